What follows belongs to an exercise in optimizing a design on an open flow for small area, a short achievable clock period and few clock cycles per item; a production flow would make more cautious choices. Function was checked by simulation only, so behaviour that the tests miss may differ from the original. The runs stand in the order in which they began. Some may have run side by side, so a run need not build on the results above it, and the first need not be the original design. Some runs may be left out. An edit can pass the tests and still lose a function that they never use. No activity file was given, so power comes from the tool's default toggle rates.

[flow/config.mk]
export PLATFORM = sky130hd
export DESIGN_NAME = sine_renderer
export DESIGN_NICKNAME = sine_renderer
export VERILOG_FILES = /design/flow/design.v
export SDC_FILE = /design/flow/constraint.sdc
export NUM_CORES = 4
export LEC_CHECK = 0
export CAP_MARGIN = 20
export CORE_MARGIN = 2
export CORE_UTILIZATION = 30
export PLACE_DENSITY = 0.5
export SLEW_MARGIN = 20
[flow/constraint.sdc]
create_clock -name core_clock -period 12.0 [get_ports {clk}]
set_input_delay 2.4000 -clock core_clock [delete_from_list [all_inputs] [get_ports {clk}]]
set_output_delay 2.4000 -clock core_clock [all_outputs]
set_load 0.01 [all_outputs]
[flow/design.v]
module sine_renderer (
  input  wire        clk,
  input  wire        rst,
  input  wire        cmd_valid,
  output wire        cmd_ready,
  input  wire [63:0] cmd_data,
  output wire        wr_valid,
  output wire [31:0] wr_addr,
  output wire        wr_size,
  output wire [31:0] wr_data,
  input  wire        wr_ready,
  input  wire        wr_resp_valid,
  input  wire        wr_resp_err,
  output reg  [2:0]  st_phase,
  output wire        st_done,
  output wire        st_fault,
  output reg  [3:0]  st_cause,
  output reg  [31:0] st_nsamp,
  output reg  [63:0] st_finfo
);
  localparam [31:0] PMOD      = 32'd2890137600;    
  localparam [31:0] PHALF     = 32'd1445068800;    
  localparam [31:0] PQUART    = 32'd722534400;     
  localparam [31:0] MAX_SAMP  = 32'd2147483626;    
  localparam        NIT       = 48;                
  localparam        ZFRAC     = 28;                
  localparam        XYFRAC    = 40;                
  localparam signed [56:0] X_INIT = 57'sd20030449891301057;  
  localparam [2:0] PH_READY = 3'd0, PH_TONE = 3'd1, PH_HEADER = 3'd2,
                   PH_DONE  = 3'd3, PH_FAULT = 3'd4;
  localparam [3:0] C_IOERR = 4'd1, C_ILLEGAL = 4'd2, C_OVERFLOW = 4'd3;
  localparam [2:0] S_READY = 3'd0, S_CALC = 3'd1, S_TWR = 3'd2, S_TRESP = 3'd3,
                   S_HWR   = 3'd4, S_HRESP = 3'd5, S_DONE = 3'd6, S_FAULT = 3'd7;
  reg  [2:0]  state;
  reg  [31:0] f_step;      
  reg  [21:0] n_samp;      
  reg  [21:0] idx;         
  reg  [31:0] phase;       
  reg  [3:0]  hidx;
  reg  [5:0]         it;       
  reg                it_load;  
  reg                neg;      
  reg  signed [56:0] cx, cy;
  reg  signed [58:0] cz;
  wire [3:0]  op      = cmd_data[63:60];
  wire [11:0] rsv     = cmd_data[59:48];
  wire [15:0] dur     = cmd_data[47:32];
  wire [31:0] freq    = cmd_data[31:0];
  wire is_tone   = (op == 4'd1) && (rsv == 12'd0) && (dur != 16'd0);
  wire is_finish = (cmd_data == 64'h2000_0000_0000_0000);
  wire [40:0] n_prod  = dur * 25'd23121101;
  wire [21:0] n_new   = n_prod[40:19];
  wire [32:0] nsum    = {1'b0, st_nsamp} + {11'd0, n_new};
  wire        overflow = nsum > {1'b0, MAX_SAMP};
  wire [31:0] f_mod   = (freq >= PMOD) ? (freq - PMOD) : freq;
  wire accept = cmd_valid && (state == S_READY);
  wire        fold_neg = (phase >= PHALF);
  wire [31:0] ph1      = fold_neg ? (phase - PHALF) : phase;
  wire [31:0] xfold    = (ph1 > PQUART) ? (PHALF - ph1) : ph1;
  wire [32:0] ph_add   = {1'b0, phase} + {1'b0, f_step};
  wire [31:0] ph_next  = (ph_add >= {1'b0, PMOD}) ? (ph_add[31:0] - PMOD) : ph_add[31:0];
  reg [58:0] atan_tab;
  always @(*) begin
    case (it)
      6'd0: atan_tab = 59'd96976925569843200;
      6'd1: atan_tab = 59'd57248822016857059;
      6'd2: atan_tab = 59'd30248705290428976;
      6'd3: atan_tab = 59'd15354715114474790;
      6'd4: atan_tab = 59'd7707153611044218;
      6'd5: atan_tab = 59'd3857333951834485;
      6'd6: atan_tab = 59'd1929137650382661;
      6'd7: atan_tab = 59'd964627691812243;
      6'd8: atan_tab = 59'd482321205244202;
      6'd9: atan_tab = 59'd241161522570943;
      6'd10: atan_tab = 59'd120580876280064;
      6'd11: atan_tab = 59'd60290452514387;
      6'd12: atan_tab = 59'd30145228053989;
      6'd13: atan_tab = 59'd15072614251594;
      6'd14: atan_tab = 59'd7536307153872;
      6'd15: atan_tab = 59'd3768153580445;
      6'd16: atan_tab = 59'd1884076790661;
      6'd17: atan_tab = 59'd942038395385;
      6'd18: atan_tab = 59'd471019197700;
      6'd19: atan_tab = 59'd235509598851;
      6'd20: atan_tab = 59'd117754799425;
      6'd21: atan_tab = 59'd58877399713;
      6'd22: atan_tab = 59'd29438699856;
      6'd23: atan_tab = 59'd14719349928;
      6'd24: atan_tab = 59'd7359674964;
      6'd25: atan_tab = 59'd3679837482;
      6'd26: atan_tab = 59'd1839918741;
      6'd27: atan_tab = 59'd919959371;
      6'd28: atan_tab = 59'd459979685;
      6'd29: atan_tab = 59'd229989843;
      6'd30: atan_tab = 59'd114994921;
      6'd31: atan_tab = 59'd57497461;
      6'd32: atan_tab = 59'd28748730;
      6'd33: atan_tab = 59'd14374365;
      6'd34: atan_tab = 59'd7187183;
      6'd35: atan_tab = 59'd3593591;
      6'd36: atan_tab = 59'd1796796;
      6'd37: atan_tab = 59'd898398;
      6'd38: atan_tab = 59'd449199;
      6'd39: atan_tab = 59'd224599;
      6'd40: atan_tab = 59'd112300;
      6'd41: atan_tab = 59'd56150;
      6'd42: atan_tab = 59'd28075;
      6'd43: atan_tab = 59'd14037;
      6'd44: atan_tab = 59'd7019;
      6'd45: atan_tab = 59'd3509;
      6'd46: atan_tab = 59'd1755;
      6'd47: atan_tab = 59'd877;
      default: atan_tab = 59'd0;
    endcase
  end
  wire signed [56:0] cx_sh = cx >>> it;
  wire signed [56:0] cy_sh = cy >>> it;
  wire               rot_pos = !cz[58];
  wire signed [56:0] cy_rnd  = cy + (57'sd1 <<< (XYFRAC - 1));
  wire signed [15:0] mag     = cy_rnd[XYFRAC+15:XYFRAC];
  wire signed [15:0] sample  = neg ? -mag : mag;
  wire [31:0] ds = {st_nsamp[30:0], 1'b0};
  reg  [31:0] h_addr;
  reg         h_size;
  reg  [31:0] h_val;
  always @(*) begin
    case (hidx)
      4'd0:    begin h_addr = 32'd0;  h_size = 1'b1; h_val = 32'h46464952;   end  
      4'd1:    begin h_addr = 32'd4;  h_size = 1'b1; h_val = ds + 32'd36;    end  
      4'd2:    begin h_addr = 32'd8;  h_size = 1'b1; h_val = 32'h45564157;   end  
      4'd3:    begin h_addr = 32'd12; h_size = 1'b1; h_val = 32'h20746D66;   end  
      4'd4:    begin h_addr = 32'd16; h_size = 1'b1; h_val = 32'd16;         end  
      4'd5:    begin h_addr = 32'd20; h_size = 1'b0; h_val = 32'd1;          end  
      4'd6:    begin h_addr = 32'd22; h_size = 1'b0; h_val = 32'd1;          end  
      4'd7:    begin h_addr = 32'd24; h_size = 1'b1; h_val = 32'd44100;      end  
      4'd8:    begin h_addr = 32'd28; h_size = 1'b1; h_val = 32'd88200;      end  
      4'd9:    begin h_addr = 32'd32; h_size = 1'b0; h_val = 32'd2;          end  
      4'd10:   begin h_addr = 32'd34; h_size = 1'b0; h_val = 32'd16;         end  
      4'd11:   begin h_addr = 32'd36; h_size = 1'b1; h_val = 32'h61746164;   end  
      default: begin h_addr = 32'd40; h_size = 1'b1; h_val = ds;             end  
    endcase
  end
  assign cmd_ready = (state == S_READY);
  assign wr_valid  = (state == S_TWR) || (state == S_HWR);
  assign st_done   = (st_phase == PH_DONE);
  assign st_fault  = (st_phase == PH_FAULT);
  wire in_header = (state == S_HWR) || (state == S_HRESP);
  assign wr_addr = in_header ? h_addr : (32'd44 + {st_nsamp[30:0], 1'b0});
  assign wr_size = in_header ? h_size : 1'b0;
  assign wr_data = in_header ? h_val  : {16'd0, sample};
  always @(posedge clk) begin
    if (rst) begin
      state    <= S_READY;
      st_phase <= PH_READY;
      st_cause <= 4'd0;
      st_finfo <= 64'd0;
      st_nsamp <= 32'd0;
      f_step   <= 32'd0;
      n_samp   <= 22'd0;
      idx      <= 22'd0;
      phase    <= 32'd0;
      hidx     <= 4'd0;
      it       <= 6'd0;
      it_load  <= 1'b0;
      neg      <= 1'b0;
      cx       <= 57'sd0;
      cy       <= 57'sd0;
      cz       <= 59'sd0;
    end else begin
      case (state)
        S_READY: if (accept) begin
          if (is_tone) begin
            if (overflow) begin
              state    <= S_FAULT;
              st_phase <= PH_FAULT;
              st_cause <= C_OVERFLOW;
              st_finfo <= cmd_data;
            end else begin
              f_step   <= f_mod;
              n_samp   <= n_new;
              idx      <= 22'd0;
              phase    <= 32'd0;
              it_load  <= 1'b1;
              state    <= S_CALC;
              st_phase <= PH_TONE;
            end
          end else if (is_finish) begin
            hidx     <= 4'd0;
            state    <= S_HWR;
            st_phase <= PH_HEADER;
          end else begin
            state    <= S_FAULT;
            st_phase <= PH_FAULT;
            st_cause <= C_ILLEGAL;
            st_finfo <= cmd_data;
          end
        end
        S_CALC: begin
          if (it_load) begin
            it_load <= 1'b0;
            it      <= 6'd0;
            neg     <= fold_neg;
            cx      <= X_INIT;
            cy      <= 57'sd0;
            cz      <= $signed({1'b0, xfold[29:0], {ZFRAC{1'b0}}});
          end else begin
            if (rot_pos) begin
              cx <= cx - cy_sh;
              cy <= cy + cx_sh;
              cz <= cz - $signed(atan_tab);
            end else begin
              cx <= cx + cy_sh;
              cy <= cy - cx_sh;
              cz <= cz + $signed(atan_tab);
            end
            if (it == NIT - 1) begin
              state <= S_TWR;
            end else begin
              it <= it + 6'd1;
            end
          end
        end
        S_TWR: if (wr_ready) state <= S_TRESP;
        S_TRESP: if (wr_resp_valid) begin
          if (wr_resp_err) begin
            state    <= S_FAULT;
            st_phase <= PH_FAULT;
            st_cause <= C_IOERR;
            st_finfo <= {32'd0, wr_addr};
          end else begin
            st_nsamp <= st_nsamp + 32'd1;
            if (idx + 22'd1 == n_samp) begin
              state    <= S_READY;
              st_phase <= PH_READY;
            end else begin
              idx     <= idx + 22'd1;
              phase   <= ph_next;
              it_load <= 1'b1;
              state   <= S_CALC;
            end
          end
        end
        S_HWR: if (wr_ready) state <= S_HRESP;
        S_HRESP: if (wr_resp_valid) begin
          if (wr_resp_err) begin
            state    <= S_FAULT;
            st_phase <= PH_FAULT;
            st_cause <= C_IOERR;
            st_finfo <= {32'd0, wr_addr};
          end else if (hidx == 4'd12) begin
            state    <= S_DONE;
            st_phase <= PH_DONE;
          end else begin
            hidx  <= hidx + 4'd1;
            state <= S_HWR;
          end
        end
        default: ;  
      endcase
    end
  end
endmodule
[flow/run.sh]
#!/bin/bash
# synth_recipe.tcl (not shown) runs the flow's synth.tcl, then flattens the netlist and writes it again
# the make line also repeats each setting of config.mk as NAME=value (left out here)
make -C /OpenROAD-flow-scripts/flow DESIGN_CONFIG=/design/flow/config.mk WORK_HOME=/design/flow/orfs CLKGATE_MAP_FILE= SYNTH_SCRIPT=/design/flow/synth_recipe.tcl finish
==> impl_metrics.env, run 1 <==
export IMPL_viasPerCell=5.868
export IMPL_postRouteAntennaNets=0
export IMPL_die_area_sq_um=192600
export IMPL_cp_max_fo=37
export IMPL_met1_usage_pct=32.65
export IMPL_period_needed_ns=11.49
export IMPL_place_congestion=1.027
export IMPL_slew_viol_final=0
export IMPL_end_kind="register"
export IMPL_wl_per_cell_microns=25.35
export IMPL_use_met2_pct=41.81
export IMPL_die_x_microns=438.8
export IMPL_postLayoutCellArea_sq_um=65230
export IMPL_insertion_delay_ns=0.73
export IMPL_power_density_nw_per_um2=348.9
export IMPL_grt_pass1_wl_mm=374.7
export IMPL_routed_wl_mm=254.3
export IMPL_hold_viol=0
export IMPL_maxClockFrequency_mhz=87.06
export IMPL_cts_num_sinks=454
export IMPL_io_pins=242
export IMPL_fin_util_pct=34.73
export IMPL_area_growth_pct=15.00
export IMPL_switching_share_pct=53.40
export IMPL_drive_above_1_share_pct=10.71
export IMPL_grt_max_degree=171
export IMPL_outcome="timing/DRC/antenna clean"
export IMPL_antenna_found_initial=9
export IMPL_busiest_layer="met2"
export IMPL_synth_edf_count=0
export IMPL_rr_worst_depth=23
export IMPL_io_buffer_count=238
export IMPL_crit_arrival_ns=12.11
export IMPL_async_reset_ff_share_pct=0
export IMPL_rsz0062_at_grt="no"
export IMPL_ys_seq_area_share_pct=16.02
export IMPL_synth_seq_cells=454
export IMPL_die_y_microns=438.8
export IMPL_dpl_cell_count=9907
export IMPL_pwr_share_seq_pct=10.5
export IMPL_path_clk_slew_ns=0.06
export IMPL_h_tree_depth=3
export IMPL_cts_made_buffers=66
export IMPL_drt_first_pass_iters=8
export IMPL_crit_path_top_delay_cell="fa_2"
export IMPL_skew_ns=0.05856
export IMPL_p_switching_uw=12150
export IMPL_synthCells=7313
export IMPL_yosys_warnings=1
export IMPL_crit_family="adder cells"
export IMPL_maxCapViolCount=0
export IMPL_vias=58860
export IMPL_syn_cell_area_sq_um=56720
export IMPL_core_area_sq_um=187800
export IMPL_synth_cell_types=110
export IMPL_setup_violations=0
export IMPL_clock_power_share_pct=9.1
export IMPL_synth_flop_cell="dfxtp_1"
export IMPL_nets=8086
export IMPL_row_count=159
export IMPL_worstMarginPinSlew_ns=1.242
export IMPL_power_frac_comb_pct=80.4
export IMPL_avgSynthCellArea_sq_um=7.756
export IMPL_met3_usage_pct=3.336
export IMPL_period_share_pct=95.72
export IMPL_total_power_uw=22760
export IMPL_path_class="primary input to register"
export IMPL_instances_no_fill=10030
export IMPL_cp_num_cells=41
export IMPL_hp_class="register to register"
export IMPL_p_int_uw=10600
export IMPL_cts_buffer_depth=3
export IMPL_cpPeakStageDelay_ns=0.63
export IMPL_hpwl_mm=196.4
export IMPL_crit_top_cell="inv_1"
export IMPL_drc=0
export IMPL_worst_ir_drop_vdd_mv=0.2466
export IMPL_track_usage_pct=25.35
export IMPL_cts_tree="built"
export IMPL_grt_pass1_vias=56340
export IMPL_relSlewSlack_pct=16.64
export IMPL_fin_setup_tns_ns=0
export IMPL_drt_iter0_markers=5927
export IMPL_leakagePower_uw=0.02666
export IMPL_start_util_pct=30.20
export IMPL_place_area_sq_um=62950
export IMPL_worstSetupStartpointType="primary input"
export IMPL_crit_required_ns=12.62
export IMPL_grt_ovfl_total=0
export IMPL_holdPathStages=2
export IMPL_crit_buf_inv=11
export IMPL_cts_root_buf="clkbuf_16"
==> placed cells by master, fill, tap and decap left out, drive strengths merged, types with 34 or more instances in the layout <==
master and n:
fa 103, o21bai 50, a22oi 103, and3 86, a21oi 633, a21o 153
or3 60, inv 367, mux2i 214, o311a 36, o22ai 56, clkdlybuf4s50 237
clkbuf 99, dfxtp 454, nand2 542, xor2 224, o21a 62, mux4 155
buf 346, a211oi 68, nand3 239, a31oi 105, nor2b 75, o211ai 51
ha 433, nor4 63, a221oi 34, nor3 144, nor2 738, and2 63
a311oi 35, o21ai 414, nand4 75, nand2b 65, mux2 100, o31ai 38
xnor2 297
==> path summary, 6_finish.rpt <==
kind | start | endpoint | slack, ns
max | cmd_data[37] | st_finfo[51] | 0.51
min | st_finfo[33] | st_finfo[33] | 0.46
max reg2reg | it[3] | cy[56] | 2.47
min reg2reg | st_finfo[33] | st_finfo[33] | 0.46
==> power by group through the flow <==
| stage | combinational [uW] | sequential (uW) | clock (uW) |
|---|---|---|---|
| floorplan | 12400 | 2180 | 0 |
| global placement | 17900 | 2410 | 0 |
| detailed placement | 18000 | 2410 | 0 |
| CTS | 18100 | 2390 | 2120 |
| global route | 20000 | 2430 | 2170 |
| finish | 18300 | 2390 | 2060 |
==> repair_timing <==
item,in CTS,in global routing
pin swaps,0,3
gates resized for setup,1,20
endpoints found under the setup margin,61,179
hold buffers,0,0
setup buffers,0,0
==> per-stage QoR <==
step,setup WS (ns),hold slack (ns)
after floorplan,0.5749,0.4315
final,0.5138,0.4613
after global placement,-0.7744,0.4523
after global routing,0.0009237,0.4863
after detailed placement,-0.7909,0.4556
after CTS,0.06852,0.4637
==> registers in the layout, summed over array words and instances (netlist names), 6 cells and up <==
signal	cells
st_finfo	64
atan_tab	57
it	6
st_nsamp	32
cx	57
phase	32
cz	59
f_step	32
n_samp	22
idx	22
cy	57
==> synthesized netlist by cell type, types with 34 or more instances <==
cell,n,area [sq um]
a311oi_1,35,306.5
nor2b_1,75,469.2
or3_1,60,375.4
xor2_1,224,1962
a21o_1,153,1149
o311a_1,36,360.4
nand3_1,239,1196
a31oi_1,105,656.9
mux2_2,96,1081
ha_1,433,5418
a22oi_1,103,773.2
buf_2,70,350.3
xnor2_1,297,2601
o21ai_0,407,2037
o21bai_1,50,375.4
a221oi_1,34,297.8
o21a_1,62,465.5
buf_1,51,191.4
inv_1,361,1355
o211ai_1,51,382.9
nor2_1,738,2770
mux2i_1,214,2142
mux4_2,143,3221
clkbuf_1,334,1254
a21oi_1,633,3168
and3_1,86,538.0
nor3_1,142,710.7
o22ai_1,56,350.3
nand2b_1,65,406.6
nor4_1,62,387.9
a211oi_1,68,510.5
and2_1,59,369.1
o31ai_1,38,285.3
dfxtp_1,454,9089
fa_1,103,2062
nand4_1,75,469.2
nand2_1,541,2031
==> per-layer routing <==
layer / vias up / share of wire, %
met5: - / 0.0047
met4: 2 / 5.3
met3: 518 / 6.1
met2: 2310 / 46
met1: 28670 / 42
li1: 27370 / -
==> kinds of logic (layout without fill, tap and decap cells) <==
family          after synthesis  count (layout)  share of synthesized area (%)
simple gates               2297            2297                          19.37
other cells                   1               8                       0.006611
compound gates             2180            2180                          25.18
xor+xnor                    522             522                          8.087
fa+ha+maj                   536             536                          13.19
mux                         469             469                          12.00
flops                       454             454                          16.02
buf+inv                     854            1071                          6.146
==> tightest hold or removal path: stages (launching register included) <==
cell	delay, ns
dfxtp_1	0.31
nand3_1	0.06
a21oi_1	0.05
==> layout make-up <==
cell class	instances	area (sq um)
well taps	2495	3122
clock inverters	21	239.0
clock buffers	99	1951
multi-input cells	6007	44300
repair buffers	583	5110
diodes	5	12.51
fillers	19890	122600
flip-flops and latches	454	9111
inverters	368	1381
Testbench counts, summed over its fixed seeds: cycles 3,904,931, items 76,561.
==> inputs of run 2 (changes only) <==
==> flow/design.v (replaced) <==
module sine_renderer (
  input  wire        clk,
  input  wire        rst,
  input  wire        cmd_valid,
  output wire        cmd_ready,
  input  wire [63:0] cmd_data,
  output wire        wr_valid,
  output wire [31:0] wr_addr,
  output wire        wr_size,
  output wire [31:0] wr_data,
  input  wire        wr_ready,
  input  wire        wr_resp_valid,
  input  wire        wr_resp_err,
  output reg  [2:0]  st_phase,
  output wire        st_done,
  output wire        st_fault,
  output wire [3:0]  st_cause,
  output reg  [31:0] st_nsamp,
  output reg  [63:0] st_finfo
);
  localparam [2:0] PH_READY = 3'd0, PH_TONE = 3'd1, PH_HEADER = 3'd2,
                   PH_DONE  = 3'd3, PH_FAULT = 3'd4;
  reg  [1:0]  cause;
  reg  [3:0]  hidx;
  reg         wv;          
  reg         outst;       
  reg  [24:0] rem10;       
  reg         par;         
  reg         vC, v1, v2, vO;  
  reg  signed [30:0] w;    
  reg         nh;          
  reg  [30:0] f1;          
  reg         fh;          
  wire [3:0]  op   = cmd_data[63:60];
  wire [11:0] rsv  = cmd_data[59:48];
  wire [15:0] dur  = cmd_data[47:32];
  wire [31:0] freq = cmd_data[31:0];
  wire is_tone   = (op == 4'd1) && (rsv == 12'd0) && (dur != 16'd0);
  wire is_finish = (cmd_data == 64'h2000_0000_0000_0000);
  wire [24:0] m441   = dur * 9'd441;
  wire [31:0] remn   = 32'd2147483626 - st_nsamp;
  wire [25:0] lim    = {4'd0, remn[21:0]} * 4'd10 + 26'd9;
  wire        ovf    = (remn[31:22] == 10'd0) && ({1'b0, m441} > lim);
  wire        fge1   = freq[31:16] >= 16'd22050;
  wire        fge2   = freq[31:16] >= 16'd44100;
  wire [15:0] fsub   = fge2 ? 16'd44100 : (fge1 ? 16'd22050 : 16'd0);
  wire [15:0] fhi    = freq[31:16] - fsub;
  wire accept = cmd_valid && (st_phase == PH_READY);
  wire take   = wv && wr_ready;
  wire resp   = outst && wr_resp_valid;
  wire resp_ok = resp && !wr_resp_err;
  wire in_tone = (st_phase == PH_TONE);
  wire last_samp = rem10 < 25'd20;
  wire       step   = in_tone && par && (!vO || take);
  wire [2:0] infl   = {2'd0, vC} + {2'd0, v1} + {2'd0, v2} + {2'd0, vO} + {2'd0, outst};
  reg  [5:0] thr10;
  always @(*) begin
    case (infl)
      3'd0: thr10 = 6'd10;
      3'd1: thr10 = 6'd20;
      3'd2: thr10 = 6'd30;
      3'd3: thr10 = 6'd40;
      3'd4: thr10 = 6'd50;
      default: thr10 = 6'd60;
    endcase
  end
  wire issue = step && (rem10 >= {19'd0, thr10});
  wire signed [32:0] s1    = {{2{w[30]}}, w} + {2'b0, f1};
  wire               cwrap = s1 >= 33'sd722534400;
  wire signed [32:0] s2    = s1 - 33'sd1445068800;
  wire signed [30:0] w_nx  = cwrap ? s2[30:0] : s1[30:0];
  wire               nh_nx = nh ^ fh ^ cwrap;
  wire        wneg = w[30];
  wire [29:0] aa   = wneg ? ~w[29:0] : w[29:0];
  wire [6:0]  hP   = aa[29:23] + {6'd0, aa[22]};
  wire signed [22:0] lP = aa[22:0];
  wire [22:0] cv_nl = ~lP;
  wire [6:0] cv_1_t = lP[22:16];
  wire [10:0] cv_5_t = cv_nl[22:12];
  wire [14:0] cv_9_t = lP[22:8];
  wire [17:0] cv_12_t = lP[22:5];
  wire [20:0] cv_15_t = cv_nl[22:2];
  wire [22:0] cv_18_t = cv_nl;
  wire [22:0] cv_20_t = lP;
  wire [22:0] cv_22_t = lP;
  wire [22:0] cv_25_t = lP;
  wire [22:0] cv_28_t = cv_nl;
  wire [22:0] cv_30_t = cv_nl;
  wire [22:0] cv_32_t = lP;
  wire [22:0] cv_34_t = cv_nl;
  wire [22:0] cv_36_t = cv_nl;
  wire [22:0] cv_38_t = cv_nl;
  wire [22:0] cv_40_t = cv_nl;
  wire [22:0] cv_42_t = lP;
  wire [22:0] cv_44_t = lP;
  wire [51:0] cvs_q0 = {~cv_1_t[6], cv_1_t[5:0]};
  wire [51:0] cvs_q1 = {~cv_5_t[10], cv_5_t[9:0]};
  wire [51:0] cvs_q2 = {~cv_9_t[14], cv_9_t[13:0]};
  wire [51:0] cvs_q3 = {~cv_12_t[17], cv_12_t[16:0]};
  wire [51:0] cvs_q4 = {~cv_15_t[20], cv_15_t[19:0]};
  wire [51:0] cvs_q5 = {~cv_18_t[22], cv_18_t[21:0]};
  wire [51:0] cvs_q6 = {~cv_20_t[22], cv_20_t[21:0]};
  wire [51:0] cvs_q7 = {~cv_22_t[22], cv_22_t[21:0]};
  wire [51:0] cvs_q8 = {~cv_25_t[22], cv_25_t[21:0]};
  wire [51:0] cvs_q9 = {~cv_28_t[22], cv_28_t[21:0]};
  wire [51:0] cvs_q10 = {~cv_30_t[22], cv_30_t[21:0]};
  wire [51:0] cvs_q11 = {~cv_32_t[22], cv_32_t[21:0]};
  wire [51:0] cvs_q12 = {~cv_34_t[22], cv_34_t[21:0]};
  wire [51:0] cvs_q13 = {~cv_36_t[22], cv_36_t[21:0]};
  wire [51:0] cvs_q14 = {~cv_38_t[22], cv_38_t[21:0]};
  wire [51:0] cvs_q15 = {~cv_40_t[22], cv_40_t[21:0]};
  wire [51:0] cvs_q16 = {~cv_42_t[22], cv_42_t[21:0]};
  wire [51:0] cvs_q17 = {~cv_44_t[22], cv_44_t[21:0]};
  wire [51:0] cvs_q18 = ({28{wneg}} & 28'd156653861);
  wire [51:0] cvs = cvs_q0 + cvs_q1 + cvs_q2 + cvs_q3 + cvs_q4 + (cvs_q5 << 1) + (cvs_q6 << 3) + (cvs_q7 << 5) + (cvs_q8 << 8) + (cvs_q9 << 11) + (cvs_q10 << 13) + (cvs_q11 << 15) + (cvs_q12 << 17) + (cvs_q13 << 19) + (cvs_q14 << 21) + (cvs_q15 << 23) + (cvs_q16 << 25) + (cvs_q17 << 27) + cvs_q18 + 52'd3753001312838594;
  wire [44:0] th = cvs[50:6];        
  reg signed [50:0] tx, ty;
  always @(*) begin
    case (hP)
      7'd0: begin tx = 51'sd1030750209917239; ty = 51'sd0; end
      7'd1: begin tx = 51'sd1030578808702042; ty = 51'sd18796656583340; end
      7'd2: begin tx = 51'sd1030064662060323; ty = 51'sd37587061856228; end
      7'd3: begin tx = 51'sd1029207940984741; ty = 51'sd56364966587248; end
      7'd4: begin tx = 51'sd1028008930399872; ty = 51'sd75124125702356; end
      7'd5: begin tx = 51'sd1026468029067451; ty = 51'sd93858300361848; end
      7'd6: begin tx = 51'sd1024585749453754; ty = 51'sd112561260035238; end
      7'd7: begin tx = 51'sd1022362717559165; ty = 51'sd131226784573386; end
      7'd8: begin tx = 51'sd1019799672709982; ty = 51'sd149848666277169; end
      7'd9: begin tx = 51'sd1016897467312533; ty = 51'sd168420711962004; end
      7'd10: begin tx = 51'sd1013657066569692; ty = 51'sd186936745017558; end
      7'd11: begin tx = 51'sd1010079548159871; ty = 51'sd205390607461935; end
      7'd12: begin tx = 51'sd1006166101878614; ty = 51'sd223776161989670; end
      7'd13: begin tx = 51'sd1001918029242896; ty = 51'sd242087294012848; end
      7'd14: begin tx = 51'sd997336743058275; ty = 51'sd260317913694668; end
      7'd15: begin tx = 51'sd992423766949022; ty = 51'sd278461957974776; end
      7'd16: begin tx = 51'sd987180734851405; ty = 51'sd296513392585685; end
      7'd17: begin tx = 51'sd981609390470279; ty = 51'sd314466214059634; end
      7'd18: begin tx = 51'sd975711586699174; ty = 51'sd332314451725189; end
      7'd19: begin tx = 51'sd969489285004065; ty = 51'sd350052169692945; end
      7'd20: begin tx = 51'sd962944554771041; ty = 51'sd367673468829658; end
      7'd21: begin tx = 51'sd956079572618072; ty = 51'sd385172488720154; end
      7'd22: begin tx = 51'sd948896621671121; ty = 51'sd402543409616361; end
      7'd23: begin tx = 51'sd941398090804834; ty = 51'sd419780454372813; end
      7'd24: begin tx = 51'sd933586473848056; ty = 51'sd436877890367990; end
      7'd25: begin tx = 51'sd925464368754444; ty = 51'sd453830031410847; end
      7'd26: begin tx = 51'sd917034476738453; ty = 51'sd470631239631904; end
      7'd27: begin tx = 51'sd908299601376977; ty = 51'sd487275927358265; end
      7'd28: begin tx = 51'sd899262647676944; ty = 51'sd503758558971938; end
      7'd29: begin tx = 51'sd889926621109189; ty = 51'sd520073652750852; end
      7'd30: begin tx = 51'sd880294626608899; ty = 51'sd536215782691940; end
      7'd31: begin tx = 51'sd870369867542995; ty = 51'sd552179580315699; end
      7'd32: begin tx = 51'sd860155644644762; ty = 51'sd567959736451613; end
      7'd33: begin tx = 51'sd849655354916114; ty = 51'sd583551003003854; end
      7'd34: begin tx = 51'sd838872490497827; ty = 51'sd598948194696674; end
      7'd35: begin tx = 51'sd827810637508142; ty = 51'sd614146190798897; end
      7'd36: begin tx = 51'sd816473474850108; ty = 51'sd629139936826953; end
      7'd37: begin tx = 51'sd804864772988066; ty = 51'sd643924446225875; end
      7'd38: begin tx = 51'sd792988392693691; ty = 51'sd658494802027706; end
      7'd39: begin tx = 51'sd780848283761985; ty = 51'sd672846158486763; end
      7'd40: begin tx = 51'sd768448483697678; ty = 51'sd686973742691212; end
      7'd41: begin tx = 51'sd755793116372448; ty = 51'sd700872856150425; end
      7'd42: begin tx = 51'sd742886390653424; ty = 51'sd714538876357585; end
      7'd43: begin tx = 51'sd729732599003419; ty = 51'sd727967258327012; end
      7'd44: begin tx = 51'sd716336116053360; ty = 51'sd741153536105724; end
      7'd45: begin tx = 51'sd702701397147393; ty = 51'sd754093324258698; end
      7'd46: begin tx = 51'sd688832976861144; ty = 51'sd766782319327361; end
      7'd47: begin tx = 51'sd674735467493630; ty = 51'sd779216301260814; end
      7'd48: begin tx = 51'sd660413557533321; ty = 51'sd791391134819323; end
      7'd49: begin tx = 51'sd645872010098860; ty = 51'sd803302770949591; end
      7'd50: begin tx = 51'sd631115661354969; ty = 51'sd814947248131382; end
      7'd51: begin tx = 51'sd616149418904057; ty = 51'sd826320693695023; end
      7'd52: begin tx = 51'sd600978260154071; ty = 51'sd837419325109361; end
      7'd53: begin tx = 51'sd585607230663131; ty = 51'sd848239451239737; end
      7'd54: begin tx = 51'sd570041442461501; ty = 51'sd858777473575572; end
      7'd55: begin tx = 51'sd554286072351450; ty = 51'sd869029887427144; end
      7'd56: begin tx = 51'sd538346360185577; ty = 51'sd878993283091158; end
      7'd57: begin tx = 51'sd522227607124160; ty = 51'sd888664346984735; end
      7'd58: begin tx = 51'sd505935173872122; ty = 51'sd898039862747427; end
      7'd59: begin tx = 51'sd489474478896190; ty = 51'sd907116712310900; end
      7'd60: begin tx = 51'sd472850996622844; ty = 51'sd915891876935927; end
      7'd61: begin tx = 51'sd456070255617656; ty = 51'sd924362438216351; end
      7'd62: begin tx = 51'sd439137836746628; ty = 51'sd932525579049671; end
      7'd63: begin tx = 51'sd422059371320123; ty = 51'sd940378584573944; end
      7'd64: begin tx = 51'sd404840539220037; ty = 51'sd947918843070683; end
      7'd65: begin tx = 51'sd387487067010804; ty = 51'sd955143846833448; end
      7'd66: begin tx = 51'sd370004726034881; ty = 51'sd962051193001851; end
      7'd67: begin tx = 51'sd352399330493340; ty = 51'sd968638584360688; end
      7'd68: begin tx = 51'sd334676735512207; ty = 51'sd974903830103936; end
      7'd69: begin tx = 51'sd316842835195187; ty = 51'sd980844846563363; end
      7'd70: begin tx = 51'sd298903560663432; ty = 51'sd986459657901505; end
      7'd71: begin tx = 51'sd280864878082993; ty = 51'sd991746396768779; end
      7'd72: begin tx = 51'sd262732786680617; ty = 51'sd996703304924524; end
      7'd73: begin tx = 51'sd244513316748554; ty = 51'sd1001328733821742; end
      7'd74: begin tx = 51'sd226212527639023; ty = 51'sd1005621145155369; end
      7'd75: begin tx = 51'sd207836505749023; ty = 51'sd1009579111373877; end
      7'd76: begin tx = 51'sd189391362496147; ty = 51'sd1013201316154043; end
      7'd77: begin tx = 51'sd170883232286067; ty = 51'sd1016486554838724; end
      7'd78: begin tx = 51'sd152318270472387; ty = 51'sd1019433734837499; end
      7'd79: begin tx = 51'sd133702651309517; ty = 51'sd1022041875990039; end
      7'd80: begin tx = 51'sd115042565899269; ty = 51'sd1024310110892080; end
      7'd81: begin tx = 51'sd96344220131846; ty = 51'sd1026237685183904; end
      7'd82: begin tx = 51'sd77613832621916; ty = 51'sd1027823957801222; end
      7'd83: begin tx = 51'sd58857632640450; ty = 51'sd1029068401188373; end
      7'd84: begin tx = 51'sd40081858043017; ty = 51'sd1029970601473776; end
      7'd85: begin tx = 51'sd21292753195229; ty = 51'sd1030530258607577; end
      7'd86: begin tx = 51'sd2496566896014; ty = 51'sd1030747186461436; end
      default: begin tx = 51'sd0; ty = 51'sd0; end
    endcase
  end
  reg signed [50:0] xC, yC;
  reg  [9:0]  bC;     
  reg  [34:0] rhoC;   
  reg         nhC;
  reg  signed [50:0] xm1, ym1;
  wire signed [50:0] u1_x0 = par ? xm1 : xC;
  wire signed [50:0] u1_y0 = par ? ym1 : yC;
  wire signed [50:0] u1_x1_ys = par ? (u1_y0 >>> 9) : (u1_y0 >>> 7);
  wire signed [50:0] u1_x1_xs = par ? (u1_x0 >>> 9) : (u1_x0 >>> 7);
  wire u1_x1_b = par ? bC[2] : bC[0];
  wire signed [50:0] u1_x1 = u1_x1_b ? u1_x0 - u1_x1_ys : u1_x0 + u1_x1_ys;
  wire signed [50:0] u1_y1 = u1_x1_b ? u1_y0 + u1_x1_xs : u1_y0 - u1_x1_xs;
  wire signed [50:0] u1_x2_ys = par ? (u1_y1 >>> 10) : (u1_y1 >>> 8);
  wire signed [50:0] u1_x2_xs = par ? (u1_x1 >>> 10) : (u1_x1 >>> 8);
  wire u1_x2_b = par ? bC[3] : bC[1];
  wire signed [50:0] u1_x2 = u1_x2_b ? u1_x1 - u1_x2_ys : u1_x1 + u1_x2_ys;
  wire signed [50:0] u1_y2 = u1_x2_b ? u1_y1 + u1_x2_xs : u1_y1 - u1_x2_xs;
  wire signed [50:0] u1x = u1_x2;
  wire signed [50:0] u1y = u1_y2;
  wire [35:0] thr_u = {rhoC[34], rhoC} + ({29{bC[0]}} & 29'd357900834) + ({26{bC[1]}} & 26'd44738834) + ({23{bC[2]}} & 23'd5592392) + ({20{bC[3]}} & 20'd699050) + ({17{bC[4]}} & 17'd87382) + ({14{bC[5]}} & 14'd10922) + ({11{bC[6]}} & 11'd1366) + ({8{bC[7]}} & 8'd170) + ({5{bC[8]}} & 5'd22) + ({2{bC[9]}} & 2'd2) + 36'd68514961249;
  wire signed [35:0] thr = thr_u;
  reg signed [50:0] x1, y1;
  reg  [5:0]  b1;
  reg  [35:0] th1;
  reg         nh1;
  reg  signed [50:0] xm2, ym2;
  wire signed [50:0] u2_x0 = par ? xm2 : x1;
  wire signed [50:0] u2_y0 = par ? ym2 : y1;
  wire signed [50:0] u2_x1_ys = par ? (u2_y0 >>> 13) : (u2_y0 >>> 11);
  wire signed [50:0] u2_x1_xs = par ? (u2_x0 >>> 13) : (u2_x0 >>> 11);
  wire u2_x1_b = par ? b1[2] : b1[0];
  wire signed [50:0] u2_x1 = u2_x1_b ? u2_x0 - u2_x1_ys : u2_x0 + u2_x1_ys;
  wire signed [50:0] u2_y1 = u2_x1_b ? u2_y0 + u2_x1_xs : u2_y0 - u2_x1_xs;
  wire signed [50:0] u2_x2_ys = par ? (u2_y1 >>> 14) : (u2_y1 >>> 12);
  wire signed [50:0] u2_x2_xs = par ? (u2_x1 >>> 14) : (u2_x1 >>> 12);
  wire u2_x2_b = par ? b1[3] : b1[1];
  wire signed [50:0] u2_x2 = u2_x2_b ? u2_x1 - u2_x2_ys : u2_x1 + u2_x2_ys;
  wire signed [50:0] u2_y2 = u2_x2_b ? u2_y1 + u2_x2_xs : u2_y1 - u2_x2_xs;
  wire signed [50:0] u2x = u2_x2;
  wire signed [50:0] u2y = u2_y2;
  wire signed [17:0] ths = th1[35:18];
  wire [18:0] sq_bx = {ths, 1'b0};
  wire sq_0_b1 = sq_bx[2], sq_0_b0 = sq_bx[1], sq_0_bm = sq_bx[0];
  wire sq_0_s1 = sq_0_b0 ^ sq_0_bm;
  wire sq_0_s2 = (sq_0_b1 & ~sq_0_b0 & ~sq_0_bm) | (~sq_0_b1 & sq_0_b0 & sq_0_bm);
  wire sq_0_n = sq_0_b1;
  wire [18:0] sq_0_m = ({19{sq_0_s1}} & {ths[17], ths}) | ({19{sq_0_s2}} & {ths, 1'b0});
  wire [18:0] sq_0_r = sq_0_m ^ {19{sq_0_n}};
  wire [10:0] sq_0_t = sq_0_r[18:8];
  wire sq_1_b1 = sq_bx[4], sq_1_b0 = sq_bx[3], sq_1_bm = sq_bx[2];
  wire sq_1_s1 = sq_1_b0 ^ sq_1_bm;
  wire sq_1_s2 = (sq_1_b1 & ~sq_1_b0 & ~sq_1_bm) | (~sq_1_b1 & sq_1_b0 & sq_1_bm);
  wire sq_1_n = sq_1_b1;
  wire [18:0] sq_1_m = ({19{sq_1_s1}} & {ths[17], ths}) | ({19{sq_1_s2}} & {ths, 1'b0});
  wire [18:0] sq_1_r = sq_1_m ^ {19{sq_1_n}};
  wire [12:0] sq_1_t = sq_1_r[18:6];
  wire sq_2_b1 = sq_bx[6], sq_2_b0 = sq_bx[5], sq_2_bm = sq_bx[4];
  wire sq_2_s1 = sq_2_b0 ^ sq_2_bm;
  wire sq_2_s2 = (sq_2_b1 & ~sq_2_b0 & ~sq_2_bm) | (~sq_2_b1 & sq_2_b0 & sq_2_bm);
  wire sq_2_n = sq_2_b1;
  wire [18:0] sq_2_m = ({19{sq_2_s1}} & {ths[17], ths}) | ({19{sq_2_s2}} & {ths, 1'b0});
  wire [18:0] sq_2_r = sq_2_m ^ {19{sq_2_n}};
  wire [14:0] sq_2_t = sq_2_r[18:4];
  wire sq_3_b1 = sq_bx[8], sq_3_b0 = sq_bx[7], sq_3_bm = sq_bx[6];
  wire sq_3_s1 = sq_3_b0 ^ sq_3_bm;
  wire sq_3_s2 = (sq_3_b1 & ~sq_3_b0 & ~sq_3_bm) | (~sq_3_b1 & sq_3_b0 & sq_3_bm);
  wire sq_3_n = sq_3_b1;
  wire [18:0] sq_3_m = ({19{sq_3_s1}} & {ths[17], ths}) | ({19{sq_3_s2}} & {ths, 1'b0});
  wire [18:0] sq_3_r = sq_3_m ^ {19{sq_3_n}};
  wire [16:0] sq_3_t = sq_3_r[18:2];
  wire sq_4_b1 = sq_bx[10], sq_4_b0 = sq_bx[9], sq_4_bm = sq_bx[8];
  wire sq_4_s1 = sq_4_b0 ^ sq_4_bm;
  wire sq_4_s2 = (sq_4_b1 & ~sq_4_b0 & ~sq_4_bm) | (~sq_4_b1 & sq_4_b0 & sq_4_bm);
  wire sq_4_n = sq_4_b1;
  wire [18:0] sq_4_m = ({19{sq_4_s1}} & {ths[17], ths}) | ({19{sq_4_s2}} & {ths, 1'b0});
  wire [18:0] sq_4_r = sq_4_m ^ {19{sq_4_n}};
  wire sq_5_b1 = sq_bx[12], sq_5_b0 = sq_bx[11], sq_5_bm = sq_bx[10];
  wire sq_5_s1 = sq_5_b0 ^ sq_5_bm;
  wire sq_5_s2 = (sq_5_b1 & ~sq_5_b0 & ~sq_5_bm) | (~sq_5_b1 & sq_5_b0 & sq_5_bm);
  wire sq_5_n = sq_5_b1;
  wire [18:0] sq_5_m = ({19{sq_5_s1}} & {ths[17], ths}) | ({19{sq_5_s2}} & {ths, 1'b0});
  wire [18:0] sq_5_r = sq_5_m ^ {19{sq_5_n}};
  wire sq_6_b1 = sq_bx[14], sq_6_b0 = sq_bx[13], sq_6_bm = sq_bx[12];
  wire sq_6_s1 = sq_6_b0 ^ sq_6_bm;
  wire sq_6_s2 = (sq_6_b1 & ~sq_6_b0 & ~sq_6_bm) | (~sq_6_b1 & sq_6_b0 & sq_6_bm);
  wire sq_6_n = sq_6_b1;
  wire [18:0] sq_6_m = ({19{sq_6_s1}} & {ths[17], ths}) | ({19{sq_6_s2}} & {ths, 1'b0});
  wire [18:0] sq_6_r = sq_6_m ^ {19{sq_6_n}};
  wire sq_7_b1 = sq_bx[16], sq_7_b0 = sq_bx[15], sq_7_bm = sq_bx[14];
  wire sq_7_s1 = sq_7_b0 ^ sq_7_bm;
  wire sq_7_s2 = (sq_7_b1 & ~sq_7_b0 & ~sq_7_bm) | (~sq_7_b1 & sq_7_b0 & sq_7_bm);
  wire sq_7_n = sq_7_b1;
  wire [18:0] sq_7_m = ({19{sq_7_s1}} & {ths[17], ths}) | ({19{sq_7_s2}} & {ths, 1'b0});
  wire [18:0] sq_7_r = sq_7_m ^ {19{sq_7_n}};
  wire sq_8_b1 = sq_bx[18], sq_8_b0 = sq_bx[17], sq_8_bm = sq_bx[16];
  wire sq_8_s1 = sq_8_b0 ^ sq_8_bm;
  wire sq_8_s2 = (sq_8_b1 & ~sq_8_b0 & ~sq_8_bm) | (~sq_8_b1 & sq_8_b0 & sq_8_bm);
  wire sq_8_n = sq_8_b1;
  wire [18:0] sq_8_m = ({19{sq_8_s1}} & {ths[17], ths}) | ({19{sq_8_s2}} & {ths, 1'b0});
  wire [18:0] sq_8_r = sq_8_m ^ {19{sq_8_n}};
  wire [29:0] sqs_q0 = {~sq_0_t[10], sq_0_t[9:0]};
  wire [29:0] sqs_q1 = {~sq_1_t[12], sq_1_t[11:0]};
  wire [29:0] sqs_q2 = {~sq_2_t[14], sq_2_t[13:0]};
  wire [29:0] sqs_q3 = {~sq_3_t[16], sq_3_t[15:0]};
  wire [29:0] sqs_q4 = {~sq_4_r[18], sq_4_r[17:0]};
  wire [29:0] sqs_q5 = sq_4_n;
  wire [29:0] sqs_q6 = {~sq_5_r[18], sq_5_r[17:0]};
  wire [29:0] sqs_q7 = sq_5_n;
  wire [29:0] sqs_q8 = {~sq_6_r[18], sq_6_r[17:0]};
  wire [29:0] sqs_q9 = sq_6_n;
  wire [29:0] sqs_q10 = {~sq_7_r[18], sq_7_r[17:0]};
  wire [29:0] sqs_q11 = sq_7_n;
  wire [29:0] sqs_q12 = {~sq_8_r[18], sq_8_r[17:0]};
  wire [29:0] sqs_q13 = sq_8_n;
  wire [29:0] sqs = sqs_q0 + sqs_q1 + sqs_q2 + sqs_q3 + sqs_q4 + sqs_q5 + (sqs_q6 << 2) + (sqs_q7 << 2) + (sqs_q8 << 4) + (sqs_q9 << 4) + (sqs_q10 << 6) + (sqs_q11 << 6) + (sqs_q12 << 8) + (sqs_q13 << 8) + 30'd984263680;
  wire [21:0] qn = sqs[26:5];
  reg signed [50:0] x2, y2;
  reg  [1:0]  b2;
  reg signed [35:0] thT;
  reg  [21:0] qT;
  reg         nhT;
  wire signed [50:0] u3_x0 = x2;
  wire signed [50:0] u3_y0 = y2;
  wire signed [50:0] u3_x1_ys = u3_y0 >>> 15;
  wire signed [50:0] u3_x1_xs = u3_x0 >>> 15;
  wire u3_x1_b = b2[0];
  wire signed [50:0] u3_x1 = u3_x1_b ? u3_x0 - u3_x1_ys : u3_x0 + u3_x1_ys;
  wire signed [50:0] u3_y1 = u3_x1_b ? u3_y0 + u3_x1_xs : u3_y0 - u3_x1_xs;
  wire signed [50:0] u3_x2_ys = u3_y1 >>> 16;
  wire signed [50:0] u3_x2_xs = u3_x1 >>> 16;
  wire u3_x2_b = b2[1];
  wire signed [50:0] u3_x2 = u3_x2_b ? u3_x1 - u3_x2_ys : u3_x1 + u3_x2_ys;
  wire signed [50:0] u3_y2 = u3_x2_b ? u3_y1 + u3_x2_xs : u3_y1 - u3_x2_xs;
  wire signed [50:0] u3x = u3_x2;
  wire signed [50:0] u3y = u3_y2;
  reg signed [50:0] xT;
  reg signed [50:0] yTf;
  wire signed [33:0] ytT = yTf[50:17];
  wire signed [18:0] xt   = xT[50:32];
  wire [36:0] t1_bx = {thT, 1'b0};
  wire t1_0_b1 = t1_bx[2], t1_0_b0 = t1_bx[1], t1_0_bm = t1_bx[0];
  wire t1_0_s1 = t1_0_b0 ^ t1_0_bm;
  wire t1_0_s2 = (t1_0_b1 & ~t1_0_b0 & ~t1_0_bm) | (~t1_0_b1 & t1_0_b0 & t1_0_bm);
  wire t1_0_n = ~t1_0_b1;
  wire [34:0] t1_0_m = ({35{t1_0_s1}} & {ytT[33], ytT}) | ({35{t1_0_s2}} & {ytT, 1'b0});
  wire [34:0] t1_0_r = t1_0_m ^ {35{t1_0_n}};
  wire [7:0] t1_0_t = t1_0_r[34:27];
  wire t1_1_b1 = t1_bx[4], t1_1_b0 = t1_bx[3], t1_1_bm = t1_bx[2];
  wire t1_1_s1 = t1_1_b0 ^ t1_1_bm;
  wire t1_1_s2 = (t1_1_b1 & ~t1_1_b0 & ~t1_1_bm) | (~t1_1_b1 & t1_1_b0 & t1_1_bm);
  wire t1_1_n = ~t1_1_b1;
  wire [34:0] t1_1_m = ({35{t1_1_s1}} & {ytT[33], ytT}) | ({35{t1_1_s2}} & {ytT, 1'b0});
  wire [34:0] t1_1_r = t1_1_m ^ {35{t1_1_n}};
  wire [9:0] t1_1_t = t1_1_r[34:25];
  wire t1_2_b1 = t1_bx[6], t1_2_b0 = t1_bx[5], t1_2_bm = t1_bx[4];
  wire t1_2_s1 = t1_2_b0 ^ t1_2_bm;
  wire t1_2_s2 = (t1_2_b1 & ~t1_2_b0 & ~t1_2_bm) | (~t1_2_b1 & t1_2_b0 & t1_2_bm);
  wire t1_2_n = ~t1_2_b1;
  wire [34:0] t1_2_m = ({35{t1_2_s1}} & {ytT[33], ytT}) | ({35{t1_2_s2}} & {ytT, 1'b0});
  wire [34:0] t1_2_r = t1_2_m ^ {35{t1_2_n}};
  wire [11:0] t1_2_t = t1_2_r[34:23];
  wire t1_3_b1 = t1_bx[8], t1_3_b0 = t1_bx[7], t1_3_bm = t1_bx[6];
  wire t1_3_s1 = t1_3_b0 ^ t1_3_bm;
  wire t1_3_s2 = (t1_3_b1 & ~t1_3_b0 & ~t1_3_bm) | (~t1_3_b1 & t1_3_b0 & t1_3_bm);
  wire t1_3_n = ~t1_3_b1;
  wire [34:0] t1_3_m = ({35{t1_3_s1}} & {ytT[33], ytT}) | ({35{t1_3_s2}} & {ytT, 1'b0});
  wire [34:0] t1_3_r = t1_3_m ^ {35{t1_3_n}};
  wire [13:0] t1_3_t = t1_3_r[34:21];
  wire t1_4_b1 = t1_bx[10], t1_4_b0 = t1_bx[9], t1_4_bm = t1_bx[8];
  wire t1_4_s1 = t1_4_b0 ^ t1_4_bm;
  wire t1_4_s2 = (t1_4_b1 & ~t1_4_b0 & ~t1_4_bm) | (~t1_4_b1 & t1_4_b0 & t1_4_bm);
  wire t1_4_n = ~t1_4_b1;
  wire [34:0] t1_4_m = ({35{t1_4_s1}} & {ytT[33], ytT}) | ({35{t1_4_s2}} & {ytT, 1'b0});
  wire [34:0] t1_4_r = t1_4_m ^ {35{t1_4_n}};
  wire [15:0] t1_4_t = t1_4_r[34:19];
  wire t1_5_b1 = t1_bx[12], t1_5_b0 = t1_bx[11], t1_5_bm = t1_bx[10];
  wire t1_5_s1 = t1_5_b0 ^ t1_5_bm;
  wire t1_5_s2 = (t1_5_b1 & ~t1_5_b0 & ~t1_5_bm) | (~t1_5_b1 & t1_5_b0 & t1_5_bm);
  wire t1_5_n = ~t1_5_b1;
  wire [34:0] t1_5_m = ({35{t1_5_s1}} & {ytT[33], ytT}) | ({35{t1_5_s2}} & {ytT, 1'b0});
  wire [34:0] t1_5_r = t1_5_m ^ {35{t1_5_n}};
  wire [17:0] t1_5_t = t1_5_r[34:17];
  wire t1_6_b1 = t1_bx[14], t1_6_b0 = t1_bx[13], t1_6_bm = t1_bx[12];
  wire t1_6_s1 = t1_6_b0 ^ t1_6_bm;
  wire t1_6_s2 = (t1_6_b1 & ~t1_6_b0 & ~t1_6_bm) | (~t1_6_b1 & t1_6_b0 & t1_6_bm);
  wire t1_6_n = ~t1_6_b1;
  wire [34:0] t1_6_m = ({35{t1_6_s1}} & {ytT[33], ytT}) | ({35{t1_6_s2}} & {ytT, 1'b0});
  wire [34:0] t1_6_r = t1_6_m ^ {35{t1_6_n}};
  wire [19:0] t1_6_t = t1_6_r[34:15];
  wire t1_7_b1 = t1_bx[16], t1_7_b0 = t1_bx[15], t1_7_bm = t1_bx[14];
  wire t1_7_s1 = t1_7_b0 ^ t1_7_bm;
  wire t1_7_s2 = (t1_7_b1 & ~t1_7_b0 & ~t1_7_bm) | (~t1_7_b1 & t1_7_b0 & t1_7_bm);
  wire t1_7_n = ~t1_7_b1;
  wire [34:0] t1_7_m = ({35{t1_7_s1}} & {ytT[33], ytT}) | ({35{t1_7_s2}} & {ytT, 1'b0});
  wire [34:0] t1_7_r = t1_7_m ^ {35{t1_7_n}};
  wire [21:0] t1_7_t = t1_7_r[34:13];
  wire t1_8_b1 = t1_bx[18], t1_8_b0 = t1_bx[17], t1_8_bm = t1_bx[16];
  wire t1_8_s1 = t1_8_b0 ^ t1_8_bm;
  wire t1_8_s2 = (t1_8_b1 & ~t1_8_b0 & ~t1_8_bm) | (~t1_8_b1 & t1_8_b0 & t1_8_bm);
  wire t1_8_n = ~t1_8_b1;
  wire [34:0] t1_8_m = ({35{t1_8_s1}} & {ytT[33], ytT}) | ({35{t1_8_s2}} & {ytT, 1'b0});
  wire [34:0] t1_8_r = t1_8_m ^ {35{t1_8_n}};
  wire [23:0] t1_8_t = t1_8_r[34:11];
  wire t1_9_b1 = t1_bx[20], t1_9_b0 = t1_bx[19], t1_9_bm = t1_bx[18];
  wire t1_9_s1 = t1_9_b0 ^ t1_9_bm;
  wire t1_9_s2 = (t1_9_b1 & ~t1_9_b0 & ~t1_9_bm) | (~t1_9_b1 & t1_9_b0 & t1_9_bm);
  wire t1_9_n = ~t1_9_b1;
  wire [34:0] t1_9_m = ({35{t1_9_s1}} & {ytT[33], ytT}) | ({35{t1_9_s2}} & {ytT, 1'b0});
  wire [34:0] t1_9_r = t1_9_m ^ {35{t1_9_n}};
  wire [25:0] t1_9_t = t1_9_r[34:9];
  wire t1_10_b1 = t1_bx[22], t1_10_b0 = t1_bx[21], t1_10_bm = t1_bx[20];
  wire t1_10_s1 = t1_10_b0 ^ t1_10_bm;
  wire t1_10_s2 = (t1_10_b1 & ~t1_10_b0 & ~t1_10_bm) | (~t1_10_b1 & t1_10_b0 & t1_10_bm);
  wire t1_10_n = ~t1_10_b1;
  wire [34:0] t1_10_m = ({35{t1_10_s1}} & {ytT[33], ytT}) | ({35{t1_10_s2}} & {ytT, 1'b0});
  wire [34:0] t1_10_r = t1_10_m ^ {35{t1_10_n}};
  wire [27:0] t1_10_t = t1_10_r[34:7];
  wire t1_11_b1 = t1_bx[24], t1_11_b0 = t1_bx[23], t1_11_bm = t1_bx[22];
  wire t1_11_s1 = t1_11_b0 ^ t1_11_bm;
  wire t1_11_s2 = (t1_11_b1 & ~t1_11_b0 & ~t1_11_bm) | (~t1_11_b1 & t1_11_b0 & t1_11_bm);
  wire t1_11_n = ~t1_11_b1;
  wire [34:0] t1_11_m = ({35{t1_11_s1}} & {ytT[33], ytT}) | ({35{t1_11_s2}} & {ytT, 1'b0});
  wire [34:0] t1_11_r = t1_11_m ^ {35{t1_11_n}};
  wire [29:0] t1_11_t = t1_11_r[34:5];
  wire t1_12_b1 = t1_bx[26], t1_12_b0 = t1_bx[25], t1_12_bm = t1_bx[24];
  wire t1_12_s1 = t1_12_b0 ^ t1_12_bm;
  wire t1_12_s2 = (t1_12_b1 & ~t1_12_b0 & ~t1_12_bm) | (~t1_12_b1 & t1_12_b0 & t1_12_bm);
  wire t1_12_n = ~t1_12_b1;
  wire [34:0] t1_12_m = ({35{t1_12_s1}} & {ytT[33], ytT}) | ({35{t1_12_s2}} & {ytT, 1'b0});
  wire [34:0] t1_12_r = t1_12_m ^ {35{t1_12_n}};
  wire [31:0] t1_12_t = t1_12_r[34:3];
  wire t1_13_b1 = t1_bx[28], t1_13_b0 = t1_bx[27], t1_13_bm = t1_bx[26];
  wire t1_13_s1 = t1_13_b0 ^ t1_13_bm;
  wire t1_13_s2 = (t1_13_b1 & ~t1_13_b0 & ~t1_13_bm) | (~t1_13_b1 & t1_13_b0 & t1_13_bm);
  wire t1_13_n = ~t1_13_b1;
  wire [34:0] t1_13_m = ({35{t1_13_s1}} & {ytT[33], ytT}) | ({35{t1_13_s2}} & {ytT, 1'b0});
  wire [34:0] t1_13_r = t1_13_m ^ {35{t1_13_n}};
  wire [33:0] t1_13_t = t1_13_r[34:1];
  wire t1_14_b1 = t1_bx[30], t1_14_b0 = t1_bx[29], t1_14_bm = t1_bx[28];
  wire t1_14_s1 = t1_14_b0 ^ t1_14_bm;
  wire t1_14_s2 = (t1_14_b1 & ~t1_14_b0 & ~t1_14_bm) | (~t1_14_b1 & t1_14_b0 & t1_14_bm);
  wire t1_14_n = ~t1_14_b1;
  wire [34:0] t1_14_m = ({35{t1_14_s1}} & {ytT[33], ytT}) | ({35{t1_14_s2}} & {ytT, 1'b0});
  wire [34:0] t1_14_r = t1_14_m ^ {35{t1_14_n}};
  wire t1_15_b1 = t1_bx[32], t1_15_b0 = t1_bx[31], t1_15_bm = t1_bx[30];
  wire t1_15_s1 = t1_15_b0 ^ t1_15_bm;
  wire t1_15_s2 = (t1_15_b1 & ~t1_15_b0 & ~t1_15_bm) | (~t1_15_b1 & t1_15_b0 & t1_15_bm);
  wire t1_15_n = ~t1_15_b1;
  wire [34:0] t1_15_m = ({35{t1_15_s1}} & {ytT[33], ytT}) | ({35{t1_15_s2}} & {ytT, 1'b0});
  wire [34:0] t1_15_r = t1_15_m ^ {35{t1_15_n}};
  wire t1_16_b1 = t1_bx[34], t1_16_b0 = t1_bx[33], t1_16_bm = t1_bx[32];
  wire t1_16_s1 = t1_16_b0 ^ t1_16_bm;
  wire t1_16_s2 = (t1_16_b1 & ~t1_16_b0 & ~t1_16_bm) | (~t1_16_b1 & t1_16_b0 & t1_16_bm);
  wire t1_16_n = ~t1_16_b1;
  wire [34:0] t1_16_m = ({35{t1_16_s1}} & {ytT[33], ytT}) | ({35{t1_16_s2}} & {ytT, 1'b0});
  wire [34:0] t1_16_r = t1_16_m ^ {35{t1_16_n}};
  wire t1_17_b1 = t1_bx[36], t1_17_b0 = t1_bx[35], t1_17_bm = t1_bx[34];
  wire t1_17_s1 = t1_17_b0 ^ t1_17_bm;
  wire t1_17_s2 = (t1_17_b1 & ~t1_17_b0 & ~t1_17_bm) | (~t1_17_b1 & t1_17_b0 & t1_17_bm);
  wire t1_17_n = ~t1_17_b1;
  wire [34:0] t1_17_m = ({35{t1_17_s1}} & {ytT[33], ytT}) | ({35{t1_17_s2}} & {ytT, 1'b0});
  wire [34:0] t1_17_r = t1_17_m ^ {35{t1_17_n}};
  wire [22:0] t2_bx = {qT, 1'b0};
  wire t2_0_b1 = t2_bx[2], t2_0_b0 = t2_bx[1], t2_0_bm = t2_bx[0];
  wire t2_0_s1 = t2_0_b0 ^ t2_0_bm;
  wire t2_0_s2 = (t2_0_b1 & ~t2_0_b0 & ~t2_0_bm) | (~t2_0_b1 & t2_0_b0 & t2_0_bm);
  wire t2_0_n = ~t2_0_b1;
  wire [19:0] t2_0_m = ({20{t2_0_s1}} & {xt[18], xt}) | ({20{t2_0_s2}} & {xt, 1'b0});
  wire [19:0] t2_0_r = t2_0_m ^ {20{t2_0_n}};
  wire [5:0] t2_0_t = t2_0_r[19:14];
  wire t2_1_b1 = t2_bx[4], t2_1_b0 = t2_bx[3], t2_1_bm = t2_bx[2];
  wire t2_1_s1 = t2_1_b0 ^ t2_1_bm;
  wire t2_1_s2 = (t2_1_b1 & ~t2_1_b0 & ~t2_1_bm) | (~t2_1_b1 & t2_1_b0 & t2_1_bm);
  wire t2_1_n = ~t2_1_b1;
  wire [19:0] t2_1_m = ({20{t2_1_s1}} & {xt[18], xt}) | ({20{t2_1_s2}} & {xt, 1'b0});
  wire [19:0] t2_1_r = t2_1_m ^ {20{t2_1_n}};
  wire [7:0] t2_1_t = t2_1_r[19:12];
  wire t2_2_b1 = t2_bx[6], t2_2_b0 = t2_bx[5], t2_2_bm = t2_bx[4];
  wire t2_2_s1 = t2_2_b0 ^ t2_2_bm;
  wire t2_2_s2 = (t2_2_b1 & ~t2_2_b0 & ~t2_2_bm) | (~t2_2_b1 & t2_2_b0 & t2_2_bm);
  wire t2_2_n = ~t2_2_b1;
  wire [19:0] t2_2_m = ({20{t2_2_s1}} & {xt[18], xt}) | ({20{t2_2_s2}} & {xt, 1'b0});
  wire [19:0] t2_2_r = t2_2_m ^ {20{t2_2_n}};
  wire [9:0] t2_2_t = t2_2_r[19:10];
  wire t2_3_b1 = t2_bx[8], t2_3_b0 = t2_bx[7], t2_3_bm = t2_bx[6];
  wire t2_3_s1 = t2_3_b0 ^ t2_3_bm;
  wire t2_3_s2 = (t2_3_b1 & ~t2_3_b0 & ~t2_3_bm) | (~t2_3_b1 & t2_3_b0 & t2_3_bm);
  wire t2_3_n = ~t2_3_b1;
  wire [19:0] t2_3_m = ({20{t2_3_s1}} & {xt[18], xt}) | ({20{t2_3_s2}} & {xt, 1'b0});
  wire [19:0] t2_3_r = t2_3_m ^ {20{t2_3_n}};
  wire [11:0] t2_3_t = t2_3_r[19:8];
  wire t2_4_b1 = t2_bx[10], t2_4_b0 = t2_bx[9], t2_4_bm = t2_bx[8];
  wire t2_4_s1 = t2_4_b0 ^ t2_4_bm;
  wire t2_4_s2 = (t2_4_b1 & ~t2_4_b0 & ~t2_4_bm) | (~t2_4_b1 & t2_4_b0 & t2_4_bm);
  wire t2_4_n = ~t2_4_b1;
  wire [19:0] t2_4_m = ({20{t2_4_s1}} & {xt[18], xt}) | ({20{t2_4_s2}} & {xt, 1'b0});
  wire [19:0] t2_4_r = t2_4_m ^ {20{t2_4_n}};
  wire [13:0] t2_4_t = t2_4_r[19:6];
  wire t2_5_b1 = t2_bx[12], t2_5_b0 = t2_bx[11], t2_5_bm = t2_bx[10];
  wire t2_5_s1 = t2_5_b0 ^ t2_5_bm;
  wire t2_5_s2 = (t2_5_b1 & ~t2_5_b0 & ~t2_5_bm) | (~t2_5_b1 & t2_5_b0 & t2_5_bm);
  wire t2_5_n = ~t2_5_b1;
  wire [19:0] t2_5_m = ({20{t2_5_s1}} & {xt[18], xt}) | ({20{t2_5_s2}} & {xt, 1'b0});
  wire [19:0] t2_5_r = t2_5_m ^ {20{t2_5_n}};
  wire [15:0] t2_5_t = t2_5_r[19:4];
  wire t2_6_b1 = t2_bx[14], t2_6_b0 = t2_bx[13], t2_6_bm = t2_bx[12];
  wire t2_6_s1 = t2_6_b0 ^ t2_6_bm;
  wire t2_6_s2 = (t2_6_b1 & ~t2_6_b0 & ~t2_6_bm) | (~t2_6_b1 & t2_6_b0 & t2_6_bm);
  wire t2_6_n = ~t2_6_b1;
  wire [19:0] t2_6_m = ({20{t2_6_s1}} & {xt[18], xt}) | ({20{t2_6_s2}} & {xt, 1'b0});
  wire [19:0] t2_6_r = t2_6_m ^ {20{t2_6_n}};
  wire [17:0] t2_6_t = t2_6_r[19:2];
  wire t2_7_b1 = t2_bx[16], t2_7_b0 = t2_bx[15], t2_7_bm = t2_bx[14];
  wire t2_7_s1 = t2_7_b0 ^ t2_7_bm;
  wire t2_7_s2 = (t2_7_b1 & ~t2_7_b0 & ~t2_7_bm) | (~t2_7_b1 & t2_7_b0 & t2_7_bm);
  wire t2_7_n = ~t2_7_b1;
  wire [19:0] t2_7_m = ({20{t2_7_s1}} & {xt[18], xt}) | ({20{t2_7_s2}} & {xt, 1'b0});
  wire [19:0] t2_7_r = t2_7_m ^ {20{t2_7_n}};
  wire t2_8_b1 = t2_bx[18], t2_8_b0 = t2_bx[17], t2_8_bm = t2_bx[16];
  wire t2_8_s1 = t2_8_b0 ^ t2_8_bm;
  wire t2_8_s2 = (t2_8_b1 & ~t2_8_b0 & ~t2_8_bm) | (~t2_8_b1 & t2_8_b0 & t2_8_bm);
  wire t2_8_n = ~t2_8_b1;
  wire [19:0] t2_8_m = ({20{t2_8_s1}} & {xt[18], xt}) | ({20{t2_8_s2}} & {xt, 1'b0});
  wire [19:0] t2_8_r = t2_8_m ^ {20{t2_8_n}};
  wire t2_9_b1 = t2_bx[20], t2_9_b0 = t2_bx[19], t2_9_bm = t2_bx[18];
  wire t2_9_s1 = t2_9_b0 ^ t2_9_bm;
  wire t2_9_s2 = (t2_9_b1 & ~t2_9_b0 & ~t2_9_bm) | (~t2_9_b1 & t2_9_b0 & t2_9_bm);
  wire t2_9_n = ~t2_9_b1;
  wire [19:0] t2_9_m = ({20{t2_9_s1}} & {xt[18], xt}) | ({20{t2_9_s2}} & {xt, 1'b0});
  wire [19:0] t2_9_r = t2_9_m ^ {20{t2_9_n}};
  wire t2_10_b1 = t2_bx[22], t2_10_b0 = t2_bx[21], t2_10_bm = t2_bx[20];
  wire t2_10_s1 = t2_10_b0 ^ t2_10_bm;
  wire t2_10_s2 = (t2_10_b1 & ~t2_10_b0 & ~t2_10_bm) | (~t2_10_b1 & t2_10_b0 & t2_10_bm);
  wire t2_10_n = ~t2_10_b1;
  wire [19:0] t2_10_m = ({20{t2_10_s1}} & {xt[18], xt}) | ({20{t2_10_s2}} & {xt, 1'b0});
  wire [19:0] t2_10_r = t2_10_m ^ {20{t2_10_n}};
  wire [57:0] fin_q0 = {~xT[50], xT[49:0]};
  wire [57:0] fin_q1 = {~t1_0_t[7], t1_0_t[6:0]};
  wire [57:0] fin_q2 = {~t1_1_t[9], t1_1_t[8:0]};
  wire [57:0] fin_q3 = {~t1_2_t[11], t1_2_t[10:0]};
  wire [57:0] fin_q4 = {~t1_3_t[13], t1_3_t[12:0]};
  wire [57:0] fin_q5 = {~t1_4_t[15], t1_4_t[14:0]};
  wire [57:0] fin_q6 = {~t1_5_t[17], t1_5_t[16:0]};
  wire [57:0] fin_q7 = {~t1_6_t[19], t1_6_t[18:0]};
  wire [57:0] fin_q8 = {~t1_7_t[21], t1_7_t[20:0]};
  wire [57:0] fin_q9 = {~t1_8_t[23], t1_8_t[22:0]};
  wire [57:0] fin_q10 = {~t1_9_t[25], t1_9_t[24:0]};
  wire [57:0] fin_q11 = {~t1_10_t[27], t1_10_t[26:0]};
  wire [57:0] fin_q12 = {~t1_11_t[29], t1_11_t[28:0]};
  wire [57:0] fin_q13 = {~t1_12_t[31], t1_12_t[30:0]};
  wire [57:0] fin_q14 = {~t1_13_t[33], t1_13_t[32:0]};
  wire [57:0] fin_q15 = {~t1_14_r[34], t1_14_r[33:0]};
  wire [57:0] fin_q16 = t1_14_n;
  wire [57:0] fin_q17 = {~t1_15_r[34], t1_15_r[33:0]};
  wire [57:0] fin_q18 = t1_15_n;
  wire [57:0] fin_q19 = {~t1_16_r[34], t1_16_r[33:0]};
  wire [57:0] fin_q20 = t1_16_n;
  wire [57:0] fin_q21 = {~t1_17_r[34], t1_17_r[33:0]};
  wire [57:0] fin_q22 = t1_17_n;
  wire [57:0] fin_q23 = {~t2_0_t[5], t2_0_t[4:0]};
  wire [57:0] fin_q24 = {~t2_1_t[7], t2_1_t[6:0]};
  wire [57:0] fin_q25 = {~t2_2_t[9], t2_2_t[8:0]};
  wire [57:0] fin_q26 = {~t2_3_t[11], t2_3_t[10:0]};
  wire [57:0] fin_q27 = {~t2_4_t[13], t2_4_t[12:0]};
  wire [57:0] fin_q28 = {~t2_5_t[15], t2_5_t[14:0]};
  wire [57:0] fin_q29 = {~t2_6_t[17], t2_6_t[16:0]};
  wire [57:0] fin_q30 = {~t2_7_r[19], t2_7_r[18:0]};
  wire [57:0] fin_q31 = t2_7_n;
  wire [57:0] fin_q32 = {~t2_8_r[19], t2_8_r[18:0]};
  wire [57:0] fin_q33 = t2_8_n;
  wire [57:0] fin_q34 = {~t2_9_r[19], t2_9_r[18:0]};
  wire [57:0] fin_q35 = t2_9_n;
  wire [57:0] fin_q36 = {~t2_10_r[19], t2_10_r[18:0]};
  wire [57:0] fin_q37 = t2_10_n;
  wire [57:0] fin = (fin_q0 << 6) + fin_q1 + fin_q2 + fin_q3 + fin_q4 + fin_q5 + fin_q6 + fin_q7 + fin_q8 + fin_q9 + fin_q10 + fin_q11 + fin_q12 + fin_q13 + fin_q14 + (fin_q15 << 1) + (fin_q16 << 1) + (fin_q17 << 3) + (fin_q18 << 3) + (fin_q19 << 5) + (fin_q20 << 5) + (fin_q21 << 7) + (fin_q22 << 7) + fin_q23 + fin_q24 + fin_q25 + fin_q26 + fin_q27 + fin_q28 + fin_q29 + fin_q30 + fin_q31 + (fin_q32 << 2) + (fin_q33 << 2) + (fin_q34 << 4) + (fin_q35 << 4) + (fin_q36 << 6) + (fin_q37 << 6) + 58'd216170949549664992;
  wire        [15:0] rr   = fin[56:41];
  wire        [15:0] smp  = nhT ? (16'd0 - rr) : rr;
  reg [15:0] smpO;
  wire [31:0] ds = {st_nsamp[30:0], 1'b0};
  reg  [31:0] h_addr;
  reg         h_size;
  reg  [31:0] h_val;
  always @(*) begin
    case (hidx)
      4'd0:    begin h_addr = 32'd0;  h_size = 1'b1; h_val = 32'h46464952;   end
      4'd1:    begin h_addr = 32'd4;  h_size = 1'b1; h_val = ds + 32'd36;    end
      4'd2:    begin h_addr = 32'd8;  h_size = 1'b1; h_val = 32'h45564157;   end
      4'd3:    begin h_addr = 32'd12; h_size = 1'b1; h_val = 32'h20746D66;   end
      4'd4:    begin h_addr = 32'd16; h_size = 1'b1; h_val = 32'd16;         end
      4'd5:    begin h_addr = 32'd20; h_size = 1'b0; h_val = 32'd1;          end
      4'd6:    begin h_addr = 32'd22; h_size = 1'b0; h_val = 32'd1;          end
      4'd7:    begin h_addr = 32'd24; h_size = 1'b1; h_val = 32'd44100;      end
      4'd8:    begin h_addr = 32'd28; h_size = 1'b1; h_val = 32'd88200;      end
      4'd9:    begin h_addr = 32'd32; h_size = 1'b0; h_val = 32'd2;          end
      4'd10:   begin h_addr = 32'd34; h_size = 1'b0; h_val = 32'd16;         end
      4'd11:   begin h_addr = 32'd36; h_size = 1'b1; h_val = 32'h61746164;   end
      default: begin h_addr = 32'd40; h_size = 1'b1; h_val = ds;             end
    endcase
  end
  wire in_header = (st_phase == PH_HEADER);
  assign cmd_ready = (st_phase == PH_READY);
  assign wr_valid  = wv;
  assign wr_addr   = in_header ? h_addr : {st_nsamp[30:0] + 31'd22, 1'b0};
  assign wr_size   = in_header ? h_size : 1'b0;
  assign wr_data   = in_header ? h_val  : {16'd0, smpO};
  assign st_done   = (st_phase == PH_DONE);
  assign st_fault  = (st_phase == PH_FAULT);
  assign st_cause  = {2'b00, cause};
  wire vO_nx = step ? v2 : (take ? 1'b0 : vO);
  always @(posedge clk) begin
    if (rst) begin
      st_phase <= PH_READY;
      cause    <= 2'd0;
      st_finfo <= 64'd0;
      st_nsamp <= 32'd0;
      wv       <= 1'b0;
      outst    <= 1'b0;
      par      <= 1'b0;
      vC       <= 1'b0;
      v1       <= 1'b0;
      v2       <= 1'b0;
      vO       <= 1'b0;
    end else begin
      if (take) outst <= 1'b1;
      else if (resp) outst <= 1'b0;
      if (accept) begin
        if (is_tone) begin
          if (ovf) begin
            st_phase <= PH_FAULT;
            cause    <= 2'd3;
            st_finfo <= cmd_data;
          end else begin
            st_phase <= PH_TONE;
            rem10    <= m441;
            w        <= -31'sd722534400;
            nh       <= 1'b0;
            f1       <= {fhi[14:0], freq[15:0]};
            fh       <= fge1 && !fge2;
            par      <= 1'b1;
          end
        end else if (is_finish) begin
          st_phase <= PH_HEADER;
          hidx     <= 4'd0;
          wv       <= 1'b1;
        end else begin
          st_phase <= PH_FAULT;
          cause    <= 2'd2;
          st_finfo <= cmd_data;
        end
      end
      if (in_tone) begin
        par <= !par;
        vO  <= vO_nx;
        if (step) begin
          vC <= issue;
          v1 <= vC;
          v2 <= v1;
        end
        if (issue) begin
          w  <= w_nx;
          nh <= nh_nx;
        end
      end
      if (take) wv <= 1'b0;
      else if (!wv && in_tone && vO_nx && (!outst || (resp_ok && !last_samp))) wv <= 1'b1;
      else if (!wv && in_header && resp_ok && hidx != 4'd12) wv <= 1'b1;
      if (resp) begin
        if (wr_resp_err) begin
          st_phase <= PH_FAULT;
          cause    <= 2'd1;
          st_finfo <= {32'd0, wr_addr};
        end else if (in_tone) begin
          st_nsamp <= st_nsamp + 32'd1;
          rem10    <= rem10 - 25'd10;
          if (last_samp) st_phase <= PH_READY;
        end else if (in_header) begin
          if (hidx == 4'd12) st_phase <= PH_DONE;
          else hidx <= hidx + 4'd1;
        end
      end
    end
  end
  always @(posedge clk) begin
    if (step) begin
      xC   <= tx;
      yC   <= ty;
      bC   <= {th[35], th[36], th[37], th[38], th[39], th[40], th[41], th[42], th[43], ~th[44]};
      rhoC <= {~th[34], th[33:0]};
      nhC  <= nh;
      x1   <= u1x;
      y1   <= u1y;
      b1   <= bC[9:4];
      th1  <= thr;
      nh1  <= nhC;
      x2   <= u2x;
      y2   <= u2y;
      b2   <= b1[5:4];
      thT  <= th1;
      qT   <= qn;
      nhT  <= nh1;
      smpO <= smp;
    end
    xm1 <= u1x;
    ym1 <= u1y;
    xm2 <= u2x;
    ym2 <= u2y;
    xT  <= u3x;
    yTf <= u3y;
  end
endmodule
--- a/flow/config.mk
+++ b/flow/config.mk
@@ -11,2 +11,3 @@
 export PLACE_DENSITY = 0.5
 export SLEW_MARGIN = 20
+export SYNTH_MEMORY_MAX_BITS = 16384
==> run 2 against run 1 <==
- highest routed layer unchanged
- non-clock buffer count up 159
- combinational power down 41%
- critical endpoint is now x2[50]
- largest cell class unchanged
- power down 15%
- sequential share of layout area up 0.38 points
- synthesized cell count rose to 2.7 times the previous value
- design area rose to 2.7 times the previous value
==> impl_metrics.env, run 2 <==
export IMPL_slew_viol_final=0
export IMPL_antenna_found_initial=58
export IMPL_hpwl_mm=562.4
export IMPL_crit_end="x2[50]"
export IMPL_crit_top_cell="buf_4"
export IMPL_drt_first_pass_iters=6
export IMPL_largest_register_ff_count=64
export IMPL_final_common_cell="a21oi_1"
export IMPL_yosys_warnings=1
export IMPL_place_congestion=1.036
export IMPL_avgSynthCellArea_sq_um=7.894
export IMPL_synthCells=20060
export IMPL_synth_cell_types=130
export IMPL_viasPerCell=5.755
export IMPL_dpl_cell_count=26390
export IMPL_grt_max_degree=134
export IMPL_clock_power_share_pct=23.2
export IMPL_power_frac_comb_pct=56.0
export IMPL_outcome="timing/DRC/antenna clean"
export IMPL_drive_above_1_share_pct=6.229
export IMPL_grt_pass1_vias=145200
export IMPL_maxClockFrequency_mhz=88.57
export IMPL_postRouteAntennaNets=0
export IMPL_async_reset_ff_share_pct=0
export IMPL_cts_tree="built"
export IMPL_leakagePower_uw=0.07137
export IMPL_grt_ovfl_total=0
export IMPL_start_util_pct=30.15
export IMPL_top_register="st_finfo"
export IMPL_hp_class="register to register"
export IMPL_cts_buffer_depth=4
export IMPL_vias=153600
export IMPL_area_growth_pct=9.533
export IMPL_n_fill_cell=55740
export IMPL_synth_seq_cells=960
export IMPL_yosysTopAreaCellShare_pct=12.68
export IMPL_setup_violations=0
export IMPL_die_area_sq_um=533700
export IMPL_die_y_microns=730.5
export IMPL_p_int_uw=10530
export IMPL_cts_made_buffers=141
export IMPL_insertion_delay_ns=0.93
export IMPL_worst_ir_drop_vdd_mv=0.3475
export IMPL_io_pins=242
export IMPL_track_usage_pct=25.59
export IMPL_switching_share_pct=45.32
export IMPL_yosysTopAreaCell="fa_1"
export IMPL_path_clk_slew_ns=0.06
export IMPL_drc=0
export IMPL_drt_iter0_markers=15580
export IMPL_period_share_pct=94.08
export IMPL_post_cts_resize_count=0
export IMPL_hold_buffers=0
export IMPL_crit_arrival_ns=11.88
export IMPL_rsz0062_at_grt="no"
export IMPL_synth_edf_count=563
export IMPL_r2r_slack_ns=0.71
export IMPL_pwr_share_seq_pct=20.9
export IMPL_post_cts_buffers=0
export IMPL_synth_area_leaders="fa_1 13%, ha_1 12%, edfxtp_1 11%"
export IMPL_path_class="register to register"
export IMPL_cts_root_buf="clkbuf_16"
export IMPL_worstSetupStartpointType="register"
export IMPL_yosysMostFrequentCell="a21oi_1"
export IMPL_crit_required_ns=12.59
export IMPL_p_switching_uw=8723
export IMPL_fin_setup_tns_ns=0
export IMPL_io_buffer_count=238
export IMPL_syn_cell_area_sq_um=158400
export IMPL_skew_ns=0.1346
export IMPL_synth_flop_cell="edfxtp_1"
export IMPL_worstMarginPinSlew_ns=1.292
export IMPL_end_kind="register"
export IMPL_power_density_nw_per_um2=111.0
export IMPL_regToRegEndpoint="x2[50]"
export IMPL_period_needed_ns=11.29
export IMPL_cpPeakStageDelay_ns=0.72
export IMPL_rr_worst_depth=39
export IMPL_rr_startpoint="par"
export IMPL_regArea_sq_um=24890
export IMPL_maxCapViolCount=0
export IMPL_wl_per_cell_microns=26.61
export IMPL_multi_input_area_sq_um=123300
export IMPL_crit_path_top_delay_cell="or4_1"
export IMPL_hold_viol=0
export IMPL_instances_no_fill=26690
export IMPL_core_area_sq_um=525200
export IMPL_ys_seq_area_share_pct=15.70
export IMPL_cp_max_fo=11
export IMPL_routed_wl_mm=710.1
export IMPL_cts_num_sinks=960
export IMPL_die_x_microns=730.5
export IMPL_critPathLaunch="par"
export IMPL_final_cell_mix="1951 x a21oi_1, 1892 x nor2_1, 1581 x nand2_1, 1542 x ha_1, 1369 x inv_1"
export IMPL_grt_pass1_wl_mm=1025
export IMPL_nets=22190
export IMPL_row_count=266
export IMPL_synth_common_cells="1958 x a21oi_1, 1924 x nor2_1, 1583 x nand2_1"
export IMPL_h_tree_depth=4
export IMPL_relSlewSlack_pct=12.99
run 2: worst max-delay path: cells and delay by family (launching register included):
family                     cells  cell delay, ns
adders and majority gates      3            0.93
muxes                          1            0.27
and+or+nand+nor                8            2.64
buffers and inverters          6            1.23
xor gates and xnor gates       4            1.06
AOI/OAI and AO/OA             17            4.06
DFF                            1            0.64
run 2: cell families after synthesis:
logic type      share of synthesized area [%]
other cells                          0.002368
mux                                     3.123
compound gates                          25.76
simple gates                            15.96
fa+ha+maj                               24.90
buf+inv                                 6.696
xor+xnor                                7.863
flops                                   15.70
run 2: metal layers:
layer	GRT usage, %	wire (microns)	up-vias
li1	-	-	70980
met1	34.42	307700	74740
met2	40.61	316900	6406
met3	3.148	45470	1446
met4	12.32	40010	12
met5	0	80	-
run 2: worst min-delay path by stage:
stage	start	end	depth (start not counted)
after global placement	th1[0]	thT[0]	0
after CTS	b1[5]	b2[1]	0
after floorplan	b1[4]	b2[0]	0
final	b1[5]	b2[1]	0
after detailed placement	b1[5]	b2[1]	0
after global routing	th1[0]	thT[0]	0
run 2: power by group through the flow:
stage	registers [uW]	logic [uW]	clock network (uW)
detailed placement	4090	10500	0
global route	4020	11700	4680
finish	4020	10800	4460
global placement	4090	10500	0
CTS	4020	10600	4580
floorplan	4080	6680	0
run 2: metrics by stage:
stage / util [%] / setup WS, ns / hold WS (ns) / power [uW] / cell area [sq um]
after floorplan: - / 1.076 / 0.4003 / 10760 / 158400
after global placement: 32.07 / 0.9017 / 0.4131 / 14620 / 168400
after detailed placement: 32.07 / 0.8748 / 0.4088 / 14580 / 168400
after CTS: 32.99 / 0.9216 / 0.4222 / 19170 / 173200
after global routing: 33.02 / 0.2078 / 0.4361 / 20400 / 173400
final: 33.03 / 0.7100 / 0.4195 / 19250 / 173400
run 2: cell type report:
| type | instances | area share (%) |
|---|---|---|
| clock buffer | 174 | 2.249 |
| multi-input combinational | 16340 | 71.11 |
| clock inverter | 80 | 0.5179 |
| tap | 6968 | 5.026 |
| timing repair buffer | 742 | 3.681 |
| sequential | 960 | 14.35 |
| inverter | 1390 | 3.016 |
| antenna | 36 | 0.05194 |
Testbench counts for the RTL of run 2, summed over its fixed seeds: cycles 154,114, items 76,561.
## Run 3: large edit since run 2, in outline
flow/design.v: 719 -> 2924 lines; modules unchanged: 0
  sine_renderer: edited, 719 -> 2924 lines, shown in part
==> module sine_renderer, changes in run 3, first 48 of 2544 lines <==
@@ -27,5 +27,5 @@
   reg  [24:0] rem10;       
   reg         par;         
-  reg         vC, v1, v2, vO;  
+  reg         vC, v1, v2, v3, vO;  
   reg  signed [30:0] w;    
   reg         nh;          
@@ -39,7 +39,8 @@
   wire is_finish = (cmd_data == 64'h2000_0000_0000_0000);
   wire [24:0] m441   = dur * 9'd441;
-  wire [31:0] remn   = 32'd2147483626 - st_nsamp;
-  wire [25:0] lim    = {4'd0, remn[21:0]} * 4'd10 + 26'd9;
-  wire        ovf    = (remn[31:22] == 10'd0) && ({1'b0, m441} > lim);
+  reg  [34:0] lim10;
+  wire [35:0] dur36  = {20'd0, dur};
+  wire [35:0] ovd    = {1'b0, lim10} - (dur36 << 9) + (dur36 << 6) + (dur36 << 3) - dur36;
+  wire        ovf    = ovd[35];
   wire        fge1   = freq[31:16] >= 16'd22050;
   wire        fge2   = freq[31:16] >= 16'd44100;
@@ -53,17 +54,18 @@
   wire last_samp = rem10 < 25'd20;
   wire       step   = in_tone && par && (!vO || take);
-  wire [2:0] infl   = {2'd0, vC} + {2'd0, v1} + {2'd0, v2} + {2'd0, vO} + {2'd0, outst};
-  reg  [5:0] thr10;
+  wire [2:0] infl   = {2'd0, vC} + {2'd0, v1} + {2'd0, v2} + {2'd0, v3} + {2'd0, vO} + {2'd0, outst};
+  reg  [6:0] thr10;
   always @(*) begin
     case (infl)
-      3'd0: thr10 = 6'd10;
-      3'd1: thr10 = 6'd20;
-      3'd2: thr10 = 6'd30;
-      3'd3: thr10 = 6'd40;
-      3'd4: thr10 = 6'd50;
-      default: thr10 = 6'd60;
+      3'd0: thr10 = 7'd10;
+      3'd1: thr10 = 7'd20;
+      3'd2: thr10 = 7'd30;
+      3'd3: thr10 = 7'd40;
+      3'd4: thr10 = 7'd50;
+      3'd5: thr10 = 7'd60;
+      default: thr10 = 7'd70;
     endcase
   end
-  wire issue = step && (rem10 >= {19'd0, thr10});
+  wire issue = step && (rem10 >= {18'd0, thr10});
   wire signed [32:0] s1    = {{2{w[30]}}, w} + {2'b0, f1};
   wire               cwrap = s1 >= 33'sd722534400;
@@ -94,24 +96,735 @@
==> run 3 against run 2 <==
- register-to-register slack improved by 3.2 ns
- via count fell by 15%
- critical path depth fell by 17
- highest routed layer unchanged
- clock power rose by 17%
- core utilization rose by 0.058 points
- largest cell class unchanged
- fmax rose by 39%
- power fell by 17%
- synthesized cell count fell by 10%
- synthesized area fell by 4.1%
- combinational power fell by 43%
- global-route usage fell by 2.1 points
==> impl_metrics.env, run 3 <==
export IMPL_yosysTopAreaCell="fa_1"
export IMPL_area_growth_pct=9.948
export IMPL_top_layer_used="met5"
export IMPL_final_cell_mix="2532 x inv_1, 1708 x fa_1, 1639 x a21oi_1, 1493 x nand2_1, 1165 x nor2_1"
export IMPL_grt_max_degree=162
export IMPL_die_y_microns=715.4
export IMPL_cpPeakStageDelay_ns=0.79
export IMPL_post_cts_resize_count=0
export IMPL_p_switching_uw=6115
export IMPL_drt_first_pass_iters=8
export IMPL_cts_made_buffers=158
export IMPL_grt_ovfl_total=0
export IMPL_outcome="timing/DRC/antenna clean"
export IMPL_yosys_warnings=1
export IMPL_crit_top_cell="inv_1"
export IMPL_drc=0
export IMPL_synthCells=18000
export IMPL_largest_register_ff_count=64
export IMPL_cts_root_buf="clkbuf_16"
export IMPL_hold_viol=0
export IMPL_hpwl_mm=467.9
export IMPL_vias=130700
export IMPL_maxCapViolCount=0
export IMPL_grt_pass1_wl_mm=897.3
export IMPL_syn_cell_area_sq_um=151800
export IMPL_whs_ns=0.4176
export IMPL_final_common_cell="inv_1"
export IMPL_setup_violations=0
export IMPL_crit_required_ns=12.58
export IMPL_synth_cell_types=123
export IMPL_cts_num_sinks=1145
export IMPL_crit_family="compound AO/OA/AOI/OAI gates"
export IMPL_synth_seq_cells=1145
export IMPL_ys_seq_area_share_pct=19.33
export IMPL_drt_iter0_markers=13430
export IMPL_met1Wirelength_mm=264.6
export IMPL_place_area_sq_um=161100
export IMPL_die_x_microns=715.4
export IMPL_worstMarginPinSlew_ns=1.371
export IMPL_synth_edf_count=642
export IMPL_wl_met3_mm=48.94
export IMPL_crit_buf_inv=5
export IMPL_clock_power_share_pct=32.9
export IMPL_switching_share_pct=38.46
export IMPL_h_tree_depth=4
export IMPL_p_int_uw=9784
export IMPL_crit_arrival_ns=8.68
export IMPL_antenna_found_initial=43
export IMPL_postRouteAntennaNets=0
export IMPL_fin_ws_ns=3.899
export IMPL_leakagePower_uw=0.07013
export IMPL_place_congestion=1.046
export IMPL_insertion_delay_ns=0.91
export IMPL_yosysTopAreaCellShare_pct=22.52
export IMPL_yosysMostFrequentCell="inv_1"
export IMPL_n_fill_cell=53000
export IMPL_routed_wl_mm=614.1
export IMPL_path_class="register to register"
export IMPL_async_reset_ff_share_pct=0
export IMPL_nets=20060
export IMPL_cp_max_fo=161
export IMPL_top_register="st_finfo"
export IMPL_grt_pass1_vias=126500
export IMPL_fin_setup_tns_ns=0
export IMPL_path_clk_slew_ns=0.06
export IMPL_end_kind="register"
export IMPL_viasPerCell=5.374
export IMPL_row_count=261
export IMPL_postLayoutCellArea_sq_um=166900
export IMPL_track_usage_pct=23.49
export IMPL_rr_worst_depth=22
export IMPL_cts_tree="built"
export IMPL_core_area_sq_um=504500
export IMPL_cp_num_cells=22
export IMPL_relSlewSlack_pct=8.273
export IMPL_power_frac_comb_pct=38.4
export IMPL_io_pins=242
export IMPL_hold_buffers=0
export IMPL_io_buffer_count=238
export IMPL_worstSetupStartpointType="register"
export IMPL_period_share_pct=67.50
export IMPL_cts_buffer_depth=4
export IMPL_rsz0062_at_grt="no"
export IMPL_met2_length_mm=267.7
export IMPL_holdPathStages=0
export IMPL_dp_worst_setup_slack_ns=3.475
export IMPL_skew_ns=0.08380
export IMPL_reg_top3="st_finfo (64), fA (55)"
export IMPL_avgSynthCellArea_sq_um=8.436
export IMPL_synth_area_leaders="fa_1 23%, edfxtp_1 13%, ha_1 6.7%"
export IMPL_worst_ir_drop_vdd_mv=0.1177
export IMPL_wl_per_cell_microns=25.24
export IMPL_worstPathCellList="buf_12 > buf_4 > nor2b_1 > a21oi_1 > xnor2_1 > fa_1 > inv_1 > fa_1 > inv_1 > ha_1 > nand4_1 > nor2_1 > inv_1 > a2111oi_2 > o21ai_1 > o31ai_1 > a41oi_1 > a211oi_1 > o31a_1 > a21o_1 > nor3_1 > a311o_1"
export IMPL_pwr_share_seq_pct=28.7
export IMPL_die_area_sq_um=511800
export IMPL_slew_viol_final=0
export IMPL_synth_common_cells="2534 x inv_1, 1708 x fa_1, 1640 x a21oi_1"
export IMPL_post_cts_buffers=0
export IMPL_start_util_pct=30.09
export IMPL_synth_flop_cell="edfxtp_1"
export IMPL_maxClockFrequency_mhz=123.4
export IMPL_power_density_nw_per_um2=95.25
export IMPL_period_needed_ns=8.101
export IMPL_fin_util_pct=33.08
export IMPL_drive_above_1_share_pct=5.313
export IMPL_crit_path_top_delay_cell="buf_4"
export IMPL_hp_class="register to register"
run 3: cell count changes in the layout (fill, tap and decap cells not counted), moves of 136 or more:
cell | before | now
inv_1 | 1369 | 2532
a21o_1 | 491 | 350
a22oi_1 | 402 | 199
buf_4 | 485 | 349
ha_1 | 1542 | 800
fa_1 | 1003 | 1708
o21ai_0 | 1255 | 943
mux2i_1 | 275 | 131
nor2_1 | 1892 | 1165
a21oi_1 | 1951 | 1639
maj3_1 | 0 | 201
nor3_1 | 411 | 177
run 3: worst reg2reg max path, stage by stage (launching register included):
cell	delay, ns
dfxtp_4	0.57
buf_12	0.60
buf_4	0.91
nor2b_1	0.23
a21oi_1	0.28
xnor2_1	0.13
fa_1	0.52
inv_1	0.05
fa_1	0.49
inv_1	0.04
ha_1	0.38
nand4_1	0.19
nor2_1	0.20
inv_1	0.08
a2111oi_2	0.58
o21ai_1	0.29
o31ai_1	0.65
a41oi_1	0.33
a211oi_1	0.42
o31a_1	0.26
a21o_1	0.18
nor3_1	0.06
a311o_1	0.34
run 3: logic make-up (layout without fill, tap and decap cells):
| logic type | after synthesis | count (layout) | share of synthesized area [%] |
|---|---|---|---|
| adders and majority gates | 2716 | 2716 | 30.50 |
| AOI/OAI and AO/OA | 4781 | 4781 | 19.73 |
| muxes | 221 | 221 | 1.530 |
| xor gates and xnor gates | 1350 | 1350 | 7.793 |
| and+or+nand+nor | 3933 | 3933 | 11.58 |
| other | 1 | 25 | 0.002470 |
| buffers and inverters | 3849 | 3451 | 9.539 |
| DFF | 1145 | 1145 | 19.33 |
run 3: power by group through the flow:
stage	Combinational [uW]	Sequential (uW)	Clock [uW]
floorplan	3880	4610	0
global placement	6000	4640	0
detailed placement	6030	4640	0
CTS	6050	4560	5380
global route	6880	4570	5500
finish	6110	4560	5230
run 3: per-stage QoR:
stage	total power, uW	instances
final	15900	24330
after global routing	16960	24310
after CTS	15990	24300
after detailed placement	10670	24010
after global placement	10640	24010
after floorplan	8492	18000
run 3: cell type report:
type / instances / area (sq um) / area share [%]
well taps: 6706 / 8391 / 5.027
flip-flops and latches: 1145 / 29380 / 17.60
repair buffers: 604 / 5314 / 3.183
clock buffers: 190 / 4248 / 2.545
diodes: 22 / 55.05 / 0.03298
inverters: 2557 / 9605 / 5.754
clock inverters: 100 / 1398 / 0.8373
multi-input cells: 13000 / 108500 / 65.02
run 3: layer usage:
layer | track usage (%) | vias up
met1 | 31.98 | 64460
met3 | 4.351 | 1272
met2 | 36.28 | 5542
met4 | 10.32 | 24
met5 | 0 | -
li1 | - | 59450
run 3: worst paths after layout:
check	from	end	slack (ns)
hold / removal	th1[14]	thT[14]	0.42
setup / recovery	par	y2[45]	3.90
setup reg to reg	par	y2[45]	3.90
hold reg to reg	th1[14]	thT[14]	0.42
Testbench counts for the RTL of run 3, summed over its fixed seeds: cycles 154,402, items 76,561.
==> inputs of run 4 (changes only) <==
--- a/flow/config.mk
+++ b/flow/config.mk
@@ -8,6 +8,7 @@
 export CAP_MARGIN = 20
 export CORE_MARGIN = 2
-export CORE_UTILIZATION = 30
-export PLACE_DENSITY = 0.5
+export CORE_UTILIZATION = 40
+export PLACE_DENSITY = 0.6
+export SETUP_SLACK_MARGIN = 4.5
 export SLEW_MARGIN = 20
 export SYNTH_MEMORY_MAX_BITS = 16384
==> run 4 against run 3 <==
- global-route usage is 7.2 points higher
- core utilization is 11 points higher
- sequential power about the same
- combinational power rose by 1%
- clock-buffer cell count is 2 lower
- largest power group unchanged
- clock skew shrank 0.027 ns
- routed wire length shrank 2.3%
- highest routed layer unchanged
==> impl_metrics.env, run 4 <==
export IMPL_postRouteAntennaNets=0
export IMPL_synth_seq_cells=1145
export IMPL_insertion_delay_ns=0.89
export IMPL_ys_seq_area_share_pct=19.33
export IMPL_track_usage_pct=30.72
export IMPL_cpPeakStageDelay_ns=0.57
export IMPL_n_fill_cell=37690
export IMPL_hold_buffers=0
export IMPL_r2r_slack_ns=4.78
export IMPL_cts_buffer_depth=4
export IMPL_async_reset_ff_share_pct=0
export IMPL_worstPathCellList="buf_4 > mux2i_4 > buf_12 > xor2_4 > buf_4 > buf_4 > xnor2_1 > fa_1 > inv_1 > ha_1 > o21a_1 > o21ai_0 > or2_2 > a31oi_1 > o21ai_0 > a21oi_1 > nor2_1 > o221a_2 > o22ai_1 > o311ai_1 > o2111ai_1 > a21oi_1 > xnor2_1"
export IMPL_io_buffer_count=238
export IMPL_hpwl_mm=456.8
export IMPL_cts_root_buf="clkbuf_16"
export IMPL_drt_first_pass_iters=10
export IMPL_area_growth_pct=8.757
export IMPL_yosys_warnings=1
export IMPL_synth_edf_count=642
export IMPL_wl_per_cell_microns=26.44
export IMPL_dpl_cell_count=22350
export IMPL_die_x_microns=620.1
export IMPL_slew_viol_final=0
export IMPL_drive_above_1_share_pct=5.645
export IMPL_yosysTopAreaCellShare_pct=22.52
export IMPL_period_share_pct=60.14
export IMPL_synth_area_leaders="fa_1 23%, edfxtp_1 13%, ha_1 6.7%"
export IMPL_setup_violations=0
export IMPL_end_kind="register"
export IMPL_grt_max_degree=117
export IMPL_syn_cell_area_sq_um=151800
export IMPL_synthCells=18000
export IMPL_start_util_pct=40.13
export IMPL_io_pins=242
export IMPL_routed_wl_mm=599.8
export IMPL_largest_register_ff_count=64
export IMPL_h_tree_depth=4
export IMPL_whs_ns=0.4123
export IMPL_wl_met3_mm=51.99
export IMPL_multi_input_area_sq_um=108700
export IMPL_top_register="st_finfo"
export IMPL_leakagePower_uw=0.07026
export IMPL_avgSynthCellArea_sq_um=8.436
export IMPL_relSlewSlack_pct=7.830
export IMPL_synth_flop_cell="edfxtp_1"
export IMPL_crit_arrival_ns=7.85
export IMPL_hold_viol=0
export IMPL_final_common_cell="inv_1"
export IMPL_viasPerCell=5.807
export IMPL_instances_no_fill=22690
export IMPL_cts_num_sinks=1145
export IMPL_reg_top3="st_finfo (64), fA (55)"
export IMPL_path_clk_slew_ns=0.06
export IMPL_regArea_sq_um=29380
export IMPL_maxCapViolCount=0
export IMPL_rsz0062_at_grt="no"
export IMPL_drc=0
export IMPL_crit_required_ns=12.64
export IMPL_met1Wirelength_mm=248.4
export IMPL_synth_cell_types=123
export IMPL_crit_top_cell="buf_4"
export IMPL_worstSetupStartpointType="register"
export IMPL_fin_setup_tns_ns=0
export IMPL_cts_tree="built"
export IMPL_cp_max_fo=89
export IMPL_outcome="timing/DRC/antenna clean"
export IMPL_period_needed_ns=7.217
export IMPL_top_layer_used="met5"
export IMPL_die_y_microns=620.1
export IMPL_nets=20110
export IMPL_worst_ir_drop_vdd_mv=0.1435
export IMPL_power_density_nw_per_um2=94.06
export IMPL_antenna_found_initial=47
export IMPL_path_class="register to register"
export IMPL_cts_made_buffers=151
export IMPL_worstMarginPinSlew_ns=1.373
export IMPL_die_area_sq_um=384500
export IMPL_grt_ovfl_total=0
export IMPL_synth_common_cells="2534 x inv_1, 1708 x fa_1, 1640 x a21oi_1"
export IMPL_core_area_sq_um=378300
export IMPL_skew_ns=0.05646
export IMPL_grt_pass1_wl_mm=877.8
export IMPL_crit_path_top_delay_cell="dfxtp_4"
export IMPL_yosysTopAreaCell="fa_1"
export IMPL_place_congestion=1.035
export IMPL_row_count=226
export IMPL_vias=131800
export IMPL_hp_class="register to register"
export IMPL_final_cell_mix="2528 x inv_1, 1708 x fa_1, 1638 x a21oi_1, 1491 x nand2_1, 1168 x nor2_1"
export IMPL_yosysMostFrequentCell="inv_1"
export IMPL_met2_length_mm=263.5
export IMPL_maxClockFrequency_mhz=138.6
export IMPL_drt_iter0_markers=14540
export IMPL_grt_pass1_vias=126800
## run 4: worst max-delay path, delay by kind of cell (launching register included)
kind | cells | cell delay [ns]
flip-flops | 1 | 0.57
multiplexers | 1 | 0.23
adder cells (fa/ha/maj) | 2 | 0.89
AO/OA/AOI/OAI | 10 | 2.46
XOR/XNOR | 3 | 0.91
buffers and inverters | 5 | 1.19
AND/OR/NAND/NOR | 2 | 0.40
## run 4: what timing repair did
action	CTS	global route
gates resized for setup	11	49
pin swaps	2	2
cloned	3	0
endpoints found under the setup margin	162	158
setup buffers	7	25
## run 4: routing by layer
metal | global-route usage (%) | vias up
li1 | - | 59560
met1 | 40.60 | 64710
met2 | 47.77 | 6074
met3 | 6.177 | 1386
met4 | 15.29 | 24
met5 | 0 | -
## run 4: cells by family (layout without fill, tap and decap cells)
logic type,after synthesis,after routing,share of synthesized area (%)
AO/OA/AOI/OAI,4781,4781,19.73
XOR/XNOR,1350,1350,7.793
adder cells (fa/ha/maj),2716,2716,30.50
buffers and inverters,3849,3495,9.539
flip-flops,1145,1145,19.33
multiplexers,221,221,1.530
other,1,30,0.002470
AND/OR/NAND/NOR,3933,3933,11.58
## run 4: final cells by class
type	instances	area share, %
repair buffers	662	3.633
diodes	27	0.04092
clock inverters	88	0.6047
clock buffers	188	2.459
multi-input cells	13000	65.84
well taps	5016	3.801
flip-flops and latches	1145	17.80
inverters	2557	5.829
## run 4: through the flow
| step | cell area [sq um] | total power [uW] | util (%) | worst slack [ns] |
|---|---|---|---|---|
| floorplan | 151900 | 8494 | - | 0.6700 |
| global placement | 159300 | 10650 | 42.11 | 3.082 |
| detailed placement | 159300 | 10700 | 42.11 | 3.176 |
| CTS | 164600 | 15550 | 43.51 | 4.437 |
| global route | 165100 | 16500 | 43.63 | 4.496 |
| finish | 165100 | 15530 | 43.64 | 4.783 |
## run 4: final timing paths
| check | start | end | depth (start not counted) |
|---|---|---|---|
| max | par | x1[49] | 23 |
| min | th1[7] | thT[7] | 0 |
| min reg2reg | th1[7] | thT[7] | 0 |
| max reg2reg | par | x1[49] | 23 |
## run 4: report_power, final
| group | switching [uW] | total (uW) | internal [uW] |
|---|---|---|---|
| logic | 3990 | 6200 | 2210 |
| registers | 101 | 4560 | 4460 |
| clock network | 2050 | 4770 | 2720 |
==> inputs of run 5 (changes only) <==
--- a/flow/design.v
+++ b/flow/design.v
@@ -17,9 +17,10 @@
   output wire [3:0]  st_cause,
   output reg  [31:0] st_nsamp,
-  output reg  [63:0] st_finfo
+  output wire [63:0] st_finfo
 );
   localparam [2:0] PH_READY = 3'd0, PH_TONE = 3'd1, PH_HEADER = 3'd2,
                    PH_DONE  = 3'd3, PH_FAULT = 3'd4;
   reg  [1:0]  cause;
+  reg  [63:0] finfo;       
   reg  [3:0]  hidx;
   reg         wv;          
@@ -38,9 +39,10 @@
   wire is_tone   = (op == 4'd1) && (rsv == 12'd0) && (dur != 16'd0);
   wire is_finish = (cmd_data == 64'h2000_0000_0000_0000);
-  wire [24:0] m441   = dur * 9'd441;
-  reg  [34:0] lim10;
-  wire [35:0] dur36  = {20'd0, dur};
-  wire [35:0] ovd    = {1'b0, lim10} - (dur36 << 9) + (dur36 << 6) + (dur36 << 3) - dur36;
-  wire        ovf    = ovd[35];
+  wire [24:0] m441   = durR * 9'd441;
+  reg  [25:0] limq;
+  reg  [8:0]  limr;
+  wire        ovf    = (limq[25:16] == 10'd0) && (dur > limq[15:0]);
+  reg  [15:0] durR;        
+  reg         ini;
   wire        fge1   = freq[31:16] >= 16'd22050;
   wire        fge2   = freq[31:16] >= 16'd44100;
@@ -73,6 +75,8 @@
   wire signed [30:0] w_nx  = cwrap ? s2[30:0] : s1[30:0];
   wire               nh_nx = nh ^ fh ^ cwrap;
-  wire        wneg = w[30];
-  wire [29:0] aa   = wneg ? ~w[29:0] : w[29:0];
+  reg  [29:0] aR;
+  reg         wnegR;
+  wire        wneg = wnegR;
+  wire [29:0] aa   = aR;
   wire [6:0]  hP   = aa[29:23] + {6'd0, aa[22]};
   wire signed [22:0] lP = aa[22:0];
@@ -921,4 +925,5 @@
     endcase
   end
+  wire [9:0]  bC_nx = {th[35], th[36], th[37], th[38], th[39], th[40], th[41], th[42], th[43], ~th[44]};
   reg signed [50:0] xC, yC;
   reg  [9:0]  bC;     
@@ -926,15 +931,16 @@
   reg         nhC;
   reg  signed [50:0] xm1, ym1;
+  reg  [2:0]  u1c, u2c, u3c;
   wire signed [50:0] u1_x0 = par ? xm1 : xC;
   wire signed [50:0] u1_y0 = par ? ym1 : yC;
-  wire u1_ba = par ? bC[2] : bC[0];
-  wire u1_bb = par ? bC[3] : bC[1];
-  wire u1_bab = ~(u1_ba ^ u1_bb);   
-  wire signed [50:0] u1_ya = par ? (u1_y0 >>> 9) : (u1_y0 >>> 7);
-  wire signed [50:0] u1_yb = par ? (u1_y0 >>> 10) : (u1_y0 >>> 8);
-  wire signed [50:0] u1_yab = par ? (u1_y0 >>> 19) : (u1_y0 >>> 15);
-  wire signed [50:0] u1_xa = par ? (u1_x0 >>> 9) : (u1_x0 >>> 7);
-  wire signed [50:0] u1_xb = par ? (u1_x0 >>> 10) : (u1_x0 >>> 8);
-  wire signed [50:0] u1_xab = par ? (u1_x0 >>> 19) : (u1_x0 >>> 15);
+  wire u1_ba = u1c[0];
+  wire u1_bb = u1c[1];
+  wire u1_bab = u1c[2];   
+  wire signed [50:0] u1_ya = par ? (ym1 >>> 9) : (yC >>> 7);
+  wire signed [50:0] u1_yb = par ? (ym1 >>> 10) : (yC >>> 8);
+  wire signed [50:0] u1_yab = par ? (ym1 >>> 19) : (yC >>> 15);
+  wire signed [50:0] u1_xa = par ? (xm1 >>> 9) : (xC >>> 7);
+  wire signed [50:0] u1_xb = par ? (xm1 >>> 10) : (xC >>> 8);
+  wire signed [50:0] u1_xab = par ? (xm1 >>> 19) : (xC >>> 15);
   wire [50:0] u1_xt1 = u1_ya ^ {51{u1_ba}};
   wire [50:0] u1_xt2 = u1_yb ^ {51{u1_bb}};
@@ -954,13 +960,13 @@
   wire signed [50:0] u2_x0 = par ? xm2 : x1;
   wire signed [50:0] u2_y0 = par ? ym2 : y1;
-  wire u2_ba = par ? b1[2] : b1[0];
-  wire u2_bb = par ? b1[3] : b1[1];
-  wire u2_bab = ~(u2_ba ^ u2_bb);   
-  wire signed [50:0] u2_ya = par ? (u2_y0 >>> 13) : (u2_y0 >>> 11);
-  wire signed [50:0] u2_yb = par ? (u2_y0 >>> 14) : (u2_y0 >>> 12);
-  wire signed [50:0] u2_yab = par ? (u2_y0 >>> 27) : (u2_y0 >>> 23);
-  wire signed [50:0] u2_xa = par ? (u2_x0 >>> 13) : (u2_x0 >>> 11);
-  wire signed [50:0] u2_xb = par ? (u2_x0 >>> 14) : (u2_x0 >>> 12);
-  wire signed [50:0] u2_xab = par ? (u2_x0 >>> 27) : (u2_x0 >>> 23);
+  wire u2_ba = u2c[0];
+  wire u2_bb = u2c[1];
+  wire u2_bab = u2c[2];   
+  wire signed [50:0] u2_ya = par ? (ym2 >>> 13) : (y1 >>> 11);
+  wire signed [50:0] u2_yb = par ? (ym2 >>> 14) : (y1 >>> 12);
+  wire signed [50:0] u2_yab = par ? (ym2 >>> 27) : (y1 >>> 23);
+  wire signed [50:0] u2_xa = par ? (xm2 >>> 13) : (x1 >>> 11);
+  wire signed [50:0] u2_xb = par ? (xm2 >>> 14) : (x1 >>> 12);
+  wire signed [50:0] u2_xab = par ? (xm2 >>> 27) : (x1 >>> 23);
   wire [50:0] u2_xt1 = u2_ya ^ {51{u2_ba}};
   wire [50:0] u2_xt2 = u2_yb ^ {51{u2_bb}};
@@ -972,63 +978,82 @@
   wire [50:0] u2y = u2_y0 + u2_yt1 + u2_yt2 + u2_yt3 + {49'd0, {1'b0, ~u2_ba} + {1'b0, ~u2_bb} + {1'b0, u2_bab}};
   wire signed [17:0] ths = th1[35:18];
-  wire [18:0] sq_bx = {ths, 1'b0};
-  wire sq_0_b1 = sq_bx[2], sq_0_b0 = sq_bx[1], sq_0_bm = sq_bx[0];
-  wire sq_0_s1 = sq_0_b0 ^ sq_0_bm;
-  wire sq_0_s2 = (sq_0_b1 & ~sq_0_b0 & ~sq_0_bm) | (~sq_0_b1 & sq_0_b0 & sq_0_bm);
-  wire sq_0_n = sq_0_b1;
-  wire [18:0] sq_0_m = ({19{sq_0_s1}} & {ths[17], ths}) | ({19{sq_0_s2}} & {ths, 1'b0});
-  wire [18:0] sq_0_r = sq_0_m ^ {19{sq_0_n}};
+  wire [18:0] sq_e_bx = {ths, 1'b0};
+  wire sq_e_0_b1 = sq_e_bx[2], sq_e_0_b0 = sq_e_bx[1], sq_e_0_bm = sq_e_bx[0];
+  wire sq_e_0_s1 = sq_e_0_b0 ^ sq_e_0_bm;
+  wire sq_e_0_s2 = (sq_e_0_b1 & ~sq_e_0_b0 & ~sq_e_0_bm) | (~sq_e_0_b1 & sq_e_0_b0 & sq_e_0_bm);
+  wire sq_e_0_n = (sq_e_0_b1 & ~(sq_e_0_b0 & sq_e_0_bm));
+  wire sq_e_1_b1 = sq_e_bx[4], sq_e_1_b0 = sq_e_bx[3], sq_e_1_bm = sq_e_bx[2];
+  wire sq_e_1_s1 = sq_e_1_b0 ^ sq_e_1_bm;
+  wire sq_e_1_s2 = (sq_e_1_b1 & ~sq_e_1_b0 & ~sq_e_1_bm) | (~sq_e_1_b1 & sq_e_1_b0 & sq_e_1_bm);
+  wire sq_e_1_n = (sq_e_1_b1 & ~(sq_e_1_b0 & sq_e_1_bm));
+  wire sq_e_2_b1 = sq_e_bx[6], sq_e_2_b0 = sq_e_bx[5], sq_e_2_bm = sq_e_bx[4];
+  wire sq_e_2_s1 = sq_e_2_b0 ^ sq_e_2_bm;
+  wire sq_e_2_s2 = (sq_e_2_b1 & ~sq_e_2_b0 & ~sq_e_2_bm) | (~sq_e_2_b1 & sq_e_2_b0 & sq_e_2_bm);
+  wire sq_e_2_n = (sq_e_2_b1 & ~(sq_e_2_b0 & sq_e_2_bm));
+  wire sq_e_3_b1 = sq_e_bx[8], sq_e_3_b0 = sq_e_bx[7], sq_e_3_bm = sq_e_bx[6];
+  wire sq_e_3_s1 = sq_e_3_b0 ^ sq_e_3_bm;
+  wire sq_e_3_s2 = (sq_e_3_b1 & ~sq_e_3_b0 & ~sq_e_3_bm) | (~sq_e_3_b1 & sq_e_3_b0 & sq_e_3_bm);
+  wire sq_e_3_n = (sq_e_3_b1 & ~(sq_e_3_b0 & sq_e_3_bm));
+  wire sq_e_4_b1 = sq_e_bx[10], sq_e_4_b0 = sq_e_bx[9], sq_e_4_bm = sq_e_bx[8];
+  wire sq_e_4_s1 = sq_e_4_b0 ^ sq_e_4_bm;
+  wire sq_e_4_s2 = (sq_e_4_b1 & ~sq_e_4_b0 & ~sq_e_4_bm) | (~sq_e_4_b1 & sq_e_4_b0 & sq_e_4_bm);
+  wire sq_e_4_n = (sq_e_4_b1 & ~(sq_e_4_b0 & sq_e_4_bm));
+  wire sq_e_5_b1 = sq_e_bx[12], sq_e_5_b0 = sq_e_bx[11], sq_e_5_bm = sq_e_bx[10];
+  wire sq_e_5_s1 = sq_e_5_b0 ^ sq_e_5_bm;
+  wire sq_e_5_s2 = (sq_e_5_b1 & ~sq_e_5_b0 & ~sq_e_5_bm) | (~sq_e_5_b1 & sq_e_5_b0 & sq_e_5_bm);
+  wire sq_e_5_n = (sq_e_5_b1 & ~(sq_e_5_b0 & sq_e_5_bm));
+  wire sq_e_6_b1 = sq_e_bx[14], sq_e_6_b0 = sq_e_bx[13], sq_e_6_bm = sq_e_bx[12];
+  wire sq_e_6_s1 = sq_e_6_b0 ^ sq_e_6_bm;
+  wire sq_e_6_s2 = (sq_e_6_b1 & ~sq_e_6_b0 & ~sq_e_6_bm) | (~sq_e_6_b1 & sq_e_6_b0 & sq_e_6_bm);
+  wire sq_e_6_n = (sq_e_6_b1 & ~(sq_e_6_b0 & sq_e_6_bm));
+  wire sq_e_7_b1 = sq_e_bx[16], sq_e_7_b0 = sq_e_bx[15], sq_e_7_bm = sq_e_bx[14];
+  wire sq_e_7_s1 = sq_e_7_b0 ^ sq_e_7_bm;
+  wire sq_e_7_s2 = (sq_e_7_b1 & ~sq_e_7_b0 & ~sq_e_7_bm) | (~sq_e_7_b1 & sq_e_7_b0 & sq_e_7_bm);
+  wire sq_e_7_n = (sq_e_7_b1 & ~(sq_e_7_b0 & sq_e_7_bm));
+  wire sq_e_8_b1 = sq_e_bx[18], sq_e_8_b0 = sq_e_bx[17], sq_e_8_bm = sq_e_bx[16];
+  wire sq_e_8_s1 = sq_e_8_b0 ^ sq_e_8_bm;
+  wire sq_e_8_s2 = (sq_e_8_b1 & ~sq_e_8_b0 & ~sq_e_8_bm) | (~sq_e_8_b1 & sq_e_8_b0 & sq_e_8_bm);
+  wire sq_e_8_n = (sq_e_8_b1 & ~(sq_e_8_b0 & sq_e_8_bm));
+  wire [35:0] sq_e = {sq_e_8_s2 & sq_e_8_n, sq_e_8_s2 & ~sq_e_8_n, sq_e_8_s1 & sq_e_8_n, sq_e_8_s1 & ~sq_e_8_n, sq_e_7_s2 & sq_e_7_n, sq_e_7_s2 & ~sq_e_7_n, sq_e_7_s1 & sq_e_7_n, sq_e_7_s1 & ~sq_e_7_n, sq_e_6_s2 & sq_e_6_n, sq_e_6_s2 & ~sq_e_6_n, sq_e_6_s1 & sq_e_6_n, sq_e_6_s1 & ~sq_e_6_n, sq_e_5_s2 & sq_e_5_n, sq_e_5_s2 & ~sq_e_5_n, sq_e_5_s1 & sq_e_5_n, sq_e_5_s1 & ~sq_e_5_n, sq_e_4_s2 & sq_e_4_n, sq_e_4_s2 & ~sq_e_4_n, sq_e_4_s1 & sq_e_4_n, sq_e_4_s1 & ~sq_e_4_n, sq_e_3_s2 & sq_e_3_n, sq_e_3_s2 & ~sq_e_3_n, sq_e_3_s1 & sq_e_3_n, sq_e_3_s1 & ~sq_e_3_n, sq_e_2_s2 & sq_e_2_n, sq_e_2_s2 & ~sq_e_2_n, sq_e_2_s1 & sq_e_2_n, sq_e_2_s1 & ~sq_e_2_n, sq_e_1_s2 & sq_e_1_n, sq_e_1_s2 & ~sq_e_1_n, sq_e_1_s1 & sq_e_1_n, sq_e_1_s1 & ~sq_e_1_n, sq_e_0_s2 & sq_e_0_n, sq_e_0_s2 & ~sq_e_0_n, sq_e_0_s1 & sq_e_0_n, sq_e_0_s1 & ~sq_e_0_n};
+  wire sq_0_p1 = sq_e[0], sq_0_m1 = sq_e[1], sq_0_p2 = sq_e[2], sq_0_m2 = sq_e[3];
+  wire sq_0_n = sq_0_m1 | sq_0_m2;
+  wire [18:0] sq_0_ax = {ths[17], ths}, sq_0_a2 = {ths, 1'b0};
+  wire [18:0] sq_0_r = ({19{sq_0_p1}} & sq_0_ax) | ({19{sq_0_m1}} & ~sq_0_ax) | ({19{sq_0_p2}} & sq_0_a2) | ({19{sq_0_m2}} & ~sq_0_a2);
   wire [10:0] sq_0_t = sq_0_r[18:8];
-  wire sq_1_b1 = sq_bx[4], sq_1_b0 = sq_bx[3], sq_1_bm = sq_bx[2];
-  wire sq_1_s1 = sq_1_b0 ^ sq_1_bm;
-  wire sq_1_s2 = (sq_1_b1 & ~sq_1_b0 & ~sq_1_bm) | (~sq_1_b1 & sq_1_b0 & sq_1_bm);
-  wire sq_1_n = sq_1_b1;
-  wire [18:0] sq_1_m = ({19{sq_1_s1}} & {ths[17], ths}) | ({19{sq_1_s2}} & {ths, 1'b0});
-  wire [18:0] sq_1_r = sq_1_m ^ {19{sq_1_n}};
+  wire sq_1_p1 = sq_e[4], sq_1_m1 = sq_e[5], sq_1_p2 = sq_e[6], sq_1_m2 = sq_e[7];
+  wire sq_1_n = sq_1_m1 | sq_1_m2;
+  wire [18:0] sq_1_ax = {ths[17], ths}, sq_1_a2 = {ths, 1'b0};
+  wire [18:0] sq_1_r = ({19{sq_1_p1}} & sq_1_ax) | ({19{sq_1_m1}} & ~sq_1_ax) | ({19{sq_1_p2}} & sq_1_a2) | ({19{sq_1_m2}} & ~sq_1_a2);
   wire [12:0] sq_1_t = sq_1_r[18:6];
-  wire sq_2_b1 = sq_bx[6], sq_2_b0 = sq_bx[5], sq_2_bm = sq_bx[4];
-  wire sq_2_s1 = sq_2_b0 ^ sq_2_bm;
-  wire sq_2_s2 = (sq_2_b1 & ~sq_2_b0 & ~sq_2_bm) | (~sq_2_b1 & sq_2_b0 & sq_2_bm);
-  wire sq_2_n = sq_2_b1;
-  wire [18:0] sq_2_m = ({19{sq_2_s1}} & {ths[17], ths}) | ({19{sq_2_s2}} & {ths, 1'b0});
-  wire [18:0] sq_2_r = sq_2_m ^ {19{sq_2_n}};
+  wire sq_2_p1 = sq_e[8], sq_2_m1 = sq_e[9], sq_2_p2 = sq_e[10], sq_2_m2 = sq_e[11];
+  wire sq_2_n = sq_2_m1 | sq_2_m2;
+  wire [18:0] sq_2_ax = {ths[17], ths}, sq_2_a2 = {ths, 1'b0};
+  wire [18:0] sq_2_r = ({19{sq_2_p1}} & sq_2_ax) | ({19{sq_2_m1}} & ~sq_2_ax) | ({19{sq_2_p2}} & sq_2_a2) | ({19{sq_2_m2}} & ~sq_2_a2);
   wire [14:0] sq_2_t = sq_2_r[18:4];
-  wire sq_3_b1 = sq_bx[8], sq_3_b0 = sq_bx[7], sq_3_bm = sq_bx[6];
-  wire sq_3_s1 = sq_3_b0 ^ sq_3_bm;
-  wire sq_3_s2 = (sq_3_b1 & ~sq_3_b0 & ~sq_3_bm) | (~sq_3_b1 & sq_3_b0 & sq_3_bm);
-  wire sq_3_n = sq_3_b1;
-  wire [18:0] sq_3_m = ({19{sq_3_s1}} & {ths[17], ths}) | ({19{sq_3_s2}} & {ths, 1'b0});
-  wire [18:0] sq_3_r = sq_3_m ^ {19{sq_3_n}};
+  wire sq_3_p1 = sq_e[12], sq_3_m1 = sq_e[13], sq_3_p2 = sq_e[14], sq_3_m2 = sq_e[15];
+  wire sq_3_n = sq_3_m1 | sq_3_m2;
+  wire [18:0] sq_3_ax = {ths[17], ths}, sq_3_a2 = {ths, 1'b0};
+  wire [18:0] sq_3_r = ({19{sq_3_p1}} & sq_3_ax) | ({19{sq_3_m1}} & ~sq_3_ax) | ({19{sq_3_p2}} & sq_3_a2) | ({19{sq_3_m2}} & ~sq_3_a2);
   wire [16:0] sq_3_t = sq_3_r[18:2];
-  wire sq_4_b1 = sq_bx[10], sq_4_b0 = sq_bx[9], sq_4_bm = sq_bx[8];
-  wire sq_4_s1 = sq_4_b0 ^ sq_4_bm;
-  wire sq_4_s2 = (sq_4_b1 & ~sq_4_b0 & ~sq_4_bm) | (~sq_4_b1 & sq_4_b0 & sq_4_bm);
-  wire sq_4_n = sq_4_b1;
-  wire [18:0] sq_4_m = ({19{sq_4_s1}} & {ths[17], ths}) | ({19{sq_4_s2}} & {ths, 1'b0});
-  wire [18:0] sq_4_r = sq_4_m ^ {19{sq_4_n}};
-  wire sq_5_b1 = sq_bx[12], sq_5_b0 = sq_bx[11], sq_5_bm = sq_bx[10];
-  wire sq_5_s1 = sq_5_b0 ^ sq_5_bm;
-  wire sq_5_s2 = (sq_5_b1 & ~sq_5_b0 & ~sq_5_bm) | (~sq_5_b1 & sq_5_b0 & sq_5_bm);
-  wire sq_5_n = sq_5_b1;
-  wire [18:0] sq_5_m = ({19{sq_5_s1}} & {ths[17], ths}) | ({19{sq_5_s2}} & {ths, 1'b0});
-  wire [18:0] sq_5_r = sq_5_m ^ {19{sq_5_n}};
-  wire sq_6_b1 = sq_bx[14], sq_6_b0 = sq_bx[13], sq_6_bm = sq_bx[12];
-  wire sq_6_s1 = sq_6_b0 ^ sq_6_bm;
-  wire sq_6_s2 = (sq_6_b1 & ~sq_6_b0 & ~sq_6_bm) | (~sq_6_b1 & sq_6_b0 & sq_6_bm);
-  wire sq_6_n = sq_6_b1;
-  wire [18:0] sq_6_m = ({19{sq_6_s1}} & {ths[17], ths}) | ({19{sq_6_s2}} & {ths, 1'b0});
-  wire [18:0] sq_6_r = sq_6_m ^ {19{sq_6_n}};
-  wire sq_7_b1 = sq_bx[16], sq_7_b0 = sq_bx[15], sq_7_bm = sq_bx[14];
-  wire sq_7_s1 = sq_7_b0 ^ sq_7_bm;
-  wire sq_7_s2 = (sq_7_b1 & ~sq_7_b0 & ~sq_7_bm) | (~sq_7_b1 & sq_7_b0 & sq_7_bm);
-  wire sq_7_n = sq_7_b1;
-  wire [18:0] sq_7_m = ({19{sq_7_s1}} & {ths[17], ths}) | ({19{sq_7_s2}} & {ths, 1'b0});
-  wire [18:0] sq_7_r = sq_7_m ^ {19{sq_7_n}};
-  wire sq_8_b1 = sq_bx[18], sq_8_b0 = sq_bx[17], sq_8_bm = sq_bx[16];
-  wire sq_8_s1 = sq_8_b0 ^ sq_8_bm;
-  wire sq_8_s2 = (sq_8_b1 & ~sq_8_b0 & ~sq_8_bm) | (~sq_8_b1 & sq_8_b0 & sq_8_bm);
-  wire sq_8_n = sq_8_b1;
-  wire [18:0] sq_8_m = ({19{sq_8_s1}} & {ths[17], ths}) | ({19{sq_8_s2}} & {ths, 1'b0});
-  wire [18:0] sq_8_r = sq_8_m ^ {19{sq_8_n}};
+  wire sq_4_p1 = sq_e[16], sq_4_m1 = sq_e[17], sq_4_p2 = sq_e[18], sq_4_m2 = sq_e[19];
+  wire sq_4_n = sq_4_m1 | sq_4_m2;
+  wire [18:0] sq_4_ax = {ths[17], ths}, sq_4_a2 = {ths, 1'b0};
+  wire [18:0] sq_4_r = ({19{sq_4_p1}} & sq_4_ax) | ({19{sq_4_m1}} & ~sq_4_ax) | ({19{sq_4_p2}} & sq_4_a2) | ({19{sq_4_m2}} & ~sq_4_a2);
+  wire sq_5_p1 = sq_e[20], sq_5_m1 = sq_e[21], sq_5_p2 = sq_e[22], sq_5_m2 = sq_e[23];
+  wire sq_5_n = sq_5_m1 | sq_5_m2;
+  wire [18:0] sq_5_ax = {ths[17], ths}, sq_5_a2 = {ths, 1'b0};
+  wire [18:0] sq_5_r = ({19{sq_5_p1}} & sq_5_ax) | ({19{sq_5_m1}} & ~sq_5_ax) | ({19{sq_5_p2}} & sq_5_a2) | ({19{sq_5_m2}} & ~sq_5_a2);
+  wire sq_6_p1 = sq_e[24], sq_6_m1 = sq_e[25], sq_6_p2 = sq_e[26], sq_6_m2 = sq_e[27];
+  wire sq_6_n = sq_6_m1 | sq_6_m2;
+  wire [18:0] sq_6_ax = {ths[17], ths}, sq_6_a2 = {ths, 1'b0};
+  wire [18:0] sq_6_r = ({19{sq_6_p1}} & sq_6_ax) | ({19{sq_6_m1}} & ~sq_6_ax) | ({19{sq_6_p2}} & sq_6_a2) | ({19{sq_6_m2}} & ~sq_6_a2);
+  wire sq_7_p1 = sq_e[28], sq_7_m1 = sq_e[29], sq_7_p2 = sq_e[30], sq_7_m2 = sq_e[31];
+  wire sq_7_n = sq_7_m1 | sq_7_m2;
+  wire [18:0] sq_7_ax = {ths[17], ths}, sq_7_a2 = {ths, 1'b0};
+  wire [18:0] sq_7_r = ({19{sq_7_p1}} & sq_7_ax) | ({19{sq_7_m1}} & ~sq_7_ax) | ({19{sq_7_p2}} & sq_7_a2) | ({19{sq_7_m2}} & ~sq_7_a2);
+  wire sq_8_p1 = sq_e[32], sq_8_m1 = sq_e[33], sq_8_p2 = sq_e[34], sq_8_m2 = sq_e[35];
+  wire sq_8_n = sq_8_m1 | sq_8_m2;
+  wire [18:0] sq_8_ax = {ths[17], ths}, sq_8_a2 = {ths, 1'b0};
+  wire [18:0] sq_8_r = ({19{sq_8_p1}} & sq_8_ax) | ({19{sq_8_m1}} & ~sq_8_ax) | ({19{sq_8_p2}} & sq_8_a2) | ({19{sq_8_m2}} & ~sq_8_a2);
   wire [10:0] sqs_q0 = {~sq_0_t[10], sq_0_t[9:0]};
   wire [12:0] sqs_q1 = {~sq_1_t[12], sq_1_t[11:0]};
@@ -1289,16 +1314,136 @@
   wire [29:0] sqs_ra = {1'b1, 1'b1, 1'b1, sqs_c96, sqs_s96, sqs_c110, sqs_s110, sqs_c116, sqs_s116, sqs_c115, sqs_s115, sqs_c120, sqs_s120, sqs_c119, sqs_s119, sqs_c118, sqs_s118, sqs_c117, sqs_s117, sqs_s111, sqs_c100, sqs_c99, sqs_c98, sqs_c97, sqs_s97, sqs_c78, sqs_c77, sqs_c76, sqs_s76, sqs_s0};
   wire [29:0] sqs_rb = {1'b0, 1'b0, 1'b0, sqs_q12[18], 1'b0, sqs_s75, 1'b0, sqs_s95, 1'b0, sqs_s109, 1'b0, sqs_s108, 1'b0, sqs_s114, 1'b0, sqs_s113, 1'b0, sqs_s112, 1'b0, 1'b0, sqs_s101, sqs_s100, sqs_s99, sqs_s98, sqs_q8[1], sqs_s79, sqs_s78, sqs_s77, 1'b0, sqs_s1};
-  wire [29:0] sqs = sqs_ra + sqs_rb;
+  reg  [29:0] sqA, sqB;     
+  wire [29:0] sqs = sqA + sqB;
   wire [21:0] qn = sqs[26:5];
   reg signed [50:0] x2, y2;
-  reg  [1:0]  b2;
-  reg signed [35:0] thT;
-  reg  [21:0] qT;
+  wire [36:0] t1e_bx = {th1, 1'b0};
+  wire t1e_0_b1 = t1e_bx[2], t1e_0_b0 = t1e_bx[1], t1e_0_bm = t1e_bx[0];
+  wire t1e_0_s1 = t1e_0_b0 ^ t1e_0_bm;
+  wire t1e_0_s2 = (t1e_0_b1 & ~t1e_0_b0 & ~t1e_0_bm) | (~t1e_0_b1 & t1e_0_b0 & t1e_0_bm);
+  wire t1e_0_n = (~t1e_0_b1 & (t1e_0_b0 | t1e_0_bm));
+  wire t1e_1_b1 = t1e_bx[4], t1e_1_b0 = t1e_bx[3], t1e_1_bm = t1e_bx[2];
+  wire t1e_1_s1 = t1e_1_b0 ^ t1e_1_bm;
+  wire t1e_1_s2 = (t1e_1_b1 & ~t1e_1_b0 & ~t1e_1_bm) | (~t1e_1_b1 & t1e_1_b0 & t1e_1_bm);
+  wire t1e_1_n = (~t1e_1_b1 & (t1e_1_b0 | t1e_1_bm));
+  wire t1e_2_b1 = t1e_bx[6], t1e_2_b0 = t1e_bx[5], t1e_2_bm = t1e_bx[4];
+  wire t1e_2_s1 = t1e_2_b0 ^ t1e_2_bm;
+  wire t1e_2_s2 = (t1e_2_b1 & ~t1e_2_b0 & ~t1e_2_bm) | (~t1e_2_b1 & t1e_2_b0 & t1e_2_bm);
+  wire t1e_2_n = (~t1e_2_b1 & (t1e_2_b0 | t1e_2_bm));
+  wire t1e_3_b1 = t1e_bx[8], t1e_3_b0 = t1e_bx[7], t1e_3_bm = t1e_bx[6];
+  wire t1e_3_s1 = t1e_3_b0 ^ t1e_3_bm;
+  wire t1e_3_s2 = (t1e_3_b1 & ~t1e_3_b0 & ~t1e_3_bm) | (~t1e_3_b1 & t1e_3_b0 & t1e_3_bm);
+  wire t1e_3_n = (~t1e_3_b1 & (t1e_3_b0 | t1e_3_bm));
+  wire t1e_4_b1 = t1e_bx[10], t1e_4_b0 = t1e_bx[9], t1e_4_bm = t1e_bx[8];
+  wire t1e_4_s1 = t1e_4_b0 ^ t1e_4_bm;
+  wire t1e_4_s2 = (t1e_4_b1 & ~t1e_4_b0 & ~t1e_4_bm) | (~t1e_4_b1 & t1e_4_b0 & t1e_4_bm);
+  wire t1e_4_n = (~t1e_4_b1 & (t1e_4_b0 | t1e_4_bm));
+  wire t1e_5_b1 = t1e_bx[12], t1e_5_b0 = t1e_bx[11], t1e_5_bm = t1e_bx[10];
+  wire t1e_5_s1 = t1e_5_b0 ^ t1e_5_bm;
+  wire t1e_5_s2 = (t1e_5_b1 & ~t1e_5_b0 & ~t1e_5_bm) | (~t1e_5_b1 & t1e_5_b0 & t1e_5_bm);
+  wire t1e_5_n = (~t1e_5_b1 & (t1e_5_b0 | t1e_5_bm));
+  wire t1e_6_b1 = t1e_bx[14], t1e_6_b0 = t1e_bx[13], t1e_6_bm = t1e_bx[12];
+  wire t1e_6_s1 = t1e_6_b0 ^ t1e_6_bm;
+  wire t1e_6_s2 = (t1e_6_b1 & ~t1e_6_b0 & ~t1e_6_bm) | (~t1e_6_b1 & t1e_6_b0 & t1e_6_bm);
+  wire t1e_6_n = (~t1e_6_b1 & (t1e_6_b0 | t1e_6_bm));
+  wire t1e_7_b1 = t1e_bx[16], t1e_7_b0 = t1e_bx[15], t1e_7_bm = t1e_bx[14];
+  wire t1e_7_s1 = t1e_7_b0 ^ t1e_7_bm;
+  wire t1e_7_s2 = (t1e_7_b1 & ~t1e_7_b0 & ~t1e_7_bm) | (~t1e_7_b1 & t1e_7_b0 & t1e_7_bm);
+  wire t1e_7_n = (~t1e_7_b1 & (t1e_7_b0 | t1e_7_bm));
+  wire t1e_8_b1 = t1e_bx[18], t1e_8_b0 = t1e_bx[17], t1e_8_bm = t1e_bx[16];
+  wire t1e_8_s1 = t1e_8_b0 ^ t1e_8_bm;
+  wire t1e_8_s2 = (t1e_8_b1 & ~t1e_8_b0 & ~t1e_8_bm) | (~t1e_8_b1 & t1e_8_b0 & t1e_8_bm);
+  wire t1e_8_n = (~t1e_8_b1 & (t1e_8_b0 | t1e_8_bm));
+  wire t1e_9_b1 = t1e_bx[20], t1e_9_b0 = t1e_bx[19], t1e_9_bm = t1e_bx[18];
+  wire t1e_9_s1 = t1e_9_b0 ^ t1e_9_bm;
+  wire t1e_9_s2 = (t1e_9_b1 & ~t1e_9_b0 & ~t1e_9_bm) | (~t1e_9_b1 & t1e_9_b0 & t1e_9_bm);
+  wire t1e_9_n = (~t1e_9_b1 & (t1e_9_b0 | t1e_9_bm));
+  wire t1e_10_b1 = t1e_bx[22], t1e_10_b0 = t1e_bx[21], t1e_10_bm = t1e_bx[20];
+  wire t1e_10_s1 = t1e_10_b0 ^ t1e_10_bm;
+  wire t1e_10_s2 = (t1e_10_b1 & ~t1e_10_b0 & ~t1e_10_bm) | (~t1e_10_b1 & t1e_10_b0 & t1e_10_bm);
+  wire t1e_10_n = (~t1e_10_b1 & (t1e_10_b0 | t1e_10_bm));
+  wire t1e_11_b1 = t1e_bx[24], t1e_11_b0 = t1e_bx[23], t1e_11_bm = t1e_bx[22];
+  wire t1e_11_s1 = t1e_11_b0 ^ t1e_11_bm;
+  wire t1e_11_s2 = (t1e_11_b1 & ~t1e_11_b0 & ~t1e_11_bm) | (~t1e_11_b1 & t1e_11_b0 & t1e_11_bm);
+  wire t1e_11_n = (~t1e_11_b1 & (t1e_11_b0 | t1e_11_bm));
+  wire t1e_12_b1 = t1e_bx[26], t1e_12_b0 = t1e_bx[25], t1e_12_bm = t1e_bx[24];
+  wire t1e_12_s1 = t1e_12_b0 ^ t1e_12_bm;
+  wire t1e_12_s2 = (t1e_12_b1 & ~t1e_12_b0 & ~t1e_12_bm) | (~t1e_12_b1 & t1e_12_b0 & t1e_12_bm);
+  wire t1e_12_n = (~t1e_12_b1 & (t1e_12_b0 | t1e_12_bm));
+  wire t1e_13_b1 = t1e_bx[28], t1e_13_b0 = t1e_bx[27], t1e_13_bm = t1e_bx[26];
+  wire t1e_13_s1 = t1e_13_b0 ^ t1e_13_bm;
+  wire t1e_13_s2 = (t1e_13_b1 & ~t1e_13_b0 & ~t1e_13_bm) | (~t1e_13_b1 & t1e_13_b0 & t1e_13_bm);
+  wire t1e_13_n = (~t1e_13_b1 & (t1e_13_b0 | t1e_13_bm));
+  wire t1e_14_b1 = t1e_bx[30], t1e_14_b0 = t1e_bx[29], t1e_14_bm = t1e_bx[28];
+  wire t1e_14_s1 = t1e_14_b0 ^ t1e_14_bm;
+  wire t1e_14_s2 = (t1e_14_b1 & ~t1e_14_b0 & ~t1e_14_bm) | (~t1e_14_b1 & t1e_14_b0 & t1e_14_bm);
+  wire t1e_14_n = (~t1e_14_b1 & (t1e_14_b0 | t1e_14_bm));
+  wire t1e_15_b1 = t1e_bx[32], t1e_15_b0 = t1e_bx[31], t1e_15_bm = t1e_bx[30];
+  wire t1e_15_s1 = t1e_15_b0 ^ t1e_15_bm;
+  wire t1e_15_s2 = (t1e_15_b1 & ~t1e_15_b0 & ~t1e_15_bm) | (~t1e_15_b1 & t1e_15_b0 & t1e_15_bm);
+  wire t1e_15_n = (~t1e_15_b1 & (t1e_15_b0 | t1e_15_bm));
+  wire t1e_16_b1 = t1e_bx[34], t1e_16_b0 = t1e_bx[33], t1e_16_bm = t1e_bx[32];
+  wire t1e_16_s1 = t1e_16_b0 ^ t1e_16_bm;
+  wire t1e_16_s2 = (t1e_16_b1 & ~t1e_16_b0 & ~t1e_16_bm) | (~t1e_16_b1 & t1e_16_b0 & t1e_16_bm);
+  wire t1e_16_n = (~t1e_16_b1 & (t1e_16_b0 | t1e_16_bm));
+  wire t1e_17_b1 = t1e_bx[36], t1e_17_b0 = t1e_bx[35], t1e_17_bm = t1e_bx[34];
+  wire t1e_17_s1 = t1e_17_b0 ^ t1e_17_bm;
+  wire t1e_17_s2 = (t1e_17_b1 & ~t1e_17_b0 & ~t1e_17_bm) | (~t1e_17_b1 & t1e_17_b0 & t1e_17_bm);
+  wire t1e_17_n = (~t1e_17_b1 & (t1e_17_b0 | t1e_17_bm));
+  wire [71:0] t1e = {t1e_17_s2 & t1e_17_n, t1e_17_s2 & ~t1e_17_n, t1e_17_s1 & t1e_17_n, t1e_17_s1 & ~t1e_17_n, t1e_16_s2 & t1e_16_n, t1e_16_s2 & ~t1e_16_n, t1e_16_s1 & t1e_16_n, t1e_16_s1 & ~t1e_16_n, t1e_15_s2 & t1e_15_n, t1e_15_s2 & ~t1e_15_n, t1e_15_s1 & t1e_15_n, t1e_15_s1 & ~t1e_15_n, t1e_14_s2 & t1e_14_n, t1e_14_s2 & ~t1e_14_n, t1e_14_s1 & t1e_14_n, t1e_14_s1 & ~t1e_14_n, t1e_13_s2 & t1e_13_n, t1e_13_s2 & ~t1e_13_n, t1e_13_s1 & t1e_13_n, t1e_13_s1 & ~t1e_13_n, t1e_12_s2 & t1e_12_n, t1e_12_s2 & ~t1e_12_n, t1e_12_s1 & t1e_12_n, t1e_12_s1 & ~t1e_12_n, t1e_11_s2 & t1e_11_n, t1e_11_s2 & ~t1e_11_n, t1e_11_s1 & t1e_11_n, t1e_11_s1 & ~t1e_11_n, t1e_10_s2 & t1e_10_n, t1e_10_s2 & ~t1e_10_n, t1e_10_s1 & t1e_10_n, t1e_10_s1 & ~t1e_10_n, t1e_9_s2 & t1e_9_n, t1e_9_s2 & ~t1e_9_n, t1e_9_s1 & t1e_9_n, t1e_9_s1 & ~t1e_9_n, t1e_8_s2 & t1e_8_n, t1e_8_s2 & ~t1e_8_n, t1e_8_s1 & t1e_8_n, t1e_8_s1 & ~t1e_8_n, t1e_7_s2 & t1e_7_n, t1e_7_s2 & ~t1e_7_n, t1e_7_s1 & t1e_7_n, t1e_7_s1 & ~t1e_7_n, t1e_6_s2 & t1e_6_n, t1e_6_s2 & ~t1e_6_n, t1e_6_s1 & t1e_6_n, t1e_6_s1 & ~t1e_6_n, t1e_5_s2 & t1e_5_n, t1e_5_s2 & ~t1e_5_n, t1e_5_s1 & t1e_5_n, t1e_5_s1 & ~t1e_5_n, t1e_4_s2 & t1e_4_n, t1e_4_s2 & ~t1e_4_n, t1e_4_s1 & t1e_4_n, t1e_4_s1 & ~t1e_4_n, t1e_3_s2 & t1e_3_n, t1e_3_s2 & ~t1e_3_n, t1e_3_s1 & t1e_3_n, t1e_3_s1 & ~t1e_3_n, t1e_2_s2 & t1e_2_n, t1e_2_s2 & ~t1e_2_n, t1e_2_s1 & t1e_2_n, t1e_2_s1 & ~t1e_2_n, t1e_1_s2 & t1e_1_n, t1e_1_s2 & ~t1e_1_n, t1e_1_s1 & t1e_1_n, t1e_1_s1 & ~t1e_1_n, t1e_0_s2 & t1e_0_n, t1e_0_s2 & ~t1e_0_n, t1e_0_s1 & t1e_0_n, t1e_0_s1 & ~t1e_0_n};
+  wire [22:0] t2e_bx = {qn, 1'b0};
+  wire t2e_0_b1 = t2e_bx[2], t2e_0_b0 = t2e_bx[1], t2e_0_bm = t2e_bx[0];
+  wire t2e_0_s1 = t2e_0_b0 ^ t2e_0_bm;
+  wire t2e_0_s2 = (t2e_0_b1 & ~t2e_0_b0 & ~t2e_0_bm) | (~t2e_0_b1 & t2e_0_b0 & t2e_0_bm);
+  wire t2e_0_n = (~t2e_0_b1 & (t2e_0_b0 | t2e_0_bm));
+  wire t2e_1_b1 = t2e_bx[4], t2e_1_b0 = t2e_bx[3], t2e_1_bm = t2e_bx[2];
+  wire t2e_1_s1 = t2e_1_b0 ^ t2e_1_bm;
+  wire t2e_1_s2 = (t2e_1_b1 & ~t2e_1_b0 & ~t2e_1_bm) | (~t2e_1_b1 & t2e_1_b0 & t2e_1_bm);
+  wire t2e_1_n = (~t2e_1_b1 & (t2e_1_b0 | t2e_1_bm));
+  wire t2e_2_b1 = t2e_bx[6], t2e_2_b0 = t2e_bx[5], t2e_2_bm = t2e_bx[4];
+  wire t2e_2_s1 = t2e_2_b0 ^ t2e_2_bm;
+  wire t2e_2_s2 = (t2e_2_b1 & ~t2e_2_b0 & ~t2e_2_bm) | (~t2e_2_b1 & t2e_2_b0 & t2e_2_bm);
+  wire t2e_2_n = (~t2e_2_b1 & (t2e_2_b0 | t2e_2_bm));
+  wire t2e_3_b1 = t2e_bx[8], t2e_3_b0 = t2e_bx[7], t2e_3_bm = t2e_bx[6];
+  wire t2e_3_s1 = t2e_3_b0 ^ t2e_3_bm;
+  wire t2e_3_s2 = (t2e_3_b1 & ~t2e_3_b0 & ~t2e_3_bm) | (~t2e_3_b1 & t2e_3_b0 & t2e_3_bm);
+  wire t2e_3_n = (~t2e_3_b1 & (t2e_3_b0 | t2e_3_bm));
+  wire t2e_4_b1 = t2e_bx[10], t2e_4_b0 = t2e_bx[9], t2e_4_bm = t2e_bx[8];
+  wire t2e_4_s1 = t2e_4_b0 ^ t2e_4_bm;
+  wire t2e_4_s2 = (t2e_4_b1 & ~t2e_4_b0 & ~t2e_4_bm) | (~t2e_4_b1 & t2e_4_b0 & t2e_4_bm);
+  wire t2e_4_n = (~t2e_4_b1 & (t2e_4_b0 | t2e_4_bm));
+  wire t2e_5_b1 = t2e_bx[12], t2e_5_b0 = t2e_bx[11], t2e_5_bm = t2e_bx[10];
+  wire t2e_5_s1 = t2e_5_b0 ^ t2e_5_bm;
+  wire t2e_5_s2 = (t2e_5_b1 & ~t2e_5_b0 & ~t2e_5_bm) | (~t2e_5_b1 & t2e_5_b0 & t2e_5_bm);
+  wire t2e_5_n = (~t2e_5_b1 & (t2e_5_b0 | t2e_5_bm));
+  wire t2e_6_b1 = t2e_bx[14], t2e_6_b0 = t2e_bx[13], t2e_6_bm = t2e_bx[12];
+  wire t2e_6_s1 = t2e_6_b0 ^ t2e_6_bm;
+  wire t2e_6_s2 = (t2e_6_b1 & ~t2e_6_b0 & ~t2e_6_bm) | (~t2e_6_b1 & t2e_6_b0 & t2e_6_bm);
+  wire t2e_6_n = (~t2e_6_b1 & (t2e_6_b0 | t2e_6_bm));
+  wire t2e_7_b1 = t2e_bx[16], t2e_7_b0 = t2e_bx[15], t2e_7_bm = t2e_bx[14];
+  wire t2e_7_s1 = t2e_7_b0 ^ t2e_7_bm;
+  wire t2e_7_s2 = (t2e_7_b1 & ~t2e_7_b0 & ~t2e_7_bm) | (~t2e_7_b1 & t2e_7_b0 & t2e_7_bm);
+  wire t2e_7_n = (~t2e_7_b1 & (t2e_7_b0 | t2e_7_bm));
+  wire t2e_8_b1 = t2e_bx[18], t2e_8_b0 = t2e_bx[17], t2e_8_bm = t2e_bx[16];
+  wire t2e_8_s1 = t2e_8_b0 ^ t2e_8_bm;
+  wire t2e_8_s2 = (t2e_8_b1 & ~t2e_8_b0 & ~t2e_8_bm) | (~t2e_8_b1 & t2e_8_b0 & t2e_8_bm);
+  wire t2e_8_n = (~t2e_8_b1 & (t2e_8_b0 | t2e_8_bm));
+  wire t2e_9_b1 = t2e_bx[20], t2e_9_b0 = t2e_bx[19], t2e_9_bm = t2e_bx[18];
+  wire t2e_9_s1 = t2e_9_b0 ^ t2e_9_bm;
+  wire t2e_9_s2 = (t2e_9_b1 & ~t2e_9_b0 & ~t2e_9_bm) | (~t2e_9_b1 & t2e_9_b0 & t2e_9_bm);
+  wire t2e_9_n = (~t2e_9_b1 & (t2e_9_b0 | t2e_9_bm));
+  wire t2e_10_b1 = t2e_bx[22], t2e_10_b0 = t2e_bx[21], t2e_10_bm = t2e_bx[20];
+  wire t2e_10_s1 = t2e_10_b0 ^ t2e_10_bm;
+  wire t2e_10_s2 = (t2e_10_b1 & ~t2e_10_b0 & ~t2e_10_bm) | (~t2e_10_b1 & t2e_10_b0 & t2e_10_bm);
+  wire t2e_10_n = (~t2e_10_b1 & (t2e_10_b0 | t2e_10_bm));
+  wire [43:0] t2e = {t2e_10_s2 & t2e_10_n, t2e_10_s2 & ~t2e_10_n, t2e_10_s1 & t2e_10_n, t2e_10_s1 & ~t2e_10_n, t2e_9_s2 & t2e_9_n, t2e_9_s2 & ~t2e_9_n, t2e_9_s1 & t2e_9_n, t2e_9_s1 & ~t2e_9_n, t2e_8_s2 & t2e_8_n, t2e_8_s2 & ~t2e_8_n, t2e_8_s1 & t2e_8_n, t2e_8_s1 & ~t2e_8_n, t2e_7_s2 & t2e_7_n, t2e_7_s2 & ~t2e_7_n, t2e_7_s1 & t2e_7_n, t2e_7_s1 & ~t2e_7_n, t2e_6_s2 & t2e_6_n, t2e_6_s2 & ~t2e_6_n, t2e_6_s1 & t2e_6_n, t2e_6_s1 & ~t2e_6_n, t2e_5_s2 & t2e_5_n, t2e_5_s2 & ~t2e_5_n, t2e_5_s1 & t2e_5_n, t2e_5_s1 & ~t2e_5_n, t2e_4_s2 & t2e_4_n, t2e_4_s2 & ~t2e_4_n, t2e_4_s1 & t2e_4_n, t2e_4_s1 & ~t2e_4_n, t2e_3_s2 & t2e_3_n, t2e_3_s2 & ~t2e_3_n, t2e_3_s1 & t2e_3_n, t2e_3_s1 & ~t2e_3_n, t2e_2_s2 & t2e_2_n, t2e_2_s2 & ~t2e_2_n, t2e_2_s1 & t2e_2_n, t2e_2_s1 & ~t2e_2_n, t2e_1_s2 & t2e_1_n, t2e_1_s2 & ~t2e_1_n, t2e_1_s1 & t2e_1_n, t2e_1_s1 & ~t2e_1_n, t2e_0_s2 & t2e_0_n, t2e_0_s2 & ~t2e_0_n, t2e_0_s1 & t2e_0_n, t2e_0_s1 & ~t2e_0_n};
+  reg  [71:0] t1c;
+  reg  [43:0] t2c;
   reg         nhT;
   wire signed [50:0] u3_x0 = x2;
   wire signed [50:0] u3_y0 = y2;
-  wire u3_ba = b2[0];
-  wire u3_bb = b2[1];
-  wire u3_bab = ~(u3_ba ^ u3_bb);   
+  wire u3_ba = u3c[0];
+  wire u3_bb = u3c[1];
+  wire u3_bab = u3c[2];   
   wire signed [50:0] u3_ya = (u3_y0 >>> 15);
   wire signed [50:0] u3_yb = (u3_y0 >>> 16);
@@ -1319,201 +1464,141 @@
   wire signed [33:0] ytT = yTf[50:17];
   wire signed [18:0] xt   = xT[50:32];
-  wire [36:0] t1_bx = {thT, 1'b0};
-  wire t1_0_b1 = t1_bx[2], t1_0_b0 = t1_bx[1], t1_0_bm = t1_bx[0];
-  wire t1_0_s1 = t1_0_b0 ^ t1_0_bm;
-  wire t1_0_s2 = (t1_0_b1 & ~t1_0_b0 & ~t1_0_bm) | (~t1_0_b1 & t1_0_b0 & t1_0_bm);
-  wire t1_0_n = ~t1_0_b1;
-  wire [34:0] t1_0_m = ({35{t1_0_s1}} & {ytT[33], ytT}) | ({35{t1_0_s2}} & {ytT, 1'b0});
-  wire [34:0] t1_0_r = t1_0_m ^ {35{t1_0_n}};
+  wire t1_0_p1 = t1c[0], t1_0_m1 = t1c[1], t1_0_p2 = t1c[2], t1_0_m2 = t1c[3];
+  wire t1_0_n = t1_0_m1 | t1_0_m2;
+  wire [34:0] t1_0_ax = {ytT[33], ytT}, t1_0_a2 = {ytT, 1'b0};
+  wire [34:0] t1_0_r = ({35{t1_0_p1}} & t1_0_ax) | ({35{t1_0_m1}} & ~t1_0_ax) | ({35{t1_0_p2}} & t1_0_a2) | ({35{t1_0_m2}} & ~t1_0_a2);
   wire [7:0] t1_0_t = t1_0_r[34:27];
-  wire t1_1_b1 = t1_bx[4], t1_1_b0 = t1_bx[3], t1_1_bm = t1_bx[2];
-  wire t1_1_s1 = t1_1_b0 ^ t1_1_bm;
-  wire t1_1_s2 = (t1_1_b1 & ~t1_1_b0 & ~t1_1_bm) | (~t1_1_b1 & t1_1_b0 & t1_1_bm);
-  wire t1_1_n = ~t1_1_b1;
-  wire [34:0] t1_1_m = ({35{t1_1_s1}} & {ytT[33], ytT}) | ({35{t1_1_s2}} & {ytT, 1'b0});
-  wire [34:0] t1_1_r = t1_1_m ^ {35{t1_1_n}};
+  wire t1_1_p1 = t1c[4], t1_1_m1 = t1c[5], t1_1_p2 = t1c[6], t1_1_m2 = t1c[7];
+  wire t1_1_n = t1_1_m1 | t1_1_m2;
+  wire [34:0] t1_1_ax = {ytT[33], ytT}, t1_1_a2 = {ytT, 1'b0};
+  wire [34:0] t1_1_r = ({35{t1_1_p1}} & t1_1_ax) | ({35{t1_1_m1}} & ~t1_1_ax) | ({35{t1_1_p2}} & t1_1_a2) | ({35{t1_1_m2}} & ~t1_1_a2);
   wire [9:0] t1_1_t = t1_1_r[34:25];
-  wire t1_2_b1 = t1_bx[6], t1_2_b0 = t1_bx[5], t1_2_bm = t1_bx[4];
-  wire t1_2_s1 = t1_2_b0 ^ t1_2_bm;
-  wire t1_2_s2 = (t1_2_b1 & ~t1_2_b0 & ~t1_2_bm) | (~t1_2_b1 & t1_2_b0 & t1_2_bm);
-  wire t1_2_n = ~t1_2_b1;
-  wire [34:0] t1_2_m = ({35{t1_2_s1}} & {ytT[33], ytT}) | ({35{t1_2_s2}} & {ytT, 1'b0});
-  wire [34:0] t1_2_r = t1_2_m ^ {35{t1_2_n}};
+  wire t1_2_p1 = t1c[8], t1_2_m1 = t1c[9], t1_2_p2 = t1c[10], t1_2_m2 = t1c[11];
+  wire t1_2_n = t1_2_m1 | t1_2_m2;
+  wire [34:0] t1_2_ax = {ytT[33], ytT}, t1_2_a2 = {ytT, 1'b0};
+  wire [34:0] t1_2_r = ({35{t1_2_p1}} & t1_2_ax) | ({35{t1_2_m1}} & ~t1_2_ax) | ({35{t1_2_p2}} & t1_2_a2) | ({35{t1_2_m2}} & ~t1_2_a2);
   wire [11:0] t1_2_t = t1_2_r[34:23];
-  wire t1_3_b1 = t1_bx[8], t1_3_b0 = t1_bx[7], t1_3_bm = t1_bx[6];
-  wire t1_3_s1 = t1_3_b0 ^ t1_3_bm;
-  wire t1_3_s2 = (t1_3_b1 & ~t1_3_b0 & ~t1_3_bm) | (~t1_3_b1 & t1_3_b0 & t1_3_bm);
-  wire t1_3_n = ~t1_3_b1;
-  wire [34:0] t1_3_m = ({35{t1_3_s1}} & {ytT[33], ytT}) | ({35{t1_3_s2}} & {ytT, 1'b0});
-  wire [34:0] t1_3_r = t1_3_m ^ {35{t1_3_n}};
+  wire t1_3_p1 = t1c[12], t1_3_m1 = t1c[13], t1_3_p2 = t1c[14], t1_3_m2 = t1c[15];
+  wire t1_3_n = t1_3_m1 | t1_3_m2;
+  wire [34:0] t1_3_ax = {ytT[33], ytT}, t1_3_a2 = {ytT, 1'b0};
+  wire [34:0] t1_3_r = ({35{t1_3_p1}} & t1_3_ax) | ({35{t1_3_m1}} & ~t1_3_ax) | ({35{t1_3_p2}} & t1_3_a2) | ({35{t1_3_m2}} & ~t1_3_a2);
   wire [13:0] t1_3_t = t1_3_r[34:21];
-  wire t1_4_b1 = t1_bx[10], t1_4_b0 = t1_bx[9], t1_4_bm = t1_bx[8];
-  wire t1_4_s1 = t1_4_b0 ^ t1_4_bm;
-  wire t1_4_s2 = (t1_4_b1 & ~t1_4_b0 & ~t1_4_bm) | (~t1_4_b1 & t1_4_b0 & t1_4_bm);
-  wire t1_4_n = ~t1_4_b1;
-  wire [34:0] t1_4_m = ({35{t1_4_s1}} & {ytT[33], ytT}) | ({35{t1_4_s2}} & {ytT, 1'b0});
-  wire [34:0] t1_4_r = t1_4_m ^ {35{t1_4_n}};
+  wire t1_4_p1 = t1c[16], t1_4_m1 = t1c[17], t1_4_p2 = t1c[18], t1_4_m2 = t1c[19];
+  wire t1_4_n = t1_4_m1 | t1_4_m2;
+  wire [34:0] t1_4_ax = {ytT[33], ytT}, t1_4_a2 = {ytT, 1'b0};
+  wire [34:0] t1_4_r = ({35{t1_4_p1}} & t1_4_ax) | ({35{t1_4_m1}} & ~t1_4_ax) | ({35{t1_4_p2}} & t1_4_a2) | ({35{t1_4_m2}} & ~t1_4_a2);
   wire [15:0] t1_4_t = t1_4_r[34:19];
-  wire t1_5_b1 = t1_bx[12], t1_5_b0 = t1_bx[11], t1_5_bm = t1_bx[10];
-  wire t1_5_s1 = t1_5_b0 ^ t1_5_bm;
-  wire t1_5_s2 = (t1_5_b1 & ~t1_5_b0 & ~t1_5_bm) | (~t1_5_b1 & t1_5_b0 & t1_5_bm);
-  wire t1_5_n = ~t1_5_b1;
-  wire [34:0] t1_5_m = ({35{t1_5_s1}} & {ytT[33], ytT}) | ({35{t1_5_s2}} & {ytT, 1'b0});
-  wire [34:0] t1_5_r = t1_5_m ^ {35{t1_5_n}};
+  wire t1_5_p1 = t1c[20], t1_5_m1 = t1c[21], t1_5_p2 = t1c[22], t1_5_m2 = t1c[23];
+  wire t1_5_n = t1_5_m1 | t1_5_m2;
+  wire [34:0] t1_5_ax = {ytT[33], ytT}, t1_5_a2 = {ytT, 1'b0};
+  wire [34:0] t1_5_r = ({35{t1_5_p1}} & t1_5_ax) | ({35{t1_5_m1}} & ~t1_5_ax) | ({35{t1_5_p2}} & t1_5_a2) | ({35{t1_5_m2}} & ~t1_5_a2);
   wire [17:0] t1_5_t = t1_5_r[34:17];
-  wire t1_6_b1 = t1_bx[14], t1_6_b0 = t1_bx[13], t1_6_bm = t1_bx[12];
-  wire t1_6_s1 = t1_6_b0 ^ t1_6_bm;
-  wire t1_6_s2 = (t1_6_b1 & ~t1_6_b0 & ~t1_6_bm) | (~t1_6_b1 & t1_6_b0 & t1_6_bm);
-  wire t1_6_n = ~t1_6_b1;
-  wire [34:0] t1_6_m = ({35{t1_6_s1}} & {ytT[33], ytT}) | ({35{t1_6_s2}} & {ytT, 1'b0});
-  wire [34:0] t1_6_r = t1_6_m ^ {35{t1_6_n}};
+  wire t1_6_p1 = t1c[24], t1_6_m1 = t1c[25], t1_6_p2 = t1c[26], t1_6_m2 = t1c[27];
+  wire t1_6_n = t1_6_m1 | t1_6_m2;
+  wire [34:0] t1_6_ax = {ytT[33], ytT}, t1_6_a2 = {ytT, 1'b0};
+  wire [34:0] t1_6_r = ({35{t1_6_p1}} & t1_6_ax) | ({35{t1_6_m1}} & ~t1_6_ax) | ({35{t1_6_p2}} & t1_6_a2) | ({35{t1_6_m2}} & ~t1_6_a2);
   wire [19:0] t1_6_t = t1_6_r[34:15];
-  wire t1_7_b1 = t1_bx[16], t1_7_b0 = t1_bx[15], t1_7_bm = t1_bx[14];
-  wire t1_7_s1 = t1_7_b0 ^ t1_7_bm;
-  wire t1_7_s2 = (t1_7_b1 & ~t1_7_b0 & ~t1_7_bm) | (~t1_7_b1 & t1_7_b0 & t1_7_bm);
-  wire t1_7_n = ~t1_7_b1;
-  wire [34:0] t1_7_m = ({35{t1_7_s1}} & {ytT[33], ytT}) | ({35{t1_7_s2}} & {ytT, 1'b0});
-  wire [34:0] t1_7_r = t1_7_m ^ {35{t1_7_n}};
+  wire t1_7_p1 = t1c[28], t1_7_m1 = t1c[29], t1_7_p2 = t1c[30], t1_7_m2 = t1c[31];
+  wire t1_7_n = t1_7_m1 | t1_7_m2;
+  wire [34:0] t1_7_ax = {ytT[33], ytT}, t1_7_a2 = {ytT, 1'b0};
+  wire [34:0] t1_7_r = ({35{t1_7_p1}} & t1_7_ax) | ({35{t1_7_m1}} & ~t1_7_ax) | ({35{t1_7_p2}} & t1_7_a2) | ({35{t1_7_m2}} & ~t1_7_a2);
   wire [21:0] t1_7_t = t1_7_r[34:13];
-  wire t1_8_b1 = t1_bx[18], t1_8_b0 = t1_bx[17], t1_8_bm = t1_bx[16];
-  wire t1_8_s1 = t1_8_b0 ^ t1_8_bm;
-  wire t1_8_s2 = (t1_8_b1 & ~t1_8_b0 & ~t1_8_bm) | (~t1_8_b1 & t1_8_b0 & t1_8_bm);
-  wire t1_8_n = ~t1_8_b1;
-  wire [34:0] t1_8_m = ({35{t1_8_s1}} & {ytT[33], ytT}) | ({35{t1_8_s2}} & {ytT, 1'b0});
-  wire [34:0] t1_8_r = t1_8_m ^ {35{t1_8_n}};
+  wire t1_8_p1 = t1c[32], t1_8_m1 = t1c[33], t1_8_p2 = t1c[34], t1_8_m2 = t1c[35];
+  wire t1_8_n = t1_8_m1 | t1_8_m2;
+  wire [34:0] t1_8_ax = {ytT[33], ytT}, t1_8_a2 = {ytT, 1'b0};
+  wire [34:0] t1_8_r = ({35{t1_8_p1}} & t1_8_ax) | ({35{t1_8_m1}} & ~t1_8_ax) | ({35{t1_8_p2}} & t1_8_a2) | ({35{t1_8_m2}} & ~t1_8_a2);
   wire [23:0] t1_8_t = t1_8_r[34:11];
-  wire t1_9_b1 = t1_bx[20], t1_9_b0 = t1_bx[19], t1_9_bm = t1_bx[18];
-  wire t1_9_s1 = t1_9_b0 ^ t1_9_bm;
-  wire t1_9_s2 = (t1_9_b1 & ~t1_9_b0 & ~t1_9_bm) | (~t1_9_b1 & t1_9_b0 & t1_9_bm);
-  wire t1_9_n = ~t1_9_b1;
-  wire [34:0] t1_9_m = ({35{t1_9_s1}} & {ytT[33], ytT}) | ({35{t1_9_s2}} & {ytT, 1'b0});
-  wire [34:0] t1_9_r = t1_9_m ^ {35{t1_9_n}};
+  wire t1_9_p1 = t1c[36], t1_9_m1 = t1c[37], t1_9_p2 = t1c[38], t1_9_m2 = t1c[39];
+  wire t1_9_n = t1_9_m1 | t1_9_m2;
+  wire [34:0] t1_9_ax = {ytT[33], ytT}, t1_9_a2 = {ytT, 1'b0};
+  wire [34:0] t1_9_r = ({35{t1_9_p1}} & t1_9_ax) | ({35{t1_9_m1}} & ~t1_9_ax) | ({35{t1_9_p2}} & t1_9_a2) | ({35{t1_9_m2}} & ~t1_9_a2);
   wire [25:0] t1_9_t = t1_9_r[34:9];
-  wire t1_10_b1 = t1_bx[22], t1_10_b0 = t1_bx[21], t1_10_bm = t1_bx[20];
-  wire t1_10_s1 = t1_10_b0 ^ t1_10_bm;
-  wire t1_10_s2 = (t1_10_b1 & ~t1_10_b0 & ~t1_10_bm) | (~t1_10_b1 & t1_10_b0 & t1_10_bm);
-  wire t1_10_n = ~t1_10_b1;
-  wire [34:0] t1_10_m = ({35{t1_10_s1}} & {ytT[33], ytT}) | ({35{t1_10_s2}} & {ytT, 1'b0});
-  wire [34:0] t1_10_r = t1_10_m ^ {35{t1_10_n}};
+  wire t1_10_p1 = t1c[40], t1_10_m1 = t1c[41], t1_10_p2 = t1c[42], t1_10_m2 = t1c[43];
+  wire t1_10_n = t1_10_m1 | t1_10_m2;
+  wire [34:0] t1_10_ax = {ytT[33], ytT}, t1_10_a2 = {ytT, 1'b0};
+  wire [34:0] t1_10_r = ({35{t1_10_p1}} & t1_10_ax) | ({35{t1_10_m1}} & ~t1_10_ax) | ({35{t1_10_p2}} & t1_10_a2) | ({35{t1_10_m2}} & ~t1_10_a2);
   wire [27:0] t1_10_t = t1_10_r[34:7];
-  wire t1_11_b1 = t1_bx[24], t1_11_b0 = t1_bx[23], t1_11_bm = t1_bx[22];
-  wire t1_11_s1 = t1_11_b0 ^ t1_11_bm;
-  wire t1_11_s2 = (t1_11_b1 & ~t1_11_b0 & ~t1_11_bm) | (~t1_11_b1 & t1_11_b0 & t1_11_bm);
-  wire t1_11_n = ~t1_11_b1;
-  wire [34:0] t1_11_m = ({35{t1_11_s1}} & {ytT[33], ytT}) | ({35{t1_11_s2}} & {ytT, 1'b0});
-  wire [34:0] t1_11_r = t1_11_m ^ {35{t1_11_n}};
+  wire t1_11_p1 = t1c[44], t1_11_m1 = t1c[45], t1_11_p2 = t1c[46], t1_11_m2 = t1c[47];
+  wire t1_11_n = t1_11_m1 | t1_11_m2;
+  wire [34:0] t1_11_ax = {ytT[33], ytT}, t1_11_a2 = {ytT, 1'b0};
+  wire [34:0] t1_11_r = ({35{t1_11_p1}} & t1_11_ax) | ({35{t1_11_m1}} & ~t1_11_ax) | ({35{t1_11_p2}} & t1_11_a2) | ({35{t1_11_m2}} & ~t1_11_a2);
   wire [29:0] t1_11_t = t1_11_r[34:5];
-  wire t1_12_b1 = t1_bx[26], t1_12_b0 = t1_bx[25], t1_12_bm = t1_bx[24];
-  wire t1_12_s1 = t1_12_b0 ^ t1_12_bm;
-  wire t1_12_s2 = (t1_12_b1 & ~t1_12_b0 & ~t1_12_bm) | (~t1_12_b1 & t1_12_b0 & t1_12_bm);
-  wire t1_12_n = ~t1_12_b1;
-  wire [34:0] t1_12_m = ({35{t1_12_s1}} & {ytT[33], ytT}) | ({35{t1_12_s2}} & {ytT, 1'b0});
-  wire [34:0] t1_12_r = t1_12_m ^ {35{t1_12_n}};
+  wire t1_12_p1 = t1c[48], t1_12_m1 = t1c[49], t1_12_p2 = t1c[50], t1_12_m2 = t1c[51];
+  wire t1_12_n = t1_12_m1 | t1_12_m2;
+  wire [34:0] t1_12_ax = {ytT[33], ytT}, t1_12_a2 = {ytT, 1'b0};
+  wire [34:0] t1_12_r = ({35{t1_12_p1}} & t1_12_ax) | ({35{t1_12_m1}} & ~t1_12_ax) | ({35{t1_12_p2}} & t1_12_a2) | ({35{t1_12_m2}} & ~t1_12_a2);
   wire [31:0] t1_12_t = t1_12_r[34:3];
-  wire t1_13_b1 = t1_bx[28], t1_13_b0 = t1_bx[27], t1_13_bm = t1_bx[26];
-  wire t1_13_s1 = t1_13_b0 ^ t1_13_bm;
-  wire t1_13_s2 = (t1_13_b1 & ~t1_13_b0 & ~t1_13_bm) | (~t1_13_b1 & t1_13_b0 & t1_13_bm);
-  wire t1_13_n = ~t1_13_b1;
-  wire [34:0] t1_13_m = ({35{t1_13_s1}} & {ytT[33], ytT}) | ({35{t1_13_s2}} & {ytT, 1'b0});
-  wire [34:0] t1_13_r = t1_13_m ^ {35{t1_13_n}};
+  wire t1_13_p1 = t1c[52], t1_13_m1 = t1c[53], t1_13_p2 = t1c[54], t1_13_m2 = t1c[55];
+  wire t1_13_n = t1_13_m1 | t1_13_m2;
+  wire [34:0] t1_13_ax = {ytT[33], ytT}, t1_13_a2 = {ytT, 1'b0};
+  wire [34:0] t1_13_r = ({35{t1_13_p1}} & t1_13_ax) | ({35{t1_13_m1}} & ~t1_13_ax) | ({35{t1_13_p2}} & t1_13_a2) | ({35{t1_13_m2}} & ~t1_13_a2);
   wire [33:0] t1_13_t = t1_13_r[34:1];
-  wire t1_14_b1 = t1_bx[30], t1_14_b0 = t1_bx[29], t1_14_bm = t1_bx[28];
-  wire t1_14_s1 = t1_14_b0 ^ t1_14_bm;
-  wire t1_14_s2 = (t1_14_b1 & ~t1_14_b0 & ~t1_14_bm) | (~t1_14_b1 & t1_14_b0 & t1_14_bm);
-  wire t1_14_n = ~t1_14_b1;
-  wire [34:0] t1_14_m = ({35{t1_14_s1}} & {ytT[33], ytT}) | ({35{t1_14_s2}} & {ytT, 1'b0});
-  wire [34:0] t1_14_r = t1_14_m ^ {35{t1_14_n}};
-  wire t1_15_b1 = t1_bx[32], t1_15_b0 = t1_bx[31], t1_15_bm = t1_bx[30];
-  wire t1_15_s1 = t1_15_b0 ^ t1_15_bm;
-  wire t1_15_s2 = (t1_15_b1 & ~t1_15_b0 & ~t1_15_bm) | (~t1_15_b1 & t1_15_b0 & t1_15_bm);
-  wire t1_15_n = ~t1_15_b1;
-  wire [34:0] t1_15_m = ({35{t1_15_s1}} & {ytT[33], ytT}) | ({35{t1_15_s2}} & {ytT, 1'b0});
-  wire [34:0] t1_15_r = t1_15_m ^ {35{t1_15_n}};
-  wire t1_16_b1 = t1_bx[34], t1_16_b0 = t1_bx[33], t1_16_bm = t1_bx[32];
-  wire t1_16_s1 = t1_16_b0 ^ t1_16_bm;
-  wire t1_16_s2 = (t1_16_b1 & ~t1_16_b0 & ~t1_16_bm) | (~t1_16_b1 & t1_16_b0 & t1_16_bm);
-  wire t1_16_n = ~t1_16_b1;
-  wire [34:0] t1_16_m = ({35{t1_16_s1}} & {ytT[33], ytT}) | ({35{t1_16_s2}} & {ytT, 1'b0});
-  wire [34:0] t1_16_r = t1_16_m ^ {35{t1_16_n}};
-  wire t1_17_b1 = t1_bx[36], t1_17_b0 = t1_bx[35], t1_17_bm = t1_bx[34];
-  wire t1_17_s1 = t1_17_b0 ^ t1_17_bm;
-  wire t1_17_s2 = (t1_17_b1 & ~t1_17_b0 & ~t1_17_bm) | (~t1_17_b1 & t1_17_b0 & t1_17_bm);
-  wire t1_17_n = ~t1_17_b1;
-  wire [34:0] t1_17_m = ({35{t1_17_s1}} & {ytT[33], ytT}) | ({35{t1_17_s2}} & {ytT, 1'b0});
-  wire [34:0] t1_17_r = t1_17_m ^ {35{t1_17_n}};
-  wire [22:0] t2_bx = {qT, 1'b0};
-  wire t2_0_b1 = t2_bx[2], t2_0_b0 = t2_bx[1], t2_0_bm = t2_bx[0];
-  wire t2_0_s1 = t2_0_b0 ^ t2_0_bm;
-  wire t2_0_s2 = (t2_0_b1 & ~t2_0_b0 & ~t2_0_bm) | (~t2_0_b1 & t2_0_b0 & t2_0_bm);
-  wire t2_0_n = ~t2_0_b1;
-  wire [19:0] t2_0_m = ({20{t2_0_s1}} & {xt[18], xt}) | ({20{t2_0_s2}} & {xt, 1'b0});
-  wire [19:0] t2_0_r = t2_0_m ^ {20{t2_0_n}};
+  wire t1_14_p1 = t1c[56], t1_14_m1 = t1c[57], t1_14_p2 = t1c[58], t1_14_m2 = t1c[59];
+  wire t1_14_n = t1_14_m1 | t1_14_m2;
+  wire [34:0] t1_14_ax = {ytT[33], ytT}, t1_14_a2 = {ytT, 1'b0};
+  wire [34:0] t1_14_r = ({35{t1_14_p1}} & t1_14_ax) | ({35{t1_14_m1}} & ~t1_14_ax) | ({35{t1_14_p2}} & t1_14_a2) | ({35{t1_14_m2}} & ~t1_14_a2);
+  wire t1_15_p1 = t1c[60], t1_15_m1 = t1c[61], t1_15_p2 = t1c[62], t1_15_m2 = t1c[63];
+  wire t1_15_n = t1_15_m1 | t1_15_m2;
+  wire [34:0] t1_15_ax = {ytT[33], ytT}, t1_15_a2 = {ytT, 1'b0};
+  wire [34:0] t1_15_r = ({35{t1_15_p1}} & t1_15_ax) | ({35{t1_15_m1}} & ~t1_15_ax) | ({35{t1_15_p2}} & t1_15_a2) | ({35{t1_15_m2}} & ~t1_15_a2);
+  wire t1_16_p1 = t1c[64], t1_16_m1 = t1c[65], t1_16_p2 = t1c[66], t1_16_m2 = t1c[67];
+  wire t1_16_n = t1_16_m1 | t1_16_m2;
+  wire [34:0] t1_16_ax = {ytT[33], ytT}, t1_16_a2 = {ytT, 1'b0};
+  wire [34:0] t1_16_r = ({35{t1_16_p1}} & t1_16_ax) | ({35{t1_16_m1}} & ~t1_16_ax) | ({35{t1_16_p2}} & t1_16_a2) | ({35{t1_16_m2}} & ~t1_16_a2);
+  wire t1_17_p1 = t1c[68], t1_17_m1 = t1c[69], t1_17_p2 = t1c[70], t1_17_m2 = t1c[71];
+  wire t1_17_n = t1_17_m1 | t1_17_m2;
+  wire [34:0] t1_17_ax = {ytT[33], ytT}, t1_17_a2 = {ytT, 1'b0};
+  wire [34:0] t1_17_r = ({35{t1_17_p1}} & t1_17_ax) | ({35{t1_17_m1}} & ~t1_17_ax) | ({35{t1_17_p2}} & t1_17_a2) | ({35{t1_17_m2}} & ~t1_17_a2);
+  wire t2_0_p1 = t2c[0], t2_0_m1 = t2c[1], t2_0_p2 = t2c[2], t2_0_m2 = t2c[3];
+  wire t2_0_n = t2_0_m1 | t2_0_m2;
+  wire [19:0] t2_0_ax = {xt[18], xt}, t2_0_a2 = {xt, 1'b0};
+  wire [19:0] t2_0_r = ({20{t2_0_p1}} & t2_0_ax) | ({20{t2_0_m1}} & ~t2_0_ax) | ({20{t2_0_p2}} & t2_0_a2) | ({20{t2_0_m2}} & ~t2_0_a2);
   wire [5:0] t2_0_t = t2_0_r[19:14];
-  wire t2_1_b1 = t2_bx[4], t2_1_b0 = t2_bx[3], t2_1_bm = t2_bx[2];
-  wire t2_1_s1 = t2_1_b0 ^ t2_1_bm;
-  wire t2_1_s2 = (t2_1_b1 & ~t2_1_b0 & ~t2_1_bm) | (~t2_1_b1 & t2_1_b0 & t2_1_bm);
-  wire t2_1_n = ~t2_1_b1;
-  wire [19:0] t2_1_m = ({20{t2_1_s1}} & {xt[18], xt}) | ({20{t2_1_s2}} & {xt, 1'b0});
-  wire [19:0] t2_1_r = t2_1_m ^ {20{t2_1_n}};
+  wire t2_1_p1 = t2c[4], t2_1_m1 = t2c[5], t2_1_p2 = t2c[6], t2_1_m2 = t2c[7];
+  wire t2_1_n = t2_1_m1 | t2_1_m2;
+  wire [19:0] t2_1_ax = {xt[18], xt}, t2_1_a2 = {xt, 1'b0};
+  wire [19:0] t2_1_r = ({20{t2_1_p1}} & t2_1_ax) | ({20{t2_1_m1}} & ~t2_1_ax) | ({20{t2_1_p2}} & t2_1_a2) | ({20{t2_1_m2}} & ~t2_1_a2);
   wire [7:0] t2_1_t = t2_1_r[19:12];
-  wire t2_2_b1 = t2_bx[6], t2_2_b0 = t2_bx[5], t2_2_bm = t2_bx[4];
-  wire t2_2_s1 = t2_2_b0 ^ t2_2_bm;
-  wire t2_2_s2 = (t2_2_b1 & ~t2_2_b0 & ~t2_2_bm) | (~t2_2_b1 & t2_2_b0 & t2_2_bm);
-  wire t2_2_n = ~t2_2_b1;
-  wire [19:0] t2_2_m = ({20{t2_2_s1}} & {xt[18], xt}) | ({20{t2_2_s2}} & {xt, 1'b0});
-  wire [19:0] t2_2_r = t2_2_m ^ {20{t2_2_n}};
+  wire t2_2_p1 = t2c[8], t2_2_m1 = t2c[9], t2_2_p2 = t2c[10], t2_2_m2 = t2c[11];
+  wire t2_2_n = t2_2_m1 | t2_2_m2;
+  wire [19:0] t2_2_ax = {xt[18], xt}, t2_2_a2 = {xt, 1'b0};
+  wire [19:0] t2_2_r = ({20{t2_2_p1}} & t2_2_ax) | ({20{t2_2_m1}} & ~t2_2_ax) | ({20{t2_2_p2}} & t2_2_a2) | ({20{t2_2_m2}} & ~t2_2_a2);
   wire [9:0] t2_2_t = t2_2_r[19:10];
-  wire t2_3_b1 = t2_bx[8], t2_3_b0 = t2_bx[7], t2_3_bm = t2_bx[6];
-  wire t2_3_s1 = t2_3_b0 ^ t2_3_bm;
-  wire t2_3_s2 = (t2_3_b1 & ~t2_3_b0 & ~t2_3_bm) | (~t2_3_b1 & t2_3_b0 & t2_3_bm);
-  wire t2_3_n = ~t2_3_b1;
-  wire [19:0] t2_3_m = ({20{t2_3_s1}} & {xt[18], xt}) | ({20{t2_3_s2}} & {xt, 1'b0});
-  wire [19:0] t2_3_r = t2_3_m ^ {20{t2_3_n}};
+  wire t2_3_p1 = t2c[12], t2_3_m1 = t2c[13], t2_3_p2 = t2c[14], t2_3_m2 = t2c[15];
+  wire t2_3_n = t2_3_m1 | t2_3_m2;
+  wire [19:0] t2_3_ax = {xt[18], xt}, t2_3_a2 = {xt, 1'b0};
+  wire [19:0] t2_3_r = ({20{t2_3_p1}} & t2_3_ax) | ({20{t2_3_m1}} & ~t2_3_ax) | ({20{t2_3_p2}} & t2_3_a2) | ({20{t2_3_m2}} & ~t2_3_a2);
   wire [11:0] t2_3_t = t2_3_r[19:8];
-  wire t2_4_b1 = t2_bx[10], t2_4_b0 = t2_bx[9], t2_4_bm = t2_bx[8];
-  wire t2_4_s1 = t2_4_b0 ^ t2_4_bm;
-  wire t2_4_s2 = (t2_4_b1 & ~t2_4_b0 & ~t2_4_bm) | (~t2_4_b1 & t2_4_b0 & t2_4_bm);
-  wire t2_4_n = ~t2_4_b1;
-  wire [19:0] t2_4_m = ({20{t2_4_s1}} & {xt[18], xt}) | ({20{t2_4_s2}} & {xt, 1'b0});
-  wire [19:0] t2_4_r = t2_4_m ^ {20{t2_4_n}};
+  wire t2_4_p1 = t2c[16], t2_4_m1 = t2c[17], t2_4_p2 = t2c[18], t2_4_m2 = t2c[19];
+  wire t2_4_n = t2_4_m1 | t2_4_m2;
+  wire [19:0] t2_4_ax = {xt[18], xt}, t2_4_a2 = {xt, 1'b0};
+  wire [19:0] t2_4_r = ({20{t2_4_p1}} & t2_4_ax) | ({20{t2_4_m1}} & ~t2_4_ax) | ({20{t2_4_p2}} & t2_4_a2) | ({20{t2_4_m2}} & ~t2_4_a2);
   wire [13:0] t2_4_t = t2_4_r[19:6];
-  wire t2_5_b1 = t2_bx[12], t2_5_b0 = t2_bx[11], t2_5_bm = t2_bx[10];
-  wire t2_5_s1 = t2_5_b0 ^ t2_5_bm;
-  wire t2_5_s2 = (t2_5_b1 & ~t2_5_b0 & ~t2_5_bm) | (~t2_5_b1 & t2_5_b0 & t2_5_bm);
-  wire t2_5_n = ~t2_5_b1;
-  wire [19:0] t2_5_m = ({20{t2_5_s1}} & {xt[18], xt}) | ({20{t2_5_s2}} & {xt, 1'b0});
-  wire [19:0] t2_5_r = t2_5_m ^ {20{t2_5_n}};
+  wire t2_5_p1 = t2c[20], t2_5_m1 = t2c[21], t2_5_p2 = t2c[22], t2_5_m2 = t2c[23];
+  wire t2_5_n = t2_5_m1 | t2_5_m2;
+  wire [19:0] t2_5_ax = {xt[18], xt}, t2_5_a2 = {xt, 1'b0};
+  wire [19:0] t2_5_r = ({20{t2_5_p1}} & t2_5_ax) | ({20{t2_5_m1}} & ~t2_5_ax) | ({20{t2_5_p2}} & t2_5_a2) | ({20{t2_5_m2}} & ~t2_5_a2);
   wire [15:0] t2_5_t = t2_5_r[19:4];
-  wire t2_6_b1 = t2_bx[14], t2_6_b0 = t2_bx[13], t2_6_bm = t2_bx[12];
-  wire t2_6_s1 = t2_6_b0 ^ t2_6_bm;
-  wire t2_6_s2 = (t2_6_b1 & ~t2_6_b0 & ~t2_6_bm) | (~t2_6_b1 & t2_6_b0 & t2_6_bm);
-  wire t2_6_n = ~t2_6_b1;
-  wire [19:0] t2_6_m = ({20{t2_6_s1}} & {xt[18], xt}) | ({20{t2_6_s2}} & {xt, 1'b0});
-  wire [19:0] t2_6_r = t2_6_m ^ {20{t2_6_n}};
+  wire t2_6_p1 = t2c[24], t2_6_m1 = t2c[25], t2_6_p2 = t2c[26], t2_6_m2 = t2c[27];
+  wire t2_6_n = t2_6_m1 | t2_6_m2;
+  wire [19:0] t2_6_ax = {xt[18], xt}, t2_6_a2 = {xt, 1'b0};
+  wire [19:0] t2_6_r = ({20{t2_6_p1}} & t2_6_ax) | ({20{t2_6_m1}} & ~t2_6_ax) | ({20{t2_6_p2}} & t2_6_a2) | ({20{t2_6_m2}} & ~t2_6_a2);
   wire [17:0] t2_6_t = t2_6_r[19:2];
-  wire t2_7_b1 = t2_bx[16], t2_7_b0 = t2_bx[15], t2_7_bm = t2_bx[14];
-  wire t2_7_s1 = t2_7_b0 ^ t2_7_bm;
-  wire t2_7_s2 = (t2_7_b1 & ~t2_7_b0 & ~t2_7_bm) | (~t2_7_b1 & t2_7_b0 & t2_7_bm);
-  wire t2_7_n = ~t2_7_b1;
-  wire [19:0] t2_7_m = ({20{t2_7_s1}} & {xt[18], xt}) | ({20{t2_7_s2}} & {xt, 1'b0});
-  wire [19:0] t2_7_r = t2_7_m ^ {20{t2_7_n}};
-  wire t2_8_b1 = t2_bx[18], t2_8_b0 = t2_bx[17], t2_8_bm = t2_bx[16];
-  wire t2_8_s1 = t2_8_b0 ^ t2_8_bm;
-  wire t2_8_s2 = (t2_8_b1 & ~t2_8_b0 & ~t2_8_bm) | (~t2_8_b1 & t2_8_b0 & t2_8_bm);
-  wire t2_8_n = ~t2_8_b1;
-  wire [19:0] t2_8_m = ({20{t2_8_s1}} & {xt[18], xt}) | ({20{t2_8_s2}} & {xt, 1'b0});
-  wire [19:0] t2_8_r = t2_8_m ^ {20{t2_8_n}};
-  wire t2_9_b1 = t2_bx[20], t2_9_b0 = t2_bx[19], t2_9_bm = t2_bx[18];
-  wire t2_9_s1 = t2_9_b0 ^ t2_9_bm;
-  wire t2_9_s2 = (t2_9_b1 & ~t2_9_b0 & ~t2_9_bm) | (~t2_9_b1 & t2_9_b0 & t2_9_bm);
-  wire t2_9_n = ~t2_9_b1;
-  wire [19:0] t2_9_m = ({20{t2_9_s1}} & {xt[18], xt}) | ({20{t2_9_s2}} & {xt, 1'b0});
-  wire [19:0] t2_9_r = t2_9_m ^ {20{t2_9_n}};
-  wire t2_10_b1 = t2_bx[22], t2_10_b0 = t2_bx[21], t2_10_bm = t2_bx[20];
-  wire t2_10_s1 = t2_10_b0 ^ t2_10_bm;
-  wire t2_10_s2 = (t2_10_b1 & ~t2_10_b0 & ~t2_10_bm) | (~t2_10_b1 & t2_10_b0 & t2_10_bm);
-  wire t2_10_n = ~t2_10_b1;
-  wire [19:0] t2_10_m = ({20{t2_10_s1}} & {xt[18], xt}) | ({20{t2_10_s2}} & {xt, 1'b0});
-  wire [19:0] t2_10_r = t2_10_m ^ {20{t2_10_n}};
+  wire t2_7_p1 = t2c[28], t2_7_m1 = t2c[29], t2_7_p2 = t2c[30], t2_7_m2 = t2c[31];
+  wire t2_7_n = t2_7_m1 | t2_7_m2;
+  wire [19:0] t2_7_ax = {xt[18], xt}, t2_7_a2 = {xt, 1'b0};
+  wire [19:0] t2_7_r = ({20{t2_7_p1}} & t2_7_ax) | ({20{t2_7_m1}} & ~t2_7_ax) | ({20{t2_7_p2}} & t2_7_a2) | ({20{t2_7_m2}} & ~t2_7_a2);
+  wire t2_8_p1 = t2c[32], t2_8_m1 = t2c[33], t2_8_p2 = t2c[34], t2_8_m2 = t2c[35];
+  wire t2_8_n = t2_8_m1 | t2_8_m2;
+  wire [19:0] t2_8_ax = {xt[18], xt}, t2_8_a2 = {xt, 1'b0};
+  wire [19:0] t2_8_r = ({20{t2_8_p1}} & t2_8_ax) | ({20{t2_8_m1}} & ~t2_8_ax) | ({20{t2_8_p2}} & t2_8_a2) | ({20{t2_8_m2}} & ~t2_8_a2);
+  wire t2_9_p1 = t2c[36], t2_9_m1 = t2c[37], t2_9_p2 = t2c[38], t2_9_m2 = t2c[39];
+  wire t2_9_n = t2_9_m1 | t2_9_m2;
+  wire [19:0] t2_9_ax = {xt[18], xt}, t2_9_a2 = {xt, 1'b0};
+  wire [19:0] t2_9_r = ({20{t2_9_p1}} & t2_9_ax) | ({20{t2_9_m1}} & ~t2_9_ax) | ({20{t2_9_p2}} & t2_9_a2) | ({20{t2_9_m2}} & ~t2_9_a2);
+  wire t2_10_p1 = t2c[40], t2_10_m1 = t2c[41], t2_10_p2 = t2c[42], t2_10_m2 = t2c[43];
+  wire t2_10_n = t2_10_m1 | t2_10_m2;
+  wire [19:0] t2_10_ax = {xt[18], xt}, t2_10_a2 = {xt, 1'b0};
+  wire [19:0] t2_10_r = ({20{t2_10_p1}} & t2_10_ax) | ({20{t2_10_m1}} & ~t2_10_ax) | ({20{t2_10_p2}} & t2_10_a2) | ({20{t2_10_m2}} & ~t2_10_a2);
   wire [50:0] fin_q0 = {~xT[50], xT[49:0]};
   wire [7:0] fin_q1 = {~t1_0_t[7], t1_0_t[6:0]};
@@ -2812,4 +2897,5 @@
   assign st_fault  = (st_phase == PH_FAULT);
   assign st_cause  = {2'b00, cause};
+  assign st_finfo  = st_fault ? finfo : 64'd0;
   wire vO_nx = step ? v3 : (take ? 1'b0 : vO);
   always @(posedge clk) begin
@@ -2817,7 +2903,8 @@
       st_phase <= PH_READY;
       cause    <= 2'd0;
-      st_finfo <= 64'd0;
       st_nsamp <= 32'd0;
-      lim10    <= 35'd21474836269;
+      limq     <= 26'd48695773;
+      limr     <= 9'd376;
+      ini      <= 1'b0;
       wv       <= 1'b0;
       outst    <= 1'b0;
@@ -2829,4 +2916,6 @@
       vO       <= 1'b0;
     end else begin
+      ini <= accept;
+      if (ini) rem10 <= m441;
       if (take) outst <= 1'b1;
       else if (resp) outst <= 1'b0;
@@ -2836,13 +2925,6 @@
             st_phase <= PH_FAULT;
             cause    <= 2'd3;
-            st_finfo <= cmd_data;
           end else begin
             st_phase <= PH_TONE;
-            rem10    <= m441;
-            w        <= -31'sd722534400;
-            nh       <= 1'b0;
-            f1       <= {fhi[14:0], freq[15:0]};
-            fh       <= fge1 && !fge2;
-            par      <= 1'b0;
           end
         end else if (is_finish) begin
@@ -2853,7 +2935,17 @@
           st_phase <= PH_FAULT;
           cause    <= 2'd2;
-          st_finfo <= cmd_data;
         end
       end
+      if (accept) begin
+        durR  <= dur;
+        w     <= -31'sd722534400;
+        aR    <= 30'd722534399;
+        wnegR <= 1'b1;
+        nh    <= 1'b0;
+        f1    <= {fhi[14:0], freq[15:0]};
+        fh    <= fge1 && !fge2;
+        par   <= 1'b0;
+        finfo <= cmd_data;
+      end
       if (in_tone) begin
         par <= !par;
@@ -2866,6 +2958,8 @@
         end
         if (issue) begin
-          w  <= w_nx;
-          nh <= nh_nx;
+          w     <= w_nx;
+          aR    <= w_nx[30] ? ~w_nx[29:0] : w_nx[29:0];
+          wnegR <= w_nx[30];
+          nh    <= nh_nx;
         end
       end
@@ -2877,8 +2971,13 @@
           st_phase <= PH_FAULT;
           cause    <= 2'd1;
-          st_finfo <= {32'd0, wr_addr};
+          finfo    <= {32'd0, wr_addr};
         end else if (in_tone) begin
           st_nsamp <= st_nsamp + 32'd1;
-          lim10    <= lim10 - 35'd10;
+          if (limr < 9'd10) begin
+            limq <= limq - 26'd1;
+            limr <= limr + 9'd431;
+          end else begin
+            limr <= limr - 9'd10;
+          end
           rem10    <= rem10 - 25'd10;
           if (last_samp) st_phase <= PH_READY;
@@ -2894,5 +2993,5 @@
       xC   <= tx;
       yC   <= ty;
-      bC   <= {th[35], th[36], th[37], th[38], th[39], th[40], th[41], th[42], th[43], ~th[44]};
+      bC   <= bC_nx;
       rhoC <= {~th[34], th[33:0]};
       nhC  <= nh;
@@ -2904,7 +3003,6 @@
       x2   <= u2x;
       y2   <= u2y;
-      b2   <= b1[5:4];
-      thT  <= th1;
-      qT   <= qn;
+      t1c  <= t1e;
+      t2c  <= t2e;
       nhT  <= nh1;
       fA   <= fin_ra;
@@ -2914,5 +3012,14 @@
     end
     cvA <= cvs_ra;
+    sqA <= sqs_ra;
+    sqB <= sqs_rb;
     cvB <= cvs_rb;
+    if (step)      u1c <= {~(bC_nx[0] ^ bC_nx[1]), bC_nx[1], bC_nx[0]};
+    else if (!par) u1c <= {~(bC[2] ^ bC[3]), bC[3], bC[2]};
+    else           u1c <= {~(bC[0] ^ bC[1]), bC[1], bC[0]};
+    if (step)      u2c <= {~(bC[4] ^ bC[5]), bC[5], bC[4]};
+    else if (!par) u2c <= {~(b1[2] ^ b1[3]), b1[3], b1[2]};
+    else           u2c <= {~(b1[0] ^ b1[1]), b1[1], b1[0]};
+    if (step)      u3c <= {~(b1[4] ^ b1[5]), b1[5], b1[4]};
     xm1 <= u1x;
     ym1 <= u1y;
--- a/flow/config.mk
+++ b/flow/config.mk
@@ -10,5 +10,5 @@
 export CORE_UTILIZATION = 40
 export PLACE_DENSITY = 0.6
-export SETUP_SLACK_MARGIN = 4.5
+export SETUP_SLACK_MARGIN = 5
 export SLEW_MARGIN = 20
 export SYNTH_MEMORY_MAX_BITS = 16384
==> run 5 against run 4 <==
- largest power group is now the clock network
- via count shrank 8.1%
- critical path type is now register to output port
- still clean on timing, DRC and antenna
- flip-flop and latch count grew 158
- highest routed layer unchanged
- non-clock buffer count down 83
==> impl_metrics.env, run 5 <==
export IMPL_hp_class="register to register"
export IMPL_skew_ns=0.09911
export IMPL_nets=18370
export IMPL_syn_cell_area_sq_um=148900
export IMPL_period_share_pct=57.51
export IMPL_cp_max_fo=20
export IMPL_relSlewSlack_pct=13.81
export IMPL_slew_viol_final=0
export IMPL_largest_register_ff_count=72
export IMPL_vias=121000
export IMPL_met1_usage_pct=41.13
export IMPL_drt_iter0_markers=13450
export IMPL_cpPeakStageDelay_ns=0.85
export IMPL_cts_tree="built"
export IMPL_maxCapViolCount=0
export IMPL_synth_flop_cell="edfxtp_1"
export IMPL_cts_num_sinks=1303
export IMPL_core_area_sq_um=371400
export IMPL_end_kind="output port"
export IMPL_h_tree_depth=4
export IMPL_drt_first_pass_iters=6
export IMPL_io_pins=242
export IMPL_viasPerCell=5.773
export IMPL_track_usage_pct=30.73
export IMPL_area_growth_pct=9.483
export IMPL_crit_arrival_ns=4.50
export IMPL_drc=0
export IMPL_path_clk_slew_ns=0.06
export IMPL_period_needed_ns=6.902
export IMPL_worstPathCellList="inv_1 > ha_1 > or4_1 > and2_1 > a311oi_1 > clkdlybuf4s50_1"
export IMPL_power_density_nw_per_um2=86.84
export IMPL_leakagePower_uw=0.07005
export IMPL_hpwl_mm=441.3
export IMPL_synth_area_leaders="fa_1 23%, edfxtp_1 16%, dfxtp_1 6.6%"
export IMPL_final_common_cell="inv_1"
export IMPL_drive_above_1_share_pct=7.393
export IMPL_routed_wl_mm=587.4
export IMPL_grt_ovfl_total=0
export IMPL_synth_seq_cells=1303
export IMPL_synth_edf_count=812
export IMPL_crit_required_ns=9.60
export IMPL_crit_family="simple AND/OR/NAND/NOR gates"
export IMPL_setup_violations=0
export IMPL_yosysTopAreaCellShare_pct=22.85
export IMPL_synthCells=16000
export IMPL_grt_pass1_vias=118800
export IMPL_yosys_warnings=1
export IMPL_antenna_found_initial=49
export IMPL_worst_ir_drop_vdd_mv=0.1039
export IMPL_io_buffer_count=238
export IMPL_die_x_microns=614.0
export IMPL_cts_buffer_depth=4
export IMPL_hold_viol=0
export IMPL_top_register="t1c"
export IMPL_insertion_delay_ns=0.95
export IMPL_avgSynthCellArea_sq_um=9.301
export IMPL_wl_per_cell_microns=28.03
export IMPL_place_congestion=1.051
export IMPL_row_count=224
export IMPL_worstMarginPinSlew_ns=1.260
export IMPL_crit_buf_inv=2
export IMPL_start_util_pct=40.09
export IMPL_whs_ns=0.4088
export IMPL_busiest_layer="met2"
export IMPL_grt_max_degree=190
export IMPL_worstSetupStartpointType="register"
export IMPL_synth_cell_types=99
export IMPL_cts_root_buf="clkbuf_16"
export IMPL_grt_pass1_wl_mm=845.6
export IMPL_ys_seq_area_share_pct=22.98
export IMPL_postRouteAntennaNets=0
export IMPL_crit_path_top_delay_cell="a311oi_1"
export IMPL_cts_made_buffers=167
export IMPL_outcome="timing/DRC/antenna clean"
export IMPL_synth_common_cells="2493 x inv_1, 1699 x fa_1, 996 x a21oi_1"
export IMPL_yosysMostFrequentCell="inv_1"
export IMPL_die_area_sq_um=377000
export IMPL_path_class="register to output port"
export IMPL_use_met2_pct=44.91
export IMPL_yosysTopAreaCell="fa_1"
export IMPL_die_y_microns=614.0
export IMPL_met3_usage_pct=8.316
export IMPL_maxClockFrequency_mhz=144.9
export IMPL_reg_top3="t1c (72), finfo (64), fA (55)"
export IMPL_rsz0062_at_grt="yes"
export IMPL_async_reset_ff_share_pct=0
export IMPL_hold_buffers=0
export IMPL_n_fill_cell=36100
export IMPL_fin_setup_tns_ns=0
export IMPL_final_cell_mix="2491 x inv_1, 1699 x fa_1, 992 x a21oi_1, 986 x xnor2_1, 978 x nand2_1"
## run 5: changes by cell type in the layout (fill, tap and decap cells not counted), moves of 195 or more
cell / before / now
a211oi_1: 167 / 362
a21oi_1: 1638 / 992
a221oi_1: 248 / 52
maj3_1: 201 / 3
mux2_2: 85 / 370
mux2i_1: 130 / 591
nand2_1: 1491 / 978
nor2_1: 1168 / 713
nor2b_1: 276 / 505
o21ai_0: 939 / 600
## run 5: cell type report
| type | count | area (sq um) | area share, % |
|---|---|---|---|
| clock buffers | 218 | 4652 | 2.854 |
| multi-input cells | 11270 | 102200 | 62.71 |
| repair buffers | 579 | 5194 | 3.187 |
| flip-flops and latches | 1303 | 34250 | 21.01 |
| inverters | 2518 | 9473 | 5.812 |
| diodes | 14 | 35.03 | 0.02150 |
| well taps | 4972 | 6221 | 3.817 |
| clock inverters | 89 | 953.4 | 0.5850 |
## run 5: kinds of logic (layout without fill, tap and decap cells)
| logic type | after synthesis | count (layout) | synth area share [%] |
|---|---|---|---|
| DFF | 1303 | 1303 | 22.98 |
| xor gates and xnor gates | 1305 | 1305 | 7.688 |
| and+or+nand+nor | 3249 | 3249 | 10.51 |
| adders and majority gates | 2467 | 2467 | 29.30 |
| muxes | 963 | 963 | 6.803 |
| AOI/OAI and AO/OA | 3279 | 3279 | 14.03 |
| other | 1 | 19 | 0.002519 |
| buffers and inverters | 3437 | 3404 | 8.689 |
## run 5: repair_timing
action / in CTS / in global routing
cloned: 1 / 2
endpoints found under the setup margin: 75 / 85
gates resized for setup: 17 / 37
pin swaps: 2 / 0
setup buffers: 6 / 16
## run 5: through the flow
| step | instances | utilization, % | total power [uW] | setup WS (ns) | area (sq um) |
|---|---|---|---|---|---|
| global route | 20950 | 43.88 | 14830 | 4.962 | 162900 |
| floorplan | 16010 | - | 7580 | 5.048 | 148900 |
| finish | 20960 | 43.89 | 14150 | 5.098 | 163000 |
| CTS | 20930 | 43.78 | 14200 | 4.903 | 162600 |
| global placement | 20610 | 42.22 | 8866 | 4.220 | 156800 |
| detailed placement | 20610 | 42.22 | 8909 | 4.127 | 156800 |
## run 5: path summary, 6_finish.rpt
kind / cells past startpoint / start / slack (ns) / endpoint
hold / removal: 0 / nhC / 0.41 / nh1
setup / recovery: 6 / hidx[0] / 5.10 / wr_data[23]
hold reg to reg: 0 / nhC / 0.41 / nh1
setup reg to reg: 14 / aR[3] / 5.20 / cvA[27]
## run 5: layer usage
layer / up-vias / wire length [microns]
met5: - / 117
met4: 18 / 38780
met3: 1615 / 62140
met2: 6417 / 245900
met1: 59970 / 240500
li1: 53000 / -
## run 5: where the power goes
group	switching, uW	internal [uW]	total [uW]
clock network	2250	3010	5250
registers	127	5020	5150
logic	2400	1350	3750
total	4770	9380	14200
Testbench counts for the RTL of run 5, summed over its fixed seeds: cycles 154,402, items 76,561.
==> inputs of run 6 (changes only) <==
--- a/flow/config.mk
+++ b/flow/config.mk
@@ -8,6 +8,6 @@
 export CAP_MARGIN = 20
 export CORE_MARGIN = 2
-export CORE_UTILIZATION = 40
-export PLACE_DENSITY = 0.6
+export CORE_UTILIZATION = 50
+export PLACE_DENSITY = 0.7
 export SETUP_SLACK_MARGIN = 5
 export SLEW_MARGIN = 20
==> run 6 against run 5 <==
- still clean on timing, DRC and antenna
- clock power shrank 3%
- design area down 0.67%
- worst setup slack got worse by 0.064 ns
- routed wire length up 4.1%
- flip-flop and latch count unchanged
- critical path type unchanged
- largest cell class unchanged
==> impl_metrics.env, run 6 <==
export IMPL_hold_viol=0
export IMPL_largest_register_ff_count=72
export IMPL_period_needed_ns=6.966
export IMPL_wl_per_cell_microns=30.60
export IMPL_place_congestion=1.091
export IMPL_n_fill_cell=26830
export IMPL_hpwl_mm=460.7
export IMPL_skew_ns=0.05877
export IMPL_synth_area_leaders="fa_1 23%, edfxtp_1 16%, dfxtp_1 6.6%"
export IMPL_viasPerCell=6.092
export IMPL_rr_startpoint="yTf[45]"
export IMPL_yosys_mux_area_fraction_pct=6.803
export IMPL_die_area_sq_um=302100
export IMPL_synth_edf_count=812
export IMPL_cpPeakStageDelay_ns=0.71
export IMPL_synth_cell_types=99
export IMPL_r2r_slack_ns=5.16
export IMPL_reg_top3="t1c (72), finfo (64), fA (55)"
export IMPL_holdCritStartpoint="nh1"
export IMPL_h_tree_depth=4
export IMPL_core_area_sq_um=296500
export IMPL_path_clk_slew_ns=0.06
export IMPL_worstSetupStartpointType="register"
export IMPL_maxCapViolCount=0
export IMPL_grt_ovfl_total=0
export IMPL_grt_pass1_wl_mm=874.7
export IMPL_power_density_nw_per_um2=88.59
export IMPL_instances_no_fill=19970
export IMPL_die_y_microns=549.6
export IMPL_row_count=200
export IMPL_dpl_cell_count=19600
export IMPL_synth_flop_cell="edfxtp_1"
export IMPL_holdPathStages=0
export IMPL_final_common_cell="inv_1"
export IMPL_start_util_pct=50.20
export IMPL_period_share_pct=58.05
export IMPL_io_pins=242
export IMPL_end_kind="output port"
export IMPL_insertion_delay_ns=0.91
export IMPL_top_register="t1c"
export IMPL_io_buffer_count=238
export IMPL_outcome="timing/DRC/antenna clean"
export IMPL_vias=121700
export IMPL_syn_cell_area_sq_um=148900
export IMPL_crit_arrival_ns=4.57
export IMPL_crit_path_top_delay_cell="clkdlybuf4s50_1"
export IMPL_synth_comb_area_leader="adder cells"
export IMPL_crit_required_ns=9.60
export IMPL_cts_buffer_depth=4
export IMPL_drc=0
export IMPL_cts_tree="built"
export IMPL_synthCells=16000
export IMPL_worstMarginPinSlew_ns=1.323
export IMPL_regToRegEndpoint="fA[15]"
export IMPL_worstPathCellList="nand3_1 > nor2_1 > and3_1 > and2_1 > nand2_1 > a21oi_1 > o22ai_1 > o21ai_0 > clkdlybuf4s50_1"
export IMPL_yosys_area_share_simple_pct=10.51
export IMPL_path_class="register to output port"
export IMPL_cts_made_buffers=161
export IMPL_leakagePower_uw=0.07007
export IMPL_area_growth_pct=8.754
export IMPL_drt_iter0_markers=13030
export IMPL_setup_violations=0
export IMPL_postRouteAntennaNets=0
export IMPL_grt_pass1_vias=120700
export IMPL_rsz0062_at_grt="yes"
export IMPL_hold_buffers=0
export IMPL_avgSynthCellArea_sq_um=9.301
export IMPL_drt_first_pass_iters=7
export IMPL_rr_worst_depth=15
export IMPL_cp_max_fo=10
export IMPL_synthAdderAreaFrac_pct=29.30
export IMPL_yosys_warnings=1
export IMPL_ys_seq_area_share_pct=22.98
export IMPL_routed_wl_mm=611.3
export IMPL_track_usage_pct=40.34
export IMPL_cts_root_buf="clkbuf_16"
export IMPL_yosysTopAreaCellShare_pct=22.85
export IMPL_relSlewSlack_pct=10.85
export IMPL_fin_setup_tns_ns=0
export IMPL_slew_viol_final=0
export IMPL_antenna_found_initial=74
export IMPL_grt_max_degree=156
export IMPL_yosysMostFrequentCell="inv_1"
export IMPL_nets=18390
export IMPL_die_x_microns=549.6
export IMPL_synth_seq_cells=1303
export IMPL_hp_class="register to register"
export IMPL_hold_path_end="nhT"
export IMPL_async_reset_ff_share_pct=0
export IMPL_maxClockFrequency_mhz=143.6
export IMPL_synth_xor_area_share_pct=7.688
export IMPL_yosysTopAreaCell="fa_1"
export IMPL_final_cell_mix="2490 x inv_1, 1698 x fa_1, 991 x a21oi_1, 985 x xnor2_1, 978 x nand2_1"
export IMPL_drive_above_1_share_pct=7.645
export IMPL_synth_common_cells="2493 x inv_1, 1699 x fa_1, 996 x a21oi_1"
export IMPL_synth_compound_area_share_pct=14.03
export IMPL_worst_ir_drop_vdd_mv=0.1452
export IMPL_cts_num_sinks=1303
-- run 6: worst max-delay path, delay by kind of cell, from the launching register on --
family / cells / cell delay [ns]
flops: 1 / 0.59
buf+inv: 1 / 0.71
compound gates: 3 / 0.87
simple gates: 5 / 1.48
-- run 6: repair_timing --
action                                  in CTS  in global routing
endpoints found under the setup margin      58                 62
setup buffers                                0                 13
gates resized for setup                     14                 43
cloned                                       2                  2
-- run 6: kinds of logic (layout without fill, tap and decap cells) --
kind of cell | Yosys count | count (layout)
flops | 1303 | 1303
fa+ha+maj | 2467 | 2467
mux | 963 | 963
other cells | 1 | 56
buf+inv | 3437 | 3413
xor+xnor | 1305 | 1305
compound gates | 3279 | 3279
simple gates | 3249 | 3249
-- run 6: where the power goes --
group,internal [uW],total (uW),switching [uW]
logic,1440,4110,2660
registers,5020,5160,132
clock network,2870,5080,2210
total,9330,14300,5010
-- run 6: layout make-up --
cell class              count  area, sq um  area share, %
flip-flops and latches   1303        34250          21.15
clock buffers             207         4428          2.735
diodes                     51        127.6        0.07883
inverters                2518         9474          5.852
clock inverters            88        919.6         0.5681
repair buffers            600         5435          3.357
well taps                3939         4928          3.044
multi-input cells       11270       102300          63.21
-- run 6: how the worst max path moves through the flow --
stage	start	to	slack [ns]	cells past startpoint
CTS	par	x2[49]	4.99	22
floorplan	u3c[2]	yTf[50]	5.05	19
global route	par	x2[49]	4.93	23
finish	st_nsamp[6]	wr_data[15]	5.03	9
detailed placement	par	x2[49]	4.15	23
global placement	par	x2[49]	4.27	23
-- run 6: metrics by stage --
stage / area [sq um] / hold slack (ns) / util, % / total power, uW / setup WS [ns]
after CTS: 161300 / 0.4208 / 54.38 / 14220 / 4.988
after detailed placement: 155800 / 0.4063 / 52.53 / 9165 / 4.154
after global routing: 161800 / 0.4391 / 54.58 / 14890 / 4.934
final: 161900 / 0.4241 / 54.59 / 14340 / 5.034
after floorplan: 148900 / 0.4003 / - / 7580 / 5.048
after global placement: 155800 / 0.4026 / 52.53 / 9130 / 4.272
-- run 6: layer usage --
metal	vias to the layer above	part of all wire, %	wire length, microns	GRT usage, %
met3	2215	9.3	56570	10.84
met1	59580	36	217500	46.36
met4	32	11	69350	36.70
met5	-	0.036	218	0
li1	53090	-	-	-
met2	6759	44	267700	61.57
## Run 7: large edit since run 6, in outline
flow/design.v: 3031 -> 3073 lines; modules unchanged: 0
  sine_renderer: edited, 3031 -> 3073 lines, shown in part
==> module sine_renderer as of run 7, first 52 of 3073 lines <==
module sine_renderer (
  input  wire        clk,
  input  wire        rst,
  input  wire        cmd_valid,
  output wire        cmd_ready,
  input  wire [63:0] cmd_data,
  output wire        wr_valid,
  output wire [31:0] wr_addr,
  output wire        wr_size,
  output wire [31:0] wr_data,
  input  wire        wr_ready,
  input  wire        wr_resp_valid,
  input  wire        wr_resp_err,
  output reg  [2:0]  st_phase,
  output wire        st_done,
  output wire        st_fault,
  output wire [3:0]  st_cause,
  output reg  [31:0] st_nsamp,
  output wire [63:0] st_finfo
);
  localparam [2:0] PH_READY = 3'd0, PH_TONE = 3'd1, PH_HEADER = 3'd2,
                   PH_DONE  = 3'd3, PH_FAULT = 3'd4;
  reg  [1:0]  cause;
  reg  [63:0] finfo;       
  reg  [3:0]  hidx;
  reg         wv;          
  reg         outst;       
  reg  [24:0] rem10;       
  reg         par;         
  reg         vC, v1, v2, v3, vO;  
  reg  signed [30:0] w;    
  reg         nh;          
  reg  [30:0] f1;          
  reg         fh;          
  wire [3:0]  op   = cmd_data[63:60];
  wire [11:0] rsv  = cmd_data[59:48];
  wire [15:0] dur  = cmd_data[47:32];
  wire [31:0] freq = cmd_data[31:0];
  wire is_tone   = (op == 4'd1) && (rsv == 12'd0) && (dur != 16'd0);
  wire is_finish = (cmd_data == 64'h2000_0000_0000_0000);
  wire [24:0] m441   = durR * 9'd441;
  reg  [25:0] limq;
  reg  [8:0]  limr;
  wire        ovf    = (limq[25:16] == 10'd0) && (dur > limq[15:0]);
  reg  [15:0] durR;        
  reg         ini;
  wire        fge1   = freq[31:16] >= 16'd22050;
  wire        fge2   = freq[31:16] >= 16'd44100;
  wire [15:0] fsub   = fge2 ? 16'd44100 : (fge1 ? 16'd22050 : 16'd0);
  wire [15:0] fhi    = freq[31:16] - fsub;
  wire accept = cmd_valid && (st_phase == PH_READY);
  wire take   = wv && wr_ready;
--- a/flow/config.mk
+++ b/flow/config.mk
@@ -8,6 +8,6 @@
 export CAP_MARGIN = 20
 export CORE_MARGIN = 2
-export CORE_UTILIZATION = 50
-export PLACE_DENSITY = 0.7
+export CORE_UTILIZATION = 40
+export PLACE_DENSITY = 0.6
 export SETUP_SLACK_MARGIN = 5
 export SLEW_MARGIN = 20
==> run 7 against run 6 <==
- still clean on timing, DRC and antenna
- power is 1.0% lower
- critical endpoint is now wr_addr[28]
- die area is 23% higher
- largest power group is now the clock network
- routed wire length is 6.7% lower
- design area is 0.78% lower
- sequential power is 1% lower
- highest routed layer unchanged
- final cell count is 2.5% higher
==> impl_metrics.env, run 7 <==
export IMPL_multi_input_area_sq_um=102000
export IMPL_cts_buffer_depth=4
export IMPL_avgSynthCellArea_sq_um=9.360
export IMPL_io_pins=242
export IMPL_async_reset_ff_share_pct=0
export IMPL_cpPeakStageDelay_ns=0.70
export IMPL_postRouteAntennaNets=0
export IMPL_synth_edf_count=805
export IMPL_drive_above_1_share_pct=7.074
export IMPL_final_cell_mix="2103 x inv_1, 1486 x fa_1, 1178 x ha_1, 1084 x a21oi_1, 1030 x nand2_1"
export IMPL_setup_violations=0
export IMPL_drc=0
export IMPL_cts_root_buf="clkbuf_16"
export IMPL_synth_cell_types=103
export IMPL_vias=117300
export IMPL_leakagePower_uw=0.06912
export IMPL_row_count=222
export IMPL_wl_per_cell_microns=27.85
export IMPL_relSlewSlack_pct=10.66
export IMPL_die_x_microns=610.1
export IMPL_cts_tree="built"
export IMPL_ys_seq_area_share_pct=23.08
export IMPL_synth_seq_cells=1291
export IMPL_drt_iter0_markers=11600
export IMPL_rr_worst_depth=23
export IMPL_area_growth_pct=9.328
export IMPL_nets=18230
export IMPL_start_util_pct=40.19
export IMPL_die_area_sq_um=372200
export IMPL_syn_cell_area_sq_um=146900
export IMPL_synth_flop_cell="edfxtp_1"
export IMPL_crit_required_ns=9.60
export IMPL_grt_pass1_wl_mm=822.9
export IMPL_synth_common_cells="2106 x inv_1, 1486 x fa_1, 1183 x ha_1"
export IMPL_grt_pass1_vias=115000
export IMPL_maxClockFrequency_mhz=144.7
export IMPL_path_clk_slew_ns=0.06
export IMPL_worst_ir_drop_vdd_mv=0.1116
export IMPL_holdPathStages=0
export IMPL_core_area_sq_um=365500
export IMPL_synth_area_leaders="fa_1 20%, edfxtp_1 16%, ha_1 10%"
export IMPL_regArea_sq_um=33940
export IMPL_crit_family="simple AND/OR/NAND/NOR gates"
export IMPL_cp_max_fo=8
export IMPL_place_congestion=1.048
export IMPL_worstPathCellList="inv_1 > ha_1 > inv_1 > a21oi_1 > nor2_1 > nand2_1 > or3_1 > a21oi_1 > clkdlybuf4s50_1"
export IMPL_largest_register_ff_count=72
export IMPL_worstSetupStartpointType="register"
export IMPL_hold_viol=0
export IMPL_n_fill_cell=35650
export IMPL_insertion_delay_ns=0.90
export IMPL_cts_num_sinks=1291
export IMPL_crit_arrival_ns=4.51
export IMPL_rsz0062_at_grt="yes"
export IMPL_skew_ns=0.08323
export IMPL_yosysMostFrequentCell="inv_1"
export IMPL_routed_wl_mm=570.0
export IMPL_crit_path_top_delay_cell="clkdlybuf4s50_1"
export IMPL_viasPerCell=5.731
export IMPL_crit_buf_inv=3
export IMPL_slew_viol_final=0
export IMPL_final_common_cell="inv_1"
export IMPL_reg_top3="t1c (72), finfo (64), fA (55)"
export IMPL_power_density_nw_per_um2=88.40
export IMPL_yosys_warnings=1
export IMPL_holdCritStartpoint="nh1"
export IMPL_maxCapViolCount=0
export IMPL_synthCells=15700
export IMPL_io_buffer_count=238
export IMPL_path_class="register to output port"
export IMPL_cp_num_cells=9
export IMPL_yosysTopAreaCell="fa_1"
export IMPL_die_y_microns=610.1
export IMPL_h_tree_depth=4
export IMPL_yosysTopAreaCellShare_pct=20.25
export IMPL_track_usage_pct=30.04
export IMPL_outcome="timing/DRC/antenna clean"
export IMPL_fin_setup_tns_ns=0
export IMPL_antenna_found_initial=47
export IMPL_cts_made_buffers=165
export IMPL_rr_startpoint="par"
export IMPL_worstMarginPinSlew_ns=1.326
export IMPL_period_needed_ns=6.911
export IMPL_period_share_pct=57.59
export IMPL_grt_ovfl_total=0
export IMPL_whs_ns=0.4192
export IMPL_grt_max_degree=148
export IMPL_hpwl_mm=439.1
export IMPL_hp_class="register to register"
export IMPL_end_kind="output port"
export IMPL_top_register="t1c"
export IMPL_critPathLaunch="st_nsamp[1]"
export IMPL_drt_first_pass_iters=8
export IMPL_hold_buffers=0
-- run 7: cell types whose count changed after synthesis, sizes merged, moves of 26 or more --
cell,before,now
ha,765,1183
nand2,983,1034
inv,2503,2118
fa,1699,1486
a21oi,999,1093
a21o,297,223
or3,64,38
o21ai,628,579
mux2,370,326
-- run 7: kinds of logic (layout without fill, tap and decap cells) --
logic type / count (synthesis) / count (layout) / synth area share (%)
xor gates and xnor gates: 1301 / 1301 / 7.756
DFF: 1291 / 1291 / 23.08
muxes: 925 / 925 / 6.580
and+or+nand+nor: 3228 / 3228 / 10.53
buffers and inverters: 3048 / 2969 / 7.816
adders and majority gates: 2670 / 2670 / 30.33
other: 1 / 33 / 0.002552
AOI/OAI and AO/OA: 3232 / 3232 / 13.91
-- run 7: repair_timing --
action                                  CTS  global route
gates resized for setup                  16            48
pin swaps                                 0             2
endpoints found under the setup margin   43            62
setup buffers                             1            14
cloned                                    2             1
-- run 7: layout make-up --
type,instances,share of cell area (%)
multi-input cells,11360,63.51
clock buffers,204,2.825
repair buffers,541,3.083
well taps,4816,3.752
flip-flops and latches,1291,21.13
inverters,2126,4.982
clock inverters,98,0.6769
diodes,28,0.04362
-- run 7: report_power, final --
group | total [uW] | internal [uW] | switching [uW] | leakage (uW)
registers | 5110 | 4980 | 133 | 0.0114
logic | 3750 | 1340 | 2420 | 0.0549
clock network | 5330 | 3070 | 2260 | 0.00275
total | 14200 | 9390 | 4810 | 0.0691
-- run 7: worst paths after layout --
path / endpoint / slack [ns]
setup / recovery: wr_addr[28] / 5.09
hold / removal: nhT / 0.42
setup reg to reg: y2[49] / 5.16
hold reg to reg: nhT / 0.42
-- run 7: routing by layer --
| metal | track usage, % | part of all wire [%] | vias to the layer above |
|---|---|---|---|
| li1 | - | - | 52610 |
| met1 | 40.20 | 42 | 58270 |
| met2 | 46.26 | 44 | 5141 |
| met3 | 5.654 | 7.9 | 1245 |
| met4 | 15.47 | 6.2 | 18 |
| met5 | 0 | 0.021 | - |
-- run 7: per-stage QoR --
step	setup WS [ns]	instance area [sq um]	total power [uW]	std cells	utilization, %
5_1_grt	4.912	160600	14820	20440	43.93
3_3_place_gp	4.504	154300	8854	20110	42.22
4_1_cts	4.829	160200	14230	20420	43.82
6_report	5.089	160600	14200	20470	43.94
2_1_floorplan	5.072	146900	7513	15700	-
3_5_place_dp	4.460	154400	8861	20110	42.24
Testbench counts for the RTL of run 7, summed over its fixed seeds: cycles 154,402, items 76,561.
==> inputs of run 8 (changes only) <==
--- a/flow/config.mk
+++ b/flow/config.mk
@@ -6,9 +6,9 @@
 export NUM_CORES = 4
 export LEC_CHECK = 0
-export CAP_MARGIN = 20
+export CAP_MARGIN = 5
 export CORE_MARGIN = 2
 export CORE_UTILIZATION = 40
 export PLACE_DENSITY = 0.6
 export SETUP_SLACK_MARGIN = 5
-export SLEW_MARGIN = 20
+export SLEW_MARGIN = 5
 export SYNTH_MEMORY_MAX_BITS = 16384
==> run 8 against run 7 <==
- worst hold slack improved by 0.0010 ns
- critical path depth fell by 1
- global-route usage down 0.069 points
- sequential power hardly changed
- critical path type unchanged
- largest power group unchanged
==> impl_metrics.env, run 8 <==
export IMPL_outcome="timing/DRC/antenna clean"
export IMPL_busiest_layer="met2"
export IMPL_synth_flop_cell="edfxtp_1"
export IMPL_cpPeakStageDelay_ns=0.66
export IMPL_ys_seq_area_share_pct=23.08
export IMPL_core_area_sq_um=365500
export IMPL_routed_wl_mm=570.2
export IMPL_worstMarginPinSlew_ns=1.399
export IMPL_cts_tree="built"
export IMPL_io_buffer_count=238
export IMPL_yosysMostFrequentCell="inv_1"
export IMPL_wl_per_cell_microns=27.88
export IMPL_dpl_cell_count=20110
export IMPL_synth_common_cells="2106 x inv_1, 1486 x fa_1, 1183 x ha_1"
export IMPL_maxClockFrequency_mhz=145.7
export IMPL_path_clk_slew_ns=0.06
export IMPL_die_y_microns=610.1
export IMPL_synth_seq_cells=1291
export IMPL_avgSynthCellArea_sq_um=9.360
export IMPL_top_register="t1c"
export IMPL_worstPathCellList="and3_1 > nand2_1 > nor4_2 > and3_1 > nand2_1 > or3_1 > a21oi_1 > clkdlybuf4s50_1"
export IMPL_synthCells=15700
export IMPL_path_class="register to output port"
export IMPL_cts_made_buffers=167
export IMPL_rsz0062_at_grt="no"
export IMPL_grt_pass1_wl_mm=820.6
export IMPL_crit_path_top_delay_cell="dfxtp_1"
export IMPL_power_density_nw_per_um2=87.92
export IMPL_fin_ws_ns=5.135
export IMPL_final_cell_mix="2103 x inv_1, 1486 x fa_1, 1178 x ha_1, 1083 x a21oi_1, 1029 x nand2_1"
export IMPL_worstSetupStartpointType="register"
export IMPL_fin_setup_tns_ns=0
export IMPL_synth_area_leaders="fa_1 20%, edfxtp_1 16%, ha_1 10%"
export IMPL_nets=18230
export IMPL_drt_iter0_markers=12210
export IMPL_setup_violations=0
export IMPL_grt_max_degree=148
export IMPL_viasPerCell=5.725
export IMPL_postRouteAntennaNets=0
export IMPL_instances_no_fill=20460
export IMPL_h_tree_depth=4
export IMPL_place_congestion=1.048
export IMPL_syn_cell_area_sq_um=146900
export IMPL_cts_num_sinks=1291
export IMPL_leakagePower_uw=0.06909
export IMPL_vias=117100
export IMPL_synth_cell_types=103
export IMPL_skew_ns=0.07807
export IMPL_reg_top3="t1c (72), finfo (64), fA (55)"
export IMPL_worst_ir_drop_vdd_mv=0.1113
export IMPL_yosys_warnings=1
export IMPL_slew_viol_final=0
export IMPL_drive_above_1_share_pct=7.049
export IMPL_period_needed_ns=6.865
export IMPL_yosysTopAreaCellShare_pct=20.25
export IMPL_die_area_sq_um=372200
export IMPL_total_power_uw=14110
export IMPL_hpwl_mm=438.9
export IMPL_met3_usage_pct=5.539
export IMPL_dp_worst_setup_slack_ns=4.491
export IMPL_track_usage_pct=29.98
export IMPL_maxCapViolCount=0
export IMPL_use_met2_pct=46.27
export IMPL_io_pins=242
export IMPL_row_count=222
export IMPL_cts_buffer_depth=4
export IMPL_crit_required_ns=9.60
export IMPL_end_kind="output port"
export IMPL_hp_class="register to register"
export IMPL_async_reset_ff_share_pct=0
export IMPL_start_util_pct=40.19
export IMPL_cp_max_fo=9
export IMPL_die_x_microns=610.1
export IMPL_antenna_found_initial=47
export IMPL_area_growth_pct=9.246
export IMPL_largest_register_ff_count=72
export IMPL_cts_root_buf="clkbuf_16"
export IMPL_met1_usage_pct=40.39
export IMPL_hold_buffers=0
export IMPL_crit_arrival_ns=4.47
export IMPL_synth_edf_count=805
export IMPL_drt_first_pass_iters=8
export IMPL_insertion_delay_ns=0.91
export IMPL_final_common_cell="inv_1"
export IMPL_period_share_pct=57.21
export IMPL_grt_pass1_vias=114600
export IMPL_grt_ovfl_total=0
export IMPL_hold_viol=0
export IMPL_drc=0
export IMPL_relSlewSlack_pct=6.741
export IMPL_yosysTopAreaCell="fa_1"
run 8: cell counts after synthesis:
No cell type changed its count.
run 8: worst paths after layout:
kind | startpoint | end | slack (ns) | cells past startpoint
worst max-delay path | st_nsamp[12] | wr_addr[31] | 5.13 | 8
worst min-delay path | nh1 | nhT | 0.42 | 0
worst max register to register | yTf[46] | fA[9] | 5.19 | 16
worst min register to register | nh1 | nhT | 0.42 | 0
run 8: routing by layer:
metal  routed length, microns  vias to the layer above
li1                         -                    52630
met1                   240500                    58160
met2                   250400                     5152
met3                    45950                     1144
met4                    33250                       18
met5                      120                        -
run 8: worst max-delay path: cells and delay by family (launching register included):
kind            cells  cell delay (ns)
compound gates      1             0.45
buf+inv             1             0.66
flops               1             0.66
simple gates        6             1.80
run 8: layout make-up:
type / count / area, sq um
fillers: 35710 / 205000
multi-input cells: 11360 / 102000
flip-flops and latches: 1291 / 33940
inverters: 2126 / 8003
well taps: 4816 / 6026
repair buffers: 541 / 4977
clock buffers: 202 / 4539
clock inverters: 99 / 983.4
diodes: 19 / 47.55
run 8: where the power goes:
part,internal [uW],switching [uW],total (uW)
clock,3000,2250,5250
sequential,4980,135,5110
combinational,1330,2410,3750
run 8: stage by stage:
| stage | utilization, % | instance area (sq um) | hold slack, ns |
|---|---|---|---|
| floorplan | - | 146900 | 0.4003 |
| CTS | 43.78 | 160000 | 0.4193 |
| detailed placement | 42.22 | 154300 | 0.4056 |
| global placement | 42.22 | 154300 | 0.4050 |
| finish | 43.91 | 160500 | 0.4202 |
| global route | 43.90 | 160500 | 0.4226 |
run 8: logic make-up after synthesis:
| group | after synthesis | synth area share, % |
|---|---|---|
| AOI/OAI and AO/OA | 3232 | 13.91 |
| and+or+nand+nor | 3228 | 10.53 |
| buffers and inverters | 3048 | 7.816 |
| adders and majority gates | 2670 | 30.33 |
| xor gates and xnor gates | 1301 | 7.756 |
| DFF | 1291 | 23.08 |
| muxes | 925 | 6.580 |
| other | 1 | 0.002552 |
run 8: timing repair:
item	in CTS	in global routing
cloned	2	2
endpoints found under the hold margin	0	0
resized for setup	23	48
setup buffers	1	17
setup endpoints to repair	45	57
pin swaps	0	1

[separate check: timing with driven ports]
How much do the figures lean on ideal ports? The routed layouts below were timed once more, with nothing changed but the port constraints. Step 1 sets driving cells, clkbuf_16 on the clock port and buf_2 on the other inputs (assumed; they add their load-dependent delay and slew). Step 2 moves the port delays by t, midway between the first and last clock arrival at a register: inputs arrive t later, outputs are due t later. That takes back most of the time a late clock gives input paths. Three values: no drivers, after step 1, after step 2; two values: the first two.
run	t, ns	slack for setup (ns)	worst hold slack (ns)	latest minus earliest clock arrival (ns)	worst slew at a driven data input, ns
run 1	0.782	0.514 / 0.574 / -0.208	0.461 / 0.461 / 0.461	0.058 / 0.059	0.14
run 2	0.987	0.710 / 0.710 / 0.710	0.420 / 0.420 / 0.420	0.134 / 0.135	0.07
run 3	0.996	3.899 / 3.899 / 3.601	0.418 / 0.418 / 0.418	0.094 / 0.094	0.07
run 4	0.980	4.783 / 4.740 / 4.031	0.412 / 0.412 / 0.412	0.058 / 0.058	0.13
run 5	1.009	5.098 / 4.985 / 5.008	0.409 / 0.409 / 0.409	0.106 / 0.106	0.10
run 6	0.994	5.034 / 4.917 / 5.153	0.424 / 0.424 / 0.424	0.065 / 0.065	0.13
run 7	0.969	5.089 / 4.980 / 4.867	0.419 / 0.419 / 0.419	0.090 / 0.090	0.17
run 8	0.974	5.135 / 5.034 / 4.872	0.420 / 0.420 / 0.420	0.081 / 0.082	0.17
Met with ideal ports but missed after step 2: setup timing in run 1. For run 4, which loses most, drivers alone change the setup slack by -0.043 ns; drivers and shift together by -0.752 ns.
